From an optimization exercise on the open Yosys and OpenROAD flow, aimed at small area, a short achievable clock period and few clock cycles per item; shortcuts taken in it are not production practice.
At most, simulation tests tie the RTL to the original design; equivalence was not proved.
Order is by start time. A run may have started before the one above it ended, and the first run may already hold edits.
The series may have gaps, and a smaller design here may also do less where the tests do not look.
For runs 5 to 9, 12, 17, 18 and 23, only the layout was checked, not whether the RTL still works.

File: config.mk
export PLATFORM = sky130hd
export DESIGN_NAME = irdec
export DESIGN_NICKNAME = irdec
export VERILOG_FILES = /design/flow/design.v
export SDC_FILE = /design/flow/constraint.sdc
export NUM_CORES = 4
export LEC_CHECK = 0
export CAP_MARGIN = 20
export CORE_MARGIN = 2
export CORE_UTILIZATION = 40
export PLACE_DENSITY = 0.6
export SLEW_MARGIN = 20
File: constraint.sdc
create_clock -name core_clock -period 11.0 [get_ports {clk}]
set_input_delay 2.2000 -clock core_clock [delete_from_list [all_inputs] [get_ports {clk}]]
set_output_delay 2.2000 -clock core_clock [all_outputs]
set_load 0.01 [all_outputs]
File: design.v
module irdec_pmachine #(
    parameter integer N          = 32,        
    parameter integer BYTES      = 4,         
    parameter [15:0]  L_TIMEOUT  = 16'd27000,
    parameter [15:0]  L_LEAD     = 16'd12375,
    parameter [15:0]  L_HOLD     = 16'd6750,
    parameter [15:0]  L_LOGIC    = 16'd1687,
    parameter integer CHECK_KIND = 0,         
    parameter [8*BYTES-1:0] HOLD_PAYLOAD = {8*BYTES{1'b0}}
) (
    input  wire               clk,
    input  wire               clear_all,    
    input  wire               step,         
    input  wire [15:0]        d,
    input  wire               in_window,    
    input  wire               read_clear,   
    output wire               claim,        
    output reg  [7:0]         count,
    output reg  [8*BYTES-1:0] data
);
    localparam [7:0] TERM = N[7:0] + 8'd1;
    localparam [7:0] DONE = N[7:0] + 8'd2;
    reg  [7:0]         count_n;
    reg  [8*BYTES-1:0] data_n;
    reg                claim_n;
    wire [7:0] bit_idx  = count - 8'd2;
    wire [7:0] byte_idx = {3'b000, bit_idx[7:3]};
    wire       bit_val  = (d >= L_LOGIC);
    reg [8*BYTES-1:0] data_shift;
    integer i;
    always @* begin
        data_shift = data;
        for (i = 0; i < BYTES; i = i + 1)
            if (byte_idx == i[7:0])
                data_shift[8*i +: 8] = {bit_val, data[8*i+1 +: 7]};
    end
    wire checksum_ok;
    generate
        if (CHECK_KIND == 0) begin : g_nec_check
            assign checksum_ok = (data_shift[31:24] == ~data_shift[23:16]);
        end else begin : g_pan_check
            assign checksum_ok = ((data_shift[23:16] ^ data_shift[31:24] ^ data_shift[39:32])
                                  == data_shift[47:40]);
        end
    endgenerate
    always @* begin
        count_n = count;
        data_n  = data;
        claim_n = 1'b0;
        if (step) begin
            if (d >= L_TIMEOUT) begin
                count_n = (count == 8'd0) ? 8'd1 : 8'd0;
            end else if (count == 8'd0) begin
                count_n = count;
            end else if (count == 8'd1) begin
                if (d < L_HOLD) begin
                    count_n = 8'd0;
                end else if (d < L_LEAD) begin
                    if (in_window) begin
                        data_n  = HOLD_PAYLOAD;
                        count_n = DONE;
                        claim_n = 1'b1;
                    end else begin
                        count_n = 8'd0;
                    end
                end else begin
                    count_n = 8'd2;
                end
            end else if (count <= TERM) begin
                data_n = data_shift;
                if (count < TERM) begin
                    count_n = count + 8'd1;
                end else if (checksum_ok) begin
                    count_n = DONE;
                    claim_n = 1'b1;
                end else begin
                    count_n = 8'd0;
                end
            end
        end
        if (read_clear)
            count_n = 8'd0;
    end
    assign claim = claim_n;
    always @(posedge clk) begin
        if (clear_all) begin
            count <= 8'd0;
            data  <= {8*BYTES{1'b0}};
        end else begin
            count <= count_n;
            data  <= data_n;
        end
    end
endmodule
module irdec_hash #(
    parameter [31:0] HASH_BASIS      = 32'h811C9DC5,
    parameter [31:0] HASH_PRIME      = 32'h01000193,
    parameter [15:0] HASH_TIMEOUT    = 16'd27000,
    parameter [7:0]  HASH_MAX_BLOCKS = 8'd254
) (
    input  wire        clk,
    input  wire        clear_all,      
    input  wire        tp_check,       
    input  wire [15:0] e16,            
    input  wire        step,           
    input  wire [15:0] d,
    input  wire        fallback_rst,   
    input  wire        read_clear,     
    output wire        tp_fire,        
    output wire        claim,          
    output reg  [7:0]  hcount,
    output reg  [31:0] hash,
    output reg         hdone
);
    reg [15:0] hprev;
    reg [7:0]  hcount_n;
    reg [31:0] hash_n;
    reg [15:0] hprev_n;
    reg        hdone_n;
    reg        claim_n;
    assign tp_fire = tp_check && (hcount >= 8'd2) && (e16 >= HASH_TIMEOUT);
    wire [17:0] new3  = 18'd3 * d;
    wire [17:0] prev2 = 18'd2 * hprev;
    wire [17:0] prev4 = 18'd4 * hprev;
    reg  [1:0]  code;
    always @* begin
        if (new3 <= prev2)
            code = 2'd0;
        else if (new3 >= prev4)
            code = 2'd2;
        else
            code = 2'd1;
    end
    wire [31:0] hash_fold = (hash * HASH_PRIME) ^ {30'd0, code};
    always @* begin
        hcount_n = hcount;
        hash_n   = hash;
        hprev_n  = hprev;
        hdone_n  = hdone;
        claim_n  = 1'b0;
        if (tp_fire) begin
            hdone_n = 1'b1;
        end
        if (step) begin
            if (d >= HASH_TIMEOUT) begin
                if (hcount == 8'd0) begin
                    hash_n   = HASH_BASIS;
                    hcount_n = 8'd1;
                end else if (hcount >= 8'd2) begin
                    hdone_n = 1'b1;
                    claim_n = 1'b1;
                end
            end else if (hcount == 8'd1) begin
                hprev_n  = d;
                hcount_n = 8'd2;
            end else if (hcount >= 8'd2) begin
                hash_n   = hash_fold;
                hprev_n  = d;
                hcount_n = hcount + 8'd1;
                if (hcount == HASH_MAX_BLOCKS) begin
                    hdone_n = 1'b1;
                    claim_n = 1'b1;
                end
            end
        end
        if (fallback_rst)
            hcount_n = 8'd0;
        if (read_clear) begin
            hcount_n = 8'd0;
            hdone_n  = 1'b0;
        end
    end
    assign claim = claim_n;
    always @(posedge clk) begin
        if (clear_all) begin
            hcount <= 8'd0;
            hash   <= 32'd0;
            hprev  <= 16'd0;
            hdone  <= 1'b0;
        end else begin
            hcount <= hcount_n;
            hash   <= hash_n;
            hprev  <= hprev_n;
            hdone  <= hdone_n;
        end
    end
endmodule
module irdec (
    input  wire        clk,
    input  wire        rst,
    input  wire        req_valid,
    output wire        req_ready,
    input  wire [2:0]  req_op,
    input  wire [31:0] req_now,
    output reg         rsp_valid,
    output reg  [51:0] rsp
);
    localparam [2:0] OP_NOP   = 3'b000;
    localparam [2:0] OP_EDGE  = 3'b001;
    localparam [2:0] OP_CHKTO = 3'b010;
    localparam [2:0] OP_AVAIL = 3'b011;
    localparam [2:0] OP_RECV  = 3'b100;
    localparam [2:0] OP_READ  = 3'b101;
    localparam [2:0] OP_RESET = 3'b111;
    localparam [1:0] TAG_NONE = 2'd0;
    localparam [1:0] TAG_NEC  = 2'd1;
    localparam [1:0] TAG_PAN  = 2'd2;
    localparam [1:0] TAG_HASH = 2'd3;
    localparam [15:0] NEC_TIMEOUT  = 16'd27000;
    localparam [31:0] NEC_REPEAT   = 32'd162000;
    localparam [15:0] PAN_TIMEOUT  = 16'd27000;
    localparam [15:0] HASH_TIMEOUT = 16'd27000;
    reg [31:0] last_edge;
    reg [31:0] last_event;
    reg [1:0]  tag;
    reg        pending;
    assign req_ready = 1'b1;
    wire acc = req_valid && req_ready && !rst;
    wire is_edge  = acc && (req_op == OP_EDGE);
    wire is_chkto = acc && (req_op == OP_CHKTO);
    wire is_avail = acc && (req_op == OP_AVAIL);
    wire is_recv  = acc && (req_op == OP_RECV);
    wire is_read  = acc && (req_op == OP_READ);
    wire is_reset = acc && (req_op == OP_RESET);
    wire clear_all = rst || is_reset;
    wire [31:0] elapsed = req_now - last_edge;
    wire [15:0] e16     = (elapsed > 32'd65535) ? 16'hFFFF : elapsed[15:0];
    wire tp_check = (is_edge || is_chkto || is_avail || is_recv || is_read) && !pending;
    wire tp_fire;
    wire       pend1 = pending || tp_fire;
    wire [1:0] tag1  = tp_fire ? TAG_HASH : tag;
    wire edge_go = is_edge && !pend1;
    wire [15:0] d = e16;
    wire [31:0] since_event = req_now - last_event;
    wire        nec_window  = (since_event < NEC_REPEAT);
    wire        nec_claim, pan_claim, hash_claim;
    wire [7:0]  nec_count, pan_count, hcount;
    wire [31:0] nec_data;
    wire [47:0] pan_data;
    wire [31:0] hash;
    wire        hdone;
    wire read_go = is_read && pend1;
    irdec_pmachine #(
        .N(32), .BYTES(4),
        .L_TIMEOUT(NEC_TIMEOUT), .L_LEAD(16'd12375), .L_HOLD(16'd6750), .L_LOGIC(16'd1687),
        .CHECK_KIND(0), .HOLD_PAYLOAD(32'hFF00FFFF)
    ) u_nec (
        .clk(clk), .clear_all(clear_all),
        .step(edge_go), .d(d), .in_window(nec_window),
        .read_clear(read_go && (tag1 == TAG_NEC)),
        .claim(nec_claim), .count(nec_count), .data(nec_data)
    );
    irdec_pmachine #(
        .N(48), .BYTES(6),
        .L_TIMEOUT(PAN_TIMEOUT), .L_LEAD(16'd3456), .L_HOLD(16'd3456), .L_LOGIC(16'd1296),
        .CHECK_KIND(1), .HOLD_PAYLOAD(48'd0)
    ) u_pan (
        .clk(clk), .clear_all(clear_all),
        .step(edge_go && !nec_claim), .d(d), .in_window(1'b0),
        .read_clear(read_go && (tag1 == TAG_PAN)),
        .claim(pan_claim), .count(pan_count), .data(pan_data)
    );
    irdec_hash u_hash (
        .clk(clk), .clear_all(clear_all),
        .tp_check(tp_check), .e16(e16),
        .step(edge_go && !nec_claim && !pan_claim), .d(d),
        .fallback_rst(nec_claim || pan_claim),
        .read_clear(read_go && (tag1 == TAG_HASH)),
        .tp_fire(tp_fire), .claim(hash_claim),
        .hcount(hcount), .hash(hash), .hdone(hdone)
    );
    wire nec_busy  = (nec_count >= 8'd1) && (nec_count <= 8'd33) && (e16 < NEC_TIMEOUT);
    wire pan_busy  = (pan_count >= 8'd1) && (pan_count <= 8'd49) && (e16 < PAN_TIMEOUT);
    wire hash_busy = (hcount >= 8'd1) && !hdone && (e16 < HASH_TIMEOUT);
    wire receiving = !pend1 && (nec_busy || pan_busy || hash_busy);
    reg [51:0] read_rsp;
    always @* begin
        read_rsp = 52'd0;
        if (pend1) begin
            case (tag1)
                TAG_NEC:  read_rsp = {1'b1, TAG_NEC, 1'b0, nec_data[15:0], 24'd0, nec_data[23:16]};
                TAG_PAN:  read_rsp = {1'b1, TAG_PAN, 1'b0, pan_data[15:0], pan_data[47:16]};
                TAG_HASH: read_rsp = {1'b1, TAG_HASH, 1'b0, {8'd0, hcount - 8'd1}, hash};
                default:  read_rsp = 52'd0;
            endcase
        end
    end
    always @(posedge clk) begin
        if (clear_all) begin
            last_edge  <= 32'd0;
            last_event <= 32'd0;
            tag        <= TAG_NONE;
            pending    <= 1'b0;
        end else begin
            if (edge_go)
                last_edge <= req_now;
            if (nec_claim || pan_claim)
                last_event <= req_now;
            if (tp_fire || hash_claim)
                tag <= TAG_HASH;
            else if (nec_claim)
                tag <= TAG_NEC;
            else if (pan_claim)
                tag <= TAG_PAN;
            if (read_go)
                pending <= 1'b0;
            else if (tp_fire || nec_claim || pan_claim || hash_claim)
                pending <= 1'b1;
        end
    end
    always @(posedge clk) begin
        if (rst) begin
            rsp_valid <= 1'b0;
            rsp       <= 52'd0;
        end else begin
            rsp_valid <= acc;
            if (is_read)
                rsp <= read_rsp;
            else if (is_avail)
                rsp <= {3'b000, pend1, 48'd0};
            else if (is_recv)
                rsp <= {3'b000, receiving, 48'd0};
            else
                rsp <= 52'd0;
        end
    end
endmodule
File: run.sh
#!/bin/bash
# synth_recipe.tcl (not shown) runs the flow's synth.tcl, then flattens the netlist and writes it again
# the make line also repeats each setting of config.mk as NAME=value (left out here)
make -C /OpenROAD-flow-scripts/flow DESIGN_CONFIG=/design/flow/config.mk WORK_HOME=/design/flow/orfs CLKGATE_MAP_FILE= SYNTH_SCRIPT=/design/flow/synth_recipe.tcl finish
==> flow_metrics.tcl, run 1 <==
set metrics [dict create \
    outcome "finished clean" \
    clock_sink_count 273 \
    crit_path_time_final_ns 10.15 \
    cts_post_setup_buffers_inserted 0 \
    clock-skew-final_ns 0.0232 \
    gp_congestion 0.934 \
    cp-start-kind "input port" \
    drt_pre_antenna_iters 7 \
    vias 20600 \
    htree_num_levels 2 \
    max_freq_ghz 0.0985 \
    regToRegEndpoint "u_hash.hash[1]$_SDFFE_PP0P_" \
    rr_worst_depth 35 \
    timing.rr.start "last_edge[0]$_SDFFE_PP0P_" \
    finish.net_count 3396 \
    setup_violations_final 0 \
    post_synth_top_area_cell "sky130_fd_sc_hd__dfxtp_1" \
    most-common-layout-cells "sky130_fd_sc_hd__inv_1 (414), sky130_fd_sc_hd__ha_1 (325), sky130_fd_sc_hd__nor2_1 (286)" \
    critPathMaxFanout 7 \
    grt_remaining_overflow 0 \
    total_wire_length_um 65100 \
    num-fill-cells 5757 \
    synth_seq_area_share_pct 23.2 \
    timing.final.hold_violations 0 \
    area_delta_synth_final_pct 12.7 \
    cts_resized 0 \
    place_hpwl_um 50500 \
    initial_utilization_pct 40.2 \
    post_synth_num_cell_types 92 \
    timing.critical_path.buf_inv 4 \
    path_clk_slew_ns 0.06 \
    route.antenna.remaining_nets 0 \
    grt_antenna_before_repair 1 \
    first_global_vias 20000 \
    max-clock-path-buffers 3 \
    timing.max_slew.rel_slack_pct 32.8 \
    worstSetupPathDepth 37 \
    wl_per_cell_um 17.3 \
    final_worst_path_period_share_pct 92.3 \
    antenna_cells 0 \
    cts.hold.buffers_added 0 \
    critical_path.endpoint "u_hash.hash[1]$_SDFFE_PP0P_" \
    synth_area_per_cell_um2 8.15 \
    startpoint "req_now[0]" \
    synth_area_um2 23600 \
    rows 89 \
    hp-class "flip-flop to flip-flop" \
    netlist_instances 2895 \
    worst-endpoint-required_ns 11.43 \
    path_class "input port to flip-flop" \
    grt.total_usage_pct 21.3 \
    placement.io_buffers 90 \
    grt_max_degree 84 \
    synth_flop_cell "sky130_fd_sc_hd__dfxtp_1" \
    layout-drive-gt1-share_pct 5.03 \
    die-area_um2 61000 \
    critPathTopFamily "compound AO/OA/AOI/OAI gates" \
    synth_largest_type_area_fraction_pct 23.2 \
    dominant_cells_by_area_after_synthesis "sky130_fd_sc_hd__dfxtp_1 (23%), sky130_fd_sc_hd__ha_1 (17%), sky130_fd_sc_hd__inv_1 (6.6%)" \
    core-area_um2 58700 \
    holdCritStartpoint "last_edge[11]$_SDFFE_PP0P_" \
    max-cap-violations 0 \
    cts_inserted_buffers 34 \
    cts-root-buf "sky130_fd_sc_hd__clkbuf_16" \
    io_pins 92 \
    final.setup.tns_ns 0 \
    slew_viol_final 0 \
    timing.critical_path.to_type "flip-flop" \
    arrival_ns 10.58 \
    worst_skew_pair_latency_ns 0.56 \
    postSynthRegisterBits 273 \
    layout_commonest_cell "sky130_fd_sc_hd__inv_1" \
    cts_tree "built" \
    largest_stage_delay_worst_path_ns 0.68 \
    drc_errors 0 \
    initial_drt_markers 1343 \
    rsz0062_at_grt "false" \
    cp_slowest_cell "sky130_fd_sc_hd__or4_1" \
    synth_enable_flop_cells 0 \
    die-height_um 247 \
    synthesis.nets 3333 \
    die_w_um 247 \
    synth.yosys.warnings 4 \
    synthArstFlopShare_pct 0 \
    ff2ff_setup_slack_ns 2.71 \
    max_slew.worst_pin.slew_ns 1.00 \
    grt_first_pass_wirelength_um 105000 \
    detail_route.vias_per_cell 5.49 \
]
[sequential cells by signal (all words and copies together), names as in the netlist]
name	cells
u_hash.hprev	16
u_hash.hash	32
tag	2
pending	1
u_nec.data	32
u_hash.hdone	1
last_event	32
u_pan.data	48
rsp_valid	1
u_pan.count	8
last_edge	32
u_nec.count	8
u_hash.hcount	8
rsp	52
[through the flow]
stage	setup WS [ns]	std cells	hold slack [ns]	instance area [um2]	utilization, %
floorplan	1.70	2895	0.435	23600	-
global route	0.192	3753	0.474	26600	45.3
finish	0.849	3753	0.453	26600	45.3
CTS	0.923	3753	0.455	26600	45.3
detailed placement	0.368	3695	0.448	25400	43.4
global placement	0.596	3695	0.442	25400	43.4
[worst min-delay path by stage]
stage | end | slack (ns) | cells after the start
2_1_floorplan | u_hash.hdone$_SDFF_PP0_ | 0.43 | 2
3_5_place_dp | last_edge[11]$_SDFFE_PP0P_ | 0.45 | 2
3_3_place_gp | last_edge[27]$_SDFFE_PP0P_ | 0.44 | 2
5_1_grt | last_edge[13]$_SDFFE_PP0P_ | 0.47 | 2
6_report | last_edge[11]$_SDFFE_PP0P_ | 0.45 | 2
4_1_cts | last_edge[11]$_SDFFE_PP0P_ | 0.46 | 2
[worst reg2reg max path, delay by kind of cell, from the launching register on]
kind | cells | cell delay (ns)
buffers and inverters | 2 | 0.15
AND/OR/NAND/NOR | 8 | 2.30
AO/OA/AOI/OAI | 18 | 3.72
flip-flops | 1 | 0.34
XOR/XNOR | 2 | 0.37
adder cells (fa/ha/maj) | 5 | 1.32
[cell families (layout without fill, tap and decap cells)]
logic type / Yosys count / after routing / synth area share, %
and+or+nand+nor: 815 / 815 / 16.6
AOI/OAI and AO/OA: 638 / 638 / 18.4
buffers and inverters: 520 / 605 / 8.39
adders and majority gates: 401 / 401 / 23.6
DFF: 273 / 273 / 23.2
xor gates and xnor gates: 124 / 124 / 4.63
muxes: 123 / 123 / 5.23
other: 1 / 1 / 0.0159
[layout make-up]
type | count | area, um2 | share of cell area, %
clock buffers | 45 | 963 | 3.62
clock inverters | 13 | 196 | 0.738
inverters | 414 | 1550 | 5.84
multi-input cells | 2102 | 16200 | 60.9
flip-flops and latches | 273 | 5470 | 20.5
well taps | 773 | 967 | 3.64
repair buffers | 133 | 1250 | 4.69
[synth_stat cells (21+ instances only)]
master and number:
sky130_fd_sc_hd__a211oi_1 43, sky130_fd_sc_hd__a21o_1 40, sky130_fd_sc_hd__a21oi_1 193, sky130_fd_sc_hd__a22o_1 48, sky130_fd_sc_hd__and3_1 22, sky130_fd_sc_hd__clkbuf_1 81, sky130_fd_sc_hd__dfxtp_1 273, sky130_fd_sc_hd__fa_1 75
sky130_fd_sc_hd__ha_1 325, sky130_fd_sc_hd__inv_1 414, sky130_fd_sc_hd__mux2i_1 121, sky130_fd_sc_hd__nand2_1 198, sky130_fd_sc_hd__nand2b_1 23, sky130_fd_sc_hd__nand3_1 67, sky130_fd_sc_hd__nand4_1 21, sky130_fd_sc_hd__nor2_1 287
sky130_fd_sc_hd__nor2b_1 26, sky130_fd_sc_hd__nor3_1 41, sky130_fd_sc_hd__nor4_1 23, sky130_fd_sc_hd__o21a_1 31, sky130_fd_sc_hd__o21ai_0 83, sky130_fd_sc_hd__or3_1 23, sky130_fd_sc_hd__xnor2_1 87, sky130_fd_sc_hd__xor2_1 36
[per-layer routing]
metal	part of all wire, %	wire [um]	up-vias	GRT usage [%]
li1	-	-	10200	-
met1	46	30000	9855	28.4
met2	46	30200	489	35.5
met3	4.4	2840	112	2.67
met4	3.1	2020	2	7.18
met5	0.020	13	-	0
Testbench counts, summed over its fixed seeds: cycles 24,263, items 24,255.
Power of run 1 is not shown: the default activity estimate is doubtful for this run.
==> run 2, diff against run 1 <==
==> design.v (replaced) <==
module irdec (
    input  wire        clk,
    input  wire        rst,
    input  wire        req_valid,
    output wire        req_ready,
    input  wire [2:0]  req_op,
    input  wire [31:0] req_now,
    output reg         rsp_valid,
    output wire [51:0] rsp
);
    localparam [2:0] OP_EDGE  = 3'b001;
    localparam [2:0] OP_CHKTO = 3'b010;
    localparam [2:0] OP_AVAIL = 3'b011;
    localparam [2:0] OP_RECV  = 3'b100;
    localparam [2:0] OP_READ  = 3'b101;
    localparam [2:0] OP_RESET = 3'b111;
    reg [31:0] last_edge;
    reg [31:0] last_event;
    reg [1:0]  tag;         
    reg        pending;
    reg [5:0]  nec_c;
    reg [31:0] nec_data;    
    reg [5:0]  pan_c;
    reg [47:0] pan_data;
    reg        hact;
    reg [7:0]  hp;
    reg [31:0] hash;
    reg [15:0] hprev;
    reg        r_read;      
    reg        r_flag;
    assign req_ready = 1'b1;
    wire acc = req_valid && !rst;
    wire op_edge = (req_op == OP_EDGE);
    wire op_tp   = (req_op == OP_EDGE) || (req_op == OP_CHKTO) || (req_op == OP_AVAIL) ||
                   (req_op == OP_RECV) || (req_op == OP_READ);
    wire [31:0] elapsed = req_now - last_edge;
    wire        sat     = |elapsed[31:16];
    wire [15:0] d       = sat ? 16'hFFFF : elapsed[15:0];
    wire ge_to   = sat || (elapsed[15:0] >= 16'd27000);
    wire ge_nl   = sat || (elapsed[15:0] >= 16'd12375);
    wire ge_nh   = sat || (elapsed[15:0] >= 16'd6750);
    wire ge_ng   = sat || (elapsed[15:0] >= 16'd1687);
    wire ge_pl   = sat || (elapsed[15:0] >= 16'd3456);
    wire ge_pg   = sat || (elapsed[15:0] >= 16'd1296);
    wire [31:0] since_event = req_now - last_event;
    wire        in_window   = (since_event < 32'd162000);
    wire hge2    = hact && (hp != 8'd0);
    wire tp_fire = op_tp && !pending && hge2 && ge_to;
    wire pend1   = pending || tp_fire;
    wire edge_go = acc && op_edge && !pend1;
    wire        nec_bit   = ge_ng;
    wire [31:0] nec_shift = {nec_bit, nec_data[31:1]};
    wire        nec_ck    = (nec_shift[31:24] == ~nec_shift[23:16]);
    reg  [5:0]  nec_c_n;
    reg  [31:0] nec_data_n;
    reg         nec_claim;
    always @* begin
        nec_c_n    = nec_c;
        nec_data_n = nec_data;
        nec_claim  = 1'b0;
        if (ge_to) begin
            nec_c_n = (nec_c == 6'd0) ? 6'd1 : 6'd0;
        end else if (nec_c == 6'd0) begin
        end else if (nec_c == 6'd1) begin
            if (!ge_nh) begin
                nec_c_n = 6'd0;
            end else if (!ge_nl) begin
                nec_c_n = 6'd0;
                if (in_window) begin
                    nec_data_n = 32'hFF00FFFF;
                    nec_claim  = 1'b1;
                end
            end else begin
                nec_c_n = 6'd2;
            end
        end else begin
            nec_data_n = nec_shift;
            if (nec_c != 6'd33) begin
                nec_c_n = nec_c + 6'd1;
            end else begin
                nec_c_n   = 6'd0;
                nec_claim = nec_ck;
            end
        end
    end
    wire        pan_bit   = ge_pg;
    wire [47:0] pan_shift = {pan_bit, pan_data[47:1]};
    wire        pan_ck    = ((pan_shift[23:16] ^ pan_shift[31:24] ^ pan_shift[39:32]) == pan_shift[47:40]);
    reg  [5:0]  pan_c_n;
    reg  [47:0] pan_data_n;
    reg         pan_claim;
    always @* begin
        pan_c_n    = pan_c;
        pan_data_n = pan_data;
        pan_claim  = 1'b0;
        if (ge_to) begin
            pan_c_n = (pan_c == 6'd0) ? 6'd1 : 6'd0;
        end else if (pan_c == 6'd0) begin
        end else if (pan_c == 6'd1) begin
            pan_c_n = ge_pl ? 6'd2 : 6'd0;
        end else begin
            pan_data_n = pan_shift;
            if (pan_c != 6'd49) begin
                pan_c_n = pan_c + 6'd1;
            end else begin
                pan_c_n   = 6'd0;
                pan_claim = pan_ck;
            end
        end
    end
    wire [17:0] new3  = {2'b00, d} + {1'b0, d, 1'b0};
    wire [17:0] prev2 = {1'b0, hprev, 1'b0};
    wire [17:0] prev4 = {hprev, 2'b00};
    wire [1:0]  code  = (new3 <= prev2) ? 2'd0 : (new3 >= prev4) ? 2'd2 : 2'd1;
    wire [31:0] hmul  = hash + {hash[30:0], 1'b0} + {hash[27:0], 4'b0} + {hash[24:0], 7'b0} +
                        {hash[23:0], 8'b0} + {hash[7:0], 24'b0};
    wire [31:0] hfold = {hmul[31:2], hmul[1:0] ^ code};
    reg        hact_n;
    reg [7:0]  hp_n;
    reg [31:0] hash_n;
    reg [15:0] hprev_n;
    reg        hash_claim;
    always @* begin
        hact_n     = hact;
        hp_n       = hp;
        hash_n     = hash;
        hprev_n    = hprev;
        hash_claim = 1'b0;
        if (ge_to) begin
            if (!hact) begin
                hash_n = 32'h811C9DC5;
                hact_n = 1'b1;
                hp_n   = 8'd0;
            end else if (hp != 8'd0) begin
                hash_claim = 1'b1;
            end
        end else if (hact) begin
            hprev_n = d;
            hp_n    = hp + 8'd1;
            if (hp != 8'd0) begin
                hash_n = hfold;
                if (hp == 8'd253)
                    hash_claim = 1'b1;
            end
        end
    end
    wire nec_go  = edge_go;
    wire pan_go  = edge_go && !nec_claim;
    wire hash_go = pan_go && !pan_claim;
    wire s_claim = nec_go && nec_claim || pan_go && pan_claim;
    wire h_claim = hash_go && hash_claim;
    wire read_go = acc && (req_op == OP_READ) && pend1;
    wire clear_all = rst || (acc && (req_op == OP_RESET));
    wire receiving = !pending && !ge_to && ((nec_c != 6'd0) || (pan_c != 6'd0) || hact);
    always @(posedge clk) begin
        if (clear_all) begin
            last_edge  <= 32'd0;
            last_event <= 32'd0;
            tag        <= 2'd0;
            pending    <= 1'b0;
            nec_c      <= 6'd0;
            nec_data   <= 32'd0;
            pan_c      <= 6'd0;
            pan_data   <= 48'd0;
            hact       <= 1'b0;
            hp         <= 8'd0;
            hash       <= 32'd0;
            hprev      <= 16'd0;
        end else begin
            if (edge_go)
                last_edge <= req_now;
            if (s_claim)
                last_event <= req_now;
            if (tp_fire || h_claim)
                tag <= 2'd3;
            else if (nec_go && nec_claim)
                tag <= 2'd1;
            else if (pan_go && pan_claim)
                tag <= 2'd2;
            if (read_go)
                pending <= 1'b0;
            else if (tp_fire || s_claim || h_claim)
                pending <= 1'b1;
            if (nec_go) begin
                nec_c    <= nec_c_n;
                nec_data <= nec_data_n;
            end
            if (pan_go) begin
                pan_c    <= pan_c_n;
                pan_data <= pan_data_n;
            end
            if (read_go && (tp_fire || tag == 2'd3) || s_claim)
                hact <= 1'b0;
            else if (hash_go)
                hact <= hact_n;
            if (hash_go) begin
                hp    <= hp_n;
                hash  <= hash_n;
                hprev <= hprev_n;
            end
        end
    end
    always @(posedge clk) begin
        if (rst) begin
            rsp_valid <= 1'b0;
            r_read    <= 1'b0;
            r_flag    <= 1'b0;
        end else begin
            rsp_valid <= acc;
            r_read    <= read_go;
            r_flag    <= acc && ((req_op == OP_AVAIL) && pend1 || (req_op == OP_RECV) && receiving);
        end
    end
    wire        t_nec  = (tag == 2'd1);
    wire        t_pan  = (tag == 2'd2);
    wire        t_hash = (tag == 2'd3);
    wire [15:0] r_addr = ({16{t_nec}}  & nec_data[15:0]) |
                         ({16{t_pan}}  & pan_data[15:0]) |
                         ({16{t_hash}} & {8'd0, hp});
    wire [31:0] r_cmd  = ({32{t_nec}}  & {24'd0, nec_data[23:16]}) |
                         ({32{t_pan}}  & pan_data[47:16]) |
                         ({32{t_hash}} & hash);
    assign rsp = {r_read, r_read ? tag : 2'b00, r_flag,
                  r_read ? r_addr : 16'd0, r_read ? r_cmd : 32'd0};
endmodule
==> run 2 against run 1 <==
Compared with the run above: still clean; setup slack better by 0.15 ns; synthesized area is 20% lower; synthesized cell count decreased by 21%; core utilization rose by 0.095 points; sequential cell count decreased by 54; first-iteration DRC count fell by 14%; worst hold slack improved by 0.0016 ns; register-to-register slack better by 0.13 ns; die area shrank 20%; clock skew shrank 0.00077 ns; critical endpoint is now hash[0]$_SDFFE_PP0P_.
==> flow_metrics.tcl, run 2 <==
set metrics [dict create \
    route.antenna.remaining_nets 0 \
    grt.total_usage_pct 21.3 \
    max-clock-path-buffers 3 \
    dominant_cells_by_area_after_synthesis "sky130_fd_sc_hd__dfxtp_1 (23%), sky130_fd_sc_hd__ha_1 (12%), sky130_fd_sc_hd__fa_1 (8.8%)" \
    cp_slowest_cell "sky130_fd_sc_hd__or4_4" \
    setup_violations_final 0 \
    layout_commonest_cell "sky130_fd_sc_hd__nand2_1" \
    cts_inserted_buffers 28 \
    netlist_instances 2283 \
    final.setup.tns_ns 0 \
    timing.critical_path.to_type "flip-flop" \
    ff2ff_setup_slack_ns 2.84 \
    antenna_cells 0 \
    timing.final.hold_violations 0 \
    worst-endpoint-required_ns 11.47 \
    layout-drive-gt1-share_pct 4.94 \
    cts-root-buf "sky130_fd_sc_hd__clkbuf_16" \
    post_synth_num_cell_types 90 \
    critPathMostFrequentCell "sky130_fd_sc_hd__a21oi_1" \
    rsz0062_at_grt "false" \
    finish.net_count 2604 \
    rr_worst_depth 35 \
    cts_resized 0 \
    synth_area_per_cell_um2 8.25 \
    initial_drt_markers 1161 \
    slew_viol_final 0 \
    rows 79 \
    num-fill-cells 4548 \
    synth_seq_area_share_pct 23.3 \
    largest_register_ff_count 48 \
    arrival_ns 10.47 \
    htree_num_levels 1 \
    post-route-util_pct 45.4 \
    synth_enable_flop_cells 0 \
    critical_path.endpoint "hash[0]$_SDFFE_PP0P_" \
    synth_flop_cell "sky130_fd_sc_hd__dfxtp_1" \
    clock-skew-final_ns 0.0225 \
    wl_per_cell_um 18.0 \
    largest_stage_delay_worst_path_ns 0.55 \
    path_clk_slew_ns 0.06 \
    synth_largest_type_area_fraction_pct 23.3 \
    largest_register_by_flop_count "pan_data" \
    vias 16600 \
    startpoint "req_now[18]" \
    critPathMaxFanout 12 \
    die-area_um2 48800 \
    most-common-layout-cells "sky130_fd_sc_hd__nand2_1 (304), sky130_fd_sc_hd__dfxtp_1 (218), sky130_fd_sc_hd__a21oi_1 (193)" \
    drt_pre_antenna_iters 6 \
    timing.max_slew.rel_slack_pct 22.1 \
    placement.io_buffers 90 \
    clock_sink_count 219 \
    worst_skew_pair_latency_ns 0.57 \
    gp_congestion 0.888 \
    grt_antenna_before_repair 1 \
    hp-class "flip-flop to flip-flop" \
    area_delta_synth_final_pct 12.3 \
    initial_utilization_pct 40.5 \
    fin_worst_hold_slack_ns 0.454 \
    cts_post_setup_buffers_inserted 0 \
    max_freq_ghz 0.0999 \
    outcome "finished clean" \
    synthesis.nets 2582 \
    synthArstFlopShare_pct 0 \
    max_slew.worst_pin.slew_ns 1.16 \
    grt_remaining_overflow 0 \
    path_class "input port to flip-flop" \
    crit_path_time_final_ns 10.01 \
    core-area_um2 46600 \
    io_pins 92 \
    grt_first_pass_wirelength_um 87000 \
    synth_area_um2 18800 \
    first_global_vias 16400 \
    die_w_um 221 \
    synth.yosys.warnings 1 \
    max-cap-violations 0 \
    drc_errors 0 \
    cts_tree "built" \
    cp-start-kind "input port" \
    timing.rr.start "last_edge[18]$_SDFFE_PP0P_" \
    final_worst_path_period_share_pct 91.0 \
    regToRegEndpoint "hash[0]$_SDFFE_PP0P_" \
    postSynthRegisterBits 219 \
    place_hpwl_um 39100 \
    die-height_um 221 \
    grt_max_degree 85 \
    synth.cells.most_frequent "sky130_fd_sc_hd__nand2_1 (304), sky130_fd_sc_hd__dfxtp_1 (219), sky130_fd_sc_hd__a21oi_1 (194), sky130_fd_sc_hd__ha_1 (178), sky130_fd_sc_hd__inv_1 (130)" \
    post_synth_top_area_cell "sky130_fd_sc_hd__dfxtp_1" \
    synthMostInstantiatedCell "sky130_fd_sc_hd__nand2_1" \
    detail_route.vias_per_cell 5.67 \
    total_wire_length_um 52800 \
    cts.hold.buffers_added 0 \
]
[run 2: per-layer routing]
layer	share of wire (%)	GRT usage, %	up-vias
met5	0	0	-
li1	-	-	8169
met3	4.1	2.22	69
met4	2.0	4.72	0
met1	46	28.8	8020
met2	48	36.6	390
[run 2: per-stage QoR]
step	instances	worst slack [ns]	instance area, um2
final	2934	0.994	21100
after global routing	2934	0.336	21100
after CTS	2934	1.10	21100
after detailed placement	2882	0.568	20200
after global placement	2882	0.727	20200
after floorplan	2283	1.26	18800
[run 2: critical path, delay by kind of cell]
| kind | cells | cell delay (ns) |
|---|---|---|
| buf+inv | 1 | 0.50 |
| simple gates | 8 | 1.79 |
| fa+ha+maj | 4 | 1.44 |
| xor+xnor | 1 | 0.22 |
| compound gates | 21 | 4.31 |
[run 2: kinds of logic (layout without fill, tap and decap cells)]
family	count (synthesis)	count (layout)	synth area share (%)
adder cells (fa/ha/maj)	261	261	20.6
multiplexers	127	127	6.87
AO/OA/AOI/OAI	538	538	18.8
buffers and inverters	244	288	5.23
flip-flops	219	219	23.3
AND/OR/NAND/NOR	786	786	20.2
XOR/XNOR	107	107	4.98
other	1	1	0.0199
[run 2: cell type report]
cell class	instances	area [um2]	area share, %
multi-input combinational	1820	13500	64.0
sequential	219	4390	20.7
timing repair buffer	106	1020	4.83
clock buffer	42	843	3.99
tap	607	759	3.59
inverter	130	488	2.31
clock inverter	10	119	0.562
[run 2: worst min path at each step]
stage	startpoint	end	slack, ns	depth (start not counted)
detailed placement	last_edge[5]$_SDFFE_PP0P_	last_edge[5]$_SDFFE_PP0P_	0.45	2
floorplan	last_event[10]$_SDFFE_PP0P_	last_event[10]$_SDFFE_PP0P_	0.43	2
global route	last_event[26]$_SDFFE_PP0P_	last_event[26]$_SDFFE_PP0P_	0.48	2
finish	last_edge[4]$_SDFFE_PP0P_	last_edge[4]$_SDFFE_PP0P_	0.45	2
CTS	last_edge[5]$_SDFFE_PP0P_	last_edge[5]$_SDFFE_PP0P_	0.46	2
global placement	last_event[21]$_SDFFE_PP0P_	last_event[21]$_SDFFE_PP0P_	0.44	2
Testbench counts for the RTL of run 2, summed over its fixed seeds: cycles 24,263, items 24,255.
Power of run 2 is not shown: the default activity estimate is doubtful for this run.
==> run 3, diff against run 2 <==
==> design.v (replaced) <==
module irdec (
    input  wire        clk,
    input  wire        rst,
    input  wire        req_valid,
    output wire        req_ready,
    input  wire [2:0]  req_op,
    input  wire [31:0] req_now,
    output reg         rsp_valid,
    output wire [51:0] rsp
);
    localparam [2:0] OP_EDGE  = 3'b001;
    localparam [2:0] OP_CHKTO = 3'b010;
    localparam [2:0] OP_AVAIL = 3'b011;
    localparam [2:0] OP_RECV  = 3'b100;
    localparam [2:0] OP_READ  = 3'b101;
    localparam [2:0] OP_RESET = 3'b111;
    assign req_ready = 1'b1;
    reg [31:0] last_edge;
    reg [31:0] last_event;
    reg [1:0]  tag;         
    reg        pending;
    reg [5:0]  nec_c;
    reg [23:0] nec_data;    
    reg        nec_ok;      
    reg [5:0]  pan_c;
    reg [47:0] pan_data;    
    reg        hact;
    reg [7:0]  hp;
    reg [15:0] hprev;
    reg [31:0] hash;
    reg        v0;
    reg [2:0]  op0;
    reg [31:0] now0;
    always @(posedge clk) begin
        v0   <= req_valid && !rst;
        op0  <= req_op;
        now0 <= req_now;
    end
    reg        v1;
    reg [2:0]  op1;
    reg [31:0] now1;
    reg [15:0] d1;         
    reg        to1, nl1, nh1, ng1, pl1, pg1, win1;
    wire is_edge  = v1 && (op1 == OP_EDGE);
    wire is_avail = v1 && (op1 == OP_AVAIL);
    wire is_recv  = v1 && (op1 == OP_RECV);
    wire is_read  = v1 && (op1 == OP_READ);
    wire is_reset = v1 && (op1 == OP_RESET);
    wire tp_op    = v1 && (op1 != 3'd0) && (op1 != 3'd6) && (op1 != 3'd7);
    wire hge2    = hact && (hp != 8'd0);
    wire hto     = hge2 && to1;
    wire tp_fire = tp_op && !pending && hto;
    wire pend1   = pending || tp_fire;
    wire edge_go = is_edge && !pending && !hto;
    wire clear_all = rst || is_reset;
    wire [31:0] le_next = is_reset ? 32'd0 : edge_go ? now1 : last_edge;
    wire [31:0] lv_next = is_reset ? 32'd0 : last_event;
    wire [31:0] elapsed = now0 - le_next;
    wire        sat     = |elapsed[31:16];
    wire [31:0] since   = now0 - lv_next;
    always @(posedge clk) begin
        v1   <= v0 && !rst;
        op1  <= op0;
        now1 <= now0;
        d1   <= sat ? 16'hFFFF : elapsed[15:0];
        to1  <= sat || (elapsed[15:0] >= 16'd27000);
        nl1  <= sat || (elapsed[15:0] >= 16'd12375);
        nh1  <= sat || (elapsed[15:0] >= 16'd6750);
        ng1  <= sat || (elapsed[15:0] >= 16'd1687);
        pl1  <= sat || (elapsed[15:0] >= 16'd3456);
        pg1  <= sat || (elapsed[15:0] >= 16'd1296);
        win1 <= (since < 32'd162000);
    end
    wire nec_bit  = ng1;
    wire nec_cmp  = nec_bit ^ nec_data[16];        
    wire nec_hi   = (nec_c >= 6'd26);              
    reg  [5:0]  nec_c_n;
    reg         nec_claim;
    reg         nec_hold;                           
    always @* begin
        nec_c_n   = nec_c;
        nec_claim = 1'b0;
        nec_hold  = 1'b0;
        if (to1) begin
            nec_c_n = (nec_c == 6'd0) ? 6'd1 : 6'd0;
        end else if (nec_c == 6'd0) begin
        end else if (nec_c == 6'd1) begin
            if (!nh1) begin
                nec_c_n = 6'd0;
            end else if (!nl1) begin
                nec_c_n   = 6'd0;
                nec_claim = win1;
                nec_hold  = win1;
            end else begin
                nec_c_n = 6'd2;
            end
        end else begin
            if (nec_c != 6'd33) begin
                nec_c_n = nec_c + 6'd1;
            end else begin
                nec_c_n   = 6'd0;
                nec_claim = nec_ok && nec_cmp;
            end
        end
    end
    wire nec_data_step = !to1 && (nec_c >= 6'd2);
    wire        pan_bit   = pg1;
    wire [47:0] pan_shift = {pan_bit, pan_data[47:1]};
    wire        pan_ck    = ((pan_shift[23:16] ^ pan_shift[31:24] ^ pan_shift[39:32]) == pan_shift[47:40]);
    reg  [5:0]  pan_c_n;
    reg         pan_claim;
    always @* begin
        pan_c_n   = pan_c;
        pan_claim = 1'b0;
        if (to1) begin
            pan_c_n = (pan_c == 6'd0) ? 6'd1 : 6'd0;
        end else if (pan_c == 6'd0) begin
        end else if (pan_c == 6'd1) begin
            pan_c_n = pl1 ? 6'd2 : 6'd0;
        end else begin
            if (pan_c != 6'd49) begin
                pan_c_n = pan_c + 6'd1;
            end else begin
                pan_c_n   = 6'd0;
                pan_claim = pan_ck;
            end
        end
    end
    wire pan_data_step = !to1 && (pan_c >= 6'd2);
    wire [17:0] new3  = {2'b00, d1} + {1'b0, d1, 1'b0};
    wire [17:0] prev2 = {1'b0, hprev, 1'b0};
    wire [17:0] prev4 = {hprev, 2'b00};
    wire [1:0]  code  = (new3 <= prev2) ? 2'd0 : (new3 >= prev4) ? 2'd2 : 2'd1;
    wire nec_go   = edge_go;
    wire pan_go   = edge_go && !nec_claim;
    wire hash_go  = pan_go && !pan_claim;
    wire s_claim  = nec_go && nec_claim || pan_go && pan_claim;
    wire h_init   = hash_go && to1 && !hact;
    wire h_fold   = hash_go && !to1 && hge2;
    wire h_claim  = hash_go && (to1 ? hge2 : (hact && hp == 8'd253));
    wire read_go  = is_read && pend1;
    wire [1:0] tag1 = tp_fire ? 2'd3 : tag;
    wire receiving = !pending && !to1 && ((nec_c != 6'd0) || (pan_c != 6'd0) || hact);
    always @(posedge clk) begin
        if (clear_all) begin
            last_edge  <= 32'd0;
            last_event <= 32'd0;
            tag        <= 2'd0;
            pending    <= 1'b0;
            nec_c      <= 6'd0;
            pan_c      <= 6'd0;
            hact       <= 1'b0;
        end else begin
            if (edge_go)
                last_edge <= now1;
            if (s_claim)
                last_event <= now1;
            if (tp_fire || h_claim)
                tag <= 2'd3;
            else if (nec_go && nec_claim)
                tag <= 2'd1;
            else if (pan_go && pan_claim)
                tag <= 2'd2;
            if (read_go)
                pending <= 1'b0;
            else if (tp_fire || s_claim || h_claim)
                pending <= 1'b1;
            if (nec_go)
                nec_c <= nec_c_n;
            if (pan_go)
                pan_c <= pan_c_n;
            if (read_go && (tag1 == 2'd3) || s_claim)
                hact <= 1'b0;
            else if (h_init)
                hact <= 1'b1;
        end
    end
    always @(posedge clk) begin
        if (nec_go && nec_hold) begin
            nec_data <= 24'h00FFFF;
        end else if (nec_go && nec_data_step) begin
            if (nec_hi) begin
                nec_data[23:16] <= {nec_data[16], nec_data[23:17]};
                nec_ok          <= nec_ok && nec_cmp;
            end else begin
                nec_data <= {nec_bit, nec_data[23:1]};
                nec_ok   <= 1'b1;
            end
        end
        if (pan_go && pan_data_step)
            pan_data <= pan_shift;
        if (h_init)
            hp <= 8'd0;
        else if (h_fold || hash_go && !to1 && hact)
            hp <= hp + 8'd1;
        if (hash_go && !to1 && hact)
            hprev <= d1;
    end
    reg       hi2, hf2;
    reg [1:0] code2;
    always @(posedge clk) begin
        hi2   <= h_init && !clear_all;
        hf2   <= h_fold && !clear_all;
        code2 <= code;
    end
    wire [31:0] hmul  = hash + {hash[30:0], 1'b0} + {hash[27:0], 4'b0} + {hash[24:0], 7'b0} +
                        {hash[23:0], 8'b0} + {hash[7:0], 24'b0};
    always @(posedge clk) begin
        if (hi2)
            hash <= 32'h811C9DC5;
        else if (hf2)
            hash <= {hmul[31:2], hmul[1:0] ^ code2};
    end
    reg r_nec, r_pan, r_hash, r_flag;
    always @(posedge clk) begin
        if (rst) begin
            rsp_valid <= 1'b0;
            r_nec     <= 1'b0;
            r_pan     <= 1'b0;
            r_hash    <= 1'b0;
            r_flag    <= 1'b0;
        end else begin
            rsp_valid <= v1;
            r_nec     <= read_go && (tag1 == 2'd1);
            r_pan     <= read_go && (tag1 == 2'd2);
            r_hash    <= read_go && (tag1 == 2'd3);
            r_flag    <= is_avail && pend1 || is_recv && receiving;
        end
    end
    wire [15:0] r_addr = ({16{r_nec}}  & nec_data[15:0]) |
                         ({16{r_pan}}  & pan_data[15:0]) |
                         ({16{r_hash}} & {8'd0, hp});
    wire [31:0] r_cmd  = ({32{r_nec}}  & {24'd0, nec_data[23:16]}) |
                         ({32{r_pan}}  & pan_data[47:16]) |
                         ({32{r_hash}} & hash);
    assign rsp = {r_nec | r_pan | r_hash, r_pan | r_hash, r_nec | r_hash, r_flag, r_addr, r_cmd};
endmodule
--- a/config.mk
+++ b/config.mk
@@ -5,6 +5,7 @@
 export SDC_FILE = /design/flow/constraint.sdc
 export NUM_CORES = 4
 export LEC_CHECK = 0
+export ABC_CLOCK_PERIOD_IN_PS = 2500
 export CAP_MARGIN = 20
 export CORE_MARGIN = 2
 export CORE_UTILIZATION = 40
==> run 3 against run 2 <==
Compared with the run above: still clean on timing, DRC and antenna; non-clock buffer count fell by 5; setup slack improved by 4.3 ns; global-route usage fell by 3.0 points; clock skew rose by 0.0026 ns; fmax rose by 74%; synthesized cell count fell by 13%; worst hold slack got worse by 0.098 ns; clock-buffer cell count rose by 14; synthesized area rose by 2.2%; wire length fell by 14%; highest routed layer unchanged.
==> flow_metrics.tcl, run 3 <==
set metrics [dict create \
    route.antenna.remaining_nets 0 \
    post-route-util_pct 46.2 \
    grt_remaining_overflow 0 \
    clock_sink_count 313 \
    grt.total_usage_pct 18.3 \
    layout-drive-gt1-share_pct 6.27 \
    area_delta_synth_final_pct 14.4 \
    die_w_um 223 \
    vias 14600 \
    synth_largest_type_area_fraction_pct 25.8 \
    post_synth_num_cell_types 76 \
    grt_max_degree 51 \
    cts_tree "built" \
    synth.cells.most_frequent "sky130_fd_sc_hd__dfxtp_1 (248), sky130_fd_sc_hd__ha_1 (177), sky130_fd_sc_hd__nor2_1 (176), sky130_fd_sc_hd__nand2_1 (140), sky130_fd_sc_hd__inv_1 (106)" \
    setup_violations_final 0 \
    placement.io_buffers 90 \
    synthMostInstantiatedCell "sky130_fd_sc_hd__dfxtp_1" \
    die-area_um2 49900 \
    detail_route.vias_per_cell 5.43 \
    cts_inserted_buffers 38 \
    rsz0062_at_grt "false" \
    synth_enable_flop_cells 65 \
    timing.final.hold_violations 0 \
    post_synth_top_area_cell "sky130_fd_sc_hd__dfxtp_1" \
    max_freq_ghz 0.174 \
    antenna_cells 0 \
    grt_antenna_before_repair 0 \
    largest_register_by_flop_count "pan_data" \
    io_pins 92 \
    postSynthRegisterBits 313 \
    gp_congestion 0.896 \
    cp-start-kind "flip-flop" \
    worst_skew_pair_latency_ns 0.57 \
    rows 80 \
    finish.net_count 2340 \
    slew_viol_final 0 \
    netlist_instances 1975 \
    seq_area_um2 6920 \
    die-height_um 223 \
    crit_path_time_final_ns 5.74 \
    path_class "flip-flop to flip-flop" \
    cts-root-buf "sky130_fd_sc_hd__clkbuf_16" \
    core-area_um2 47600 \
    max-clock-path-buffers 3 \
    total_wire_length_um 45200 \
    synthArstFlopShare_pct 0 \
    first_global_vias 14800 \
    drt_pre_antenna_iters 6 \
    synth_flop_cell "sky130_fd_sc_hd__dfxtp_1" \
    final.setup.tns_ns 0 \
    layout_commonest_cell "sky130_fd_sc_hd__dfxtp_1" \
    timing.critical_path.to_type "flip-flop" \
    largest_register_ff_count 48 \
    max-cap-violations 0 \
    initial_drt_markers 956 \
    worst-endpoint-required_ns 11.40 \
    synthesis.nets 2273 \
    timing.max_slew.rel_slack_pct 32.4 \
    grt_first_pass_wirelength_um 75300 \
    htree_num_levels 2 \
    place_hpwl_um 33900 \
    critPathMaxFanout 37 \
    fin_worst_hold_slack_ns 0.356 \
    dominant_cells_by_area_after_synthesis "sky130_fd_sc_hd__dfxtp_1 (26%), sky130_fd_sc_hd__ha_1 (12%), sky130_fd_sc_hd__edfxtp_1 (10%)" \
    max_slew.worst_pin.slew_ns 1.01 \
    synth_seq_area_share_pct 35.9 \
    most-common-layout-cells "sky130_fd_sc_hd__dfxtp_1 (247), sky130_fd_sc_hd__ha_1 (177), sky130_fd_sc_hd__nor2_1 (175)" \
    num-fill-cells 4530 \
    cts_post_setup_buffers_inserted 0 \
    arrival_ns 6.13 \
    cts_resized 0 \
    outcome "finished clean" \
    initial_utilization_pct 40.4 \
    hp-class "flip-flop to flip-flop" \
    multi_input_area_um2 11700 \
    final_worst_path_period_share_pct 52.1 \
    wl_per_cell_um 16.8 \
    synth.yosys.warnings 1 \
    drc_errors 0 \
    synth_area_per_cell_um2 9.74 \
    clock-skew-final_ns 0.0251 \
    synth_area_um2 19200 \
    path_clk_slew_ns 0.06 \
    cts.hold.buffers_added 0 \
]
==> run 3: layout make-up <==
type / count / share of cell area [%]
Multi-Input combinational cell: 1482 / 53.1
Clock inverter: 14 / 0.830
Timing Repair Buffer: 101 / 4.47
Tap cell: 615 / 3.50
Clock buffer: 56 / 4.90
Inverter: 106 / 1.81
Sequential cell: 313 / 31.4
==> run 3: stage by stage <==
step                      cell area [um2]  std cells  setup WS [ns]
after detailed placement            20700       2617           5.35
after global routing                22000       2687           4.69
after CTS                           22000       2687           5.31
final                               22000       2687           5.26
after floorplan                     19200       1975           5.63
after global placement              20700       2617           5.49
==> run 3: worst paths after layout <==
check                      from                to  slack (ns)  cells past startpoint
min reg2reg      op0[2]$_DFF_P_    op1[2]$_DFF_P_        0.36                      0
max          hp[0]$_SDFFE_PP0P_  d1[2]$_SDFF_PP1_        5.26                     22
max reg2reg  hp[0]$_SDFFE_PP0P_  d1[2]$_SDFF_PP1_        5.26                     22
min              op0[2]$_DFF_P_    op1[2]$_DFF_P_        0.36                      0
==> run 3: layer usage <==
| layer | part of all wire, % | GRT usage (%) | vias to the layer above |
|---|---|---|---|
| met5 | 0 | 0 | - |
| met4 | 2.2 | 5.68 | 0 |
| met3 | 3.3 | 2.42 | 65 |
| met2 | 48 | 31.6 | 223 |
| met1 | 46 | 23.9 | 7061 |
| li1 | - | - | 7228 |
==> run 3: cell families after synthesis <==
family,share of synthesized area (%)
other cells,0.0195
compound gates,15.2
xor+xnor,5.28
flops,35.9
mux,5.01
buf+inv,3.60
simple gates,14.8
fa+ha+maj,20.1
==> run 3: critical path: stages, from the launching register on <==
cell and delay [ns]:
sky130_fd_sc_hd__dfxtp_1 0.36, sky130_fd_sc_hd__inv_1 0.09, sky130_fd_sc_hd__ha_1 0.14, sky130_fd_sc_hd__nor4b_1 0.35, sky130_fd_sc_hd__a21oi_1 0.27, sky130_fd_sc_hd__nor2_4 0.12, sky130_fd_sc_hd__buf_4 0.49, sky130_fd_sc_hd__mux2i_1 0.19
sky130_fd_sc_hd__nor2_1 0.12, sky130_fd_sc_hd__ha_1 0.17, sky130_fd_sc_hd__inv_1 0.05, sky130_fd_sc_hd__fa_1 0.42, sky130_fd_sc_hd__a211oi_1 0.33, sky130_fd_sc_hd__o21ai_1 0.15, sky130_fd_sc_hd__a21oi_1 0.20, sky130_fd_sc_hd__a21oi_1 0.13
sky130_fd_sc_hd__o21ai_1 0.36, sky130_fd_sc_hd__o21ai_0 0.16, sky130_fd_sc_hd__a31oi_1 0.25, sky130_fd_sc_hd__xnor2_1 0.09, sky130_fd_sc_hd__nor4_1 0.25, sky130_fd_sc_hd__and3_1 0.64, sky130_fd_sc_hd__nand4_1 0.17
Testbench counts for the RTL of run 3, summed over its fixed seeds: cycles 24,279, items 24,255.
Power of run 3 is not shown: the default activity estimate is doubtful for this run.
==> run 4, diff against run 3 <==
--- a/config.mk
+++ b/config.mk
@@ -5,7 +5,6 @@
 export SDC_FILE = /design/flow/constraint.sdc
 export NUM_CORES = 4
 export LEC_CHECK = 0
-export ABC_CLOCK_PERIOD_IN_PS = 2500
 export CAP_MARGIN = 20
 export CORE_MARGIN = 2
 export CORE_UTILIZATION = 40
==> run 4 against run 3 <==
Compared with the run above: synthesized cell count is the same; first-iteration DRC count is the same; core utilization is the same; critical path type unchanged; critical path depth is the same; critical endpoint unchanged; global-route usage is the same; final cell count is the same.
==> flow_metrics.tcl, run 4 <==
set metrics [dict create \
    outcome "finished clean" \
    synthArstFlopShare_pct 0 \
    drt_pre_antenna_iters 6 \
    grt_first_pass_wirelength_um 75300 \
    core-area_um2 47600 \
    slew_viol_final 0 \
    postSynthRegisterBits 313 \
    post-route-util_pct 46.2 \
    die_w_um 223 \
    io_pins 92 \
    layout-drive-gt1-share_pct 6.27 \
    gp_congestion 0.896 \
    worst-endpoint-required_ns 11.40 \
    rsz0062_at_grt "false" \
    dominant_cells_by_area_after_synthesis "sky130_fd_sc_hd__dfxtp_1 (26%), sky130_fd_sc_hd__ha_1 (12%), sky130_fd_sc_hd__edfxtp_1 (10%)" \
    cts_resized 0 \
    vias 14600 \
    clock-skew-final_ns 0.0251 \
    arrival_ns 6.13 \
    layout_setup_ws_ns 5.26 \
    htree_num_levels 2 \
    ff2ff_setup_slack_ns 5.26 \
    total_wire_length_um 45200 \
    grt_max_degree 51 \
    synth_flop_cell "sky130_fd_sc_hd__dfxtp_1" \
    cts_post_setup_buffers_inserted 0 \
    timing.critical_path.to_type "flip-flop" \
    critPathMaxFanout 37 \
    initial_drt_markers 956 \
    timing.final.hold_violations 0 \
    max_freq_ghz 0.174 \
    post_synth_num_cell_types 76 \
    netlist_instances 1975 \
    cp-start-kind "flip-flop" \
    antenna_cells 0 \
    path_clk_slew_ns 0.06 \
    layout.cells.non_filler 2687 \
    cts_inserted_buffers 38 \
    die-area_um2 49900 \
    detail_route.vias_per_cell 5.43 \
    synth_seq_area_share_pct 35.9 \
    die-height_um 223 \
    grt.total_usage_pct 18.3 \
    final_worst_path_period_share_pct 52.1 \
    synth_largest_type_area_fraction_pct 25.8 \
    setup_violations_final 0 \
    placement.io_buffers 90 \
    synth.cells.most_frequent "sky130_fd_sc_hd__dfxtp_1 (248), sky130_fd_sc_hd__ha_1 (177), sky130_fd_sc_hd__nor2_1 (176), sky130_fd_sc_hd__nand2_1 (140), sky130_fd_sc_hd__inv_1 (106)" \
    max_slew.worst_pin.slew_ns 1.01 \
    cts-root-buf "sky130_fd_sc_hd__clkbuf_16" \
    synth_area_per_cell_um2 9.74 \
    most-common-layout-cells "sky130_fd_sc_hd__dfxtp_1 (247), sky130_fd_sc_hd__ha_1 (177), sky130_fd_sc_hd__nor2_1 (175)" \
    area_delta_synth_final_pct 14.4 \
    synthesis.nets 2273 \
    max-cap-violations 0 \
    worst_skew_pair_latency_ns 0.57 \
    post-place-ws_ns 5.35 \
    largest_register_ff_count 48 \
    rows 80 \
    layout_commonest_cell "sky130_fd_sc_hd__dfxtp_1" \
    hp-class "flip-flop to flip-flop" \
    multi_input_area_um2 11700 \
    seq_area_um2 6920 \
    synth_enable_flop_cells 65 \
    drc_errors 0 \
    path_class "flip-flop to flip-flop" \
    num-fill-cells 4530 \
    initial_utilization_pct 40.4 \
    place_inst 2617 \
    synth_area_um2 19200 \
    largest_register_by_flop_count "pan_data" \
    cts.hold.buffers_added 0 \
    place_hpwl_um 33900 \
    max-clock-path-buffers 3 \
    final.setup.tns_ns 0 \
    grt_remaining_overflow 0 \
    post_synth_top_area_cell "sky130_fd_sc_hd__dfxtp_1" \
    first_global_vias 14800 \
    crit_path_time_final_ns 5.74 \
    grt_antenna_before_repair 0 \
    timing.max_slew.rel_slack_pct 32.4 \
    synth.yosys.warnings 1 \
    clock_sink_count 313 \
    cts_tree "built" \
    synthMostInstantiatedCell "sky130_fd_sc_hd__dfxtp_1" \
    route.antenna.remaining_nets 0 \
    finish.net_count 2340 \
    wl_per_cell_um 16.8 \
]
[run 4: cell counts in the layout (fill, tap and decap cells not counted)]
Identical to the previous run, type by type.
[run 4: final timing paths]
check                     startpoint  depth (start not counted)                to
setup / recovery  hp[0]$_SDFFE_PP0P_                         22  d1[2]$_SDFF_PP1_
hold / removal        op0[2]$_DFF_P_                          0    op1[2]$_DFF_P_
setup reg to reg  hp[0]$_SDFFE_PP0P_                         22  d1[2]$_SDFF_PP1_
hold reg to reg       op0[2]$_DFF_P_                          0    op1[2]$_DFF_P_
[run 4: metal layers]
metal,up-vias,wire length [um],track usage [%]
met4,0,976,5.68
met2,223,21800,31.6
li1,7228,-,-
met3,65,1490,2.42
met5,-,0,0
met1,7061,21000,23.9
[run 4: critical path: stages (launching register included)]
cell	delay, ns
sky130_fd_sc_hd__dfxtp_1	0.36
sky130_fd_sc_hd__inv_1	0.09
sky130_fd_sc_hd__ha_1	0.14
sky130_fd_sc_hd__nor4b_1	0.35
sky130_fd_sc_hd__a21oi_1	0.27
sky130_fd_sc_hd__nor2_4	0.12
sky130_fd_sc_hd__buf_4	0.49
sky130_fd_sc_hd__mux2i_1	0.19
sky130_fd_sc_hd__nor2_1	0.12
sky130_fd_sc_hd__ha_1	0.17
sky130_fd_sc_hd__inv_1	0.05
sky130_fd_sc_hd__fa_1	0.42
sky130_fd_sc_hd__a211oi_1	0.33
sky130_fd_sc_hd__o21ai_1	0.15
sky130_fd_sc_hd__a21oi_1	0.20
sky130_fd_sc_hd__a21oi_1	0.13
sky130_fd_sc_hd__o21ai_1	0.36
sky130_fd_sc_hd__o21ai_0	0.16
sky130_fd_sc_hd__a31oi_1	0.25
sky130_fd_sc_hd__xnor2_1	0.09
sky130_fd_sc_hd__nor4_1	0.25
sky130_fd_sc_hd__and3_1	0.64
sky130_fd_sc_hd__nand4_1	0.17
[run 4: kinds of logic (layout without fill, tap and decap cells)]
logic type,count (synthesis),in the layout,share of synthesized area [%]
simple gates,586,586,14.8
compound gates,423,423,15.2
flops,313,313,35.9
fa+ha+maj,260,260,20.1
buf+inv,180,277,3.60
xor+xnor,116,116,5.28
mux,96,96,5.01
other cells,1,1,0.0195
[run 4: stage by stage]
| step | hold WS, ns | cell area (um2) |
|---|---|---|
| detailed placement | 0.344 | 20700 |
| finish | 0.356 | 22000 |
| CTS | 0.362 | 22000 |
| global route | 0.362 | 22000 |
| global placement | 0.359 | 20700 |
| floorplan | 0.310 | 19200 |
[run 4: area by class of cell]
cell class	instances	share of cell area, %
inverters	106	1.81
clock inverters	14	0.830
multi-input cells	1482	53.1
clock buffers	56	4.90
flip-flops and latches	313	31.4
well taps	615	3.50
repair buffers	101	4.47
Power of run 4 is not shown: the default activity estimate is doubtful for this run.
==> run 5, diff against run 4 <==
--- a/design.v
+++ b/design.v
@@ -6,10 +6,9 @@
     input  wire [2:0]  req_op,
     input  wire [31:0] req_now,
     output reg         rsp_valid,
-    output wire [51:0] rsp
+    output reg  [51:0] rsp
 );
     localparam [2:0] OP_EDGE  = 3'b001;
-    localparam [2:0] OP_CHKTO = 3'b010;
     localparam [2:0] OP_AVAIL = 3'b011;
     localparam [2:0] OP_RECV  = 3'b100;
     localparam [2:0] OP_READ  = 3'b101;
@@ -25,6 +24,7 @@
     reg [5:0]  pan_c;
     reg [47:0] pan_data;    
     reg        hact;
+    reg        hge2;
     reg [7:0]  hp;
     reg [15:0] hprev;
     reg [31:0] hash;
@@ -36,39 +36,41 @@
         op0  <= req_op;
         now0 <= req_now;
     end
-    reg        v1;
+    reg        v1, e1;
     reg [2:0]  op1;
     reg [31:0] now1;
     reg [15:0] d1;         
     reg        to1, nl1, nh1, ng1, pl1, pg1, win1;
-    wire is_edge  = v1 && (op1 == OP_EDGE);
     wire is_avail = v1 && (op1 == OP_AVAIL);
     wire is_recv  = v1 && (op1 == OP_RECV);
     wire is_read  = v1 && (op1 == OP_READ);
     wire is_reset = v1 && (op1 == OP_RESET);
     wire tp_op    = v1 && (op1 != 3'd0) && (op1 != 3'd6) && (op1 != 3'd7);
-    wire hge2    = hact && (hp != 8'd0);
     wire hto     = hge2 && to1;
     wire tp_fire = tp_op && !pending && hto;
     wire pend1   = pending || tp_fire;
-    wire edge_go = is_edge && !pending && !hto;
+    wire edge_go = e1 && !pending && !hto;
     wire clear_all = rst || is_reset;
     wire [31:0] le_next = is_reset ? 32'd0 : edge_go ? now1 : last_edge;
     wire [31:0] lv_next = is_reset ? 32'd0 : last_event;
-    wire [31:0] elapsed = now0 - le_next;
-    wire        sat     = |elapsed[31:16];
+    wire [16:0] lo_diff = {1'b0, now0[15:0]} - {1'b0, le_next[15:0]};
+    wire [15:0] hi_diff = now0[31:16] - le_next[31:16];
+    wire        lo_brw  = lo_diff[16];
+    wire        sat     = lo_brw ? (hi_diff != 16'd1) : (hi_diff != 16'd0);
+    wire [15:0] el      = lo_diff[15:0];
     wire [31:0] since   = now0 - lv_next;
     always @(posedge clk) begin
         v1   <= v0 && !rst;
+        e1   <= v0 && !rst && (op0 == OP_EDGE);
         op1  <= op0;
         now1 <= now0;
-        d1   <= sat ? 16'hFFFF : elapsed[15:0];
-        to1  <= sat || (elapsed[15:0] >= 16'd27000);
-        nl1  <= sat || (elapsed[15:0] >= 16'd12375);
-        nh1  <= sat || (elapsed[15:0] >= 16'd6750);
-        ng1  <= sat || (elapsed[15:0] >= 16'd1687);
-        pl1  <= sat || (elapsed[15:0] >= 16'd3456);
-        pg1  <= sat || (elapsed[15:0] >= 16'd1296);
+        d1   <= sat ? 16'hFFFF : el;
+        to1  <= sat || (el >= 16'd27000);
+        nl1  <= sat || (el >= 16'd12375);
+        nh1  <= sat || (el >= 16'd6750);
+        ng1  <= sat || (el >= 16'd1687);
+        pl1  <= sat || (el >= 16'd3456);
+        pg1  <= sat || (el >= 16'd1296);
         win1 <= (since < 32'd162000);
     end
     wire nec_bit  = ng1;
@@ -136,10 +138,12 @@
     wire hash_go  = pan_go && !pan_claim;
     wire s_claim  = nec_go && nec_claim || pan_go && pan_claim;
     wire h_init   = hash_go && to1 && !hact;
+    wire h_pulse  = hash_go && !to1 && hact;        
     wire h_fold   = hash_go && !to1 && hge2;
-    wire h_claim  = hash_go && (to1 ? hge2 : (hact && hp == 8'd253));
+    wire h_claim  = hash_go && (to1 ? hge2 : (hge2 && hp == 8'd253));
     wire read_go  = is_read && pend1;
     wire [1:0] tag1 = tp_fire ? 2'd3 : tag;
+    wire h_clear  = read_go && (tag1 == 2'd3) || s_claim;
     wire receiving = !pending && !to1 && ((nec_c != 6'd0) || (pan_c != 6'd0) || hact);
     always @(posedge clk) begin
         if (clear_all) begin
@@ -150,6 +154,7 @@
             nec_c      <= 6'd0;
             pan_c      <= 6'd0;
             hact       <= 1'b0;
+            hge2       <= 1'b0;
         end else begin
             if (edge_go)
                 last_edge <= now1;
@@ -169,10 +174,14 @@
                 nec_c <= nec_c_n;
             if (pan_go)
                 pan_c <= pan_c_n;
-            if (read_go && (tag1 == 2'd3) || s_claim)
+            if (h_clear) begin
                 hact <= 1'b0;
-            else if (h_init)
+                hge2 <= 1'b0;
+            end else if (h_init) begin
                 hact <= 1'b1;
+            end else if (h_pulse) begin
+                hge2 <= 1'b1;
+            end
         end
     end
     always @(posedge clk) begin
@@ -191,9 +200,9 @@
             pan_data <= pan_shift;
         if (h_init)
             hp <= 8'd0;
-        else if (h_fold || hash_go && !to1 && hact)
+        else if (h_pulse)
             hp <= hp + 8'd1;
-        if (hash_go && !to1 && hact)
+        if (h_pulse)
             hprev <= d1;
     end
     reg       hi2, hf2;
@@ -203,28 +212,41 @@
         hf2   <= h_fold && !clear_all;
         code2 <= code;
     end
-    wire [31:0] hmul  = hash + {hash[30:0], 1'b0} + {hash[27:0], 4'b0} + {hash[24:0], 7'b0} +
-                        {hash[23:0], 8'b0} + {hash[7:0], 24'b0};
+    wire [31:0] t0 = hash;
+    wire [31:0] t1 = {hash[30:0], 1'b0};
+    wire [31:0] t2 = {hash[27:0], 4'b0};
+    wire [31:0] t3 = {hash[24:0], 7'b0};
+    wire [31:0] t4 = {hash[23:0], 8'b0};
+    wire [31:0] t5 = {hash[7:0], 24'b0};
+    wire [31:0] s1 = t0 ^ t1 ^ t2;
+    wire [31:0] c1 = {((t0 & t1) | (t0 & t2) | (t1 & t2)), 1'b0};
+    wire [31:0] s2 = t3 ^ t4 ^ t5;
+    wire [31:0] c2 = {((t3 & t4) | (t3 & t5) | (t4 & t5)), 1'b0};
+    wire [31:0] s3 = s1 ^ c1 ^ s2;
+    wire [31:0] c3 = {((s1 & c1) | (s1 & s2) | (c1 & s2)), 1'b0};
+    wire [31:0] s4 = s3 ^ c3 ^ c2;
+    wire [31:0] c4 = {((s3 & c3) | (s3 & c2) | (c3 & c2)), 1'b0};
+    wire [31:0] hmul = s4 + c4;
     always @(posedge clk) begin
         if (hi2)
             hash <= 32'h811C9DC5;
         else if (hf2)
             hash <= {hmul[31:2], hmul[1:0] ^ code2};
     end
-    reg r_nec, r_pan, r_hash, r_flag;
+    reg r_valid, r_nec, r_pan, r_hash, r_flag;
     always @(posedge clk) begin
         if (rst) begin
-            rsp_valid <= 1'b0;
-            r_nec     <= 1'b0;
-            r_pan     <= 1'b0;
-            r_hash    <= 1'b0;
-            r_flag    <= 1'b0;
-        end else begin
-            rsp_valid <= v1;
-            r_nec     <= read_go && (tag1 == 2'd1);
-            r_pan     <= read_go && (tag1 == 2'd2);
-            r_hash    <= read_go && (tag1 == 2'd3);
-            r_flag    <= is_avail && pend1 || is_recv && receiving;
+            r_valid <= 1'b0;
+            r_nec   <= 1'b0;
+            r_pan   <= 1'b0;
+            r_hash  <= 1'b0;
+            r_flag  <= 1'b0;
+        end else begin
+            r_valid <= v1;
+            r_nec   <= read_go && (tag1 == 2'd1);
+            r_pan   <= read_go && (tag1 == 2'd2);
+            r_hash  <= read_go && (tag1 == 2'd3);
+            r_flag  <= is_avail && pend1 || is_recv && receiving;
         end
     end
     wire [15:0] r_addr = ({16{r_nec}}  & nec_data[15:0]) |
@@ -233,5 +255,11 @@
     wire [31:0] r_cmd  = ({32{r_nec}}  & {24'd0, nec_data[23:16]}) |
                          ({32{r_pan}}  & pan_data[47:16]) |
                          ({32{r_hash}} & hash);
-    assign rsp = {r_nec | r_pan | r_hash, r_pan | r_hash, r_nec | r_hash, r_flag, r_addr, r_cmd};
+    always @(posedge clk) begin
+        if (rst)
+            rsp_valid <= 1'b0;
+        else
+            rsp_valid <= r_valid;
+        rsp <= {r_nec | r_pan | r_hash, r_pan | r_hash, r_nec | r_hash, r_flag, r_addr, r_cmd};
+    end
 endmodule
==> run 5 against run 4 <==
Compared with the run above: highest routed layer unchanged; via count rose by 7.7%; core utilization fell by 0.056 points; setup slack improved by 0.52 ns; clock skew rose by 0.0057 ns; synthesized cell count rose by 8.8%; die area rose by 6.5%; wire length rose by 11%; clock-buffer cell count rose by 6; final cell count rose by 9.5%; largest cell class unchanged; synthesized area rose by 6.7%; fmax rose by 9.9%; register-to-register slack improved by 0.52 ns.
==> flow_metrics.tcl, run 5 <==
set metrics [dict create \
    timing.critical_path.to_type "flip-flop" \
    wl_per_cell_um 17.1 \
    die-area_um2 53100 \
    synth_area_per_cell_um2 9.56 \
    synth_area_um2 20500 \
    drt_pre_antenna_iters 7 \
    first_global_vias 15500 \
    area_delta_synth_final_pct 14.6 \
    clock_sink_count 368 \
    grt_antenna_before_repair 0 \
    clock-skew-final_ns 0.0308 \
    cp-start-kind "flip-flop" \
    most-common-layout-cells "sky130_fd_sc_hd__dfxtp_1 (302), sky130_fd_sc_hd__nand2_1 (262), sky130_fd_sc_hd__nor2_1 (178)" \
    max_slew.worst_pin.slew_ns 1.15 \
    grt_first_pass_wirelength_um 81500 \
    largest_stage_delay_worst_path_ns 0.56 \
    cts_post_setup_buffers_inserted 0 \
    initial_drt_markers 1091 \
    critPathTopFamily "compound AO/OA/AOI/OAI gates" \
    path_clk_slew_ns 0.06 \
    synthArstFlopShare_pct 0 \
    largest_register_ff_count 52 \
    synth.yosys.warnings 1 \
    arrival_ns 5.65 \
    final.setup.tns_ns 0 \
    worst-endpoint-required_ns 11.43 \
    synth_largest_type_area_fraction_pct 29.6 \
    post_dp_cell_area_um2 22100 \
    max_freq_ghz 0.192 \
    synthesis.nets 2445 \
    postSynthRegisterBits 368 \
    place_hpwl_um 37400 \
    finish.net_count 2525 \
    crit_path_cell_trace "inv_1 -> fa_1 -> inv_1 -> fa_1 -> fa_1 -> ha_1 -> nor3_1 -> inv_1 -> a311oi_1 -> nor3_1 -> o2111ai_1 -> a211oi_1 -> o211ai_1 -> a31oi_1 -> o31ai_1 -> or3b_1" \
    synth_seq_area_share_pct 39.1 \
    cts-root-buf "sky130_fd_sc_hd__clkbuf_16" \
    multi_input_area_um2 11600 \
    worst_skew_pair_latency_ns 0.58 \
    grt_max_degree 63 \
    die_w_um 231 \
    synth_flop_cell "sky130_fd_sc_hd__dfxtp_1" \
    synthMostInstantiatedCell "sky130_fd_sc_hd__dfxtp_1" \
    rows 83 \
    largest_register_by_flop_count "rsp" \
    htree_num_levels 2 \
    rsz0062_at_grt "false" \
    placement.io_buffers 90 \
    timing.critical_path.buf_inv 3 \
    cp_slowest_cell "sky130_fd_sc_hd__dfxtp_1" \
    layout_commonest_cell "sky130_fd_sc_hd__dfxtp_1" \
    largest_registers "rsp: 52 flops, pan_data: 48 flops" \
    path_class "flip-flop to flip-flop" \
    cts_resized 0 \
    io_pins 92 \
    max-cap-violations 0 \
    grt_remaining_overflow 0 \
    core-area_um2 51000 \
    max-clock-path-buffers 3 \
    cts_inserted_buffers 43 \
    vias 15700 \
    timing.final.hold_violations 0 \
    timing.max_slew.rel_slack_pct 23.6 \
    post-route-util_pct 46.1 \
    final_worst_path_period_share_pct 47.4 \
    seq_area_um2 8020 \
    cts.hold.buffers_added 0 \
    num-fill-cells 4853 \
    gp_congestion 0.895 \
    die-height_um 231 \
    initial_utilization_pct 40.3 \
    cts_tree "built" \
    netlist_instances 2148 \
    crit_path_time_final_ns 5.22 \
    dominant_cells_by_area_after_synthesis "sky130_fd_sc_hd__dfxtp_1 (30%), sky130_fd_sc_hd__ha_1 (11%), sky130_fd_sc_hd__edfxtp_1 (9.5%)" \
    slew_viol_final 0 \
    outcome "finished clean" \
    critPathMaxFanout 6 \
    drc_errors 0 \
    post_synth_top_area_cell "sky130_fd_sc_hd__dfxtp_1" \
    hp-class "flip-flop to flip-flop" \
    synth.cells.most_frequent "sky130_fd_sc_hd__dfxtp_1 (303), sky130_fd_sc_hd__nand2_1 (263), sky130_fd_sc_hd__nor2_1 (178), sky130_fd_sc_hd__ha_1 (175), sky130_fd_sc_hd__inv_1 (156)" \
    route.antenna.remaining_nets 0 \
    synth_enable_flop_cells 65 \
    detail_route.vias_per_cell 5.34 \
    layout-drive-gt1-share_pct 4.87 \
    grt.total_usage_pct 19.0 \
    post_synth_num_cell_types 85 \
    setup_violations_final 0 \
    layout.cell_area.non_filler_um2 23500 \
    total_wire_length_um 50400 \
]
## run 5: cell types whose count changed in the layout (fill, tap and decap cells not counted), sizes merged, moves of 8 or more
cell / before / now
nand2: 140 / 273
inv: 106 / 162
a21boi: 9 / 1
xor2: 54 / 39
o211ai: 5 / 13
mux2i: 94 / 66
or2: 39 / 15
nand4: 35 / 18
dfxtp: 248 / 303
## run 5: cell families after synthesis
family | synth area share [%]
simple gates | 15.3
compound gates | 14.7
flops | 39.1
fa+ha+maj | 18.9
buf+inv | 4.28
xor+xnor | 4.52
mux | 3.27
other cells | 0.0183
## run 5: worst paths after layout
| check | slack (ns) | from | endpoint | depth (start not counted) |
|---|---|---|---|---|
| setup reg to reg | 5.78 | hash[7]$_SDFFE_PP1P_ | hash[31]$_SDFFE_PP1P_ | 16 |
| setup / recovery | 5.78 | hash[7]$_SDFFE_PP1P_ | hash[31]$_SDFFE_PP1P_ | 16 |
| hold reg to reg | 0.35 | r_flag$_SDFF_PP0_ | rsp[48]$_DFF_P_ | 0 |
| hold / removal | 0.35 | r_flag$_SDFF_PP0_ | rsp[48]$_DFF_P_ | 0 |
## run 5: stage by stage
stage               hold slack, ns  worst slack, ns  instances
floorplan                    0.310             5.85       2148
global placement             0.320             5.98       2863
detailed placement           0.318             5.82       2863
CTS                          0.361             5.81       2941
global route                 0.365             5.34       2941
finish                       0.348             5.78       2942
## run 5: per-layer routing
| layer | up-vias | wire length (um) | global-route usage (%) |
|---|---|---|---|
| met3 | 95 | 2480 | 2.87 |
| met2 | 408 | 23300 | 31.0 |
| met1 | 7504 | 23000 | 25.3 |
| met5 | - | 0 | 0 |
| li1 | 7698 | - | - |
| met4 | 0 | 1540 | 7.20 |
## run 5: final cells by class
type / count / share of cell area, %
inverters: 157 / 2.51
repair buffers: 102 / 4.21
well taps: 680 / 3.62
flip-flops and latches: 368 / 34.1
clock buffers: 62 / 5.22
clock inverters: 16 / 0.830
diodes: 1 / 0.0106
multi-input cells: 1556 / 49.5
Power of run 5 is not shown: the default activity estimate is doubtful for this run.
==> run 6, diff against run 5 <==
==> flow/run.sh (new file) <==
#!/bin/bash
# Own layout flow: the standard flow (standard.sh, unchanged synthesis),
# with plain buffers on the ports instead of delay buffers, and timing repair
# aiming for extra setup slack. Each make run logs to its own file here.
set -euo pipefail
bash standard.sh \
  "BUFFER_PORTS_ARGS=-buffer_cell sky130_fd_sc_hd__buf_2" \
  "SETUP_SLACK_MARGIN=${OWN_SETUP_MARGIN:-7}" \
  finish > standard_finish.log 2>&1
==> standard.sh (new file) <==
#!/bin/bash
# synth_recipe.tcl (not shown) runs the flow's synth.tcl, then flattens the netlist and writes it again
# the make line also repeats each setting of config.mk as NAME=value (left out here)
make -C /OpenROAD-flow-scripts/flow DESIGN_CONFIG=/design/flow/config.mk WORK_HOME=/design/flow/orfs CLKGATE_MAP_FILE= SYNTH_SCRIPT=/design/flow/synth_recipe.tcl "${@:-finish}"
removed: run.sh
==> run 6 against run 5 <==
Compared with the run above: via count grew 1.9%; still clean on timing, DRC and antenna; critical path depth up 1; first-iteration DRC count grew 4.7%; sequential share of layout area shrank 1.4 points; register-to-register slack gained 0.90 ns.
==> flow_metrics.tcl, run 6 <==
set metrics [dict create \
    worst_skew_pair_latency_ns 0.57 \
    largest_stage_delay_worst_path_ns 0.52 \
    post_synth_num_cell_types 85 \
    final.setup.tns_ns 0 \
    seq_area_um2 8120 \
    cts_inserted_buffers 43 \
    grt_max_degree 51 \
    timing.max_slew.rel_slack_pct 26.5 \
    ff2ff_setup_slack_ns 6.69 \
    timing.critical_path.to_type "flip-flop" \
    largest_register_ff_count 52 \
    synthesis.nets 2445 \
    die_w_um 231 \
    synthMostInstantiatedCell "sky130_fd_sc_hd__dfxtp_1" \
    core-area_um2 51000 \
    first_global_vias 15900 \
    cts-root-buf "sky130_fd_sc_hd__clkbuf_16" \
    grt_antenna_before_repair 0 \
    total_wire_length_um 52000 \
    max_slew.worst_pin.slew_ns 1.10 \
    io_pins 92 \
    arrival_ns 4.75 \
    antenna_cells 0 \
    multi_input_area_um2 12400 \
    placement.io_buffers 90 \
    vias 16000 \
    initial_utilization_pct 40.3 \
    max-clock-path-buffers 3 \
    clock_sink_count 368 \
    timing.final.hold_violations 0 \
    outcome "finished clean" \
    detail_route.vias_per_cell 5.28 \
    area_delta_synth_final_pct 21.0 \
    rsz0062_at_grt "true" \
    synth_flop_cell "sky130_fd_sc_hd__dfxtp_1" \
    cp_slowest_cell "sky130_fd_sc_hd__fa_1" \
    finish.net_count 2613 \
    wl_per_cell_um 17.2 \
    crit_path_cell_trace "inv_1 -> fa_1 -> fa_1 -> inv_1 -> fa_1 -> ha_4 -> nand2_2 -> nor2_2 -> nand2_1 -> o221ai_2 -> o2111ai_4 -> a211oi_2 -> o211ai_1 -> a31oi_1 -> buf_4 -> nor4_1 -> or3b_1" \
    drc_errors 0 \
    largest_register_by_flop_count "rsp" \
    synth_enable_flop_cells 65 \
    final_worst_path_period_share_pct 39.2 \
    route.antenna.remaining_nets 0 \
    dominant_cells_by_area_after_synthesis "sky130_fd_sc_hd__dfxtp_1 (30%), sky130_fd_sc_hd__ha_1 (11%), sky130_fd_sc_hd__edfxtp_1 (9.5%)" \
    postSynthRegisterBits 368 \
    max_freq_ghz 0.232 \
    setup_violations_final 0 \
    die-height_um 231 \
    slew_viol_final 0 \
    synth_largest_type_area_fraction_pct 29.6 \
    clock-skew-final_ns 0.0232 \
    post_synth_top_area_cell "sky130_fd_sc_hd__dfxtp_1" \
    synth.cells.most_frequent "sky130_fd_sc_hd__dfxtp_1 (303), sky130_fd_sc_hd__nand2_1 (263), sky130_fd_sc_hd__nor2_1 (178), sky130_fd_sc_hd__ha_1 (175), sky130_fd_sc_hd__inv_1 (156)" \
    netlist_instances 2148 \
    path_clk_slew_ns 0.06 \
    grt_remaining_overflow 0 \
    layout-drive-gt1-share_pct 18.8 \
    htree_num_levels 2 \
    place_hpwl_um 36900 \
    layout_commonest_cell "sky130_fd_sc_hd__dfxtp_1" \
    grt.total_usage_pct 19.6 \
    initial_drt_markers 1142 \
    synthArstFlopShare_pct 0 \
    gp_congestion 0.880 \
    worst-endpoint-required_ns 11.44 \
    rows 83 \
    die-area_um2 53100 \
    path_class "flip-flop to flip-flop" \
    most-common-layout-cells "sky130_fd_sc_hd__dfxtp_1 (270), sky130_fd_sc_hd__nand2_1 (257), sky130_fd_sc_hd__nor2_1 (175)" \
    critPathMaxFanout 5 \
    grt_first_pass_wirelength_um 84300 \
    cp-start-kind "flip-flop" \
    hp-class "flip-flop to flip-flop" \
    synth_seq_area_share_pct 39.1 \
    critPathMostFrequentCell "sky130_fd_sc_hd__fa_1" \
    synth_area_per_cell_um2 9.56 \
    cts_tree "built" \
    max-cap-violations 0 \
    crit_path_time_final_ns 4.31 \
    drt_pre_antenna_iters 8 \
    cts.hold.buffers_added 0 \
    num-fill-cells 4698 \
    synth.yosys.warnings 1 \
    largest_registers "rsp: 52 flops, pan_data: 48 flops" \
    synth_area_um2 20500 \
]
run 6: metal layers:
layer  track usage (%)  wire, um
met1              26.5     24000
met2              33.3     24900
met3              2.14      2040
met4              5.14      1020
met5                 0         0
run 6: logic make-up (layout without fill, tap and decap cells):
group	count (synthesis)	in the layout	share of synthesized area, %
adders and majority gates	259	259	18.9
DFF	368	368	39.1
AOI/OAI and AO/OA	440	440	14.7
xor gates and xnor gates	106	106	4.52
other	1	1	0.0183
and+or+nand+nor	683	686	15.3
buffers and inverters	224	424	4.28
muxes	67	67	3.27
run 6: final cells by class:
class | count | area share [%]
clock buffer | 61 | 5.10
multi-input combinational | 1559 | 50.0
timing repair buffer | 187 | 5.28
tap | 680 | 3.42
clock inverter | 19 | 1.08
sequential | 368 | 32.7
inverter | 157 | 2.44
run 6: per-stage QoR:
stage	cell area (um2)	instances	util [%]	worst slack [ns]	hold slack, ns
after CTS	24400	3007	47.9	6.70	0.391
after global placement	21800	2860	42.8	6.04	0.387
after detailed placement	21800	2860	42.8	5.87	0.387
after floorplan	20800	2148	-	6.96	0.310
final	24800	3031	48.7	6.69	0.396
after global routing	24800	3031	48.7	6.51	0.397
run 6: repair_timing:
action / in CTS / in global routing
pin swaps: 47 / 44
endpoints found under the setup margin: 38 / 36
resized for setup: 97 / 60
setup buffers: 62 / 24
gates cloned: 5 / 0
run 6: worst paths after layout:
check                   startpoint               endpoint  depth (start not counted)
max          hash[10]$_SDFFE_PP1P_  hash[31]$_SDFFE_PP1P_                         17
min              r_flag$_SDFF_PP0_        rsp[48]$_DFF_P_                          0
max reg2reg  hash[10]$_SDFFE_PP1P_  hash[31]$_SDFFE_PP1P_                         17
min reg2reg      r_flag$_SDFF_PP0_        rsp[48]$_DFF_P_                          0
run 6: critical path, delay by kind of cell, from the launching register on:
family / cells / cell delay (ns)
AND/OR/NAND/NOR: 5 / 0.65
buffers and inverters: 3 / 0.29
flip-flops: 1 / 0.37
adder cells (fa/ha/maj): 4 / 1.76
AO/OA/AOI/OAI: 5 / 1.12
Power of run 6 is not shown: the default activity estimate is doubtful for this run.
==> run 7, diff against run 6 <==
--- a/design.v
+++ b/design.v
@@ -6,7 +6,7 @@
     input  wire [2:0]  req_op,
     input  wire [31:0] req_now,
     output reg         rsp_valid,
-    output reg  [51:0] rsp
+    output wire [51:0] rsp
 );
     localparam [2:0] OP_EDGE  = 3'b001;
     localparam [2:0] OP_AVAIL = 3'b011;
@@ -233,20 +233,20 @@
         else if (hf2)
             hash <= {hmul[31:2], hmul[1:0] ^ code2};
     end
-    reg r_valid, r_nec, r_pan, r_hash, r_flag;
+    reg r_nec, r_pan, r_hash, r_flag;
     always @(posedge clk) begin
         if (rst) begin
-            r_valid <= 1'b0;
-            r_nec   <= 1'b0;
-            r_pan   <= 1'b0;
-            r_hash  <= 1'b0;
-            r_flag  <= 1'b0;
-        end else begin
-            r_valid <= v1;
-            r_nec   <= read_go && (tag1 == 2'd1);
-            r_pan   <= read_go && (tag1 == 2'd2);
-            r_hash  <= read_go && (tag1 == 2'd3);
-            r_flag  <= is_avail && pend1 || is_recv && receiving;
+            rsp_valid <= 1'b0;
+            r_nec     <= 1'b0;
+            r_pan     <= 1'b0;
+            r_hash    <= 1'b0;
+            r_flag    <= 1'b0;
+        end else begin
+            rsp_valid <= v1;
+            r_nec     <= read_go && (tag1 == 2'd1);
+            r_pan     <= read_go && (tag1 == 2'd2);
+            r_hash    <= read_go && (tag1 == 2'd3);
+            r_flag    <= is_avail && pend1 || is_recv && receiving;
         end
     end
     wire [15:0] r_addr = ({16{r_nec}}  & nec_data[15:0]) |
@@ -255,11 +255,5 @@
     wire [31:0] r_cmd  = ({32{r_nec}}  & {24'd0, nec_data[23:16]}) |
                          ({32{r_pan}}  & pan_data[47:16]) |
                          ({32{r_hash}} & hash);
-    always @(posedge clk) begin
-        if (rst)
-            rsp_valid <= 1'b0;
-        else
-            rsp_valid <= r_valid;
-        rsp <= {r_nec | r_pan | r_hash, r_pan | r_hash, r_nec | r_hash, r_flag, r_addr, r_cmd};
-    end
+    assign rsp = {r_nec | r_pan | r_hash, r_pan | r_hash, r_nec | r_hash, r_flag, r_addr, r_cmd};
 endmodule
--- a/config.mk
+++ b/config.mk
@@ -7,6 +7,8 @@
 export LEC_CHECK = 0
 export CAP_MARGIN = 20
 export CORE_MARGIN = 2
-export CORE_UTILIZATION = 40
-export PLACE_DENSITY = 0.6
+export CORE_UTILIZATION = 60
+export CTS_BUF_LIST = sky130_fd_sc_hd__clkbuf_4
+export CTS_CLUSTER_SIZE = 20
+export PLACE_DENSITY = 0.75
 export SLEW_MARGIN = 20
==> run 7 against run 6 <==
Compared with the run above: wire length shrank 2.7%; sequential share of layout area shrank 2.2 points; sequential cell count shrank 53; via count grew 1.4%; critical path depth shrank 3; cell area shrank 6.9%; synthesized cell count shrank 4.3%; global-route usage grew 9.8 points; clock-buffer cell count grew 56; fmax grew 0.98%; largest cell class unchanged.
==> flow_metrics.tcl, run 7 <==
set metrics [dict create \
    outcome "finished clean" \
    post-place-ws_ns 5.83 \
    grt_remaining_overflow 0 \
    post_synth_top_area_cell "sky130_fd_sc_hd__dfxtp_1" \
    synth_largest_type_area_fraction_pct 25.7 \
    drt_pre_antenna_iters 6 \
    core-area_um2 31800 \
    timing.critical_path.buf_inv 0 \
    timing.max_slew.rel_slack_pct 30.7 \
    critical_path.endpoint "hash[28]$_SDFFE_PP0P_" \
    largest_register_by_flop_count "pan_data" \
    cts_inserted_buffers 83 \
    cp-start-kind "flip-flop" \
    area_delta_synth_final_pct 18.7 \
    synthArstFlopShare_pct 0 \
    synth.yosys.warnings 1 \
    total_wire_length_um 50600 \
    synth_seq_area_share_pct 35.7 \
    worst_skew_pair_latency_ns 0.76 \
    rr_worst_depth 14 \
    place_hpwl_um 34300 \
    die-area_um2 33900 \
    detail_route.vias_per_cell 5.89 \
    final.setup.tns_ns 0 \
    wl_per_cell_um 18.4 \
    grt.total_usage_pct 29.4 \
    regToRegEndpoint "hash[28]$_SDFFE_PP0P_" \
    finish.net_count 2553 \
    synthesis.nets 2353 \
    drc_errors 0 \
    placement.io_buffers 90 \
    die_w_um 184 \
    cts_tree "built" \
    arrival_ns 4.92 \
    vias 16200 \
    setup_violations_final 0 \
    slew_viol_final 0 \
    cts.hold.buffers_added 0 \
    grt_first_pass_wirelength_um 80000 \
    initial_utilization_pct 61.3 \
    die-height_um 184 \
    critPathMaxFanout 5 \
    synthMostInstantiatedCell "sky130_fd_sc_hd__dfxtp_1" \
    crit_path_cell_trace "fa_1 -> fa_1 -> fa_1 -> ha_4 -> a21oi_4 -> a21oi_2 -> a211oi_2 -> o2111a_2 -> a221oi_4 -> o221a_4 -> o41ai_4 -> o21bai_1 -> nor4b_2 -> a311o_1" \
    route.antenna.remaining_nets 0 \
    synth_flop_cell "sky130_fd_sc_hd__dfxtp_1" \
    rows 65 \
    synth.cells.most_frequent "sky130_fd_sc_hd__dfxtp_1 (250), sky130_fd_sc_hd__nand2_1 (204), sky130_fd_sc_hd__nor2_1 (187), sky130_fd_sc_hd__ha_1 (175), sky130_fd_sc_hd__inv_1 (165)" \
    worstSetupPathDepth 14 \
    path_clk_slew_ns 0.07 \
    layout_setup_ws_ns 6.73 \
    max-cap-violations 0 \
    htree_num_levels 3 \
    layout-drive-gt1-share_pct 20.4 \
    synth_area_per_cell_um2 9.48 \
    dominant_cells_by_area_after_synthesis "sky130_fd_sc_hd__dfxtp_1 (26%), sky130_fd_sc_hd__ha_1 (11%), sky130_fd_sc_hd__edfxtp_1 (10%)" \
    timing.rr.start "hash[7]$_SDFFE_PP1P_" \
    netlist_instances 2056 \
    layout_commonest_cell "sky130_fd_sc_hd__dfxtp_1" \
    synth_enable_flop_cells 65 \
    grt_max_degree 43 \
    hp-class "flip-flop to flip-flop" \
    cts-root-buf "sky130_fd_sc_hd__clkbuf_4" \
    timing.critical_path.to_type "flip-flop" \
    max-clock-path-buffers 3 \
    critPathMostFrequentCell "sky130_fd_sc_hd__fa_1" \
    clock_sink_count 315 \
    path_class "flip-flop to flip-flop" \
    ff2ff_setup_slack_ns 6.73 \
    most-common-layout-cells "sky130_fd_sc_hd__dfxtp_1 (217), sky130_fd_sc_hd__nand2_1 (199), sky130_fd_sc_hd__nor2_1 (185)" \
    post_dp_cell_area_um2 20500 \
    synth_area_um2 19500 \
    critPathTopFamily "adder cells" \
    final_worst_path_period_share_pct 38.8 \
    worst-endpoint-required_ns 11.65 \
    gp_congestion 0.888 \
    startpoint "hash[7]$_SDFFE_PP1P_" \
    postSynthRegisterBits 315 \
    timing.final.hold_violations 0 \
    io_pins 92 \
    layout.cell_area.non_filler_um2 23100 \
    max_slew.worst_pin.slew_ns 1.04 \
    first_global_vias 16000 \
    crit_path_time_final_ns 4.27 \
    clock-skew-final_ns 0.0625 \
    cp_slowest_cell "sky130_fd_sc_hd__fa_1" \
    post_synth_num_cell_types 83 \
    largest_stage_delay_worst_path_ns 0.57 \
    rsz0062_at_grt "true" \
    grt_antenna_before_repair 2 \
    initial_drt_markers 1334 \
    largest_register_ff_count 48 \
    max_freq_ghz 0.234 \
]
-- run 7: cell count changes after synthesis, sizes merged, moves of 7 or more --
cell and delta:
a21o +25, and3 -15, dfxtp -53, inv +8, mux2i +12, nand2 -69
nand3 -8, nand4 +8, nor2 +9, o21a -7, or2 -9
-- run 7: worst register-to-register path, cell delays in order, from the launching register on --
cell                       delay, ns
sky130_fd_sc_hd__dfxtp_4        0.37
sky130_fd_sc_hd__fa_1           0.57
sky130_fd_sc_hd__fa_1           0.46
sky130_fd_sc_hd__fa_1           0.56
sky130_fd_sc_hd__ha_4           0.24
sky130_fd_sc_hd__a21oi_4        0.16
sky130_fd_sc_hd__a21oi_2        0.08
sky130_fd_sc_hd__a211oi_2       0.25
sky130_fd_sc_hd__o2111a_2       0.26
sky130_fd_sc_hd__a221oi_4       0.09
sky130_fd_sc_hd__o221a_4        0.28
sky130_fd_sc_hd__o41ai_4        0.28
sky130_fd_sc_hd__o21bai_1       0.15
sky130_fd_sc_hd__nor4b_2        0.17
sky130_fd_sc_hd__a311o_1        0.27
-- run 7: how the worst min path moves through the flow --
stage	end	depth (start not counted)	slack [ns]	from
2_1_floorplan	op1[0]$_DFF_P_	0	0.32	op0[0]$_DFF_P_
3_3_place_gp	op1[0]$_DFF_P_	0	0.33	op0[0]$_DFF_P_
3_5_place_dp	op1[0]$_DFF_P_	0	0.33	op0[0]$_DFF_P_
4_1_cts	op1[0]$_DFF_P_	0	0.35	op0[0]$_DFF_P_
5_1_grt	op1[1]$_DFF_P_	0	0.35	op0[1]$_DFF_P_
6_report	op1[0]$_DFF_P_	0	0.35	op0[0]$_DFF_P_
-- run 7: what timing repair did --
| action | 4_1_cts | 5_1_grt |
|---|---|---|
| setup endpoints to repair | 89 | 82 |
| cloned | 8 | 3 |
| resized for setup | 96 | 79 |
| setup buffers | 39 | 34 |
| pin swaps | 65 | 60 |
-- run 7: routing by layer --
layer  wire, um  GRT usage [%]  vias up
li1           -              -     7739
met3       2770           4.84       87
met5          0              0        -
met4       1200           10.3        0
met2      23900           47.8      502
met1      22700           39.7     7912
-- run 7: cell type report --
| class | instances | area, um2 |
|---|---|---|
| Multi-Input combinational cell | 1506 | 12300 |
| Antenna cell | 2 | 5.00 |
| Clock inverter | 30 | 233 |
| Tap cell | 435 | 544 |
| Inverter | 165 | 632 |
| Fill cell | 2299 | 8680 |
| Timing Repair Buffer | 185 | 1530 |
| Clock buffer | 117 | 878 |
| Sequential cell | 315 | 7050 |
-- run 7: kinds of logic (layout without fill, tap and decap cells) --
group	count (synthesis)	count (layout)	share of synthesized area, %
flip-flops	315	315	35.7
AND/OR/NAND/NOR	594	594	13.9
AO/OA/AOI/OAI	466	466	16.9
XOR/XNOR	107	107	4.81
multiplexers	79	79	4.07
other	1	3	0.0192
adder cells (fa/ha/maj)	259	259	19.9
buffers and inverters	235	497	4.74
-- run 7: through the flow --
step / utilization [%] / cells / hold WS [ns]
floorplan: - / 2056 / 0.323
global placement: 64.4 / 2522 / 0.330
detailed placement: 64.4 / 2522 / 0.334
CTS: 70.6 / 2716 / 0.348
global route: 72.7 / 2755 / 0.355
finish: 72.7 / 2755 / 0.347
Power of run 7 is not shown: the default activity estimate is doubtful for this run.
==> run 8, diff against run 7 <==
--- a/config.mk
+++ b/config.mk
@@ -7,8 +7,8 @@
 export LEC_CHECK = 0
 export CAP_MARGIN = 20
 export CORE_MARGIN = 2
-export CORE_UTILIZATION = 60
-export CTS_BUF_LIST = sky130_fd_sc_hd__clkbuf_4
-export CTS_CLUSTER_SIZE = 20
-export PLACE_DENSITY = 0.75
+export CORE_UTILIZATION = 40
+export CTS_BUF_LIST = sky130_fd_sc_hd__clkbuf_8
+export CTS_CLUSTER_SIZE = 30
+export PLACE_DENSITY = 0.6
 export SLEW_MARGIN = 20
==> run 8 against run 7 <==
Compared with the run above: still clean; clock skew decreased by 0.038 ns; global-route usage decreased by 9.5 points; critical path depth unchanged; synthesized cell count unchanged; non-clock buffer count increased by 6; cell area increased by 1.2%; fmax decreased by 0.18%; synthesized area unchanged; core utilization decreased by 24 points; first-iteration DRC count decreased by 41%; register-to-register slack about the same; via count decreased by 3.8%; critical endpoint unchanged; highest routed layer unchanged.
==> flow_metrics.tcl, run 8 <==
set metrics [dict create \
    grt.total_usage_pct 19.9 \
    route.antenna.remaining_nets 0 \
    cts_tree "built" \
    outcome "finished clean" \
    grt_antenna_before_repair 1 \
    io_pins 92 \
    rsz0062_at_grt "true" \
    worst_skew_pair_latency_ns 0.63 \
    synth_seq_area_share_pct 35.7 \
    timing.max_slew.rel_slack_pct 48.6 \
    max_slew.worst_pin.slew_ns 0.771 \
    cts-root-buf "sky130_fd_sc_hd__clkbuf_8" \
    timing.critical_path.to_type "flip-flop" \
    drc_errors 0 \
    initial_utilization_pct 40.6 \
    worstSetupPathDepth 14 \
    setup_violations_final 0 \
    first_global_vias 15700 \
    drt_pre_antenna_iters 6 \
    post_synth_num_cell_types 83 \
    total_wire_length_um 51000 \
    die-height_um 225 \
    synth_flop_cell "sky130_fd_sc_hd__dfxtp_1" \
    path_clk_slew_ns 0.06 \
    postSynthRegisterBits 315 \
    timing.critical_path.buf_inv 0 \
    cp_slowest_cell "sky130_fd_sc_hd__fa_1" \
    cp-start-kind "flip-flop" \
    final.setup.tns_ns 0 \
    dominant_cells_by_area_after_synthesis "sky130_fd_sc_hd__dfxtp_1 (26%), sky130_fd_sc_hd__ha_1 (11%), sky130_fd_sc_hd__edfxtp_1 (10%)" \
    largest_register_ff_count 48 \
    rows 80 \
    area_delta_synth_final_pct 20.1 \
    crit_path_time_final_ns 4.28 \
    htree_num_levels 2 \
    critPathTopFamily "compound AO/OA/AOI/OAI gates" \
    vias 15600 \
    crit_path_cell_trace "fa_1 -> fa_1 -> fa_1 -> ha_4 -> a21oi_4 -> a21oi_4 -> a211oi_2 -> o2111a_2 -> a221oi_4 -> o221a_4 -> o41ai_4 -> o21bai_1 -> nor4b_2 -> a311o_1" \
    post_synth_top_area_cell "sky130_fd_sc_hd__dfxtp_1" \
    placement.io_buffers 90 \
    detail_route.vias_per_cell 5.40 \
    synth.yosys.warnings 1 \
    ff2ff_setup_slack_ns 6.72 \
    netlist_instances 2056 \
    hp-class "flip-flop to flip-flop" \
    initial_drt_markers 782 \
    worst-endpoint-required_ns 11.50 \
    most-common-layout-cells "sky130_fd_sc_hd__dfxtp_1 (214), sky130_fd_sc_hd__nand2_1 (198), sky130_fd_sc_hd__nor2_1 (185)" \
    synthMostInstantiatedCell "sky130_fd_sc_hd__dfxtp_1" \
    synthArstFlopShare_pct 0 \
    layout_commonest_cell "sky130_fd_sc_hd__dfxtp_1" \
    core-area_um2 47900 \
    synth_area_per_cell_um2 9.48 \
    wl_per_cell_um 17.7 \
    slew_viol_final 0 \
    path_class "flip-flop to flip-flop" \
    largest_register_by_flop_count "pan_data" \
    final_worst_path_period_share_pct 38.9 \
    synth_enable_flop_cells 65 \
    finish.net_count 2530 \
    timing.final.hold_violations 0 \
    synth_largest_type_area_fraction_pct 25.7 \
    grt_remaining_overflow 0 \
    die_w_um 225 \
    clock_sink_count 315 \
    largest_stage_delay_worst_path_ns 0.57 \
    synth_area_um2 19500 \
    synth.cells.most_frequent "sky130_fd_sc_hd__dfxtp_1 (250), sky130_fd_sc_hd__nand2_1 (204), sky130_fd_sc_hd__nor2_1 (187), sky130_fd_sc_hd__ha_1 (175), sky130_fd_sc_hd__inv_1 (165)" \
    max-clock-path-buffers 3 \
    critPathMostFrequentCell "sky130_fd_sc_hd__fa_1" \
    max_freq_ghz 0.234 \
    grt_max_degree 45 \
    synthesis.nets 2353 \
    gp_congestion 0.870 \
    grt_first_pass_wirelength_um 81100 \
    critPathMaxFanout 4 \
    layout-drive-gt1-share_pct 19.0 \
    worst_hold_path.num_cells 0 \
    arrival_ns 4.78 \
    die-area_um2 50500 \
    cts_inserted_buffers 54 \
    place_hpwl_um 36200 \
    max-cap-violations 0 \
    post-route-util_pct 48.8 \
    rr_worst_depth 14 \
    clock-skew-final_ns 0.0243 \
]
run 8: cell counts after synthesis:
Identical to the previous run, type by type.
run 8: routing by layer:
metal  track usage [%]  up-vias  wire length (um)
met4              6.86        0              1360
li1                  -     7657                 -
met1              24.9     7537             22600
met3              3.15       94              2030
met5                 0        -                 0
met2              34.6      328             25000
run 8: final cells by class:
| cell class | count | area, um2 |
|---|---|---|
| Fill cell | 4503 | 24500 |
| Multi-Input combinational cell | 1506 | 12400 |
| Sequential cell | 315 | 7060 |
| Timing Repair Buffer | 191 | 1500 |
| Clock buffer | 68 | 936 |
| Tap cell | 615 | 769 |
| Inverter | 165 | 632 |
| Clock inverter | 29 | 153 |
| Antenna cell | 1 | 2.50 |
run 8: cell families (layout without fill, tap and decap cells):
logic type | Yosys count | after routing | synth area share (%)
adder cells (fa/ha/maj) | 259 | 259 | 19.9
XOR/XNOR | 107 | 107 | 4.81
flip-flops | 315 | 315 | 35.7
multiplexers | 79 | 79 | 4.07
other | 1 | 2 | 0.0192
AND/OR/NAND/NOR | 594 | 594 | 13.9
AO/OA/AOI/OAI | 466 | 466 | 16.9
buffers and inverters | 235 | 453 | 4.74
run 8: what timing repair did:
item | CTS | global route
hold buffers | 0 | 0
setup buffers | 51 | 29
setup endpoints to repair | 89 | 54
cloned | 5 | 3
gates resized for setup | 103 | 82
pin swaps | 52 | 48
run 8: through the flow:
step / std cells / setup slack, ns / hold slack (ns) / cell area, um2
floorplan: 2056 / 6.91 / 0.323 / 19700
global placement: 2704 / 5.90 / 0.343 / 20700
detailed placement: 2704 / 5.79 / 0.342 / 20700
CTS: 2857 / 6.73 / 0.354 / 22700
global route: 2890 / 6.60 / 0.351 / 23400
finish: 2890 / 6.72 / 0.343 / 23400
run 8: final timing paths:
kind	from	endpoint
setup / recovery	hash[11]$_SDFFE_PP1P_	hash[28]$_SDFFE_PP0P_
hold / removal	op0[0]$_DFF_P_	op1[0]$_DFF_P_
setup reg to reg	hash[11]$_SDFFE_PP1P_	hash[28]$_SDFFE_PP0P_
hold reg to reg	op0[0]$_DFF_P_	op1[0]$_DFF_P_
Power of run 8 is not shown: the default activity estimate is doubtful for this run.
==> run 9, diff against run 8 <==
--- a/design.v
+++ b/design.v
@@ -28,14 +28,6 @@
     reg [7:0]  hp;
     reg [15:0] hprev;
     reg [31:0] hash;
-    reg        v0;
-    reg [2:0]  op0;
-    reg [31:0] now0;
-    always @(posedge clk) begin
-        v0   <= req_valid && !rst;
-        op0  <= req_op;
-        now0 <= req_now;
-    end
     reg        v1, e1;
     reg [2:0]  op1;
     reg [31:0] now1;
@@ -53,17 +45,17 @@
     wire clear_all = rst || is_reset;
     wire [31:0] le_next = is_reset ? 32'd0 : edge_go ? now1 : last_edge;
     wire [31:0] lv_next = is_reset ? 32'd0 : last_event;
-    wire [16:0] lo_diff = {1'b0, now0[15:0]} - {1'b0, le_next[15:0]};
-    wire [15:0] hi_diff = now0[31:16] - le_next[31:16];
+    wire [16:0] lo_diff = {1'b0, req_now[15:0]} - {1'b0, le_next[15:0]};
+    wire [15:0] hi_diff = req_now[31:16] - le_next[31:16];
     wire        lo_brw  = lo_diff[16];
     wire        sat     = lo_brw ? (hi_diff != 16'd1) : (hi_diff != 16'd0);
     wire [15:0] el      = lo_diff[15:0];
-    wire [31:0] since   = now0 - lv_next;
-    always @(posedge clk) begin
-        v1   <= v0 && !rst;
-        e1   <= v0 && !rst && (op0 == OP_EDGE);
-        op1  <= op0;
-        now1 <= now0;
+    wire [31:0] since   = req_now - lv_next;
+    always @(posedge clk) begin
+        v1   <= req_valid && !rst;
+        e1   <= req_valid && !rst && (req_op == OP_EDGE);
+        op1  <= req_op;
+        now1 <= req_now;
         d1   <= sat ? 16'hFFFF : el;
         to1  <= sat || (el >= 16'd27000);
         nl1  <= sat || (el >= 16'd12375);
==> run 9 against run 8 <==
Compared with the run above: wire length decreased by 4.5%; worst hold slack gained 0.096 ns; synthesized cell count shrank 3.8%; sequential cell count decreased by 36; fmax fell by 6.0%; final cell count down 3.4%; cell area down 3.0%; first-iteration DRC count grew 9.6%; non-clock buffer count rose by 4; register-to-register slack got worse by 0.08 ns; core utilization is 1.0 points higher; critical path type is now input port to flip-flop; critical endpoint is now d1[7]$_SDFF_PP1_.
==> flow_metrics.tcl, run 9 <==
set metrics [dict create \
    die_w_um 219 \
    synth.yosys.warnings 1 \
    synth_area_um2 18500 \
    synthesis.nets 2274 \
    final.setup.tns_ns 0 \
    critPathMaxFanout 8 \
    initial_utilization_pct 40.6 \
    outcome "finished clean" \
    synth_area_per_cell_um2 9.37 \
    clock-skew-final_ns 0.0603 \
    cp-start-kind "input port" \
    die-height_um 219 \
    most-common-layout-cells "sky130_fd_sc_hd__dfxtp_1 (182), sky130_fd_sc_hd__nand2_1 (176), sky130_fd_sc_hd__nor2_1 (165)" \
    timing.final.hold_violations 0 \
    grt_max_degree 53 \
    netlist_instances 1977 \
    synth_flop_cell "sky130_fd_sc_hd__dfxtp_1" \
    die-area_um2 48000 \
    slew_viol_final 0 \
    path_clk_slew_ns 0.06 \
    cts_inserted_buffers 50 \
    wl_per_cell_um 17.5 \
    core-area_um2 45600 \
    max-cap-violations 0 \
    cts-root-buf "sky130_fd_sc_hd__clkbuf_8" \
    synth_largest_type_area_fraction_pct 23.1 \
    grt.total_usage_pct 20.3 \
    hp-class "flip-flop to flip-flop" \
    postSynthRegisterBits 279 \
    htree_num_levels 2 \
    finish.net_count 2448 \
    arrival_ns 5.03 \
    worst_skew_pair_latency_ns 0.64 \
    worst-endpoint-required_ns 11.47 \
    clock_sink_count 279 \
    detail_route.vias_per_cell 5.41 \
    largest_register_by_flop_count "pan_data" \
    io_pins 92 \
    rsz0062_at_grt "true" \
    post_synth_top_area_cell "sky130_fd_sc_hd__dfxtp_1" \
    vias 15100 \
    synthMostInstantiatedCell "sky130_fd_sc_hd__dfxtp_1" \
    path_class "input port to flip-flop" \
    crit_path_time_final_ns 4.55 \
    drt_pre_antenna_iters 6 \
    grt_antenna_before_repair 0 \
    placement.io_buffers 90 \
    max-clock-path-buffers 3 \
    layout_commonest_cell "sky130_fd_sc_hd__dfxtp_1" \
    synth.cells.most_frequent "sky130_fd_sc_hd__dfxtp_1 (214), sky130_fd_sc_hd__nand2_1 (191), sky130_fd_sc_hd__ha_1 (175), sky130_fd_sc_hd__nor2_1 (175), sky130_fd_sc_hd__inv_1 (154)" \
    total_wire_length_um 48700 \
    rows 78 \
    first_global_vias 15200 \
    initial_drt_markers 857 \
    grt_first_pass_wirelength_um 78100 \
    max_freq_ghz 0.220 \
    route.antenna.remaining_nets 0 \
    area_delta_synth_final_pct 22.6 \
    largest_register_ff_count 48 \
    antenna_cells 0 \
    timing.critical_path.to_type "flip-flop" \
    setup_violations_final 0 \
    max_slew.worst_pin.slew_ns 1.08 \
    synth_seq_area_share_pct 33.7 \
    timing.max_slew.rel_slack_pct 28.0 \
    gp_congestion 0.890 \
    dominant_cells_by_area_after_synthesis "sky130_fd_sc_hd__dfxtp_1 (23%), sky130_fd_sc_hd__ha_1 (12%), sky130_fd_sc_hd__edfxtp_1 (11%)" \
    final_worst_path_period_share_pct 41.4 \
    cts.hold.buffers_added 0 \
    place_hpwl_um 34300 \
    synthArstFlopShare_pct 0 \
    drc_errors 0 \
    post_synth_num_cell_types 78 \
    layout-drive-gt1-share_pct 22.8 \
    cts_tree "built" \
    synth_enable_flop_cells 65 \
    grt_remaining_overflow 0 \
]
==> run 9: final timing paths <==
path / from / end / slack, ns / cells after the start
max: req_now[16] / d1[7]$_SDFF_PP1_ / 6.45 / 15
min: pan_data[16]$_DFFE_PP_ / pan_data[15]$_DFFE_PP_ / 0.44 / 0
max reg2reg: to1$_DFF_P_ / d1[7]$_SDFF_PP1_ / 6.64 / 19
min reg2reg: pan_data[16]$_DFFE_PP_ / pan_data[15]$_DFFE_PP_ / 0.44 / 0
==> run 9: cell families (layout without fill, tap and decap cells) <==
family          Yosys count  in the layout  synth area share, %
simple gates            579            579                 14.9
flops                   279            279                 33.7
xor+xnor                107            107                 5.06
mux                      81             81                 4.41
compound gates          444            444                 16.4
buf+inv                 227            441                 4.68
fa+ha+maj               259            259                 20.9
other cells               1              1               0.0203
==> run 9: final cells by class <==
type,count,area (um2)
inverter,154,608
fill,4184,22900
tap,600,751
clock buffer,60,826
clock inverter,32,290
multi-input combinational,1471,12400
timing repair buffer,195,1440
sequential,279,6350
==> run 9: repair_timing <==
| action | 4_1_cts | 5_1_grt |
|---|---|---|
| setup endpoints to repair | 89 | 46 |
| setup buffers | 59 | 33 |
| pin swaps | 97 | 85 |
| gates resized for setup | 144 | 91 |
| cloned | 2 | 0 |
==> run 9: metrics by stage <==
| stage | worst slack, ns | cells | util, % | hold WS [ns] | area, um2 |
|---|---|---|---|---|---|
| floorplan | 6.10 | 1977 | - | 0.420 | 19000 |
| global placement | 5.19 | 2605 | 43.7 | 0.429 | 19900 |
| detailed placement | 5.20 | 2605 | 43.7 | 0.436 | 19900 |
| CTS | 6.40 | 2758 | 48.4 | 0.438 | 22100 |
| global route | 6.20 | 2791 | 49.8 | 0.465 | 22700 |
| finish | 6.45 | 2791 | 49.8 | 0.439 | 22700 |
==> run 9: worst max-delay path: stages <==
cell	delay (ns)
sky130_fd_sc_hd__buf_12	0.09
sky130_fd_sc_hd__inv_12	0.03
sky130_fd_sc_hd__ha_4	0.15
sky130_fd_sc_hd__fa_2	0.52
sky130_fd_sc_hd__o21ai_2	0.06
sky130_fd_sc_hd__a2111oi_2	0.32
sky130_fd_sc_hd__nand4_1	0.14
sky130_fd_sc_hd__a2111oi_2	0.21
sky130_fd_sc_hd__o21ai_1	0.11
sky130_fd_sc_hd__nor4_1	0.14
sky130_fd_sc_hd__nor4b_2	0.26
sky130_fd_sc_hd__nor4b_4	0.29
sky130_fd_sc_hd__buf_4	0.16
sky130_fd_sc_hd__buf_6	0.12
sky130_fd_sc_hd__or2b_1	0.22
==> run 9: routing by layer <==
layer | part of all wire [%] | GRT usage [%] | vias up
li1 | - | - | 7344
met4 | 2.7 | 6.94 | 0
met1 | 45 | 26.3 | 7303
met2 | 48 | 34.3 | 369
met3 | 4.7 | 3.15 | 91
met5 | 0 | 0 | -
Power of run 9 is not shown: the default activity estimate is doubtful for this run.
==> run 10, diff against run 9 <==
--- a/design.v
+++ b/design.v
@@ -46,24 +46,32 @@
     wire [31:0] le_next = is_reset ? 32'd0 : edge_go ? now1 : last_edge;
     wire [31:0] lv_next = is_reset ? 32'd0 : last_event;
     wire [16:0] lo_diff = {1'b0, req_now[15:0]} - {1'b0, le_next[15:0]};
-    wire [15:0] hi_diff = req_now[31:16] - le_next[31:16];
     wire        lo_brw  = lo_diff[16];
-    wire        sat     = lo_brw ? (hi_diff != 16'd1) : (hi_diff != 16'd0);
     wire [15:0] el      = lo_diff[15:0];
-    wire [31:0] since   = req_now - lv_next;
+    wire [15:0] xh      = req_now[31:16];
+    wire [15:0] yh      = ~le_next[31:16];
+    wire        hi_eq0  = ((xh ^ yh) == 16'hFFFF);
+    wire        hi_eq1  = ((xh ^ yh) == {xh[14:0] | yh[14:0], 1'b0});
+    wire        sat     = lo_brw ? !hi_eq1 : !hi_eq0;
+    wire [18:0] lw_diff = {1'b0, req_now[17:0]} - {1'b0, lv_next[17:0]};
+    wire [13:0] xw      = req_now[31:18];
+    wire [13:0] yw      = ~lv_next[31:18];
+    wire        w_eq0   = ((xw ^ yw) == 14'h3FFF);
+    wire        w_eq1   = ((xw ^ yw) == {xw[12:0] | yw[12:0], 1'b0});
+    wire        in_win  = (lw_diff[18] ? w_eq1 : w_eq0) && (lw_diff[17:0] < 18'd162000);
     always @(posedge clk) begin
         v1   <= req_valid && !rst;
         e1   <= req_valid && !rst && (req_op == OP_EDGE);
         op1  <= req_op;
         now1 <= req_now;
-        d1   <= sat ? 16'hFFFF : el;
+        d1   <= el | {16{sat}};
         to1  <= sat || (el >= 16'd27000);
         nl1  <= sat || (el >= 16'd12375);
         nh1  <= sat || (el >= 16'd6750);
         ng1  <= sat || (el >= 16'd1687);
         pl1  <= sat || (el >= 16'd3456);
         pg1  <= sat || (el >= 16'd1296);
-        win1 <= (since < 32'd162000);
+        win1 <= in_win;
     end
     wire nec_bit  = ng1;
     wire nec_cmp  = nec_bit ^ nec_data[16];        
@@ -97,7 +105,6 @@
             end
         end
     end
-    wire nec_data_step = !to1 && (nec_c >= 6'd2);
     wire        pan_bit   = pg1;
     wire [47:0] pan_shift = {pan_bit, pan_data[47:1]};
     wire        pan_ck    = ((pan_shift[23:16] ^ pan_shift[31:24] ^ pan_shift[39:32]) == pan_shift[47:40]);
@@ -120,7 +127,6 @@
             end
         end
     end
-    wire pan_data_step = !to1 && (pan_c >= 6'd2);
     wire [17:0] new3  = {2'b00, d1} + {1'b0, d1, 1'b0};
     wire [17:0] prev2 = {1'b0, hprev, 1'b0};
     wire [17:0] prev4 = {hprev, 2'b00};
@@ -179,7 +185,7 @@
     always @(posedge clk) begin
         if (nec_go && nec_hold) begin
             nec_data <= 24'h00FFFF;
-        end else if (nec_go && nec_data_step) begin
+        end else if (nec_go) begin
             if (nec_hi) begin
                 nec_data[23:16] <= {nec_data[16], nec_data[23:17]};
                 nec_ok          <= nec_ok && nec_cmp;
@@ -188,7 +194,7 @@
                 nec_ok   <= 1'b1;
             end
         end
-        if (pan_go && pan_data_step)
+        if (pan_go)
             pan_data <= pan_shift;
         if (h_init)
             hp <= 8'd0;
==> flow/run.sh (replaced) <==
#!/bin/bash
# Own layout flow: the standard flow (standard.sh, unchanged synthesis),
# with plain buffers on the ports instead of delay buffers, timing repair
# aiming for extra setup slack and free to change a cell's footprint when
# resizing it. The make run logs to its own file here.
set -euo pipefail
bash standard.sh \
  "BUFFER_PORTS_ARGS=-buffer_cell sky130_fd_sc_hd__buf_2" \
  "SETUP_SLACK_MARGIN=${OWN_SETUP_MARGIN:-7}" \
  "MATCH_CELL_FOOTPRINT=0" \
  finish > standard_finish.log 2>&1
==> run 10 against run 9 <==
Compared with the run above: core utilization is 1.7 points lower; cell area is 4.4% lower; global-route usage down 0.31 points; via count is 3.2% lower; non-clock buffer count decreased by 20; largest cell class unchanged; die area is 1.7% lower; critical endpoint is now hash[29]$_SDFFE_PP0P_; worst hold slack better by 0.017 ns; fmax increased by 7.6%; critical path depth stayed put.
==> flow_metrics.tcl, run 10 <==
set metrics [dict create \
    outcome "finished clean" \
    detailroute.wirelength.met2_um 22700 \
    post_synth_top_area_cell "sky130_fd_sc_hd__dfxtp_1" \
    grt_max_degree 54 \
    layout_commonest_cell "sky130_fd_sc_hd__nand2_1" \
    max_slew.worst_pin.slew_ns 0.832 \
    netlist_instances 1947 \
    multi_input_area_um2 11700 \
    total_wire_length_um 46800 \
    cp_slowest_cell "sky130_fd_sc_hd__fa_2" \
    die_w_um 217 \
    area_delta_synth_final_pct 19.3 \
    die-height_um 217 \
    synthArstFlopShare_pct 0 \
    largest_stage_delay_worst_path_ns 0.58 \
    timing.critical_path.to_type "flip-flop" \
    detail_route.vias_per_cell 5.34 \
    synth_seq_area_share_pct 34.3 \
    largest_register_ff_count 48 \
    drt_pre_antenna_iters 5 \
    final.setup.tns_ns 0 \
    io_pins 92 \
    postSynthRegisterBits 279 \
    path_class "flip-flop to flip-flop" \
    route.antenna.remaining_nets 0 \
    synth_area_um2 18200 \
    gp_congestion 0.868 \
    synth.cells.most_frequent "sky130_fd_sc_hd__nand2_1 (229), sky130_fd_sc_hd__dfxtp_1 (214), sky130_fd_sc_hd__ha_1 (174), sky130_fd_sc_hd__inv_1 (172), sky130_fd_sc_hd__nor2_1 (147)" \
    setup_violations_final 0 \
    route.layer.met1.wl_um 20700 \
    worst-endpoint-required_ns 11.49 \
    grt_remaining_overflow 0 \
    synth_enable_flop_cells 65 \
    wl_per_cell_um 17.1 \
    grt_antenna_before_repair 1 \
    rows 78 \
    timing.final.hold_violations 0 \
    initial_utilization_pct 40.3 \
    seq_area_um2 6310 \
    timing.critical_path.buf_inv 2 \
    synth_largest_type_area_fraction_pct 23.6 \
    synth.yosys.warnings 1 \
    arrival_ns 4.72 \
    crit_path_time_final_ns 4.23 \
    synth_area_per_cell_um2 9.34 \
    max_freq_ghz 0.236 \
    synthesis.nets 2242 \
    synth_flop_cell "sky130_fd_sc_hd__dfxtp_1" \
    initial_drt_markers 826 \
    placement.io_buffers 90 \
    vias 14600 \
    layout-drive-gt1-share_pct 19.1 \
    grt_first_pass_wirelength_um 75900 \
    finish.net_count 2400 \
    critPathMaxFanout 5 \
    worst_skew_pair_latency_ns 0.63 \
    grt.total_usage_pct 20.0 \
    cts-root-buf "sky130_fd_sc_hd__clkbuf_8" \
    max-clock-path-buffers 3 \
    largest_register_by_flop_count "pan_data" \
    first_global_vias 14700 \
    htree_num_levels 2 \
    cts_inserted_buffers 50 \
    core-area_um2 45100 \
    cts_tree "built" \
    rsz0062_at_grt "true" \
    synthMostInstantiatedCell "sky130_fd_sc_hd__nand2_1" \
    timing.max_slew.rel_slack_pct 44.6 \
    max-cap-violations 0 \
    final_worst_path_period_share_pct 38.5 \
    num-fill-cells 4304 \
    most-common-layout-cells "sky130_fd_sc_hd__nand2_1 (221), sky130_fd_sc_hd__dfxtp_1 (188), sky130_fd_sc_hd__inv_1 (167)" \
    met3_wirelength_um 2090 \
    clock-skew-final_ns 0.0412 \
    slew_viol_final 0 \
    hp-class "flip-flop to flip-flop" \
    crit_path_cell_trace "inv_2 -> fa_1 -> fa_2 -> fa_2 -> inv_2 -> ha_4 -> nand2_2 -> nor4_4 -> nor2_2 -> a21oi_2 -> o2111a_2 -> or3_4 -> nand4_1 -> and3_1 -> a311o_1" \
    clock_sink_count 279 \
    route.top_layer_used "met5" \
    dominant_cells_by_area_after_synthesis "sky130_fd_sc_hd__dfxtp_1 (24%), sky130_fd_sc_hd__ha_1 (12%), sky130_fd_sc_hd__edfxtp_1 (11%)" \
    cp-start-kind "flip-flop" \
    path_clk_slew_ns 0.06 \
    place_hpwl_um 33200 \
    drc_errors 0 \
    critPathTopFamily "adder cells" \
    post_synth_num_cell_types 89 \
    antenna_cells 0 \
    die-area_um2 47200 \
]
run 10: stage by stage:
stage / hold WS, ns / util, % / setup WS (ns) / area, um2 / instances
finish: 0.456 / 48.1 / 6.77 / 21700 / 2736
global route: 0.455 / 48.1 / 6.63 / 21700 / 2736
CTS: 0.439 / 47.1 / 6.74 / 21300 / 2719
detailed placement: 0.440 / 43.2 / 6.05 / 19500 / 2580
global placement: 0.432 / 43.2 / 6.09 / 19500 / 2580
floorplan: 0.426 / - / 6.50 / 18500 / 1947
run 10: logic make-up after synthesis:
| group | share of synthesized area (%) |
|---|---|
| fa+ha+maj | 21.1 |
| other cells | 0.0206 |
| simple gates | 16.2 |
| buf+inv | 5.30 |
| xor+xnor | 5.44 |
| mux | 3.41 |
| flops | 34.3 |
| compound gates | 14.3 |
run 10: cell type report:
cell class              instances  area share (%)
inverters                     172            3.10
well taps                     600            3.46
clock inverters                27           0.738
flip-flops and latches        279            29.1
multi-input cells            1427            54.1
repair buffers                175            5.93
clock buffers                  56            3.55
run 10: path summary, 6_finish.rpt:
kind                              start                    end  slack [ns]  depth (start not counted)
setup / recovery   hash[5]$_SDFFE_PP0P_  hash[29]$_SDFFE_PP0P_        6.77                         15
hold / removal    pan_data[1]$_DFFE_PP_  pan_data[0]$_DFFE_PP_        0.46                          0
setup reg to reg   hash[5]$_SDFFE_PP0P_  hash[29]$_SDFFE_PP0P_        6.77                         15
hold reg to reg   pan_data[1]$_DFFE_PP_  pan_data[0]$_DFFE_PP_        0.46                          0
run 10: routing by layer:
| metal | global-route usage, % | up-vias |
|---|---|---|
| li1 | - | 7141 |
| met4 | 7.28 | 2 |
| met5 | 0 | - |
| met3 | 3.19 | 99 |
| met2 | 34.1 | 316 |
| met1 | 25.5 | 7062 |
run 10: worst reg2reg max path, delay by kind of cell, from the launching register on:
family	cells	cell delay [ns]
adders and majority gates	4	1.90
and+or+nand+nor	6	0.93
AOI/OAI and AO/OA	3	0.83
DFF	1	0.37
buffers and inverters	2	0.08
run 10: repair_timing:
action | in CTS | in global routing
setup endpoints to repair | 91 | 55
pin swaps | 44 | 51
resized for setup | 96 | 75
gates cloned | 3 | 1
hold buffers | 0 | 0
setup buffers | 53 | 16
Testbench counts for the RTL of run 10, summed over its fixed seeds: cycles 24,271, items 24,255.
Power of run 10 is not shown: the default activity estimate is doubtful for this run.
==> run 11, diff against run 10 <==
==> flow/run.sh (replaced) <==
#!/bin/bash
# Own layout flow: the standard flow (standard.sh, unchanged synthesis),
# with plain buffers on the ports instead of delay buffers, and timing repair
# aiming for extra setup slack. Each make run logs to its own file here.
set -euo pipefail
bash standard.sh \
  "BUFFER_PORTS_ARGS=-buffer_cell sky130_fd_sc_hd__buf_2" \
  "SETUP_SLACK_MARGIN=${OWN_SETUP_MARGIN:-7}" \
  finish > standard_finish.log 2>&1
==> run 11 against run 10 <==
Compared with the run above: still clean on timing, DRC and antenna; wire length up 0.94%; first-iteration DRC count up 4.6%; die area unchanged; critical path type unchanged; critical endpoint unchanged.
==> flow_metrics.tcl, run 11 <==
set metrics [dict create \
    worst_skew_pair_latency_ns 0.63 \
    worst-endpoint-required_ns 11.52 \
    post_synth_top_area_cell "sky130_fd_sc_hd__dfxtp_1" \
    post_synth_num_cell_types 89 \
    largest_register_by_flop_count "pan_data" \
    die-area_um2 47200 \
    dominant_cells_by_area_after_synthesis "sky130_fd_sc_hd__dfxtp_1 (24%), sky130_fd_sc_hd__ha_1 (12%), sky130_fd_sc_hd__edfxtp_1 (11%)" \
    cts.hold.buffers_added 0 \
    path_clk_slew_ns 0.06 \
    timing.max_slew.rel_slack_pct 42.0 \
    startpoint "hash[11]$_SDFFE_PP1P_" \
    final_worst_path_period_share_pct 40.2 \
    synth_enable_flop_cells 65 \
    setup_violations_final 0 \
    rows 78 \
    area_delta_synth_final_pct 19.1 \
    max-cap-violations 0 \
    holdCritStartpoint "pan_data[1]$_DFFE_PP_" \
    first_global_vias 14700 \
    core-area_um2 45100 \
    die_w_um 217 \
    outcome "finished clean" \
    synth_area_per_cell_um2 9.34 \
    grt_antenna_before_repair 0 \
    placement.io_buffers 90 \
    path_class "flip-flop to flip-flop" \
    crit_path_time_final_ns 4.42 \
    htree_num_levels 2 \
    max_freq_ghz 0.226 \
    critPathMaxFanout 4 \
    cts-root-buf "sky130_fd_sc_hd__clkbuf_8" \
    route.antenna.remaining_nets 0 \
    timing.final.hold_violations 0 \
    max-clock-path-buffers 3 \
    arrival_ns 4.94 \
    timing.critical_path.to_type "flip-flop" \
    slew_viol_final 0 \
    largest_register_ff_count 48 \
    synthArstFlopShare_pct 0 \
    cts_tree "built" \
    detail_route.vias_per_cell 5.37 \
    grt.total_usage_pct 19.8 \
    gp_congestion 0.872 \
    drt_pre_antenna_iters 8 \
    cts_inserted_buffers 51 \
    postSynthRegisterBits 279 \
    io_pins 92 \
    drc_errors 0 \
    initial_drt_markers 864 \
    grt_remaining_overflow 0 \
    die-height_um 217 \
    synth_area_um2 18200 \
    initial_utilization_pct 40.3 \
    most-common-layout-cells "sky130_fd_sc_hd__nand2_1 (211), sky130_fd_sc_hd__dfxtp_1 (187), sky130_fd_sc_hd__inv_1 (165)" \
    synthMostInstantiatedCell "sky130_fd_sc_hd__nand2_1" \
    antenna_cells 0 \
    wl_per_cell_um 17.3 \
    timing.rr.start "hash[11]$_SDFFE_PP1P_" \
    grt_first_pass_wirelength_um 75500 \
    cp-start-kind "flip-flop" \
    finish.net_count 2393 \
    vias 14700 \
    synth_seq_area_share_pct 34.3 \
    synth.cells.most_frequent "sky130_fd_sc_hd__nand2_1 (229), sky130_fd_sc_hd__dfxtp_1 (214), sky130_fd_sc_hd__ha_1 (174), sky130_fd_sc_hd__inv_1 (172), sky130_fd_sc_hd__nor2_1 (147)" \
    rsz0062_at_grt "true" \
    layout-drive-gt1-share_pct 19.3 \
    synth_flop_cell "sky130_fd_sc_hd__dfxtp_1" \
    total_wire_length_um 47300 \
    layout_commonest_cell "sky130_fd_sc_hd__nand2_1" \
    clock_sink_count 279 \
    netlist_instances 1947 \
    synthesis.nets 2242 \
    final.setup.tns_ns 0 \
    clock-skew-final_ns 0.0416 \
    grt_max_degree 54 \
    synth_largest_type_area_fraction_pct 23.6 \
    place_hpwl_um 33500 \
    synth.yosys.warnings 1 \
    hp-class "flip-flop to flip-flop" \
    max_slew.worst_pin.slew_ns 0.869 \
]
==> run 11: cell counts after synthesis <==
Identical to the previous run, type by type.
==> run 11: kinds of logic (layout without fill, tap and decap cells) <==
kind of cell / after synthesis / in the layout / share of synthesized area [%]
buffers and inverters: 241 / 427 / 5.30
xor gates and xnor gates: 113 / 113 / 5.44
other: 1 / 1 / 0.0206
adders and majority gates: 257 / 257 / 21.1
muxes: 62 / 62 / 3.41
and+or+nand+nor: 619 / 620 / 16.2
DFF: 279 / 279 / 34.3
AOI/OAI and AO/OA: 375 / 375 / 14.3
==> run 11: worst paths after layout <==
check,slack (ns),end,cells past startpoint
max,6.58,hash[29]$_SDFFE_PP0P_,18
min,0.45,pan_data[0]$_DFFE_PP_,0
max reg2reg,6.58,hash[29]$_SDFFE_PP0P_,18
min reg2reg,0.45,pan_data[0]$_DFFE_PP_,0
==> run 11: layer usage <==
metal / GRT usage (%) / up-vias / part of all wire (%)
li1: - / 7131 / -
met1: 25.2 / 7152 / 44
met2: 34.7 / 325 / 50
met3: 2.73 / 69 / 4.3
met4: 5.98 / 0 / 2.1
met5: 0 / - / 0
==> run 11: critical path: stages (launching register included) <==
cell                       delay (ns)
sky130_fd_sc_hd__dfxtp_4         0.35
sky130_fd_sc_hd__inv_4           0.05
sky130_fd_sc_hd__fa_1            0.56
sky130_fd_sc_hd__fa_1            0.45
sky130_fd_sc_hd__fa_1            0.51
sky130_fd_sc_hd__inv_2           0.05
sky130_fd_sc_hd__ha_4            0.26
sky130_fd_sc_hd__nand4_1         0.23
sky130_fd_sc_hd__buf_4           0.22
sky130_fd_sc_hd__a211oi_2        0.19
sky130_fd_sc_hd__nor2_1          0.07
sky130_fd_sc_hd__buf_4           0.15
sky130_fd_sc_hd__a21oi_4         0.11
sky130_fd_sc_hd__buf_6           0.12
sky130_fd_sc_hd__o2111a_2        0.23
sky130_fd_sc_hd__or3_4           0.15
sky130_fd_sc_hd__nand4_1         0.14
sky130_fd_sc_hd__and3_1          0.22
sky130_fd_sc_hd__a311o_1         0.26
==> run 11: repair_timing <==
action	in CTS	in global routing
resized for setup	78	77
setup endpoints to repair	90	58
gates cloned	3	2
setup buffers	37	23
pin swaps	49	57
==> run 11: metrics by stage <==
stage,utilization (%),hold slack [ns],worst slack [ns],cells,area (um2)
final,48.0,0.451,6.58,2734,21700
after global routing,48.0,0.474,6.43,2734,21700
after CTS,46.9,0.452,6.72,2709,21100
after detailed placement,43.2,0.439,5.98,2580,19500
after global placement,43.2,0.433,6.07,2580,19500
after floorplan,-,0.426,6.49,1947,18500
==> run 11: cell type report <==
type                    count  area [um2]
fillers                  4271       23400
well taps                 600         751
repair buffers            166        1220
clock buffers              59         812
inverters                 172         671
clock inverters            30         196
multi-input cells        1428       11700
flip-flops and latches    279        6310
Power of run 11 is not shown: the default activity estimate is doubtful for this run.
==> run 12, diff against run 11 <==
--- a/design.v
+++ b/design.v
@@ -145,8 +145,6 @@
     wire receiving = !pending && !to1 && ((nec_c != 6'd0) || (pan_c != 6'd0) || hact);
     always @(posedge clk) begin
         if (clear_all) begin
-            last_edge  <= 32'd0;
-            last_event <= 32'd0;
             tag        <= 2'd0;
             pending    <= 1'b0;
             nec_c      <= 6'd0;
@@ -154,10 +152,6 @@
             hact       <= 1'b0;
             hge2       <= 1'b0;
         end else begin
-            if (edge_go)
-                last_edge <= now1;
-            if (s_claim)
-                last_event <= now1;
             if (tp_fire || h_claim)
                 tag <= 2'd3;
             else if (nec_go && nec_claim)
@@ -183,6 +177,15 @@
         end
     end
     always @(posedge clk) begin
+        if (rst) begin
+            last_edge  <= 32'd0;
+            last_event <= 32'd0;
+        end else begin
+            last_edge  <= le_next;
+            last_event <= s_claim ? now1 : lv_next;
+        end
+    end
+    always @(posedge clk) begin
         if (nec_go && nec_hold) begin
             nec_data <= 24'h00FFFF;
         end else if (nec_go) begin
==> flow/run.sh (replaced) <==
#!/bin/bash
# Own layout flow: the standard flow (standard.sh, unchanged synthesis),
# with plain buffers on the ports instead of delay buffers, timing repair
# aiming for extra setup slack and free to change a cell's footprint when
# resizing it. The make run logs to its own file here.
set -euo pipefail
bash standard.sh \
  "BUFFER_PORTS_ARGS=-buffer_cell sky130_fd_sc_hd__buf_2" \
  "SETUP_SLACK_MARGIN=${OWN_SETUP_MARGIN:-7}" \
  "MATCH_CELL_FOOTPRINT=0" \
  finish > standard_finish.log 2>&1
--- a/config.mk
+++ b/config.mk
@@ -9,6 +9,7 @@
 export CORE_MARGIN = 2
 export CORE_UTILIZATION = 40
 export CTS_BUF_LIST = sky130_fd_sc_hd__clkbuf_8
-export CTS_CLUSTER_SIZE = 30
+export CTS_CLUSTER_DIAMETER = 50
+export CTS_CLUSTER_SIZE = 20
 export PLACE_DENSITY = 0.6
 export SLEW_MARGIN = 20
==> run 12 against run 11 <==
Compared with the run above: synthesized cell count shrank 2.4%; still clean; clock skew shrank 0.0083 ns; highest routed layer is now met5; global-route usage shrank 0.22 points; via count shrank 3.3%; clock-buffer cell count shrank 21; register-to-register slack gained 0.14 ns; sequential share of layout area grew 0.80 points; synthesized area shrank 2.2%; setup slack lost 0.039 ns; non-clock buffer count grew 12; cell area shrank 2.3%.
==> flow_metrics.tcl, run 12 <==
set metrics [dict create \
    regToRegEndpoint "hash[31]$_SDFFE_PP1P_" \
    layout_commonest_cell "sky130_fd_sc_hd__nand2_1" \
    place_hpwl_um 32200 \
    hp-class "flip-flop to flip-flop" \
    die-height_um 215 \
    grt_antenna_before_repair 1 \
    worst-endpoint-required_ns 11.48 \
    synth_flop_cell "sky130_fd_sc_hd__dfxtp_1" \
    synth_seq_area_share_pct 35.0 \
    finish.net_count 2344 \
    gr-usage-met2_pct 33.7 \
    cts_inserted_buffers 36 \
    dominant_cells_by_area_after_synthesis "sky130_fd_sc_hd__dfxtp_1 (24%), sky130_fd_sc_hd__ha_1 (12%), sky130_fd_sc_hd__edfxtp_1 (11%)" \
    outcome "finished clean" \
    synth.cells.most_frequent "sky130_fd_sc_hd__dfxtp_1 (214), sky130_fd_sc_hd__nand2_1 (211), sky130_fd_sc_hd__ha_1 (174), sky130_fd_sc_hd__inv_1 (164), sky130_fd_sc_hd__nor2_1 (123)" \
    arrival_ns 4.94 \
    path_clk_slew_ns 0.08 \
    postSynthRegisterBits 279 \
    grt.total_usage_pct 19.6 \
    cp-start-kind "input port" \
    grt_util_met3_pct 3.13 \
    max_freq_ghz 0.224 \
    post_synth_top_area_cell "sky130_fd_sc_hd__dfxtp_1" \
    crit_path_time_final_ns 4.46 \
    grt_max_degree 70 \
    ff2ff_setup_slack_ns 6.72 \
    final_worst_path_period_share_pct 40.6 \
    holdCritStartpoint "pan_data[5]$_DFFE_PP_" \
    largest_register_ff_count 48 \
    synthesis.nets 2196 \
    clock_sink_count 279 \
    antenna_cells 0 \
    gp_congestion 0.941 \
    layout-drive-gt1-share_pct 19.3 \
    placement.io_buffers 90 \
    grt_remaining_overflow 0 \
    most-common-layout-cells "sky130_fd_sc_hd__nand2_1 (200), sky130_fd_sc_hd__dfxtp_1 (186), sky130_fd_sc_hd__ha_1 (155)" \
    final.setup.tns_ns 0 \
    cts_tree "built" \
    grt_first_pass_wirelength_um 73800 \
    timing.critical_path.to_type "flip-flop" \
    cts.hold.buffers_added 0 \
    core-area_um2 44000 \
    global_route.usage.met1_pct 25.3 \
    slew_viol_final 0 \
    setup_violations_final 0 \
    htree_num_levels 2 \
    route.antenna.remaining_nets 0 \
    startpoint "req_now[0]" \
    die-area_um2 46200 \
    drt_pre_antenna_iters 8 \
    rows 77 \
    worst_skew_pair_latency_ns 0.60 \
    synth_largest_type_area_fraction_pct 24.1 \
    rsz0062_at_grt "true" \
    synth_enable_flop_cells 65 \
    worst_hold_path.num_cells 0 \
    die_w_um 215 \
    detail_route.vias_per_cell 5.32 \
    synthMostInstantiatedCell "sky130_fd_sc_hd__dfxtp_1" \
    wl_per_cell_um 17.0 \
    synth_area_per_cell_um2 9.36 \
    fin_worst_hold_slack_ns 0.448 \
    critical_path.endpoint "nh1$_DFF_P_" \
    timing.final.hold_violations 0 \
    synth_area_um2 17800 \
    total_wire_length_um 45400 \
    netlist_instances 1901 \
    initial_drt_markers 891 \
    io_pins 92 \
    initial_utilization_pct 40.4 \
    rr_worst_depth 16 \
    area_delta_synth_final_pct 18.9 \
    path_class "input port to flip-flop" \
    vias 14200 \
    first_global_vias 14300 \
    global_route.peak_usage_layer "met2" \
    synth.yosys.warnings 1 \
    drc_errors 0 \
    largest_register_by_flop_count "pan_data" \
    critPathMaxFanout 3 \
    max_slew.worst_pin.slew_ns 0.884 \
    post_synth_num_cell_types 79 \
    cts-root-buf "sky130_fd_sc_hd__clkbuf_8" \
    clock-skew-final_ns 0.0333 \
    synthArstFlopShare_pct 0 \
    timing.rr.start "hash[13]$_SDFFE_PP0P_" \
    max-clock-path-buffers 3 \
    max-cap-violations 0 \
    timing.max_slew.rel_slack_pct 40.9 \
]
[run 12: cell types whose count changed in the layout (fill, tap and decap cells not counted), moves of 7 or more]
cell / change
sky130_fd_sc_hd__dfxtp_2: -7
sky130_fd_sc_hd__buf_4: +7
sky130_fd_sc_hd__nor2_1: -25
sky130_fd_sc_hd__xor2_1: +9
sky130_fd_sc_hd__nand2_1: -11
sky130_fd_sc_hd__and3_1: -7
sky130_fd_sc_hd__a21oi_1: +29
sky130_fd_sc_hd__inv_1: -23
sky130_fd_sc_hd__nor3_1: -7
sky130_fd_sc_hd__mux2i_1: -30
sky130_fd_sc_hd__nand3_1: +13
sky130_fd_sc_hd__dfxtp_4: +8
sky130_fd_sc_hd__clkbuf_8: -21
[run 12: how the worst min path moves through the flow]
stage	end	slack, ns
6_report	pan_data[4]$_DFFE_PP_	0.45
5_1_grt	pan_data[4]$_DFFE_PP_	0.46
4_1_cts	pan_data[4]$_DFFE_PP_	0.45
3_5_place_dp	pan_data[1]$_DFFE_PP_	0.43
3_3_place_gp	pan_data[1]$_DFFE_PP_	0.43
2_1_floorplan	r_pan$_SDFF_PP0_	0.43
[run 12: worst max-delay path, stage by stage]
cell and delay (ns):
sky130_fd_sc_hd__buf_12 0.12, sky130_fd_sc_hd__clkinv_16 0.04, sky130_fd_sc_hd__ha_4 0.12, sky130_fd_sc_hd__inv_2 0.03, sky130_fd_sc_hd__fa_2 0.34, sky130_fd_sc_hd__a21o_1 0.17
sky130_fd_sc_hd__a21o_1 0.21, sky130_fd_sc_hd__a21oi_2 0.18, sky130_fd_sc_hd__o211ai_1 0.17, sky130_fd_sc_hd__or3_1 0.38, sky130_fd_sc_hd__a31o_1 0.22, sky130_fd_sc_hd__a21oi_2 0.16
sky130_fd_sc_hd__xor2_2 0.21, sky130_fd_sc_hd__nand2_2 0.09, sky130_fd_sc_hd__or3_1 0.31
[run 12: final cells by class]
class                   instances  area [um2]
clock buffers                  38         523
multi-input cells            1388       11300
flip-flops and latches        279        6330
clock inverters                26         292
repair buffers                178        1310
fillers                      4169       22900
inverters                     166         677
well taps                     592         741
[run 12: repair_timing]
item / 4_1_cts / 5_1_grt
pin swaps: 67 / 35
setup endpoints to repair: 85 / 47
setup buffers: 64 / 7
gates resized for setup: 97 / 47
gates cloned: 2 / 2
[run 12: cells by family (layout without fill, tap and decap cells)]
group,after synthesis,in the layout,share of synthesized area [%]
compound gates,400,400,15.1
xor+xnor,125,125,6.24
fa+ha+maj,257,257,21.6
buf+inv,234,408,5.01
flops,279,279,35.0
mux,34,34,1.94
other cells,1,1,0.0211
simple gates,571,571,15.1
[run 12: layer usage]
metal	wire length, um	vias to the layer above
met5	13	-
met4	1060	2
met3	1780	78
met2	22000	296
met1	20600	6873
li1	-	6940
[run 12: through the flow]
| step | cells | utilization [%] | worst slack, ns | cell area, um2 |
|---|---|---|---|---|
| final | 2667 | 48.1 | 6.54 | 21200 |
| after global routing | 2667 | 48.1 | 6.43 | 21200 |
| after CTS | 2658 | 47.3 | 6.64 | 20800 |
| after detailed placement | 2528 | 43.5 | 5.38 | 19200 |
| after global placement | 2528 | 43.5 | 5.47 | 19200 |
| after floorplan | 1901 | - | 6.23 | 18100 |
Power of run 12 is not shown: the default activity estimate is doubtful for this run.
==> run 13, diff against run 12 <==
--- a/design.v
+++ b/design.v
@@ -23,6 +23,7 @@
     reg        nec_ok;      
     reg [5:0]  pan_c;
     reg [47:0] pan_data;    
+    reg        pan_ok;      
     reg        hact;
     reg        hge2;
     reg [7:0]  hp;
@@ -107,7 +108,7 @@
     end
     wire        pan_bit   = pg1;
     wire [47:0] pan_shift = {pan_bit, pan_data[47:1]};
-    wire        pan_ck    = ((pan_shift[23:16] ^ pan_shift[31:24] ^ pan_shift[39:32]) == pan_shift[47:40]);
+    wire        pan_cmp   = !(pan_bit ^ pan_data[24] ^ pan_data[32] ^ pan_data[40]);
     reg  [5:0]  pan_c_n;
     reg         pan_claim;
     always @* begin
@@ -123,7 +124,7 @@
                 pan_c_n = pan_c + 6'd1;
             end else begin
                 pan_c_n   = 6'd0;
-                pan_claim = pan_ck;
+                pan_claim = pan_ok && pan_cmp;
             end
         end
     end
@@ -197,8 +198,10 @@
                 nec_ok   <= 1'b1;
             end
         end
-        if (pan_go)
+        if (pan_go) begin
             pan_data <= pan_shift;
+            pan_ok   <= (pan_c < 6'd42) || (pan_ok && pan_cmp);
+        end
         if (h_init)
             hp <= 8'd0;
         else if (h_pulse)
==> run 13 against run 12 <==
Compared with the run above: synthesized cell count is the same; global-route usage is essentially flat; sequential share of layout area shrank 0.42 points; final cell count grew 0.67%; wire length is essentially flat; critical endpoint is now pg1$_DFF_P_.
==> flow_metrics.tcl, run 13 <==
set metrics [dict create \
    crit_path_time_final_ns 4.37 \
    synth_area_um2 17700 \
    timing.max_slew.rel_slack_pct 34.2 \
    largest_register_ff_count 48 \
    antenna_cells 0 \
    synth_flop_cell "sky130_fd_sc_hd__dfxtp_1" \
    layout_commonest_cell "sky130_fd_sc_hd__nand2_1" \
    max-clock-path-buffers 3 \
    post_synth_top_area_cell "sky130_fd_sc_hd__dfxtp_1" \
    core-area_um2 44000 \
    synthesis.nets 2196 \
    synth_area_per_cell_um2 9.33 \
    cts-root-buf "sky130_fd_sc_hd__clkbuf_8" \
    synthArstFlopShare_pct 0 \
    drc_errors 0 \
    synth.cells.most_frequent "sky130_fd_sc_hd__nand2_1 (230), sky130_fd_sc_hd__dfxtp_1 (214), sky130_fd_sc_hd__ha_1 (174), sky130_fd_sc_hd__inv_1 (172), sky130_fd_sc_hd__nor2_1 (126)" \
    grt_first_pass_wirelength_um 73700 \
    clock_sink_count 280 \
    path_class "input port to flip-flop" \
    placement.io_buffers 90 \
    grt_max_degree 70 \
    place_hpwl_um 30700 \
    vias 14300 \
    total_wire_length_um 45400 \
    synth_enable_flop_cells 66 \
    cp-start-kind "input port" \
    most-common-layout-cells "sky130_fd_sc_hd__nand2_1 (214), sky130_fd_sc_hd__dfxtp_1 (184), sky130_fd_sc_hd__ha_1 (150)" \
    timing.critical_path.to_type "flip-flop" \
    cts_tree "built" \
    final.setup.tns_ns 0 \
    hp-class "flip-flop to flip-flop" \
    htree_num_levels 2 \
    synthMostInstantiatedCell "sky130_fd_sc_hd__nand2_1" \
    fin_worst_hold_slack_ns 0.451 \
    outcome "finished clean" \
    arrival_ns 4.85 \
    final_worst_path_period_share_pct 39.7 \
    rows 77 \
    rsz0062_at_grt "true" \
    die_w_um 215 \
    critPathMaxFanout 3 \
    finish.net_count 2358 \
    grt_remaining_overflow 0 \
    wl_per_cell_um 16.9 \
    grt.total_usage_pct 19.6 \
    dominant_cells_by_area_after_synthesis "sky130_fd_sc_hd__dfxtp_1 (24%), sky130_fd_sc_hd__ha_1 (12%), sky130_fd_sc_hd__edfxtp_1 (11%)" \
    layout-drive-gt1-share_pct 21.3 \
    slew_viol_final 0 \
    max-cap-violations 0 \
    rr_worst_depth 15 \
    max_freq_ghz 0.229 \
    timing.final.hold_violations 0 \
    die-area_um2 46000 \
    die-height_um 215 \
    synth.yosys.warnings 1 \
    num-fill-cells 4059 \
    gp_congestion 0.867 \
    io_pins 92 \
    synth_largest_type_area_fraction_pct 24.2 \
    synth_seq_area_share_pct 35.3 \
    post_synth_num_cell_types 79 \
    grt_antenna_before_repair 1 \
    setup_violations_final 0 \
    first_global_vias 14500 \
    worst_hold_path.num_cells 2 \
    initial_utilization_pct 40.3 \
    largest_register_by_flop_count "pan_data" \
    path_clk_slew_ns 0.09 \
    route.antenna.remaining_nets 0 \
    postSynthRegisterBits 280 \
    worst-endpoint-required_ns 11.48 \
    detail_route.vias_per_cell 5.32 \
    initial_drt_markers 873 \
    max_slew.worst_pin.slew_ns 0.985 \
    netlist_instances 1901 \
    cts_inserted_buffers 41 \
    area_delta_synth_final_pct 21.7 \
    drt_pre_antenna_iters 5 \
    worst_skew_pair_latency_ns 0.62 \
    clock-skew-final_ns 0.0274 \
]
run 13: cell types whose count changed in the layout (fill, tap and decap cells not counted), moves of 6 or more:
cell / before / now
sky130_fd_sc_hd__buf_6: 13 / 21
sky130_fd_sc_hd__clkinv_8: 1 / 9
sky130_fd_sc_hd__inv_1: 142 / 149
sky130_fd_sc_hd__nand2_1: 200 / 214
sky130_fd_sc_hd__nand2_2: 7 / 15
sky130_fd_sc_hd__o21ai_0: 56 / 50
sky130_fd_sc_hd__o31ai_1: 8 / 2
sky130_fd_sc_hd__xnor2_1: 69 / 62
sky130_fd_sc_hd__xor2_1: 50 / 31
run 13: per-layer routing:
layer / global-route usage [%] / part of all wire, % / up-vias
met1: 24.6 / 44 / 6889
met2: 33.7 / 48 / 344
met3: 3.91 / 5.5 / 75
met4: 6.32 / 2.2 / 2
met5: 0 / 0.024 / -
li1: - / - / 6980
run 13: cell families after synthesis:
| logic type | count (synthesis) | share of synthesized area, % |
|---|---|---|
| simple gates | 595 | 15.8 |
| mux | 36 | 2.03 |
| compound gates | 393 | 15.0 |
| buf+inv | 238 | 5.10 |
| fa+ha+maj | 257 | 21.6 |
| other cells | 1 | 0.0211 |
| flops | 280 | 35.3 |
| xor+xnor | 101 | 4.99 |
run 13: final timing paths:
check                                       from                        end  slack, ns
worst min register to register  now1[17]$_DFF_P_  last_event[17]$_SDFF_PP0_       0.45
worst max register to register    op1[1]$_DFF_P_                pg1$_DFF_P_       6.83
worst min-delay path            now1[17]$_DFF_P_  last_event[17]$_SDFF_PP0_       0.45
worst max-delay path                  req_now[0]                pg1$_DFF_P_       6.63
run 13: timing repair:
item / in CTS / in global routing
resized for setup: 142 / 86
hold buffers: 0 / 0
pin swaps: 67 / 77
endpoints found under the setup margin: 90 / 51
gates cloned: 1 / 1
hold endpoints to repair: 0 / 0
setup buffers: 57 / 26
run 13: stage by stage:
stage | cell area, um2 | worst slack [ns] | cells | utilization (%)
after floorplan | 17900 | 6.24 | 1901 | -
after global placement | 19000 | 5.76 | 2527 | 43.1
after detailed placement | 19000 | 5.68 | 2527 | 43.1
after CTS | 21000 | 6.71 | 2658 | 47.6
after global routing | 21600 | 6.54 | 2685 | 49.0
final | 21600 | 6.63 | 2685 | 49.0
run 13: final cells by class:
cell class                 count  area (um2)  share of cell area, %
clock buffer                  43         592                   2.74
clock inverter                30         428                   1.98
inverter                     172         686                   3.18
multi-input combinational   1384       11400                   52.6
sequential                   280        6370                   29.5
tap                          592         741                   3.43
timing repair buffer         184        1400                   6.50
run 13: critical path: stages:
cell and delay [ns]:
sky130_fd_sc_hd__buf_8 0.11, sky130_fd_sc_hd__clkinv_8 0.04, sky130_fd_sc_hd__ha_4 0.12, sky130_fd_sc_hd__inv_2 0.03
sky130_fd_sc_hd__fa_2 0.34, sky130_fd_sc_hd__a21o_1 0.19, sky130_fd_sc_hd__a21oi_2 0.16, sky130_fd_sc_hd__o21ai_1 0.07
sky130_fd_sc_hd__a21o_1 0.21, sky130_fd_sc_hd__a211o_1 0.37, sky130_fd_sc_hd__a31oi_4 0.17, sky130_fd_sc_hd__a21oi_2 0.09
sky130_fd_sc_hd__o21ai_4 0.17, sky130_fd_sc_hd__nand2_2 0.07, sky130_fd_sc_hd__or4_1 0.51
Testbench counts for the RTL of run 13, summed over its fixed seeds: cycles 24,271, items 24,255.
Power of run 13 is not shown: the default activity estimate is doubtful for this run.
==> run 14, diff against run 13 <==
--- a/flow/run.sh
+++ b/flow/run.sh
@@ -8,4 +8,5 @@
   "BUFFER_PORTS_ARGS=-buffer_cell sky130_fd_sc_hd__buf_2" \
   "SETUP_SLACK_MARGIN=${OWN_SETUP_MARGIN:-7}" \
   "MATCH_CELL_FOOTPRINT=0" \
+  "ADDER_MAP_FILE=" \
   finish > standard_finish.log 2>&1
==> run 14 against run 13 <==
Compared with the run above: sequential cell count stayed put; via count is 52% higher; first-iteration DRC count is 130% higher; wire length is 51% higher; core utilization is 1.7 points lower.
==> flow_metrics.tcl, run 14 <==
set metrics [dict create \
    crit_path_cell_trace "buf_8 -> buf_12 -> buf_6 -> and3_4 -> a221o_1 -> a31oi_2 -> o21ai_2 -> a2111oi_4 -> a211oi_4 -> maj3_2 -> a21oi_2 -> xor2_2 -> a21boi_2 -> o311ai_1" \
    vias 21800 \
    dominant_cells_by_area_after_synthesis "sky130_fd_sc_hd__dfxtp_1 (19%), sky130_fd_sc_hd__edfxtp_1 (8.9%), sky130_fd_sc_hd__xnor2_1 (7.8%)" \
    synthMostInstantiatedCell "sky130_fd_sc_hd__nand2_1" \
    synth.yosys.warnings 1 \
    synth_largest_type_area_fraction_pct 19.3 \
    die_w_um 240 \
    initial_utilization_pct 40.4 \
    max-clock-path-buffers 3 \
    place_inst 3501 \
    grt_max_degree 58 \
    rsz0062_at_grt "true" \
    die-area_um2 57400 \
    max_freq_ghz 0.227 \
    worst_skew_pair_latency_ns 0.62 \
    cts_inserted_buffers 40 \
    synthesis.nets 2881 \
    worst_hold_path.num_cells 0 \
    layout.cells.non_filler 3672 \
    outcome "finished clean" \
    max_slew.worst_pin.slew_ns 0.926 \
    rr_worst_depth 13 \
    synth_seq_area_share_pct 28.2 \
    finish.net_count 2931 \
    cts.hold.buffers_added 0 \
    io_pins 92 \
    timing.critical_path.to_type "flip-flop" \
    core-area_um2 55000 \
    placement.io_buffers 90 \
    cts-root-buf "sky130_fd_sc_hd__clkbuf_8" \
    drc_errors 0 \
    arrival_ns 4.90 \
    global_route.peak_usage_layer "met2" \
    cp_slowest_cell "sky130_fd_sc_hd__a2111oi_4" \
    timing.final.hold_violations 0 \
    clock-skew-final_ns 0.0508 \
    synth_enable_flop_cells 66 \
    grt_util_met3_pct 2.94 \
    cp-start-kind "input port" \
    worst-endpoint-required_ns 11.49 \
    largest_stage_delay_worst_path_ns 0.39 \
    synth_flop_cell "sky130_fd_sc_hd__dfxtp_1" \
    setup_violations_final 0 \
    route.antenna.remaining_nets 0 \
    timing.max_slew.rel_slack_pct 38.2 \
    synth_area_um2 22200 \
    critPathMaxFanout 6 \
    final.setup.tns_ns 0 \
    netlist_instances 2843 \
    total_wire_length_um 68700 \
    global_route.usage.met1_pct 30.1 \
    initial_drt_markers 2031 \
    largest_register_ff_count 48 \
    grt_remaining_overflow 0 \
    grt_first_pass_wirelength_um 106000 \
    cts_tree "built" \
    crit_path_time_final_ns 4.41 \
    synth_area_per_cell_um2 7.80 \
    layout-drive-gt1-share_pct 17.5 \
    synth.cells.most_frequent "sky130_fd_sc_hd__nand2_1 (277), sky130_fd_sc_hd__nor2_1 (260), sky130_fd_sc_hd__dfxtp_1 (214), sky130_fd_sc_hd__xnor2_1 (198), sky130_fd_sc_hd__a21oi_1 (189)" \
    path_clk_slew_ns 0.09 \
    drt_pre_antenna_iters 8 \
    wl_per_cell_um 18.7 \
    hp-class "flip-flop to flip-flop" \
    detail_route.vias_per_cell 5.93 \
    grt_antenna_before_repair 1 \
    first_global_vias 19800 \
    post_synth_top_area_cell "sky130_fd_sc_hd__dfxtp_1" \
    gr-usage-met2_pct 37.7 \
    rows 86 \
    gp_congestion 0.913 \
    place_hpwl_um 44100 \
    layout_commonest_cell "sky130_fd_sc_hd__nand2_1" \
    path_class "input port to flip-flop" \
    postSynthRegisterBits 280 \
    post-route-util_pct 47.3 \
    post_synth_num_cell_types 106 \
    synthArstFlopShare_pct 0 \
    slew_viol_final 0 \
    die-height_um 240 \
    htree_num_levels 2 \
    grt.total_usage_pct 22.6 \
    area_delta_synth_final_pct 17.2 \
    final_worst_path_period_share_pct 40.1 \
    most-common-layout-cells "sky130_fd_sc_hd__nand2_1 (274), sky130_fd_sc_hd__nor2_1 (258), sky130_fd_sc_hd__dfxtp_1 (187)" \
    clock_sink_count 280 \
    largest_register_by_flop_count "pan_data" \
    max-cap-violations 0 \
]
==> run 14: cell count changes after synthesis, moves of 42 or more <==
cell	before	now
sky130_fd_sc_hd__ha_1	174	0
sky130_fd_sc_hd__nor2_1	126	260
sky130_fd_sc_hd__xnor2_1	66	198
sky130_fd_sc_hd__o21ai_0	59	160
sky130_fd_sc_hd__fa_1	83	0
sky130_fd_sc_hd__inv_1	172	94
sky130_fd_sc_hd__a21oi_1	114	189
sky130_fd_sc_hd__clkbuf_1	58	123
sky130_fd_sc_hd__nand3_1	58	114
sky130_fd_sc_hd__nand2_1	230	277
sky130_fd_sc_hd__nor2b_1	13	56
sky130_fd_sc_hd__xor2_1	35	78
sky130_fd_sc_hd__buf_2	3	45
==> run 14: final cells by class <==
cell class                 instances  area, um2
antenna                            1       2.50
clock buffer                      43        592
clock inverter                    29        251
fill                            5335      29000
inverter                          98        374
multi-input combinational       2253      15500
sequential                       280       6340
tap                              748        936
timing repair buffer             220       2040
==> run 14: worst max-delay path: cells and delay by family <==
kind            cells  cell delay [ns]
compound gates      8             1.65
xor+xnor            1             0.21
fa+ha+maj           1             0.38
buf+inv             3             0.32
simple gates        1             0.14
==> run 14: metrics by stage <==
step	hold slack, ns	instance area, um2	setup slack, ns
4_1_cts	0.444	25000	6.62
3_3_place_gp	0.428	23000	5.78
2_1_floorplan	0.406	22300	6.28
3_5_place_dp	0.435	23000	5.71
5_1_grt	0.452	26000	6.52
6_report	0.445	26000	6.59
==> run 14: timing repair <==
| item | CTS | global route |
|---|---|---|
| setup buffers | 48 | 38 |
| setup endpoints to repair | 89 | 68 |
| pin swaps | 35 | 59 |
| endpoints found under the hold margin | 0 | 0 |
| gates cloned | 5 | 7 |
| resized for setup | 126 | 114 |
==> run 14: cells by family after synthesis <==
kind of cell               count (synthesis)  synth area share (%)
and+or+nand+nor                         1034                  22.9
AOI/OAI and AO/OA                        808                  25.0
buffers and inverters                    311                  5.89
xor gates and xnor gates                 297                  12.8
DFF                                      280                  28.2
muxes                                     71                  3.25
adders and majority gates                 41                  1.89
other                                      1                0.0169
==> run 14: path summary, 6_finish.rpt <==
check	slack [ns]	from	end
worst max-delay path	6.59	req_now[1]	to1$_DFF_P_
worst min-delay path	0.45	pan_data[15]$_DFFE_PP_	pan_data[14]$_DFFE_PP_
worst min register to register	0.45	pan_data[15]$_DFFE_PP_	pan_data[14]$_DFFE_PP_
worst max register to register	6.85	to1$_DFF_P_	to1$_DFF_P_
==> run 14: per-layer routing <==
metal / routed length [um] / part of all wire [%]
met1: 29900 / 44
met5: 0 / 0
met3: 4270 / 6.2
met4: 2050 / 3.0
met2: 32500 / 47
Power of run 14 is not shown: the default activity estimate is doubtful for this run.
==> run 15, diff against run 14 <==
--- a/flow/run.sh
+++ b/flow/run.sh
@@ -5,8 +5,7 @@
 # resizing it. The make run logs to its own file here.
 set -euo pipefail
 bash standard.sh \
-  "BUFFER_PORTS_ARGS=-buffer_cell sky130_fd_sc_hd__buf_2" \
-  "SETUP_SLACK_MARGIN=${OWN_SETUP_MARGIN:-7}" \
+  "BUFFER_PORTS_ARGS=-buffer_cell sky130_fd_sc_hd__buf_1" \
+  "SETUP_SLACK_MARGIN=${OWN_SETUP_MARGIN:-6.6}" \
   "MATCH_CELL_FOOTPRINT=0" \
-  "ADDER_MAP_FILE=" \
   finish > standard_finish.log 2>&1
==> run 15 against run 14 <==
Compared with the run above: clock-buffer cell count is 4 lower; wire length decreased by 38%; still clean; setup slack better by 0.0065 ns.
==> flow_metrics.tcl, run 15 <==
set metrics [dict create \
    synth_seq_area_share_pct 35.3 \
    layout-drive-gt1-share_pct 11.1 \
    grt_first_pass_wirelength_um 70400 \
    most-common-layout-cells "sky130_fd_sc_hd__nand2_1 (229), sky130_fd_sc_hd__dfxtp_1 (187), sky130_fd_sc_hd__ha_1 (167)" \
    max-cap-violations 0 \
    area_delta_synth_final_pct 13.8 \
    timing.critical_path.to_type "flip-flop" \
    timing.max_slew.rel_slack_pct 30.4 \
    worst_skew_pair_latency_ns 0.63 \
    rows 77 \
    synth.mux.area_fraction_pct 2.03 \
    grt.total_usage_pct 18.5 \
    timing.critical_path.buf_inv 3 \
    synth-simple-area-share_pct 15.8 \
    grt_max_degree 70 \
    placement.io_buffers 90 \
    critPathMaxFanout 3 \
    dominant_cells_by_area_after_synthesis "sky130_fd_sc_hd__dfxtp_1 (24%), sky130_fd_sc_hd__ha_1 (12%), sky130_fd_sc_hd__edfxtp_1 (11%)" \
    initial_drt_markers 663 \
    max_freq_ghz 0.227 \
    core-area_um2 44000 \
    drt_pre_antenna_iters 7 \
    cp_slowest_cell "sky130_fd_sc_hd__or4_1" \
    finish.net_count 2299 \
    path_clk_slew_ns 0.09 \
    synth_comb_area_leader "adder cells" \
    cp-start-kind "input port" \
    hp-class "flip-flop to flip-flop" \
    grt_remaining_overflow 0 \
    gp_congestion 0.891 \
    synth_area_um2 17700 \
    io_pins 92 \
    synthesis.nets 2196 \
    cts_tree "built" \
    vias 13800 \
    post_synth_num_cell_types 79 \
    grt_antenna_before_repair 1 \
    synth_enable_flop_cells 66 \
    arrival_ns 4.91 \
    route.antenna.remaining_nets 0 \
    drc_errors 0 \
    synth_compound_gate_area_share_pct 15.0 \
    die-area_um2 46000 \
    cts-root-buf "sky130_fd_sc_hd__clkbuf_8" \
    max-clock-path-buffers 3 \
    largest_stage_delay_worst_path_ns 0.51 \
    synthMostInstantiatedCell "sky130_fd_sc_hd__nand2_1" \
    synth_fa_ha_area_share_pct 21.6 \
    total_wire_length_um 42400 \
    clock_sink_count 280 \
    final_worst_path_period_share_pct 40.0 \
    clock-skew-final_ns 0.0287 \
    synthArstFlopShare_pct 0 \
    first_global_vias 14000 \
    synth_largest_type_area_fraction_pct 24.2 \
    critPathMostFrequentCell "sky130_fd_sc_hd__a21o_1" \
    layout_commonest_cell "sky130_fd_sc_hd__nand2_1" \
    num-fill-cells 4253 \
    ff2ff_setup_slack_ns 6.72 \
    slew_viol_final 0 \
    synth.cells.most_frequent "sky130_fd_sc_hd__nand2_1 (230), sky130_fd_sc_hd__dfxtp_1 (214), sky130_fd_sc_hd__ha_1 (174), sky130_fd_sc_hd__inv_1 (172), sky130_fd_sc_hd__nor2_1 (126)" \
    antenna_cells 0 \
    largest_register_ff_count 48 \
    place_inst 2529 \
    cts_inserted_buffers 37 \
    synth.yosys.warnings 1 \
    startpoint "req_now[0]" \
    layout.cells.non_filler 2624 \
    setup_violations_final 0 \
    rsz0062_at_grt "true" \
    wl_per_cell_um 16.1 \
    postSynthRegisterBits 280 \
    crit_path_cell_trace "buf_8 -> clkinv_8 -> ha_4 -> inv_4 -> fa_2 -> a21o_1 -> a21oi_2 -> o21ai_1 -> a21o_1 -> a211oi_4 -> o21bai_1 -> a21o_1 -> xnor2_2 -> nand3_2 -> or4_1" \
    critPathTopFamily "compound AO/OA/AOI/OAI gates" \
    netlist_instances 1901 \
    timing.rr.start "to1$_DFF_P_" \
    max_slew.worst_pin.slew_ns 1.04 \
    crit_path_time_final_ns 4.40 \
    die_w_um 215 \
    holdCritStartpoint "now1[24]$_DFF_P_" \
    multi_input_area_um2 10900 \
    seq_area_um2 6330 \
    worst-endpoint-required_ns 11.51 \
    place_hpwl_um 30900 \
    htree_num_levels 2 \
    synth_area_per_cell_um2 9.33 \
    post_synth_top_area_cell "sky130_fd_sc_hd__dfxtp_1" \
    path_class "input port to flip-flop" \
    detail_route.vias_per_cell 5.27 \
    synthXorXnorAreaFrac_pct 4.99 \
    cts.hold.buffers_added 0 \
    initial_utilization_pct 40.3 \
    outcome "finished clean" \
    final.setup.tns_ns 0 \
    die-height_um 215 \
    synth_flop_cell "sky130_fd_sc_hd__dfxtp_1" \
    largest_register_by_flop_count "pan_data" \
    timing.final.hold_violations 0 \
]
==> run 15: cell count changes after synthesis, sizes merged, moves of 82 or more <==
cell,change
o21ai,-100
ha,+174
fa,+83
nor2,-135
xnor2,-136
buf,-82
==> run 15: kinds of logic (layout without fill, tap and decap cells) <==
family / count (synthesis) / after routing
compound gates: 393 / 393
xor+xnor: 101 / 101
fa+ha+maj: 257 / 257
buf+inv: 238 / 368
flops: 280 / 280
mux: 36 / 36
other cells: 1 / 1
simple gates: 595 / 596
==> run 15: per-layer routing <==
layer	GRT usage, %	part of all wire [%]	wire, um	vias to the layer above
met3	3.39	4.5	1910	66
met5	0	0.040	17	-
li1	-	-	-	6850
met4	6.13	2.4	1040	2
met2	32.1	48	20400	273
met1	23.2	45	19000	6644
==> run 15: final cells by class <==
cell class                 instances  area share [%]
multi-input combinational       1384            54.1
sequential                       280            31.4
tap                              592            3.67
inverter                         172            3.33
timing repair buffer             129            3.25
clock buffer                      39            2.66
clock inverter                    28            1.57
==> run 15: per-stage QoR <==
step / worst slack (ns) / util, % / hold slack, ns / area (um2)
6_report: 6.60 / 45.8 / 0.454 / 20200
2_1_floorplan: 6.24 / - / 0.426 / 17800
5_1_grt: 6.55 / 45.8 / 0.468 / 20200
3_3_place_gp: 5.70 / 42.5 / 0.434 / 18700
3_5_place_dp: 5.63 / 42.5 / 0.435 / 18700
4_1_cts: 6.57 / 45.0 / 0.455 / 19800
==> run 15: timing repair <==
action / CTS / global route
gates resized for setup: 47 / 72
setup endpoints to repair: 32 / 43
setup buffers: 14 / 13
gates cloned: 1 / 0
pin swaps: 13 / 31
==> run 15: path summary, 6_finish.rpt <==
kind / cells after the start / endpoint
hold reg to reg: 2 / last_event[24]$_SDFF_PP0_
setup reg to reg: 19 / pg1$_DFF_P_
setup / recovery: 15 / pg1$_DFF_P_
hold / removal: 2 / last_event[24]$_SDFF_PP0_
==> run 15: worst min-delay path: cells and delay by family (launching register included) <==
family,cells,cell delay (ns)
compound gates,1,0.05
flops,1,0.32
simple gates,1,0.05
Power of run 15 is not shown: the default activity estimate is doubtful for this run.
==> run 16, diff against run 15 <==
--- a/flow/run.sh
+++ b/flow/run.sh
@@ -6,6 +6,6 @@
 set -euo pipefail
 bash standard.sh \
   "BUFFER_PORTS_ARGS=-buffer_cell sky130_fd_sc_hd__buf_1" \
-  "SETUP_SLACK_MARGIN=${OWN_SETUP_MARGIN:-6.6}" \
+  "SETUP_SLACK_MARGIN=${OWN_SETUP_MARGIN:-7}" \
   "MATCH_CELL_FOOTPRINT=0" \
   finish > standard_finish.log 2>&1
--- a/config.mk
+++ b/config.mk
@@ -13,3 +13,4 @@
 export CTS_CLUSTER_SIZE = 20
 export PLACE_DENSITY = 0.6
 export SLEW_MARGIN = 20
+export TNS_END_PERCENT = 5
==> run 16 against run 15 <==
Compared with the run above: die area did not move; first-iteration DRC count up 25%; synthesized area is the same; critical endpoint unchanged; still clean; worst hold slack worse by 0.0078 ns.
==> flow_metrics.tcl, run 16 <==
set metrics [dict create \
    outcome "finished clean" \
    max-clock-path-buffers 3 \
    synth_flop_cell "sky130_fd_sc_hd__dfxtp_1" \
    synthXorXnorAreaFrac_pct 4.99 \
    clock_sink_count 280 \
    worst_hold_path.num_cells 0 \
    cp-start-kind "input port" \
    num-fill-cells 4219 \
    worst_skew_pair_latency_ns 0.63 \
    seq_area_um2 6360 \
    wl_per_cell_um 16.5 \
    synthMostInstantiatedCell "sky130_fd_sc_hd__nand2_1" \
    synth_area_um2 17700 \
    die_w_um 215 \
    synthArstFlopShare_pct 0 \
    initial_utilization_pct 40.3 \
    holdCritStartpoint "pan_data[2]$_DFFE_PP_" \
    dominant_cells_by_area_after_synthesis "sky130_fd_sc_hd__dfxtp_1 (24%), sky130_fd_sc_hd__ha_1 (12%), sky130_fd_sc_hd__edfxtp_1 (11%)" \
    setup_violations_final 0 \
    place_hpwl_um 31400 \
    synth_largest_type_area_fraction_pct 24.2 \
    synthesis.nets 2196 \
    final.setup.tns_ns 0 \
    detail_route.vias_per_cell 5.30 \
    cts-root-buf "sky130_fd_sc_hd__clkbuf_8" \
    synth_area_per_cell_um2 9.33 \
    min_delay_worst_endpoint "pan_data[1]$_DFFE_PP_" \
    htree_num_levels 2 \
    detailroute.wirelength.met2_um 21100 \
    post_dp_cell_area_um2 18700 \
    timing.max_slew.rel_slack_pct 45.9 \
    layout-drive-gt1-share_pct 12.4 \
    synth_enable_flop_cells 66 \
    synth.cells.most_frequent "sky130_fd_sc_hd__nand2_1 (230), sky130_fd_sc_hd__dfxtp_1 (214), sky130_fd_sc_hd__ha_1 (174), sky130_fd_sc_hd__inv_1 (172), sky130_fd_sc_hd__nor2_1 (126)" \
    largest_register_by_flop_count "pan_data" \
    cts_tree "built" \
    drt_pre_antenna_iters 6 \
    gp_congestion 0.884 \
    synth.yosys.warnings 1 \
    rsz0062_at_grt "true" \
    clock-skew-final_ns 0.0392 \
    timing.rr.start "hash[9]$_SDFFE_PP0P_" \
    path_clk_slew_ns 0.09 \
    cts_inserted_buffers 39 \
    path_class "input port to flip-flop" \
    max-cap-violations 0 \
    grt_remaining_overflow 0 \
    synth.mux.area_fraction_pct 2.03 \
    layout_commonest_cell "sky130_fd_sc_hd__nand2_1" \
    route.layer.met1.wl_um 19500 \
    largest_register_ff_count 48 \
    layout.cell_area.non_filler_um2 20500 \
    vias 14000 \
    synth-simple-area-share_pct 15.8 \
    core-area_um2 44000 \
    met3_wirelength_um 2050 \
    ff2ff_setup_slack_ns 6.85 \
    multi_input_area_um2 11000 \
    synth_comb_area_leader "adder cells" \
    route.antenna.remaining_nets 0 \
    worst-endpoint-required_ns 11.51 \
    synth_seq_area_share_pct 35.3 \
    post_synth_top_area_cell "sky130_fd_sc_hd__dfxtp_1" \
    grt_max_degree 56 \
    grt.total_usage_pct 18.9 \
    post-route-util_pct 46.5 \
    initial_drt_markers 829 \
    most-common-layout-cells "sky130_fd_sc_hd__nand2_1 (229), sky130_fd_sc_hd__dfxtp_1 (188), sky130_fd_sc_hd__inv_1 (158)" \
    rows 77 \
    max_slew.worst_pin.slew_ns 0.809 \
    timing.critical_path.to_type "flip-flop" \
    grt_antenna_before_repair 0 \
    arrival_ns 4.77 \
    critPathMaxFanout 4 \
    rr_worst_depth 17 \
    postSynthRegisterBits 280 \
    finish.net_count 2318 \
    placement.io_buffers 90 \
    post_synth_num_cell_types 79 \
    die-height_um 215 \
    crit_path_time_final_ns 4.27 \
    first_global_vias 14200 \
    die-area_um2 46000 \
    final_worst_path_period_share_pct 38.8 \
    io_pins 92 \
    area_delta_synth_final_pct 15.5 \
    timing.final.hold_violations 0 \
    hp-class "flip-flop to flip-flop" \
    synth_fa_ha_area_share_pct 21.6 \
    route.top_layer_used "met4" \
    total_wire_length_um 43600 \
    grt_first_pass_wirelength_um 71900 \
    max_freq_ghz 0.234 \
    synth_compound_gate_area_share_pct 15.0 \
    drc_errors 0 \
    regToRegEndpoint "hash[24]$_SDFFE_PP1P_" \
    antenna_cells 0 \
    netlist_instances 1901 \
    slew_viol_final 0 \
]
run 16: worst max path at each step:
| stage | start | endpoint | slack [ns] |
|---|---|---|---|
| finish | req_now[0] | pg1$_DFF_P_ | 6.73 |
| CTS | req_now[0] | pg1$_DFF_P_ | 6.70 |
| global placement | req_now[0] | pg1$_DFF_P_ | 5.73 |
| floorplan | req_now[0] | ng1$_DFF_P_ | 6.23 |
| global route | req_now[0] | pg1$_DFF_P_ | 6.60 |
| detailed placement | req_now[0] | pg1$_DFF_P_ | 5.63 |
run 16: repair_timing:
item / CTS / global route
setup buffers: 37 / 6
pin swaps: 48 / 27
gates resized for setup: 123 / 19
cloned: 1 / 0
endpoints found under the setup margin: 93 / 87
hold buffers: 0 / 0
run 16: cell type report:
type | count | area share (%)
timing repair buffer | 146 | 3.89
tap | 592 | 3.62
sequential | 280 | 31.0
clock inverter | 30 | 1.65
clock buffer | 41 | 2.75
multi-input combinational | 1384 | 53.8
inverter | 172 | 3.29
run 16: worst max-delay path, cell delays in order:
cell,delay [ns]
sky130_fd_sc_hd__buf_8,0.11
sky130_fd_sc_hd__clkinv_8,0.04
sky130_fd_sc_hd__ha_4,0.12
sky130_fd_sc_hd__inv_2,0.03
sky130_fd_sc_hd__fa_2,0.33
sky130_fd_sc_hd__a21o_1,0.17
sky130_fd_sc_hd__a21oi_2,0.14
sky130_fd_sc_hd__o21ai_1,0.07
sky130_fd_sc_hd__a21o_1,0.19
sky130_fd_sc_hd__a211oi_2,0.26
sky130_fd_sc_hd__and3b_1,0.22
sky130_fd_sc_hd__a211oi_2,0.25
sky130_fd_sc_hd__xnor2_2,0.12
sky130_fd_sc_hd__or4_4,0.51
run 16: cells by family (layout without fill, tap and decap cells):
group / count (synthesis) / count (layout)
and+or+nand+nor: 595 / 596
AOI/OAI and AO/OA: 393 / 393
DFF: 280 / 280
adders and majority gates: 257 / 257
buffers and inverters: 238 / 389
xor gates and xnor gates: 101 / 101
muxes: 36 / 36
other: 1 / 1
run 16: metrics by stage:
step                instances  worst slack [ns]  hold WS [ns]
global route             2645              6.60         0.444
floorplan                1901              6.23         0.426
global placement         2530              5.73         0.434
CTS                      2639              6.70         0.444
detailed placement       2530              5.63         0.436
finish                   2645              6.73         0.446
run 16: metal layers:
metal	vias up	track usage, %
li1	6915	-
met1	6721	24.0
met2	328	32.8
met3	61	3.39
met4	0	5.60
met5	-	0
Power of run 16 is not shown: the default activity estimate is doubtful for this run.
==> run 17, diff against run 16 <==
--- a/design.v
+++ b/design.v
@@ -33,7 +33,23 @@
     reg [2:0]  op1;
     reg [31:0] now1;
     reg [15:0] d1;         
-    reg        to1, nl1, nh1, ng1, pl1, pg1, win1;
+    reg        win1;
+    function automatic ge16(input [15:0] x, input [15:0] k);
+        integer i;
+        reg r;
+        begin
+            r = 1'b1;
+            for (i = 0; i < 16; i = i + 1)
+                r = k[i] ? (x[i] & r) : (x[i] | r);
+            ge16 = r;
+        end
+    endfunction
+    wire to1 = ge16(d1, 16'd27000);
+    wire nl1 = ge16(d1, 16'd12375);
+    wire nh1 = ge16(d1, 16'd6750);
+    wire ng1 = ge16(d1, 16'd1687);
+    wire pl1 = ge16(d1, 16'd3456);
+    wire pg1 = ge16(d1, 16'd1296);
     wire is_avail = v1 && (op1 == OP_AVAIL);
     wire is_recv  = v1 && (op1 == OP_RECV);
     wire is_read  = v1 && (op1 == OP_READ);
@@ -66,12 +82,6 @@
         op1  <= req_op;
         now1 <= req_now;
         d1   <= el | {16{sat}};
-        to1  <= sat || (el >= 16'd27000);
-        nl1  <= sat || (el >= 16'd12375);
-        nh1  <= sat || (el >= 16'd6750);
-        ng1  <= sat || (el >= 16'd1687);
-        pl1  <= sat || (el >= 16'd3456);
-        pg1  <= sat || (el >= 16'd1296);
         win1 <= in_win;
     end
     wire nec_bit  = ng1;
==> run 17 against run 16 <==
Compared with the run above: wire length up 4.6%; fmax shrank 9.5%; synthesized cell count grew 0.32%; sequential share of layout area about the same; clock skew increased by 0.0093 ns; non-clock buffer count up 4; worst hold slack worse by 0.017 ns; die area is 1.9% lower.
==> flow_metrics.tcl, run 17 <==
set metrics [dict create \
    route.antenna.remaining_nets 0 \
    synth_area_per_cell_um2 9.12 \
    max_freq_ghz 0.212 \
    die-height_um 213 \
    fin_worst_hold_slack_ns 0.430 \
    post_synth_num_cell_types 75 \
    worst-endpoint-required_ns 11.49 \
    post_synth_top_area_cell "sky130_fd_sc_hd__dfxtp_1" \
    grt_first_pass_wirelength_um 73900 \
    cts-root-buf "sky130_fd_sc_hd__clkbuf_8" \
    total_wire_length_um 45600 \
    hp-class "flip-flop to flip-flop" \
    slew_viol_final 0 \
    cts_tree "built" \
    outcome "finished clean" \
    num-fill-cells 4174 \
    layout-drive-gt1-share_pct 11.1 \
    path_clk_slew_ns 0.09 \
    place_hpwl_um 31100 \
    cp-start-kind "flip-flop" \
    gp_congestion 0.848 \
    placement.io_buffers 90 \
    most-common-layout-cells "sky130_fd_sc_hd__nand2_1 (281), sky130_fd_sc_hd__dfxtp_1 (179), sky130_fd_sc_hd__ha_1 (162)" \
    postSynthRegisterBits 274 \
    path_class "flip-flop to flip-flop" \
    cts.hold.buffers_added 0 \
    layout_commonest_cell "sky130_fd_sc_hd__nand2_1" \
    die-area_um2 45200 \
    max_slew.worst_pin.slew_ns 1.11 \
    initial_drt_markers 872 \
    largest_register_ff_count 48 \
    first_global_vias 14300 \
    wl_per_cell_um 17.3 \
    drt_pre_antenna_iters 5 \
    die_w_um 213 \
    synth.yosys.warnings 1 \
    synthMostInstantiatedCell "sky130_fd_sc_hd__nand2_1" \
    grt_max_degree 70 \
    cts_inserted_buffers 38 \
    synth_largest_type_area_fraction_pct 23.9 \
    worst_skew_pair_latency_ns 0.62 \
    netlist_instances 1907 \
    synth_enable_flop_cells 66 \
    antenna_cells 0 \
    drc_errors 0 \
    synth_area_um2 17400 \
    largest_register_by_flop_count "pan_data" \
    critPathMaxFanout 2 \
    final_worst_path_period_share_pct 42.9 \
    core-area_um2 43000 \
    timing.final.hold_violations 0 \
    synthArstFlopShare_pct 0 \
    crit_path_time_final_ns 4.72 \
    final.setup.tns_ns 0 \
    vias 14100 \
    detail_route.vias_per_cell 5.35 \
    synthesis.nets 2202 \
    synth.cells.most_frequent "sky130_fd_sc_hd__nand2_1 (283), sky130_fd_sc_hd__dfxtp_1 (208), sky130_fd_sc_hd__ha_1 (174), sky130_fd_sc_hd__inv_1 (163), sky130_fd_sc_hd__a21oi_1 (139)" \
    rsz0062_at_grt "true" \
    htree_num_levels 2 \
    grt.total_usage_pct 20.4 \
    setup_violations_final 0 \
    multi_input_area_um2 10800 \
    timing.critical_path.to_type "flip-flop" \
    initial_utilization_pct 40.5 \
    max-clock-path-buffers 3 \
    rows 76 \
    grt_antenna_before_repair 0 \
    clock-skew-final_ns 0.0485 \
    timing.max_slew.rel_slack_pct 25.8 \
    max-cap-violations 0 \
    synth_flop_cell "sky130_fd_sc_hd__dfxtp_1" \
    synth_seq_area_share_pct 35.3 \
    ff2ff_setup_slack_ns 6.28 \
    arrival_ns 5.20 \
    area_delta_synth_final_pct 15.5 \
    finish.net_count 2322 \
    grt_remaining_overflow 0 \
    io_pins 92 \
    seq_area_um2 6220 \
    dominant_cells_by_area_after_synthesis "sky130_fd_sc_hd__dfxtp_1 (24%), sky130_fd_sc_hd__ha_1 (13%), sky130_fd_sc_hd__edfxtp_1 (11%)" \
    clock_sink_count 274 \
]
[run 17: what timing repair did]
action                                  4_1_cts  5_1_grt
setup buffers                                37        9
pin swaps                                    33       38
cloned                                        4        1
endpoints found under the setup margin       87      150
hold endpoints to repair                      0        0
gates resized for setup                      68       48
[run 17: logic make-up after synthesis]
logic type	count (synthesis)	synth area share (%)
mux	17	0.993
compound gates	415	15.8
other cells	1	0.0216
fa+ha+maj	257	22.1
simple gates	625	16.5
buf+inv	236	5.18
xor+xnor	82	4.13
flops	274	35.3
[run 17: critical path: stages, from the launching register on]
cell and delay, ns:
sky130_fd_sc_hd__dfxtp_4 0.37, sky130_fd_sc_hd__inv_1 0.07, sky130_fd_sc_hd__fa_1 0.52, sky130_fd_sc_hd__fa_1 0.45
sky130_fd_sc_hd__fa_1 0.54, sky130_fd_sc_hd__inv_2 0.05, sky130_fd_sc_hd__ha_4 0.16, sky130_fd_sc_hd__a2111oi_4 0.32
sky130_fd_sc_hd__o21ai_1 0.13, sky130_fd_sc_hd__a41o_1 0.23, sky130_fd_sc_hd__a211o_1 0.32, sky130_fd_sc_hd__a311o_1 0.32
sky130_fd_sc_hd__a221oi_4 0.32, sky130_fd_sc_hd__a211oi_2 0.12, sky130_fd_sc_hd__mux2i_1 0.14, sky130_fd_sc_hd__a311oi_1 0.30
sky130_fd_sc_hd__xor2_1 0.19, sky130_fd_sc_hd__nand2_1 0.07
[run 17: area by class of cell]
cell class                 instances  share of cell area [%]
multi-input combinational       1399                    53.7
clock inverter                    27                    1.42
inverter                         164                    3.11
timing repair buffer             150                    4.41
clock buffer                      40                    2.74
sequential                       274                    31.0
tap                              585                    3.64
[run 17: path summary, 6_finish.rpt]
path,depth (start not counted),to,startpoint
worst min-delay path,0,pan_data[20]$_DFFE_PP_,pan_data[21]$_DFFE_PP_
worst max-delay path,17,hash[31]$_SDFFE_PP1P_,hash[8]$_SDFFE_PP1P_
worst max register to register,17,hash[31]$_SDFFE_PP1P_,hash[8]$_SDFFE_PP1P_
worst min register to register,0,pan_data[20]$_DFFE_PP_,pan_data[21]$_DFFE_PP_
[run 17: per-layer routing]
metal / global-route usage, % / wire length [um] / vias to the layer above / share of wire, %
met5: 0 / 0 / - / 0
met4: 6.58 / 1140 / 0 / 2.5
met3: 3.26 / 2080 / 72 / 4.6
met2: 35.4 / 22000 / 302 / 48
met1: 26.0 / 20300 / 6831 / 45
li1: - / - / 6902 / -
[run 17: metrics by stage]
step / worst slack (ns) / area (um2) / util (%) / cells
floorplan: 6.20 / 17400 / - / 1907
CTS: 6.27 / 19800 / 46.1 / 2629
global placement: 5.62 / 18300 / 42.7 / 2521
global route: 6.07 / 20100 / 46.7 / 2639
finish: 6.28 / 20100 / 46.7 / 2639
detailed placement: 5.50 / 18300 / 42.7 / 2521
Power of run 17 is not shown: the default activity estimate is doubtful for this run.
==> run 18, diff against run 17 <==
--- a/design.v
+++ b/design.v
@@ -44,6 +44,26 @@
             ge16 = r;
         end
     endfunction
+    function automatic ge18(input [17:0] x, input [17:0] k);
+        integer i;
+        reg r;
+        begin
+            r = 1'b1;
+            for (i = 0; i < 18; i = i + 1)
+                r = k[i] ? (x[i] & r) : (x[i] | r);
+            ge18 = r;
+        end
+    endfunction
+    function automatic ge6(input [5:0] x, input [5:0] k);
+        integer i;
+        reg r;
+        begin
+            r = 1'b1;
+            for (i = 0; i < 6; i = i + 1)
+                r = k[i] ? (x[i] & r) : (x[i] | r);
+            ge6 = r;
+        end
+    endfunction
     wire to1 = ge16(d1, 16'd27000);
     wire nl1 = ge16(d1, 16'd12375);
     wire nh1 = ge16(d1, 16'd6750);
@@ -75,7 +95,7 @@
     wire [13:0] yw      = ~lv_next[31:18];
     wire        w_eq0   = ((xw ^ yw) == 14'h3FFF);
     wire        w_eq1   = ((xw ^ yw) == {xw[12:0] | yw[12:0], 1'b0});
-    wire        in_win  = (lw_diff[18] ? w_eq1 : w_eq0) && (lw_diff[17:0] < 18'd162000);
+    wire        in_win  = (lw_diff[18] ? w_eq1 : w_eq0) && !ge18(lw_diff[17:0], 18'd162000);
     always @(posedge clk) begin
         v1   <= req_valid && !rst;
         e1   <= req_valid && !rst && (req_op == OP_EDGE);
@@ -86,7 +106,7 @@
     end
     wire nec_bit  = ng1;
     wire nec_cmp  = nec_bit ^ nec_data[16];        
-    wire nec_hi   = (nec_c >= 6'd26);              
+    wire nec_hi   = ge6(nec_c, 6'd26);              
     reg  [5:0]  nec_c_n;
     reg         nec_claim;
     reg         nec_hold;                           
@@ -210,7 +230,7 @@
         end
         if (pan_go) begin
             pan_data <= pan_shift;
-            pan_ok   <= (pan_c < 6'd42) || (pan_ok && pan_cmp);
+            pan_ok   <= !ge6(pan_c, 6'd42) || (pan_ok && pan_cmp);
         end
         if (h_init)
             hp <= 8'd0;
==> run 18 against run 17 <==
Compared with the run above: still clean on timing, DRC and antenna; core utilization barely moved; synthesized area rose by 1.4%; synthesized cell count rose by 0.42%; highest routed layer unchanged; global-route usage fell by 1.8 points; cell area rose by 0.75%; setup slack improved by 0.31 ns; wire length fell by 5.3%; clock skew fell by 0.0054 ns; die area rose by 1.3%.
==> flow_metrics.tcl, run 18 <==
set metrics [dict create \
    outcome "finished clean" \
    most-common-layout-cells "sky130_fd_sc_hd__nand2_1 (252), sky130_fd_sc_hd__dfxtp_1 (179), sky130_fd_sc_hd__inv_1 (175)" \
    grt_remaining_overflow 0 \
    postSynthRegisterBits 274 \
    drc_errors 0 \
    synth.cells.most_frequent "sky130_fd_sc_hd__nand2_1 (256), sky130_fd_sc_hd__dfxtp_1 (208), sky130_fd_sc_hd__inv_1 (182), sky130_fd_sc_hd__ha_1 (173), sky130_fd_sc_hd__nor2_1 (120)" \
    hp-class "flip-flop to flip-flop" \
    clock_sink_count 274 \
    largest_register_ff_count 48 \
    cts-root-buf "sky130_fd_sc_hd__clkbuf_8" \
    worst_skew_pair_latency_ns 0.62 \
    timing.final.hold_violations 0 \
    cp-start-kind "flip-flop" \
    synth_flop_cell "sky130_fd_sc_hd__dfxtp_1" \
    drt_pre_antenna_iters 5 \
    placement.io_buffers 90 \
    slew_viol_final 0 \
    max_freq_ghz 0.227 \
    synth_area_per_cell_um2 9.20 \
    io_pins 92 \
    critPathMaxFanout 43 \
    dominant_cells_by_area_after_synthesis "sky130_fd_sc_hd__dfxtp_1 (24%), sky130_fd_sc_hd__ha_1 (12%), sky130_fd_sc_hd__edfxtp_1 (11%)" \
    path_class "flip-flop to output port" \
    grt_antenna_before_repair 0 \
    die-height_um 214 \
    final_worst_path_period_share_pct 40.1 \
    layout_commonest_cell "sky130_fd_sc_hd__nand2_1" \
    post_synth_num_cell_types 81 \
    largest_register_by_flop_count "pan_data" \
    place_hpwl_um 30900 \
    grt.total_usage_pct 18.6 \
    timing.max_slew.rel_slack_pct 27.4 \
    grt_first_pass_wirelength_um 70500 \
    synthArstFlopShare_pct 0 \
    layout-drive-gt1-share_pct 11.6 \
    rows 76 \
    path_clk_slew_ns 0.09 \
    wl_per_cell_um 16.4 \
    max_slew.worst_pin.slew_ns 1.08 \
    cts_tree "built" \
    timing.critical_path.to_type "output port" \
    synth_seq_area_share_pct 34.9 \
    total_wire_length_um 43200 \
    timing.rr.start "hash[7]$_SDFFE_PP1P_" \
    finish.net_count 2317 \
    synthesis.nets 2209 \
    cts.hold.buffers_added 0 \
    first_global_vias 14000 \
    antenna_cells 0 \
    synth_area_um2 17600 \
    htree_num_levels 2 \
    initial_utilization_pct 40.7 \
    cts_inserted_buffers 37 \
    post_synth_top_area_cell "sky130_fd_sc_hd__dfxtp_1" \
    crit_path_time_final_ns 4.41 \
    rsz0062_at_grt "true" \
    final.setup.tns_ns 0 \
    route.antenna.remaining_nets 0 \
    place_inst 2535 \
    area_delta_synth_final_pct 14.8 \
    synth_enable_flop_cells 66 \
    max-cap-violations 0 \
    max-clock-path-buffers 3 \
    die_w_um 214 \
    worst-endpoint-required_ns 8.80 \
    setup_violations_final 0 \
    holdCritStartpoint "pan_data[21]$_DFFE_PP_" \
    synth_largest_type_area_fraction_pct 23.6 \
    die-area_um2 45800 \
    arrival_ns 2.21 \
    startpoint "r_hash$_SDFF_PP0_" \
    layout.cells.non_filler 2636 \
    detail_route.vias_per_cell 5.29 \
    netlist_instances 1915 \
    grt_max_degree 71 \
    synthMostInstantiatedCell "sky130_fd_sc_hd__nand2_1" \
    core-area_um2 43300 \
    vias 13900 \
    gp_congestion 0.874 \
    synth.yosys.warnings 1 \
    initial_drt_markers 863 \
    clock-skew-final_ns 0.0431 \
]
==> run 18: cell count changes after synthesis, sizes merged, moves of 7 or more <==
cell | before | now
xor2 | 27 | 44
nor2 | 99 | 121
mux2i | 15 | 26
a21oi | 140 | 105
inv | 164 | 183
nand3 | 70 | 50
nor2b | 30 | 37
nand2b | 21 | 9
a21o | 33 | 24
nand2 | 283 | 256
or2 | 8 | 24
buf | 19 | 12
==> run 18: per-stage QoR <==
step	utilization [%]	instance area, um2	setup WS [ns]	hold WS, ns
3_3_place_gp	42.9	18600	5.57	0.431
6_report	46.8	20200	6.59	0.451
5_1_grt	46.8	20200	6.40	0.465
2_1_floorplan	-	17600	6.24	0.426
3_5_place_dp	42.9	18600	5.52	0.434
4_1_cts	45.6	19700	6.46	0.449
==> run 18: kinds of logic after synthesis <==
logic type      Yosys count  synth area share, %
buf+inv                 249                 5.40
compound gates          375                 14.5
fa+ha+maj               256                 21.7
simple gates            639                 17.3
other cells               1               0.0213
mux                      26                 1.48
xor+xnor                 95                 4.72
flops                   274                 34.9
==> run 18: metal layers <==
layer,global-route usage [%],vias to the layer above,part of all wire (%)
li1,-,6885,-
met1,23.8,6703,45
met2,32.2,281,48
met3,2.67,74,3.9
met4,5.99,0,2.7
met5,0,-,0
==> run 18: critical path: stages (launching register included) <==
cell                       delay, ns
sky130_fd_sc_hd__dfxtp_2        0.96
sky130_fd_sc_hd__a222oi_1       0.27
sky130_fd_sc_hd__inv_1          0.19
sky130_fd_sc_hd__buf_1          0.18
==> run 18: final cells by class <==
type	instances	area, um2
clock buffer	39	537
clock inverter	28	372
fill	4145	23000
inverter	183	701
multi-input combinational	1392	10900
sequential	274	6210
tap	585	732
timing repair buffer	135	807
==> run 18: path summary, 6_finish.rpt <==
check / cells past startpoint / to / slack [ns]
worst min-delay path: 0 / pan_data[20]$_DFFE_PP_ / 0.45
worst max-delay path: 3 / rsp[32] / 6.59
worst max register to register: 17 / hash[24]$_SDFFE_PP1P_ / 6.59
worst min register to register: 0 / pan_data[20]$_DFFE_PP_ / 0.45
==> run 18: repair_timing <==
| item | 4_1_cts | 5_1_grt |
|---|---|---|
| setup endpoints to repair | 88 | 91 |
| cloned | 2 | 1 |
| pin swaps | 13 | 37 |
| setup buffers | 10 | 21 |
| resized for setup | 53 | 86 |
Power of run 18 is not shown: the default activity estimate is doubtful for this run.
==> run 19, diff against run 18 <==
==> design.v: back to that of run 13 <==
--- a/config.mk
+++ b/config.mk
@@ -13,4 +13,4 @@
 export CTS_CLUSTER_SIZE = 20
 export PLACE_DENSITY = 0.6
 export SLEW_MARGIN = 20
-export TNS_END_PERCENT = 5
+export TNS_END_PERCENT = 0
==> run 19 against run 18 <==
Compared with the run above: non-clock buffer count fell by 8; setup slack improved by 0.013 ns; final cell count down 0.61%; synthesized area increased by 0.61%; global-route usage grew 0.14 points; synthesized cell count decreased by 0.73%; fmax is 0.29% higher; largest cell class unchanged.
==> flow_metrics.tcl, run 19 <==
set metrics [dict create \
    slew_viol_final 0 \
    max_freq_ghz 0.227 \
    layout_setup_ws_ns 6.60 \
    timing.max_slew.rel_slack_pct 31.9 \
    grt_max_degree 70 \
    synth_largest_type_area_fraction_pct 24.2 \
    cp-start-kind "input port" \
    detail_route.vias_per_cell 5.29 \
    wl_per_cell_um 16.3 \
    vias 13900 \
    worst-endpoint-required_ns 11.56 \
    rows 77 \
    layout.cells.non_filler 2620 \
    synth.yosys.warnings 1 \
    drc_errors 0 \
    path_clk_slew_ns 0.08 \
    drt_pre_antenna_iters 6 \
    post_synth_num_cell_types 79 \
    synthMostInstantiatedCell "sky130_fd_sc_hd__nand2_1" \
    route.antenna.remaining_nets 0 \
    cts-root-buf "sky130_fd_sc_hd__clkbuf_8" \
    synth_seq_area_share_pct 35.3 \
    hp-class "flip-flop to flip-flop" \
    crit_path_cell_trace "buf_1 -> ha_1 -> a21o_1 -> a211o_1 -> o22a_1 -> a21oi_1 -> o21ai_0 -> nor4_1 -> nor4_1 -> a221oi_2 -> o2111a_1" \
    worst_skew_pair_latency_ns 0.62 \
    die-area_um2 46000 \
    cts_tree "built" \
    rsz0062_at_grt "true" \
    cp_slowest_cell "sky130_fd_sc_hd__nor4_1" \
    initial_utilization_pct 40.3 \
    layout-drive-gt1-share_pct 10.2 \
    max-cap-violations 0 \
    timing.final.hold_violations 0 \
    place_hpwl_um 31100 \
    post_synth_top_area_cell "sky130_fd_sc_hd__dfxtp_1" \
    max_slew.worst_pin.slew_ns 1.02 \
    placement.io_buffers 90 \
    cts_inserted_buffers 36 \
    synth_enable_flop_cells 66 \
    synth_area_um2 17700 \
    finish.net_count 2296 \
    core-area_um2 44000 \
    grt_antenna_before_repair 1 \
    final_worst_path_period_share_pct 40.0 \
    synth_area_per_cell_um2 9.33 \
    layout_commonest_cell "sky130_fd_sc_hd__nand2_1" \
    cts.hold.buffers_added 0 \
    grt.total_usage_pct 18.7 \
    gr-usage-met2_pct 32.6 \
    clock-skew-final_ns 0.0334 \
    first_global_vias 14100 \
    synthArstFlopShare_pct 0 \
    postSynthRegisterBits 280 \
    grt_first_pass_wirelength_um 71200 \
    outcome "finished clean" \
    place_inst 2529 \
    post-place-ws_ns 5.68 \
    grt_remaining_overflow 0 \
    gp_congestion 0.893 \
    htree_num_levels 2 \
    netlist_instances 1901 \
    global_route.usage.met1_pct 23.9 \
    critPathMaxFanout 3 \
    antenna_cells 0 \
    timing.critical_path.to_type "flip-flop" \
    timing.critical_path.buf_inv 1 \
    most-common-layout-cells "sky130_fd_sc_hd__nand2_1 (229), sky130_fd_sc_hd__dfxtp_1 (188), sky130_fd_sc_hd__ha_1 (170)" \
    die_w_um 215 \
    largest_register_ff_count 48 \
    area_delta_synth_final_pct 12.8 \
    largest_stage_delay_worst_path_ns 0.39 \
    grt_util_met3_pct 3.45 \
    io_pins 92 \
    die-height_um 215 \
    total_wire_length_um 42800 \
    clock_sink_count 280 \
    initial_drt_markers 711 \
    final.setup.tns_ns 0 \
    critPathTopFamily "compound AO/OA/AOI/OAI gates" \
    fin_worst_hold_slack_ns 0.457 \
    crit_path_time_final_ns 4.40 \
    path_class "input port to flip-flop" \
    synth_flop_cell "sky130_fd_sc_hd__dfxtp_1" \
    global_route.peak_usage_layer "met2" \
    synth.cells.most_frequent "sky130_fd_sc_hd__nand2_1 (230), sky130_fd_sc_hd__dfxtp_1 (214), sky130_fd_sc_hd__ha_1 (174), sky130_fd_sc_hd__inv_1 (172), sky130_fd_sc_hd__nor2_1 (126)" \
    arrival_ns 4.96 \
    largest_register_by_flop_count "pan_data" \
    max-clock-path-buffers 3 \
    critPathMostFrequentCell "sky130_fd_sc_hd__nor4_1" \
    synthesis.nets 2196 \
    dominant_cells_by_area_after_synthesis "sky130_fd_sc_hd__dfxtp_1 (24%), sky130_fd_sc_hd__ha_1 (12%), sky130_fd_sc_hd__edfxtp_1 (11%)" \
    setup_violations_final 0 \
]
## run 19: cell count changes after synthesis, sizes merged, moves of 13 or more
cell   before  now
a21o       24   48
nand2     256  232
nor2b      37   13
nor3       27   40
or2        24    7
xnor2      51   66
## run 19: logic make-up (layout without fill, tap and decap cells)
family | after synthesis | in the layout | share of synthesized area [%]
xor gates and xnor gates | 101 | 101 | 4.99
and+or+nand+nor | 595 | 596 | 15.8
muxes | 36 | 36 | 2.03
adders and majority gates | 257 | 257 | 21.6
AOI/OAI and AO/OA | 393 | 393 | 15.0
DFF | 280 | 280 | 35.3
other | 1 | 1 | 0.0211
buffers and inverters | 238 | 364 | 5.10
## run 19: routing by layer
metal  vias up  wire length [um]
met4         2               881
met3        75              2170
met1      6636             19200
met5         -                11
met2       303             20500
li1       6846                 -
## run 19: what timing repair did
item	in CTS	in global routing
setup buffers	21	4
endpoints found under the setup margin	94	94
gates resized for setup	63	37
cloned	0	1
pin swaps	18	20
## run 19: cell type report
class	count	area [um2]
Timing Repair Buffer	127	646
Clock buffer	39	537
Tap cell	592	741
Sequential cell	280	6320
Multi-Input combinational cell	1384	10800
Fill cell	4274	24000
Inverter	172	648
Clock inverter	26	273
## run 19: stage by stage
stage                     util, %  area [um2]
after floorplan                 -       17700
after global placement       42.4       18700
after detailed placement     42.4       18700
after CTS                    45.1       19800
after global routing         45.4       20000
final                        45.4       20000
## run 19: worst reg2reg max path, cell delays in order (launching register included)
cell and delay [ns]:
sky130_fd_sc_hd__dfxtp_2 0.41, sky130_fd_sc_hd__inv_1 0.14, sky130_fd_sc_hd__fa_1 0.53, sky130_fd_sc_hd__fa_1 0.55, sky130_fd_sc_hd__inv_1 0.06, sky130_fd_sc_hd__fa_1 0.61, sky130_fd_sc_hd__ha_4 0.24, sky130_fd_sc_hd__a21oi_2 0.19
sky130_fd_sc_hd__o21bai_1 0.08, sky130_fd_sc_hd__a21o_1 0.18, sky130_fd_sc_hd__a21oi_1 0.15, sky130_fd_sc_hd__o21ai_0 0.09, sky130_fd_sc_hd__o21bai_2 0.22, sky130_fd_sc_hd__o211ai_1 0.22, sky130_fd_sc_hd__nor2b_1 0.19, sky130_fd_sc_hd__xnor2_1 0.08
sky130_fd_sc_hd__a31o_2 0.24
## run 19: path summary, 6_finish.rpt
kind / start / endpoint / slack [ns] / depth (start not counted)
setup / recovery: req_now[3] / win1$_DFF_P_ / 6.60 / 11
hold / removal: now1[20]$_DFF_P_ / last_event[20]$_SDFF_PP0_ / 0.46 / 2
setup reg to reg: hash[16]$_SDFFE_PP0P_ / hash[29]$_SDFFE_PP0P_ / 6.72 / 16
hold reg to reg: now1[20]$_DFF_P_ / last_event[20]$_SDFF_PP0_ / 0.46 / 2
Testbench counts for the RTL of run 19, summed over its fixed seeds: cycles 24,271, items 24,255.
Power of run 19 is not shown: the default activity estimate is doubtful for this run.
==> run 20, diff against run 19 <==
--- a/flow/run.sh
+++ b/flow/run.sh
@@ -6,6 +6,6 @@
 set -euo pipefail
 bash standard.sh \
   "BUFFER_PORTS_ARGS=-buffer_cell sky130_fd_sc_hd__buf_1" \
-  "SETUP_SLACK_MARGIN=${OWN_SETUP_MARGIN:-7}" \
+  "SETUP_SLACK_MARGIN=${OWN_SETUP_MARGIN:-7.5}" \
   "MATCH_CELL_FOOTPRINT=0" \
   finish > standard_finish.log 2>&1
--- a/config.mk
+++ b/config.mk
@@ -13,4 +13,4 @@
 export CTS_CLUSTER_SIZE = 20
 export PLACE_DENSITY = 0.6
 export SLEW_MARGIN = 20
-export TNS_END_PERCENT = 0
+export TNS_END_PERCENT = 5
==> run 20 against run 19 <==
Compared with the run above: non-clock buffer count increased by 36; synthesized area unchanged; synthesized cell count unchanged; first-iteration DRC count increased by 23%; final cell count increased by 1.5%; die area unchanged; wire length increased by 2.6%; sequential cell count unchanged; critical path type unchanged.
==> flow_metrics.tcl, run 20 <==
set metrics [dict create \
    most-common-layout-cells "sky130_fd_sc_hd__nand2_1 (229), sky130_fd_sc_hd__dfxtp_1 (187), sky130_fd_sc_hd__inv_1 (155)" \
    max-cap-violations 0 \
    holdCritStartpoint "pan_data[20]$_DFFE_PP_" \
    timing.rr.start "to1$_DFF_P_" \
    synth.yosys.warnings 1 \
    die-height_um 215 \
    grt_antenna_before_repair 1 \
    synth_comb_area_leader "adder cells" \
    detailroute.wirelength.met2_um 21500 \
    grt_remaining_overflow 0 \
    grt.total_usage_pct 19.3 \
    max_freq_ghz 0.231 \
    netlist_instances 1901 \
    largest_register_ff_count 48 \
    rows 77 \
    worst_hold_path.num_cells 0 \
    synth_area_per_cell_um2 9.33 \
    seq_area_um2 6360 \
    synth-simple-area-share_pct 15.8 \
    cts.hold.buffers_added 0 \
    cp-start-kind "input port" \
    final_worst_path_period_share_pct 39.4 \
    worst_skew_pair_latency_ns 0.63 \
    first_global_vias 14300 \
    place_hpwl_um 31300 \
    timing.max_slew.rel_slack_pct 45.8 \
    wl_per_cell_um 16.5 \
    synth_flop_cell "sky130_fd_sc_hd__dfxtp_1" \
    timing.critical_path.to_type "flip-flop" \
    max-clock-path-buffers 3 \
    max_slew.worst_pin.slew_ns 0.812 \
    largest_register_by_flop_count "pan_data" \
    synth.mux.area_fraction_pct 2.03 \
    synth_area_um2 17700 \
    synth_compound_gate_area_share_pct 15.0 \
    io_pins 92 \
    rsz0062_at_grt "true" \
    critPathMaxFanout 4 \
    crit_path_time_final_ns 4.33 \
    initial_utilization_pct 40.3 \
    clock-skew-final_ns 0.0583 \
    synth.cells.most_frequent "sky130_fd_sc_hd__nand2_1 (230), sky130_fd_sc_hd__dfxtp_1 (214), sky130_fd_sc_hd__ha_1 (174), sky130_fd_sc_hd__inv_1 (172), sky130_fd_sc_hd__nor2_1 (126)" \
    path_clk_slew_ns 0.09 \
    die_w_um 215 \
    path_class "input port to flip-flop" \
    dominant_cells_by_area_after_synthesis "sky130_fd_sc_hd__dfxtp_1 (24%), sky130_fd_sc_hd__ha_1 (12%), sky130_fd_sc_hd__edfxtp_1 (11%)" \
    finish.net_count 2333 \
    gp_congestion 0.896 \
    cts_tree "built" \
    htree_num_levels 2 \
    layout-drive-gt1-share_pct 13.8 \
    placement.io_buffers 90 \
    outcome "finished clean" \
    initial_drt_markers 878 \
    met3_wirelength_um 1930 \
    cts_inserted_buffers 37 \
    route.antenna.remaining_nets 0 \
    synth_seq_area_share_pct 35.3 \
    num-fill-cells 4188 \
    regToRegEndpoint "pg1$_DFF_P_" \
    area_delta_synth_final_pct 16.6 \
    synth_fa_ha_area_share_pct 21.6 \
    hp-class "flip-flop to flip-flop" \
    cts-root-buf "sky130_fd_sc_hd__clkbuf_8" \
    post_synth_top_area_cell "sky130_fd_sc_hd__dfxtp_1" \
    layout_commonest_cell "sky130_fd_sc_hd__nand2_1" \
    arrival_ns 4.85 \
    timing.final.hold_violations 0 \
    synthMostInstantiatedCell "sky130_fd_sc_hd__nand2_1" \
    grt_first_pass_wirelength_um 73200 \
    clock_sink_count 280 \
    route.top_layer_used "met5" \
    drt_pre_antenna_iters 5 \
    synthesis.nets 2196 \
    rr_worst_depth 18 \
    post_synth_num_cell_types 79 \
    die-area_um2 46000 \
    antenna_cells 0 \
    multi_input_area_um2 11100 \
    synthXorXnorAreaFrac_pct 4.99 \
    min_delay_worst_endpoint "pan_data[19]$_DFFE_PP_" \
    synthArstFlopShare_pct 0 \
    route.layer.met1.wl_um 19500 \
    synth_largest_type_area_fraction_pct 24.2 \
    worst-endpoint-required_ns 11.51 \
    setup_violations_final 0 \
    ff2ff_setup_slack_ns 6.78 \
    vias 14100 \
    drc_errors 0 \
    total_wire_length_um 43900 \
    synth_enable_flop_cells 66 \
    core-area_um2 44000 \
    slew_viol_final 0 \
    final.setup.tns_ns 0 \
    grt_max_degree 70 \
    postSynthRegisterBits 280 \
    detail_route.vias_per_cell 5.32 \
]
run 20: cell types whose count changed in the layout (fill, tap and decap cells not counted), moves of 4 or more:
cell	previous run	this run
sky130_fd_sc_hd__inv_4	1	6
sky130_fd_sc_hd__ha_4	2	18
sky130_fd_sc_hd__fa_1	82	77
sky130_fd_sc_hd__buf_4	35	68
sky130_fd_sc_hd__bufinv_16	1	5
sky130_fd_sc_hd__inv_1	163	155
sky130_fd_sc_hd__dfxtp_4	10	23
sky130_fd_sc_hd__ha_1	170	154
sky130_fd_sc_hd__inv_2	9	13
sky130_fd_sc_hd__fa_2	1	6
sky130_fd_sc_hd__a21oi_1	107	102
sky130_fd_sc_hd__dfxtp_2	16	4
run 20: logic make-up (layout without fill, tap and decap cells):
| family | count (synthesis) | in the layout |
|---|---|---|
| and+or+nand+nor | 595 | 596 |
| AOI/OAI and AO/OA | 393 | 393 |
| DFF | 280 | 280 |
| adders and majority gates | 257 | 257 |
| buffers and inverters | 238 | 403 |
| xor gates and xnor gates | 101 | 101 |
| muxes | 36 | 36 |
| other | 1 | 1 |
run 20: cell type report:
class	instances	share of cell area [%]
clock buffers	38	2.53
clock inverters	30	1.64
inverters	172	3.24
multi-input cells	1384	53.8
flip-flops and latches	280	30.7
well taps	592	3.58
repair buffers	163	4.48
run 20: timing repair:
| item | CTS | global route |
|---|---|---|
| setup buffers | 49 | 10 |
| pin swaps | 62 | 33 |
| cloned | 1 | 0 |
| resized for setup | 132 | 35 |
| setup endpoints to repair | 98 | 95 |
| hold endpoints to repair | 0 | 0 |
run 20: how the worst max path moves through the flow:
stage	start	to
6_report	req_now[0]	pg1$_DFF_P_
5_1_grt	req_now[1]	pg1$_DFF_P_
4_1_cts	req_now[0]	pg1$_DFF_P_
3_5_place_dp	req_now[0]	pg1$_DFF_P_
3_3_place_gp	req_now[0]	pg1$_DFF_P_
2_1_floorplan	req_now[0]	ng1$_DFF_P_
run 20: metrics by stage:
step	hold WS (ns)	area, um2	util, %	instances	worst slack, ns
2_1_floorplan	0.426	17800	-	1901	6.24
3_5_place_dp	0.435	18700	42.5	2531	5.63
5_1_grt	0.453	20700	47.0	2659	6.56
6_report	0.450	20700	47.0	2659	6.67
3_3_place_gp	0.434	18700	42.5	2531	5.73
4_1_cts	0.442	20400	46.4	2649	6.59
run 20: routing by layer:
| metal | track usage [%] | vias to the layer above |
|---|---|---|
| li1 | - | 6917 |
| met1 | 24.5 | 6873 |
| met2 | 34.1 | 265 |
| met3 | 2.99 | 76 |
| met4 | 5.28 | 2 |
| met5 | 0 | - |
run 20: worst max-delay path: stages:
cell and delay, ns:
sky130_fd_sc_hd__buf_8 0.11, sky130_fd_sc_hd__clkinv_8 0.04, sky130_fd_sc_hd__ha_4 0.12, sky130_fd_sc_hd__inv_2 0.03, sky130_fd_sc_hd__fa_2 0.32, sky130_fd_sc_hd__a21o_1 0.20
sky130_fd_sc_hd__a21oi_2 0.16, sky130_fd_sc_hd__o21ai_2 0.07, sky130_fd_sc_hd__a21o_1 0.21, sky130_fd_sc_hd__a211oi_4 0.24, sky130_fd_sc_hd__and3b_1 0.21, sky130_fd_sc_hd__a211oi_2 0.27
sky130_fd_sc_hd__xnor2_2 0.13, sky130_fd_sc_hd__or4_4 0.54
Power of run 20 is not shown: the default activity estimate is doubtful for this run.
==> run 21, diff against run 20 <==
--- a/flow/run.sh
+++ b/flow/run.sh
@@ -6,6 +6,6 @@
 set -euo pipefail
 bash standard.sh \
   "BUFFER_PORTS_ARGS=-buffer_cell sky130_fd_sc_hd__buf_1" \
-  "SETUP_SLACK_MARGIN=${OWN_SETUP_MARGIN:-7.5}" \
+  "SETUP_SLACK_MARGIN=${OWN_SETUP_MARGIN:-7}" \
   "MATCH_CELL_FOOTPRINT=0" \
   finish > standard_finish.log 2>&1
--- a/config.mk
+++ b/config.mk
@@ -7,10 +7,10 @@
 export LEC_CHECK = 0
 export CAP_MARGIN = 20
 export CORE_MARGIN = 2
-export CORE_UTILIZATION = 40
+export CORE_UTILIZATION = 65
 export CTS_BUF_LIST = sky130_fd_sc_hd__clkbuf_8
 export CTS_CLUSTER_DIAMETER = 50
 export CTS_CLUSTER_SIZE = 20
-export PLACE_DENSITY = 0.6
+export PLACE_DENSITY = 0.8
 export SLEW_MARGIN = 20
 export TNS_END_PERCENT = 5
==> run 21 against run 20 <==
Compared with the run above: synthesized area did not move; cell area is 3.8% lower; clock skew down 0.031 ns; global-route usage rose by 10 points; first-iteration DRC count grew 30%.
==> flow_metrics.tcl, run 21 <==
set metrics [dict create \
    worst_skew_pair_latency_ns 0.62 \
    arrival_ns 4.88 \
    detail_route.vias_per_cell 6.07 \
    critPathMaxFanout 3 \
    grt_antenna_before_repair 0 \
    finish.net_count 2305 \
    wl_per_cell_um 17.7 \
    initial_drt_markers 1144 \
    drc_errors 0 \
    die-height_um 169 \
    grt_remaining_overflow 0 \
    post_synth_top_area_cell "sky130_fd_sc_hd__dfxtp_1" \
    route.antenna.remaining_nets 0 \
    synth_area_um2 17700 \
    rr_worst_depth 15 \
    synth_largest_type_area_fraction_pct 24.2 \
    post_dp_cell_area_um2 18400 \
    grt_max_degree 70 \
    cp-start-kind "input port" \
    initial_utilization_pct 66.0 \
    final.setup.tns_ns 0 \
    dominant_cells_by_area_after_synthesis "sky130_fd_sc_hd__dfxtp_1 (24%), sky130_fd_sc_hd__ha_1 (12%), sky130_fd_sc_hd__edfxtp_1 (11%)" \
    ff2ff_setup_slack_ns 6.71 \
    cts_tree "built" \
    place_hpwl_um 29800 \
    synth_enable_flop_cells 66 \
    max_slew.worst_pin.slew_ns 1.08 \
    cts_inserted_buffers 30 \
    path_clk_slew_ns 0.09 \
    path_class "input port to flip-flop" \
    largest_stage_delay_worst_path_ns 0.45 \
    min_delay_worst_endpoint "last_event[0]$_SDFF_PP0_" \
    num-fill-cells 1945 \
    post_synth_num_cell_types 79 \
    most-common-layout-cells "sky130_fd_sc_hd__nand2_1 (229), sky130_fd_sc_hd__dfxtp_1 (189), sky130_fd_sc_hd__ha_1 (163)" \
    max_freq_ghz 0.229 \
    hp-class "flip-flop to flip-flop" \
    worst_hold_path.num_cells 2 \
    timing.max_slew.rel_slack_pct 28.2 \
    die_w_um 169 \
    rows 60 \
    final_worst_path_period_share_pct 39.6 \
    placement.io_buffers 90 \
    seq_area_um2 6350 \
    postSynthRegisterBits 280 \
    worst-endpoint-required_ns 11.52 \
    antenna_cells 0 \
    synth_flop_cell "sky130_fd_sc_hd__dfxtp_1" \
    cts-root-buf "sky130_fd_sc_hd__clkbuf_8" \
    synthArstFlopShare_pct 0 \
    first_global_vias 14500 \
    timing.critical_path.to_type "flip-flop" \
    crit_path_time_final_ns 4.36 \
    vias 14400 \
    outcome "finished clean" \
    synth_seq_area_share_pct 35.3 \
    htree_num_levels 1 \
    timing.rr.start "hash[15]$_SDFFE_PP1P_" \
    max-clock-path-buffers 3 \
    max-cap-violations 0 \
    grt_first_pass_wirelength_um 69600 \
    crit_path_cell_trace "buf_1 -> ha_1 -> a21o_1 -> a211o_1 -> o22a_1 -> a21oi_1 -> nand2_1 -> a21oi_1 -> nor4_1 -> nor4_1 -> a221oi_2 -> o2111a_1" \
    cp_slowest_cell "sky130_fd_sc_hd__nor4_1" \
    timing.critical_path.buf_inv 1 \
    synthesis.nets 2196 \
    largest_register_ff_count 48 \
    synth.yosys.warnings 1 \
    drt_pre_antenna_iters 7 \
    synth.cells.most_frequent "sky130_fd_sc_hd__nand2_1 (230), sky130_fd_sc_hd__dfxtp_1 (214), sky130_fd_sc_hd__ha_1 (174), sky130_fd_sc_hd__inv_1 (172), sky130_fd_sc_hd__nor2_1 (126)" \
    regToRegEndpoint "hash[29]$_SDFFE_PP0P_" \
    layout.cell_area.non_filler_um2 19900 \
    critPathTopFamily "compound AO/OA/AOI/OAI gates" \
    synth_area_per_cell_um2 9.33 \
    layout_commonest_cell "sky130_fd_sc_hd__nand2_1" \
    netlist_instances 1901 \
    startpoint "req_now[3]" \
    layout-drive-gt1-share_pct 11.3 \
    synthMostInstantiatedCell "sky130_fd_sc_hd__nand2_1" \
    largest_register_by_flop_count "pan_data" \
    core-area_um2 26900 \
    slew_viol_final 0 \
    clock_sink_count 280 \
    setup_violations_final 0 \
    total_wire_length_um 42000 \
    io_pins 92 \
    timing.final.hold_violations 0 \
    rsz0062_at_grt "true" \
    cts.hold.buffers_added 0 \
    multi_input_area_um2 10900 \
    area_delta_synth_final_pct 12.1 \
    die-area_um2 28600 \
    clock-skew-final_ns 0.0277 \
    gp_congestion 0.884 \
    grt.total_usage_pct 29.5 \
    holdCritStartpoint "now1[0]$_DFF_P_" \
]
==> run 21: area by class of cell <==
class / count / share of cell area [%]
multi-input cells: 1383 / 55.0
flip-flops and latches: 280 / 31.9
repair buffers: 143 / 3.84
inverters: 172 / 3.39
clock buffers: 31 / 2.15
well taps: 341 / 2.15
clock inverters: 25 / 1.52
==> run 21: layer usage <==
layer,part of all wire (%),GRT usage (%)
met3,6.2,4.36
met5,0,0
met4,3.4,10.4
met1,40,36.4
met2,50,52.8
==> run 21: tightest hold or removal path, cell delays in order (launching register included) <==
cell	delay, ns
sky130_fd_sc_hd__dfxtp_1	0.31
sky130_fd_sc_hd__nand2_1	0.05
sky130_fd_sc_hd__a21oi_1	0.06
==> run 21: worst max path at each step <==
stage,to,slack [ns],cells after the start
CTS,ng1$_DFF_P_,6.70,14
detailed placement,ng1$_DFF_P_,5.66,15
global placement,ng1$_DFF_P_,5.74,15
finish,win1$_DFF_P_,6.64,12
floorplan,ng1$_DFF_P_,6.23,14
global route,pg1$_DFF_P_,6.54,15
==> run 21: logic make-up (layout without fill, tap and decap cells) <==
kind of cell               after synthesis  after routing  synth area share [%]
xor gates and xnor gates               101            101                  4.99
and+or+nand+nor                        595            595                  15.8
DFF                                    280            280                  35.3
muxes                                   36             36                  2.03
adders and majority gates              257            257                  21.6
other                                    1              1                0.0211
buffers and inverters                  238            371                  5.10
AOI/OAI and AO/OA                      393            393                  15.0
==> run 21: repair_timing <==
action,CTS,global route
gates resized for setup,101,26
pin swaps,33,27
setup buffers,30,13
endpoints found under the setup margin,94,87
==> run 21: stage by stage <==
stage	worst slack [ns]	hold WS (ns)	util [%]	std cells
2_1_floorplan	6.23	0.426	-	1901
3_3_place_gp	5.74	0.430	68.3	2276
3_5_place_dp	5.66	0.439	68.3	2276
4_1_cts	6.70	0.461	73.2	2362
5_1_grt	6.54	0.473	74.0	2375
6_report	6.64	0.452	74.0	2375
Power of run 21 is not shown: the default activity estimate is doubtful for this run.
==> run 22, diff against run 21 <==
--- a/config.mk
+++ b/config.mk
@@ -7,10 +7,10 @@
 export LEC_CHECK = 0
 export CAP_MARGIN = 20
 export CORE_MARGIN = 2
-export CORE_UTILIZATION = 65
+export CORE_UTILIZATION = 55
 export CTS_BUF_LIST = sky130_fd_sc_hd__clkbuf_8
 export CTS_CLUSTER_DIAMETER = 50
 export CTS_CLUSTER_SIZE = 20
-export PLACE_DENSITY = 0.8
+export PLACE_DENSITY = 0.7
 export SLEW_MARGIN = 20
 export TNS_END_PERCENT = 5
==> run 22 against run 21 <==
Compared with the run above: clock skew rose by 0.0088 ns; synthesized area unchanged; core utilization shrank 11 points; cell area is 0.48% higher; worst hold slack improved by 0.0025 ns; still clean; largest cell class unchanged; register-to-register slack worse by 0.03 ns; final cell count up 2.4%; sequential cell count did not move.
==> flow_metrics.tcl, run 22 <==
set metrics [dict create \
    outcome "finished clean" \
    num-fill-cells 2630 \
    regToRegEndpoint "hash[25]$_SDFFE_PP0P_" \
    synth_flop_cell "sky130_fd_sc_hd__dfxtp_1" \
    most-common-layout-cells "sky130_fd_sc_hd__nand2_1 (229), sky130_fd_sc_hd__dfxtp_1 (188), sky130_fd_sc_hd__inv_1 (162)" \
    postSynthRegisterBits 280 \
    cts-root-buf "sky130_fd_sc_hd__clkbuf_8" \
    synthArstFlopShare_pct 0 \
    cts_inserted_buffers 34 \
    clock-skew-final_ns 0.0365 \
    route.antenna.remaining_nets 0 \
    max_freq_ghz 0.229 \
    rows 65 \
    seq_area_um2 6350 \
    layout_commonest_cell "sky130_fd_sc_hd__nand2_1" \
    timing.critical_path.to_type "flip-flop" \
    startpoint "req_now[0]" \
    crit_path_time_final_ns 4.36 \
    total_wire_length_um 42100 \
    dominant_cells_by_area_after_synthesis "sky130_fd_sc_hd__dfxtp_1 (24%), sky130_fd_sc_hd__ha_1 (12%), sky130_fd_sc_hd__edfxtp_1 (11%)" \
    place_hpwl_um 30200 \
    cp-start-kind "input port" \
    synth_largest_type_area_fraction_pct 24.2 \
    max_slew.worst_pin.slew_ns 1.06 \
    setup_violations_final 0 \
    slew_viol_final 0 \
    arrival_ns 4.82 \
    synth_area_per_cell_um2 9.33 \
    critical_path.endpoint "pg1$_DFF_P_" \
    synth_seq_area_share_pct 35.3 \
    die-height_um 184 \
    first_global_vias 13900 \
    grt_antenna_before_repair 0 \
    synthMostInstantiatedCell "sky130_fd_sc_hd__nand2_1" \
    ff2ff_setup_slack_ns 6.68 \
    timing.final.hold_violations 0 \
    post_synth_top_area_cell "sky130_fd_sc_hd__dfxtp_1" \
    grt_remaining_overflow 0 \
    cts.hold.buffers_added 0 \
    io_pins 92 \
    post_synth_num_cell_types 79 \
    netlist_instances 1901 \
    placement.io_buffers 90 \
    drt_pre_antenna_iters 8 \
    clock_sink_count 280 \
    gp_congestion 0.894 \
    die_w_um 184 \
    hp-class "flip-flop to flip-flop" \
    core-area_um2 31600 \
    max-cap-violations 0 \
    vias 14000 \
    synth_enable_flop_cells 66 \
    path_class "input port to flip-flop" \
    area_delta_synth_final_pct 12.7 \
    detail_route.vias_per_cell 5.75 \
    largest_register_ff_count 48 \
    worst-endpoint-required_ns 11.46 \
    timing.rr.start "hash[7]$_SDFFE_PP1P_" \
    timing.max_slew.rel_slack_pct 29.5 \
    critPathMaxFanout 3 \
    multi_input_area_um2 11000 \
    htree_num_levels 2 \
    cts_tree "built" \
    wl_per_cell_um 17.3 \
    drc_errors 0 \
    worst_skew_pair_latency_ns 0.58 \
    grt_max_degree 70 \
    finish.net_count 2301 \
    synthesis.nets 2196 \
    synth.cells.most_frequent "sky130_fd_sc_hd__nand2_1 (230), sky130_fd_sc_hd__dfxtp_1 (214), sky130_fd_sc_hd__ha_1 (174), sky130_fd_sc_hd__inv_1 (172), sky130_fd_sc_hd__nor2_1 (126)" \
    layout-drive-gt1-share_pct 11.3 \
    initial_drt_markers 941 \
    rr_worst_depth 16 \
    die-area_um2 33700 \
    final_worst_path_period_share_pct 39.7 \
    synth_area_um2 17700 \
    max-clock-path-buffers 3 \
    antenna_cells 0 \
    grt_first_pass_wirelength_um 69300 \
    initial_utilization_pct 56.1 \
    rsz0062_at_grt "true" \
    path_clk_slew_ns 0.09 \
    synth.yosys.warnings 1 \
    grt.total_usage_pct 25.3 \
    final.setup.tns_ns 0 \
    largest_register_by_flop_count "pan_data" \
]
==> run 22: cell counts after synthesis <==
Identical to the previous run, type by type.
==> run 22: area by class of cell <==
class                   count  area share [%]
multi-input cells        1383            55.2
flip-flops and latches    280            31.8
repair buffers            135            3.45
inverters                 172            3.34
well taps                 402            2.52
clock buffers              35            2.41
clock inverters            26            1.34
==> run 22: kinds of logic after synthesis <==
group / synth area share [%]
and+or+nand+nor: 15.8
AOI/OAI and AO/OA: 15.0
DFF: 35.3
adders and majority gates: 21.6
buffers and inverters: 5.10
xor gates and xnor gates: 4.99
muxes: 2.03
other: 0.0211
==> run 22: worst min-delay path by stage <==
| stage | from | endpoint | slack [ns] | cells after the start |
|---|---|---|---|---|
| floorplan | pan_data[16]$_DFFE_PP_ | pan_data[15]$_DFFE_PP_ | 0.43 | 0 |
| finish | now1[4]$_DFF_P_ | last_event[4]$_SDFF_PP0_ | 0.45 | 2 |
| CTS | now1[4]$_DFF_P_ | last_event[4]$_SDFF_PP0_ | 0.46 | 2 |
| global route | now1[4]$_DFF_P_ | last_event[4]$_SDFF_PP0_ | 0.47 | 2 |
| global placement | pan_data[46]$_DFFE_PP_ | pan_data[45]$_DFFE_PP_ | 0.43 | 0 |
| detailed placement | pan_data[23]$_DFFE_PP_ | pan_data[22]$_DFFE_PP_ | 0.44 | 0 |
==> run 22: routing by layer <==
metal / GRT usage (%) / wire, um / vias to the layer above
met5: 0 / 0 / -
met4: 8.29 / 1310 / 0
met3: 3.59 / 2050 / 86
met2: 44.4 / 20600 / 371
met1: 32.1 / 18200 / 6656
li1: - / - / 6865
==> run 22: per-stage QoR <==
| stage | instances | hold WS [ns] | setup WS, ns | area (um2) | utilization, % |
|---|---|---|---|---|---|
| floorplan | 1901 | 0.426 | 6.23 | 17800 | - |
| finish | 2433 | 0.455 | 6.64 | 20000 | 63.1 |
| global route | 2433 | 0.471 | 6.52 | 20000 | 63.1 |
| detailed placement | 2339 | 0.437 | 5.68 | 18500 | 58.3 |
| global placement | 2339 | 0.432 | 5.77 | 18500 | 58.3 |
| CTS | 2426 | 0.460 | 6.62 | 19800 | 62.6 |
==> run 22: critical path, stage by stage <==
cell,delay [ns]
sky130_fd_sc_hd__buf_8,0.11
sky130_fd_sc_hd__clkinv_8,0.04
sky130_fd_sc_hd__ha_4,0.12
sky130_fd_sc_hd__inv_2,0.04
sky130_fd_sc_hd__fa_2,0.35
sky130_fd_sc_hd__a21o_1,0.18
sky130_fd_sc_hd__a21oi_2,0.15
sky130_fd_sc_hd__o21ai_1,0.08
sky130_fd_sc_hd__a21o_1,0.21
sky130_fd_sc_hd__a211oi_4,0.25
sky130_fd_sc_hd__o21bai_1,0.09
sky130_fd_sc_hd__a21o_1,0.21
sky130_fd_sc_hd__xnor2_2,0.18
sky130_fd_sc_hd__nand3_2,0.10
sky130_fd_sc_hd__or4_1,0.53
==> run 22: timing repair <==
action / 4_1_cts / 5_1_grt
pin swaps: 45 / 33
setup endpoints to repair: 95 / 91
setup buffers: 26 / 7
resized for setup: 106 / 26
Power of run 22 is not shown: the default activity estimate is doubtful for this run.
==> run 23, diff against run 22 <==
--- a/design.v
+++ b/design.v
@@ -29,6 +29,14 @@
     reg [7:0]  hp;
     reg [15:0] hprev;
     reg [31:0] hash;
+    reg        v0;
+    reg [2:0]  op0;
+    reg [31:0] now0;
+    always @(posedge clk) begin
+        v0   <= req_valid && !rst;
+        op0  <= req_op;
+        now0 <= req_now;
+    end
     reg        v1, e1;
     reg [2:0]  op1;
     reg [31:0] now1;
@@ -46,25 +54,25 @@
     wire clear_all = rst || is_reset;
     wire [31:0] le_next = is_reset ? 32'd0 : edge_go ? now1 : last_edge;
     wire [31:0] lv_next = is_reset ? 32'd0 : last_event;
-    wire [16:0] lo_diff = {1'b0, req_now[15:0]} - {1'b0, le_next[15:0]};
+    wire [16:0] lo_diff = {1'b0, now0[15:0]} - {1'b0, le_next[15:0]};
     wire        lo_brw  = lo_diff[16];
     wire [15:0] el      = lo_diff[15:0];
-    wire [15:0] xh      = req_now[31:16];
+    wire [15:0] xh      = now0[31:16];
     wire [15:0] yh      = ~le_next[31:16];
     wire        hi_eq0  = ((xh ^ yh) == 16'hFFFF);
     wire        hi_eq1  = ((xh ^ yh) == {xh[14:0] | yh[14:0], 1'b0});
     wire        sat     = lo_brw ? !hi_eq1 : !hi_eq0;
-    wire [18:0] lw_diff = {1'b0, req_now[17:0]} - {1'b0, lv_next[17:0]};
-    wire [13:0] xw      = req_now[31:18];
+    wire [18:0] lw_diff = {1'b0, now0[17:0]} - {1'b0, lv_next[17:0]};
+    wire [13:0] xw      = now0[31:18];
     wire [13:0] yw      = ~lv_next[31:18];
     wire        w_eq0   = ((xw ^ yw) == 14'h3FFF);
     wire        w_eq1   = ((xw ^ yw) == {xw[12:0] | yw[12:0], 1'b0});
     wire        in_win  = (lw_diff[18] ? w_eq1 : w_eq0) && (lw_diff[17:0] < 18'd162000);
     always @(posedge clk) begin
-        v1   <= req_valid && !rst;
-        e1   <= req_valid && !rst && (req_op == OP_EDGE);
-        op1  <= req_op;
-        now1 <= req_now;
+        v1   <= v0 && !rst;
+        e1   <= v0 && !rst && (op0 == OP_EDGE);
+        op1  <= op0;
+        now1 <= now0;
         d1   <= el | {16{sat}};
         to1  <= sat || (el >= 16'd27000);
         nl1  <= sat || (el >= 16'd12375);
@@ -230,7 +238,10 @@
     wire [31:0] c3 = {((s1 & c1) | (s1 & s2) | (c1 & s2)), 1'b0};
     wire [31:0] s4 = s3 ^ c3 ^ c2;
     wire [31:0] c4 = {((s3 & c3) | (s3 & c2) | (c3 & c2)), 1'b0};
-    wire [31:0] hmul = s4 + c4;
+    wire [16:0] hm_lo  = {1'b0, s4[15:0]} + {1'b0, c4[15:0]};
+    wire [15:0] hm_hi0 = s4[31:16] + c4[31:16];
+    wire [15:0] hm_hi1 = s4[31:16] + c4[31:16] + 16'd1;
+    wire [31:0] hmul   = {hm_lo[16] ? hm_hi1 : hm_hi0, hm_lo[15:0]};
     always @(posedge clk) begin
         if (hi2)
             hash <= 32'h811C9DC5;
--- a/config.mk
+++ b/config.mk
@@ -7,10 +7,10 @@
 export LEC_CHECK = 0
 export CAP_MARGIN = 20
 export CORE_MARGIN = 2
-export CORE_UTILIZATION = 55
+export CORE_UTILIZATION = 40
 export CTS_BUF_LIST = sky130_fd_sc_hd__clkbuf_8
 export CTS_CLUSTER_DIAMETER = 50
 export CTS_CLUSTER_SIZE = 20
-export PLACE_DENSITY = 0.7
+export PLACE_DENSITY = 0.6
 export SLEW_MARGIN = 20
 export TNS_END_PERCENT = 5
==> run 23 against run 22 <==
Compared with the run above: global-route usage is 7.3 points lower; cell area is 5.7% higher; critical path type is now flip-flop to flip-flop; synthesized cell count is 5.2% higher.
==> flow_metrics.tcl, run 23 <==
set metrics [dict create \
    grt_remaining_overflow 0 \
    cts_inserted_buffers 37 \
    critPathTopFamily "adder cells" \
    hp-class "flip-flop to flip-flop" \
    synth_flop_cell "sky130_fd_sc_hd__dfxtp_1" \
    grt_first_pass_wirelength_um 73000 \
    timing.final.hold_violations 0 \
    timing.max_slew.rel_slack_pct 33.9 \
    clock_sink_count 316 \
    placement.io_buffers 90 \
    slew_viol_final 0 \
    cts.hold.buffers_added 0 \
    timing.critical_path.to_type "flip-flop" \
    largest_register_by_flop_count "pan_data" \
    max_slew.worst_pin.slew_ns 0.990 \
    initial_drt_markers 667 \
    critPathMaxFanout 4 \
    path_class "flip-flop to flip-flop" \
    worst_skew_pair_latency_ns 0.62 \
    rsz0062_at_grt "true" \
    area_delta_synth_final_pct 12.0 \
    synth.yosys.warnings 1 \
    max-cap-violations 0 \
    setup_violations_final 0 \
    total_wire_length_um 43800 \
    synth_enable_flop_cells 66 \
    die-area_um2 48900 \
    max_freq_ghz 0.222 \
    dominant_cells_by_area_after_synthesis "sky130_fd_sc_hd__dfxtp_1 (27%), sky130_fd_sc_hd__ha_1 (12%), sky130_fd_sc_hd__edfxtp_1 (11%)" \
    grt_max_degree 71 \
    worst-endpoint-required_ns 11.52 \
    die-height_um 221 \
    finish.net_count 2399 \
    route.antenna.remaining_nets 0 \
    core-area_um2 46600 \
    max-clock-path-buffers 3 \
    drt_pre_antenna_iters 8 \
    synthesis.nets 2295 \
    synthArstFlopShare_pct 0 \
    post_synth_top_area_cell "sky130_fd_sc_hd__dfxtp_1" \
    seq_area_um2 7060 \
    synth_seq_area_share_pct 37.1 \
    outcome "finished clean" \
    drc_errors 0 \
    synthMostInstantiatedCell "sky130_fd_sc_hd__dfxtp_1" \
    netlist_instances 1999 \
    clock-skew-final_ns 0.0447 \
    die_w_um 221 \
    detail_route.vias_per_cell 5.30 \
    io_pins 92 \
    cts_tree "built" \
    layout_commonest_cell "sky130_fd_sc_hd__dfxtp_1" \
    arrival_ns 5.03 \
    path_clk_slew_ns 0.10 \
    place_hpwl_um 32300 \
    synth_largest_type_area_fraction_pct 26.6 \
    first_global_vias 14800 \
    cp-start-kind "flip-flop" \
    grt.total_usage_pct 18.0 \
    cts-root-buf "sky130_fd_sc_hd__clkbuf_8" \
    post_synth_num_cell_types 84 \
    most-common-layout-cells "sky130_fd_sc_hd__dfxtp_1 (224), sky130_fd_sc_hd__nand2_1 (198), sky130_fd_sc_hd__inv_1 (186)" \
    vias 14500 \
    largest_register_ff_count 48 \
    crit_path_cell_trace "fa_1 -> fa_1 -> inv_2 -> fa_1 -> inv_1 -> ha_2 -> fa_2 -> a211oi_4 -> o21ai_2 -> a211oi_2 -> o21a_1 -> o2111ai_4 -> nor4b_4 -> nand4_1 -> xnor2_1 -> a211o_1" \
    critPathMostFrequentCell "sky130_fd_sc_hd__fa_1" \
    final.setup.tns_ns 0 \
    layout-drive-gt1-share_pct 9.01 \
    antenna_cells 0 \
    layout.cell_area.non_filler_um2 21100 \
    initial_utilization_pct 40.5 \
    post_dp_cell_area_um2 19800 \
    synth.cells.most_frequent "sky130_fd_sc_hd__dfxtp_1 (250), sky130_fd_sc_hd__nand2_1 (199), sky130_fd_sc_hd__inv_1 (185), sky130_fd_sc_hd__ha_1 (174), sky130_fd_sc_hd__nor2_1 (162)" \
    postSynthRegisterBits 316 \
    cp_slowest_cell "sky130_fd_sc_hd__fa_1" \
    rows 79 \
    final_worst_path_period_share_pct 41.0 \
    wl_per_cell_um 16.0 \
    synth_area_per_cell_um2 9.43 \
    gp_congestion 0.879 \
    num-fill-cells 4475 \
    post-route-util_pct 45.3 \
    timing.critical_path.buf_inv 2 \
    crit_path_time_final_ns 4.51 \
    htree_num_levels 2 \
    largest_stage_delay_worst_path_ns 0.52 \
    multi_input_area_um2 11100 \
    grt_antenna_before_repair 0 \
    synth_area_um2 18800 \
]
==> run 23: metal layers <==
metal | up-vias | share of wire, % | global-route usage (%)
li1 | 7190 | - | -
met1 | 6975 | 45 | 22.6
met2 | 279 | 48 | 31.2
met3 | 81 | 4.5 | 2.91
met4 | 0 | 3.0 | 6.24
met5 | - | 0 | 0
==> run 23: final cells by class <==
cell class                 instances  share of cell area (%)
clock inverter                    28                    1.27
inverter                         187                    3.33
clock buffer                      40                    2.61
timing repair buffer             131                    3.28
multi-input combinational       1430                    52.5
tap                              607                    3.60
sequential                       316                    33.4
==> run 23: worst paths after layout <==
check / cells past startpoint / slack [ns] / startpoint / to
worst min register to register: 0 / 0.35 / op0[0]$_DFF_P_ / op1[0]$_DFF_P_
worst min-delay path: 0 / 0.35 / op0[0]$_DFF_P_ / op1[0]$_DFF_P_
worst max-delay path: 16 / 6.49 / hash[15]$_SDFFE_PP1P_ / hash[31]$_SDFFE_PP1P_
worst max register to register: 16 / 6.49 / hash[15]$_SDFFE_PP1P_ / hash[31]$_SDFFE_PP1P_
==> run 23: cell families (layout without fill, tap and decap cells) <==
family                   Yosys count  after routing  synth area share, %
AO/OA/AOI/OAI                    413            413                 15.1
XOR/XNOR                         105            105                 4.88
adder cells (fa/ha/maj)          258            258                 20.5
buffers and inverters            253            386                 5.10
flip-flops                       316            316                 37.1
multiplexers                      30             30                 1.59
other                              1              1               0.0199
AND/OR/NAND/NOR                  623            623                 15.7
==> run 23: metrics by stage <==
step | setup WS, ns | instances | hold WS [ns]
after floorplan | 6.52 | 1999 | 0.323
after global placement | 5.93 | 2642 | 0.330
after detailed placement | 5.81 | 2644 | 0.331
after CTS | 6.59 | 2730 | 0.352
after global routing | 6.34 | 2739 | 0.366
final | 6.49 | 2739 | 0.354
==> run 23: repair_timing <==
action	CTS	global route
resized for setup	53	15
setup buffers	17	9
setup endpoints to repair	91	78
gates cloned	1	0
pin swaps	18	6
Power of run 23 is not shown: the default activity estimate is doubtful for this run.

-- port drivers added, routing unchanged --
No port has a modelled driver above. Below, the same layouts with a new extraction and two added sets of constraints.
Step 1 sets driving cells, clkbuf_16 on the clock port and buf_2 on the other inputs (assumed; they add their load-dependent delay and slew).
Step 2 moves the port delays by t, midway between the first and last clock arrival at a register: inputs arrive t later, outputs are due t later. That takes back most of the time a late clock gives input paths.
Slacks: ideal ports / drivers / drivers and shift; pairs: ideal ports / drivers.
run	t (ns)	slack for setup (ns)	worst setup path after step 2	latest minus earliest clock arrival (ns)
run 1	0.609	0.849 / 0.887 / 0.278	input to register	0.023 / 0.023
run 2	0.623	0.994 / 0.991 / 0.369	input to register	0.022 / 0.023
run 3	0.615	5.265 / 5.265 / 5.265	register to register	0.026 / 0.025
run 4	0.615	5.265 / 5.265 / 5.265	register to register	0.026 / 0.025
run 5	0.615	5.781 / 5.781 / 5.781	register to register	0.032 / 0.033
run 6	0.610	6.686 / 6.686 / 6.686	register to register	0.026 / 0.026
run 7	0.779	6.728 / 6.728 / 6.728	register to register	0.069 / 0.068
run 8	0.663	6.720 / 6.720 / 6.720	register to register	0.025 / 0.024
run 9	0.670	6.448 / 6.442 / 5.772	input to register	0.066 / 0.066
run 10	0.657	6.768 / 6.768 / 6.146	input to register	0.041 / 0.042
run 11	0.661	6.577 / 6.577 / 6.016	input to register	0.044 / 0.044
run 12	0.629	6.538 / 6.536 / 5.908	input to register	0.033 / 0.033
run 13	0.652	6.630 / 6.640 / 5.988	input to register	0.030 / 0.030
run 14	0.655	6.594 / 6.600 / 5.945	input to register	0.050 / 0.051
run 15	0.667	6.600 / 6.611 / 5.943	input to register	0.029 / 0.029
run 16	0.655	6.733 / 6.745 / 6.090	input to register	0.041 / 0.041
run 17	0.647	6.283 / 6.283 / 5.775	input to register	0.052 / 0.051
run 18	0.643	6.590 / 6.543 / 5.986	input to register	0.044 / 0.045
run 19	0.648	6.603 / 6.619 / 5.971	input to register	0.037 / 0.038
run 20	0.651	6.667 / 6.680 / 6.030	input to register	0.058 / 0.059
run 21	0.655	6.641 / 6.658 / 6.003	input to register	0.030 / 0.030
run 22	0.610	6.635 / 6.639 / 6.029	input to register	0.039 / 0.038
run 23	0.649	6.491 / 6.491 / 6.491	register to register	0.050 / 0.049
After both steps every run listed still meets setup and hold. The setup slack of run 9, which loses most, moves by -0.006 ns with the drivers and by -0.676 ns with both steps.
